Context: an optimization exercise on an open-source flow, tuned for small area, a short achievable clock period and few clock cycles. The choices shown serve that exercise and are no tape-out recipe.
Where RTL was checked, it was by simulation tests only, not by an equivalence proof against the original.
Order is by start time. A run may have started before the one above it ended, and the first run may already hold edits.
Not every run is shown, and edits may drop behaviour that the tests do not exercise.
Function not checked in run 6: the RTL went through the layout flow alone.
Power figures rest on the tool's default switching activity, not on a simulated workload.

### design/flow/config.mk
export PLATFORM = sky130hd
export DESIGN_NAME = pse_query
export DESIGN_NICKNAME = pse_query
export VERILOG_FILES = /design/flow/design.v
export SDC_FILE = /design/flow/constraint.sdc
export NUM_CORES = 4
export LEC_CHECK = 0
export CAP_MARGIN = 20
export CORE_MARGIN = 2
export CORE_UTILIZATION = 40
export SLEW_MARGIN = 20
### design/flow/constraint.sdc
create_clock -name core_clock -period 12.0 [get_ports {clk}]
set_input_delay 2.4000 -clock core_clock [delete_from_list [all_inputs] [get_ports {clk}]]
set_output_delay 2.4000 -clock core_clock [all_outputs]
set_load 0.01 [all_outputs]
### design/flow/design.v
module pse_clamp (
    input  wire signed [31:0] v,
    input  wire signed [32:0] hi,
    output wire [11:0]        c
);
    wire signed [32:0] vx = {v[31], v};
    assign c = (vx < 33'sd0) ? 12'd0 :
               (vx > hi)     ? hi[11:0] :
                               v[11:0];
endmodule
module pse_u2f (
    input  wire [64:0] val,
    output reg  [52:0] mant,
    output reg  [6:0]  exp      
);
    reg [6:0]  lz;
    reg        found;
    reg [64:0] norm;
    reg        guard, sticky;
    reg [53:0] rounded;
    integer    i;
    always @* begin
        lz = 7'd65;
        for (i = 0; i <= 64; i = i + 1)
            if (val[i]) lz = 7'd64 - i[6:0];
        found = (val != 65'd0);
        norm    = val << lz;
        guard   = norm[11];
        sticky  = |norm[10:0];
        rounded = {1'b0, norm[64:12]};
        if (guard && (sticky || norm[12]))
            rounded = rounded + 54'd1;
        if (!found) begin
            mant = 53'd0;
            exp  = 7'd0;
        end else if (rounded[53]) begin
            mant = {1'b1, 52'd0};
            exp  = 7'd64 - lz + 7'd1;
        end else begin
            mant = rounded[52:0];
            exp  = 7'd64 - lz;
        end
    end
endmodule
module pse_query (
    input  wire               clk,
    input  wire               rst,
    input  wire               start,
    input  wire [2:0]         op,
    input  wire signed [31:0] qx0,
    input  wire signed [31:0] qy0,
    input  wire signed [31:0] qx1,
    input  wire signed [31:0] qy1,
    input  wire [12:0]        tab_w,
    input  wire [12:0]        tab_h,
    output wire               ready,
    output reg                done,
    output reg                fault,
    output reg  [31:0]        res_u32,
    output reg  [63:0]        res_f64,
    output reg  [11:0]        rect_x0,
    output reg  [11:0]        rect_y0,
    output reg  [11:0]        rect_x1,
    output reg  [11:0]        rect_y1,
    output reg                mem_req,
    output reg                mem_tab,
    output reg  [23:0]        mem_addr,
    input  wire [31:0]        mem_rdata
);
    localparam OP_QSUM = 3'd0, OP_QAVG = 3'd1, OP_QNZC = 3'd2, OP_QNZAVG = 3'd3,
               OP_TRDS = 3'd4, OP_TRDN = 3'd5;
    localparam S_IDLE = 3'd0, S_PREP = 3'd1, S_READ = 3'd2, S_CONV = 3'd3,
               S_DIV  = 3'd4, S_ROUND = 3'd5, S_DONE = 3'd6;
    reg [2:0] state;
    assign ready = (state == S_IDLE);
    reg [2:0]         l_op;
    reg signed [31:0] l_x0, l_y0, l_x1, l_y1;
    reg [12:0]        l_w, l_h;
    wire signed [31:0] nx0 = (l_x0 < l_x1) ? l_x0 : l_x1;
    wire signed [31:0] nx1 = (l_x0 < l_x1) ? l_x1 : l_x0;
    wire signed [31:0] ny0 = (l_y0 < l_y1) ? l_y0 : l_y1;
    wire signed [31:0] ny1 = (l_y0 < l_y1) ? l_y1 : l_y0;
    wire signed [32:0] wmax = {20'd0, l_w} - 33'sd1;
    wire signed [32:0] hmax = {20'd0, l_h} - 33'sd1;
    wire [11:0] cx0, cx1, cy0, cy1;
    pse_clamp u_cx0 (.v(nx0), .hi(wmax), .c(cx0));
    pse_clamp u_cx1 (.v(nx1), .hi(wmax), .c(cx1));
    pse_clamp u_cy0 (.v(ny0), .hi(hmax), .c(cy0));
    pse_clamp u_cy1 (.v(ny1), .hi(hmax), .c(cy1));
    wire [32:0] qw = {nx1[31], nx1} - {nx0[31], nx0} + 33'd1;
    wire [32:0] qh = {ny1[31], ny1} - {ny0[31], ny0} + 33'd1;
    wire trd_oob = (l_x0 < 0) || ({l_x0[31], l_x0} > wmax) ||
                   (l_y0 < 0) || ({l_y0[31], l_y0} > hmax);
    reg [11:0] rx0, ry0, rx1, ry1;     
    reg [32:0] rw, rh;                 
    reg [3:0]  term;                   
    reg [3:0]  last_term;              
    reg        p_valid, p_neg, p_nz;   
    reg        a_valid, a_neg, a_nz;   
    reg [31:0] acc_s, acc_n;           
    reg        t_en;
    reg [11:0] t_x, t_y;
    reg        t_neg;
    always @* begin
        t_en  = 1'b0;
        t_x   = rx1;
        t_y   = ry1;
        t_neg = 1'b0;
        if (l_op == OP_TRDS || l_op == OP_TRDN) begin
            t_en = 1'b1;
            t_x  = l_x0[11:0];
            t_y  = l_y0[11:0];
        end else begin
            case (term[1:0])
                2'd0: begin t_en = 1'b1;                        t_x = rx1;         t_y = ry1;         end
                2'd1: begin t_en = (rx0 != 0) && (ry0 != 0);    t_x = rx0 - 12'd1; t_y = ry0 - 12'd1; end
                2'd2: begin t_en = (ry0 != 0); t_neg = 1'b1;    t_x = rx1;         t_y = ry0 - 12'd1; end
                2'd3: begin t_en = (rx0 != 0); t_neg = 1'b1;    t_x = rx0 - 12'd1; t_y = ry1;         end
            endcase
        end
    end
    wire t_nz = (l_op == OP_QNZC) || (l_op == OP_TRDN) || (term[2] == 1'b1);
    reg  [64:0] den_int;           
    wire [52:0] num_m, den_m;
    wire [6:0]  num_e, den_e;
    pse_u2f u_num (.val({33'd0, acc_s}), .mant(num_m), .exp(num_e));
    pse_u2f u_den (.val(den_int),        .mant(den_m), .exp(den_e));
    reg [52:0] dv_b;               
    reg [53:0] dv_rem;             
    reg [55:0] dv_q;               
    reg [5:0]  dv_cnt;
    reg signed [8:0] dv_exp;       
    wire [53:0] dv_diff = dv_rem - {1'b0, dv_b};
    wire        dv_ge   = (dv_rem >= {1'b0, dv_b});
    reg [52:0] r_mant;
    reg        r_g, r_s;
    reg signed [8:0] r_exp;
    reg [53:0] r_rnd;
    reg [10:0] r_bexp;
    reg [51:0] r_frac;
    always @* begin
        if (dv_q[55]) begin
            r_mant = dv_q[55:3];
            r_g    = dv_q[2];
            r_s    = (|dv_q[1:0]) || (dv_rem != 0);
            r_exp  = dv_exp;
        end else begin
            r_mant = dv_q[54:2];
            r_g    = dv_q[1];
            r_s    = dv_q[0] || (dv_rem != 0);
            r_exp  = dv_exp - 9'sd1;
        end
        r_rnd = {1'b0, r_mant};
        if (r_g && (r_s || r_mant[0]))
            r_rnd = r_rnd + 54'd1;
        if (r_rnd[53]) begin
            r_frac = 52'd0;
            r_bexp = {{2{r_exp[8]}}, r_exp} + 11'd1024;
        end else begin
            r_frac = r_rnd[51:0];
            r_bexp = {{2{r_exp[8]}}, r_exp} + 11'd1023;
        end
    end
    always @(posedge clk) begin
        if (rst) begin
            state   <= S_IDLE;
            done    <= 1'b0;
            fault   <= 1'b0;
            mem_req <= 1'b0;
            p_valid <= 1'b0;
            a_valid <= 1'b0;
        end else begin
            done    <= 1'b0;
            mem_req <= 1'b0;
            if (a_valid) begin
                if (a_nz) acc_n <= a_neg ? acc_n - mem_rdata : acc_n + mem_rdata;
                else      acc_s <= a_neg ? acc_s - mem_rdata : acc_s + mem_rdata;
            end
            a_valid <= p_valid;
            a_neg   <= p_neg;
            a_nz    <= p_nz;
            p_valid <= 1'b0;
            case (state)
                S_IDLE: begin
                    if (start) begin
                        l_op  <= op;
                        l_x0  <= qx0;
                        l_y0  <= qy0;
                        l_x1  <= qx1;
                        l_y1  <= qy1;
                        l_w   <= tab_w;
                        l_h   <= tab_h;
                        state <= S_PREP;
                    end
                end
                S_PREP: begin
                    rx0   <= cx0;
                    ry0   <= cy0;
                    rx1   <= cx1;
                    ry1   <= cy1;
                    rw    <= qw;
                    rh    <= qh;
                    acc_s <= 32'd0;
                    acc_n <= 32'd0;
                    term  <= 4'd0;
                    case (l_op)
                        OP_QSUM, OP_QAVG, OP_QNZC: begin
                            last_term <= 4'd3;
                            state     <= S_READ;
                        end
                        OP_QNZAVG: begin
                            last_term <= 4'd7;
                            state     <= S_READ;
                        end
                        OP_TRDS, OP_TRDN: begin
                            last_term <= 4'd0;
                            if (trd_oob) begin
                                fault <= 1'b1;
                                done  <= 1'b1;
                                state <= S_IDLE;
                            end else begin
                                state <= S_READ;
                            end
                        end
                        default: begin
                            fault <= 1'b1;
                            done  <= 1'b1;
                            state <= S_IDLE;
                        end
                    endcase
                end
                S_READ: begin
                    if (term <= last_term) begin
                        if (t_en) begin
                            mem_req  <= 1'b1;
                            mem_tab  <= t_nz;
                            mem_addr <= t_y * l_w + {12'd0, t_x};
                        end
                        p_valid <= t_en;
                        p_neg   <= t_neg;
                        p_nz    <= t_nz;
                        term    <= term + 4'd1;
                    end else if (!p_valid && !a_valid) begin
                        if (l_op == OP_QAVG || l_op == OP_QNZAVG)
                            state <= S_CONV;
                        else
                            state <= S_DONE;
                    end
                    if (l_op == OP_QAVG) den_int <= {32'd0, rw} * {32'd0, rh};
                    else                 den_int <= {33'd0, acc_n};
                end
                S_CONV: begin
                    dv_rem <= {1'b0, num_m};
                    dv_b   <= den_m;
                    dv_exp <= $signed({2'b00, num_e}) - $signed({2'b00, den_e});
                    dv_q   <= 56'd0;
                    dv_cnt <= 6'd0;
                    if (acc_s == 32'd0) begin
                        res_f64 <= 64'd0;
                        state   <= S_DONE;
                    end else begin
                        state <= S_DIV;
                    end
                end
                S_DIV: begin
                    if (dv_ge) begin
                        dv_q   <= {dv_q[54:0], 1'b1};
                        dv_rem <= {dv_diff[52:0], 1'b0};
                    end else begin
                        dv_q   <= {dv_q[54:0], 1'b0};
                        dv_rem <= {dv_rem[52:0], 1'b0};
                    end
                    dv_cnt <= dv_cnt + 6'd1;
                    if (dv_cnt == 6'd55)
                        state <= S_ROUND;
                end
                S_ROUND: begin
                    res_f64 <= {1'b0, r_bexp, r_frac};
                    state   <= S_DONE;
                end
                S_DONE: begin
                    fault   <= 1'b0;
                    res_u32 <= (l_op == OP_QNZC || l_op == OP_QNZAVG || l_op == OP_TRDN) ? acc_n : acc_s;
                    if (l_op != OP_TRDS && l_op != OP_TRDN) begin
                        rect_x0 <= rx0;
                        rect_y0 <= ry0;
                        rect_x1 <= rx1;
                        rect_y1 <= ry1;
                    end
                    done  <= 1'b1;
                    state <= S_IDLE;
                end
                default: state <= S_IDLE;
            endcase
        end
    end
endmodule
### design/flow/run.sh
#!/bin/bash
# synth_recipe.tcl (not shown) runs the flow's synth.tcl, then flattens the netlist and writes it again
# the make line also repeats each setting of config.mk as NAME=value (left out here)
make -C /OpenROAD-flow-scripts/flow DESIGN_CONFIG=/design/flow/config.mk WORK_HOME=/design/flow/orfs CLKGATE_MAP_FILE= SYNTH_SCRIPT=/design/flow/synth_recipe.tcl finish
==> results of run 1 <==
-- through the flow --
stage | area, um^2 | hold WS (ns) | util | cells | setup slack (ns)
final | 106000 | 0.429 | 0.445 | 13700 | 2.31
after global routing | 106000 | 0.464 | 0.445 | 13600 | 1.97
after CTS | 106000 | 0.436 | 0.445 | 13600 | 2.31
after floorplan | 95300 | 0.400 | - | 10200 | 4.01
after detailed placement | 102000 | 0.421 | 0.432 | 13500 | 2.32
after global placement | 102000 | 0.408 | 0.431 | 13500 | 2.32
-- synthesized netlist by cell type (109+ instances only) --
library cell / instances / area, um^2
sky130_fd_sc_hd__fa_1: 1083 / 21700
sky130_fd_sc_hd__ha_1: 789 / 9870
sky130_fd_sc_hd__mux2_2: 130 / 1460
sky130_fd_sc_hd__inv_1: 1363 / 5120
sky130_fd_sc_hd__nor2_1: 628 / 2360
sky130_fd_sc_hd__and3_1: 109 / 682
sky130_fd_sc_hd__nand2_1: 1366 / 5130
sky130_fd_sc_hd__nor3_1: 162 / 811
sky130_fd_sc_hd__mux2i_1: 257 / 2570
sky130_fd_sc_hd__a21o_1: 123 / 923
sky130_fd_sc_hd__nor2b_1: 191 / 1190
sky130_fd_sc_hd__o21ai_0: 342 / 1710
sky130_fd_sc_hd__a21oi_1: 432 / 2160
sky130_fd_sc_hd__edfxtp_1: 755 / 22700
sky130_fd_sc_hd__xnor2_1: 258 / 2260
sky130_fd_sc_hd__and2_1: 368 / 2300
sky130_fd_sc_hd__xor2_1: 153 / 1340
sky130_fd_sc_hd__nand3_1: 186 / 931
sky130_fd_sc_hd__clkbuf_1: 390 / 1460
-- path summary, 6_finish.rpt --
path	to	slack (ns)
min reg2reg	a_nz	0.43
max reg2reg	den_int[61]	2.31
min	a_nz	0.43
max	den_int[61]	2.31
-- registers in the layout, summed over array words and instances (netlist names), 33 cells and up --
register  flops
res_f64      63
dv_q         56
rh           33
rw           33
dv_b         53
den_int      65
dv_rem       54
-- layout make-up --
cell class              instances  area share
diodes                          9    0.000213
well taps                    3167      0.0375
flip-flops and latches        762       0.216
inverters                    1366      0.0485
clock buffers                 107      0.0224
multi-input cells            7660       0.622
repair buffers                517      0.0457
clock inverters                62     0.00854
-- routing by layer --
metal | vias up | part of all wire
met5 | - | 0.000091
met4 | 6 | 0.036
met3 | 456 | 0.065
met2 | 2872 | 0.46
met1 | 37800 | 0.44
li1 | 34600 | -
-- cell families (layout without fill, tap and decap cells) --
family | after synthesis | count (layout) | synth area share
compound gates | 1515 | 1515 | 0.102
xor+xnor | 411 | 411 | 0.0378
fa+ha+maj | 1872 | 1872 | 0.331
buf+inv | 1827 | 2052 | 0.0734
flops | 762 | 762 | 0.239
mux | 392 | 392 | 0.0435
other cells | 1 | 11 | 0.0000393
simple gates | 3468 | 3468 | 0.173
==> results.txt, run 1 <==
Critical path:
- The family of cells with the greatest summed delay on the critical path is adder cells.
- The worst-path maximum fanout is 20.
- For this design, the slowest cell found on the critical path is sky130_fd_sc_hd__edfxtp_1.
- The class of the most critical setup path is reg2reg.
- STA classifies the critical path endpoint as a flip-flop.
- The critical path launch point is rh[22].
- The buffer and inverter count on the worst path is 4.
- The startpoint type of the worst setup path is a flip-flop.
- Among the stages of the critical path, the cell type that occurs most often is sky130_fd_sc_hd__fa_1.
- Data arrives at the worst endpoint at 10.17 ns.
- In this run the critical register-to-register path is launched from rh[22].
- At the worst endpoint, the required time is 12.47 ns.
- The depth of the worst register-to-register path is 28.
- The delay of the slowest critical-path stage is 1.05 ns.
- The path length in cells of the critical path is 28.

Global route:
- The largest net degree at the start of global routing is 138.
- The number of global-route vias before repair is 77400.
- The initial antenna violation count is 13.
- The first global-routing pass estimated 473 mm of wire.
- The fraction of met1 tracks used by global routing is 0.352.
- For this run the aggregate overflow at the end of global routing stands at 0.
- For this run, the total global-route usage over all layers was measured as 0.252.
- For this run, global-route usage on met2 was measured as 0.404.
- For met3 alone, demand over resource in global routing was 0.0325.
- The peak-usage layer in the global routing report is met2.

STA:
- The number of setup violations in the final report is 0.
- For this run, the top clock speed supported by timing is between 100 and 150 MHz.
- The summed negative setup slack over all endpoints is 0 ns.
- Of the available clock period, the critical path in the final layout requires 0.808.
- Setup repair after global routing left no endpoint under its margin.
- The count of final hold-check violations came to 0.
- For the final database, setup skew stands at 0.0759 ns.
- The number of max-slew violations in the final report came to 0.
- The final critical delay including setup and external delays is around 9.7 ns.
- Headroom to the max-slew limit came out at 0.268.
- The slew of the pin with the lowest slew margin is 1.10 ns.

Yosys:
- The top flip-flop cell by instance count after synthesis is sky130_fd_sc_hd__edfxtp_1.
- Synthesis instantiated 100 different standard cells from the library.
- For this run, asynchronously set or reset flops after synthesis account for 0.
- The netlist area before placement is 95300 um^2.
- The number of warnings issued by yosys is 2.
- The mean instance size in the synthesized netlist is 9.30 um^2.
- The cell count after synthesis is 10200.
- The share of the Yosys chip area taken by registers is 0.239.
- The register bit total from synthesis is 762.
- Yosys mapped a number of flops with a built-in enable equal to between 700 and 800.

Final layout:
- After the last flow step, the layout net total stands at roughly 12000.
- The combined area of the multi-input logic cells is around 66000 um^2.
- The top cell types in the final layout, fill and taps aside, are sky130_fd_sc_hd__nand2_1, sky130_fd_sc_hd__inv_1, sky130_fd_sc_hd__fa_1.
- In the final layout, flip-flops and latches occupy 22800 um^2.
- Leaving out fill and tap cells, the most frequent cell in the layout is sky130_fd_sc_hd__nand2_1.
- The number of filler cells placed in the layout is 22900.
- The share of final-layout standard cells stronger than drive strength 1 is 0.0524.
- The layout overhead on the synthesized area is 11.0%.

Placement:
- The number of port buffers is 363.
- The congestion estimate from routability-driven global placement came to roughly 0.96.
- The sum of net half-perimeters after detailed placement is 246 mm.

Drt:
- In the routed design, unresolved DRC markers number 0.
- The total routed wirelength is 309 mm.
- The number of nets with antenna violations after detailed routing is 0.
- The via-per-instance ratio is 5.55.
- The routed wire length per instance is 22.6 um.
- For this block, the initial DRC count from the detailed router was 6447.
- The routed layout has 75800 vias.
- The first TritonRoute pass finished after 6 iterations.

Clock network:
- Clock-pin slew was measured on the worst setup and hold paths at 0.06 ns.
- The clock reaches the later pin of the worst-skew pair after 0.79 ns.
- TritonCTS created 91 clock buffers.
- No sink is reached through more buffers than the 3 on the longest clock path.
- In this run the clock root is driven by a sky130_fd_sc_hd__clkbuf_16.
- TritonCTS built the clock tree.
- The number of clock sinks is 762.
- Once the clock tree was built, the resizer swapped 0 gates to a different size.
- For this design, the CTS-stage hold fixing added 0 buffers.
- The number of setup buffers added after CTS is 0.
- In this run the number of H-tree levels came out at 3.

Die:
- After floorplanning, the core was divided into around 180 placement rows.
- During I/O placement, the number of pins put on the boundary was ~370.
- The total die area is 242000 um^2.
- The area of the placeable core is 237000 um^2.
- The die height is 492 um.
- The effective utilization at floorplan is 0.401.
- Measured along the x axis, the die boundary spans between 400 and 500 um.

Run status:
- The run finished with no timing, DRC or antenna violations.

Min path:
- The worst min-delay path category is reg2reg.
- Counting instances, the worst hold path has a depth of 0.
- The startpoint of the lowest-slack hold path is p_nz.

Run:
- Across the run, the number of max-cap violations was 0.
Testbench counts, summed over its fixed seeds: cycles 139,606.
Power of run 1 is left out: the tool's default activity adds up to more than one toggle a clock period on the data nets, which glitch-free logic cannot reach.
==> run 2, diff against run 1 <==
==> design/flow/design.v (replaced) <==
module pse_clamp (
    input  wire signed [31:0] v,
    input  wire [11:0]        hi,
    output wire [11:0]        c
);
    wire over = (v[30:12] != 19'd0) || (v[11:0] > hi);
    assign c = v[31] ? 12'd0 :
               over  ? hi    :
                       v[11:0];
endmodule
module pse_u2f #(
    parameter W  = 32,
    parameter LW = 6
) (
    input  wire [W-1:0]  val,
    output wire [W-1:0]  mant,
    output reg  [LW-1:0] lz
);
    integer i;
    always @* begin
        lz = W - 1;
        for (i = 0; i < W; i = i + 1)
            if (val[i]) lz = W - 1 - i;
    end
    assign mant = val << lz;
endmodule
module pse_query (
    input  wire               clk,
    input  wire               rst,
    input  wire               start,
    input  wire [2:0]         op,
    input  wire signed [31:0] qx0,
    input  wire signed [31:0] qy0,
    input  wire signed [31:0] qx1,
    input  wire signed [31:0] qy1,
    input  wire [12:0]        tab_w,
    input  wire [12:0]        tab_h,
    output wire               ready,
    output reg                done,
    output reg                fault,
    output reg  [31:0]        res_u32,
    output wire [63:0]        res_f64,
    output reg  [11:0]        rect_x0,
    output reg  [11:0]        rect_y0,
    output reg  [11:0]        rect_x1,
    output reg  [11:0]        rect_y1,
    output reg                mem_req,
    output reg                mem_tab,
    output reg  [23:0]        mem_addr,
    input  wire [31:0]        mem_rdata
);
    localparam OP_QSUM = 3'd0, OP_QAVG = 3'd1, OP_QNZC = 3'd2, OP_QNZAVG = 3'd3,
               OP_TRDS = 3'd4, OP_TRDN = 3'd5;
    localparam K    = 2;                           
    localparam NIT  = ((56 + K - 1) / K) * K;      
    localparam NCYC = NIT / K;
    reg               l_full;
    reg [2:0]         l_op;
    reg signed [31:0] l_x0, l_y0, l_x1, l_y1;
    reg [12:0]        l_w, l_h;
    assign ready = !l_full;
    wire               x_sw = l_x1 < l_x0;
    wire               y_sw = l_y1 < l_y0;
    wire signed [31:0] nx0 = x_sw ? l_x1 : l_x0;
    wire signed [31:0] nx1 = x_sw ? l_x0 : l_x1;
    wire signed [31:0] ny0 = y_sw ? l_y1 : l_y0;
    wire signed [31:0] ny1 = y_sw ? l_y0 : l_y1;
    wire [11:0] wmax = l_w[11:0] - 12'd1;
    wire [11:0] hmax = l_h[11:0] - 12'd1;
    wire [11:0] cx0, cx1, cy0, cy1;
    pse_clamp u_cx0 (.v(nx0), .hi(wmax), .c(cx0));
    pse_clamp u_cx1 (.v(nx1), .hi(wmax), .c(cx1));
    pse_clamp u_cy0 (.v(ny0), .hi(hmax), .c(cy0));
    pse_clamp u_cy1 (.v(ny1), .hi(hmax), .c(cy1));
    wire [32:0] qw = {nx1[31], nx1} - {nx0[31], nx0} + 33'd1;
    wire [32:0] qh = {ny1[31], ny1} - {ny0[31], ny0} + 33'd1;
    wire        xen = (cx0 != 12'd0);
    wire        yen = (cy0 != 12'd0);
    wire trd_oob = l_x0[31] || (l_x0[30:12] != 19'd0) || (l_x0[11:0] > wmax) ||
                   l_y0[31] || (l_y0[30:12] != 19'd0) || (l_y0[11:0] > hmax);
    wire l_trd   = (l_op == OP_TRDS) || (l_op == OP_TRDN);
    wire l_fault = (l_op[2:1] == 2'b11) || (l_trd && trd_oob);
    wire l_qavg  = (l_op == OP_QAVG);
    wire [3:0] tmask = {xen && yen, yen, xen, 1'b1};
    reg  [7:0] l_mask;
    always @* begin
        case (l_op)
            OP_QSUM, OP_QAVG: l_mask = {4'd0, tmask};
            OP_QNZC:          l_mask = {tmask, 4'd0};
            OP_QNZAVG:        l_mask = {tmask, tmask};
            OP_TRDN:          l_mask = 8'h10;
            default:          l_mask = 8'h01;      
        endcase
    end
    reg        i_act;         
    reg        i_started;     
    reg        i_mpend;       
    reg        i_noreq;       
    reg [7:0]  i_mask;        
    reg [11:0] i_x1, i_y1, i_x0m, i_y0m;
    reg [12:0] i_w;
    reg        i_avg, i_qavg, i_nzavg, i_nzsel, i_fault;
    wire [7:0] t_one  = i_mask & (~i_mask + 8'd1);
    wire [7:0] m_next = i_mask & ~t_one;
    wire [1:0] t_sub  = {t_one[2] | t_one[3] | t_one[6] | t_one[7],
                         t_one[1] | t_one[3] | t_one[5] | t_one[7]};
    wire       t_nz   = |t_one[7:4];
    wire       t_last = (m_next == 8'd0);
    wire [11:0] t_x   = (t_sub == 2'd0 || t_sub == 2'd2) ? i_x1 : i_x0m;
    wire [11:0] t_y   = (t_sub == 2'd0 || t_sub == 2'd1) ? i_y1 : i_y0m;
    wire        t_neg = (t_sub == 2'd1 || t_sub == 2'd2);
    wire        t_first = (t_sub == 2'd0);
    reg [1:0]  au_n;          
    reg        au_cmpl;       
    reg [31:0] acc_s, acc_n;
    reg        p_valid, p_neg, p_nz, p_first, p_last, p_cst;
    reg        a_valid, a_neg, a_nz, a_first, a_last, a_cst;
    reg        m_avg, m_qavg, m_nzavg, m_nzsel, m_fault;
    reg [11:0] m_rx0, m_ry0, m_rx1, m_ry1;
    reg        m_prod_ok;     
    reg [52:0] m_prod;
    reg [6:0]  m_pexp;
    reg        mu_busy, mu_fin;
    reg [32:0] mu_w;           
    reg [32:0] mu_h;           
    reg [32:0] mu_acc;
    reg [22:0] mu_low;
    reg        mu_stk;
    reg signed [7:0] mu_exp;
    wire [32:0] wn;
    wire [5:0]  wlz;
    pse_u2f #(.W(33), .LW(6)) u_wn (.val(qw), .mant(wn), .lz(wlz));
    wire [33:0] mu_s1 = {1'b0, mu_acc} + (mu_h[0] ? {1'b0, mu_w} : 34'd0);
    wire [33:0] mu_s2 = {1'b0, mu_s1[33:1]} + (mu_h[1] ? {1'b0, mu_w} : 34'd0);
    wire [55:0] mu_v = {mu_acc, mu_low};
    reg  [52:0] pr_m;
    reg         pr_g, pr_s;
    reg  [7:0]  pr_e;
    reg  [53:0] pr_r;
    reg  [52:0] pr_mant;
    reg  [7:0]  pr_exp;
    always @* begin
        if (mu_v[55]) begin
            pr_m = mu_v[55:3]; pr_g = mu_v[2]; pr_s = (|mu_v[1:0]) | mu_stk;
            pr_e = mu_exp + 8'sd32;
        end else if (mu_v[54]) begin
            pr_m = mu_v[54:2]; pr_g = mu_v[1]; pr_s = mu_v[0] | mu_stk;
            pr_e = mu_exp + 8'sd31;
        end else begin
            pr_m = mu_v[53:1]; pr_g = mu_v[0]; pr_s = mu_stk;
            pr_e = mu_exp + 8'sd30;
        end
        pr_r = {1'b0, pr_m} + {53'd0, pr_g & (pr_s | pr_m[0])};
        if (pr_r[53]) begin
            pr_mant = {1'b1, 52'd0};
            pr_exp  = pr_e + 8'd1;
        end else begin
            pr_mant = pr_r[52:0];
            pr_exp  = pr_e;
        end
    end
    reg             be_busy;
    reg [5:0]       be_cnt;
    reg [53:0]      be_rem;
    reg [52:0]      be_d;
    reg [NIT-1:0]   be_q;
    reg signed [7:0] be_e;
    reg             be_zero;
    wire [31:0] sn;
    wire [4:0]  slz;
    pse_u2f #(.W(32), .LW(5)) u_sn (.val(acc_s), .mant(sn), .lz(slz));
    wire [31:0] nn;
    wire [4:0]  nlz;
    pse_u2f #(.W(32), .LW(5)) u_nn (.val(acc_n), .mant(nn), .lz(nlz));
    reg [53:0] dv_r;
    reg [54:0] dv_t;
    reg [K-1:0] dv_qb;
    integer k;
    always @* begin
        dv_r = be_rem;
        for (k = 0; k < K; k = k + 1) begin
            dv_t = {1'b0, dv_r} - {2'b0, be_d};
            dv_qb[K-1-k] = !dv_t[54];
            dv_r = dv_t[54] ? {dv_r[52:0], 1'b0} : {dv_t[52:0], 1'b0};
        end
    end
    reg [52:0] r_mant;
    reg        r_g, r_s;
    reg [10:0] r_e;
    reg [53:0] r_rnd;
    reg [10:0] r_bexp;
    wire       rem_nz = (be_rem != 54'd0);
    always @* begin
        if (be_q[NIT-1]) begin
            r_mant = be_q[NIT-1 -: 53];
            r_g    = be_q[NIT-54];
            r_s    = (|be_q[NIT-55:0]) | rem_nz;
            r_e    = {{3{be_e[7]}}, be_e} + 11'd1023;
        end else begin
            r_mant = be_q[NIT-2 -: 53];
            r_g    = be_q[NIT-55];
            r_s    = (|be_q[NIT-56:0]) | rem_nz;
            r_e    = {{3{be_e[7]}}, be_e} + 11'd1022;
        end
        r_rnd  = {1'b0, r_mant} + {53'd0, r_g & (r_s | r_mant[0])};
        r_bexp = r_e + {10'd0, r_rnd[53]};
    end
    assign res_f64 = be_zero ? 64'd0 : {1'b0, r_bexp, r_rnd[51:0]};
    wire first_ok = (au_n == 2'd0) ||
                    (au_n == 2'd1 && (!be_busy || be_cnt <= 6'd1) && (!m_qavg || m_prod_ok));
    wire issue    = i_act && (i_started || first_ok);
    wire copy_now = a_valid && a_cst;
    wire i_free   = (!i_act || (issue && t_last)) &&
                    (!i_mpend || copy_now) && !(issue && !i_started);
    wire prep     = l_full && i_free && (!l_qavg || !mu_busy);
    wire hand     = (au_n != 2'd0) && au_cmpl && !be_busy && (!m_qavg || m_prod_ok);
    wire h_zero   = (acc_s == 32'd0) || (m_nzavg && acc_n == 32'd0);
    always @(posedge clk) begin
        if (rst) begin
            l_full    <= 1'b0;
            i_act     <= 1'b0;
            i_started <= 1'b0;
            i_mpend   <= 1'b0;
            mem_req   <= 1'b0;
            p_valid   <= 1'b0;
            a_valid   <= 1'b0;
            au_n      <= 2'd0;
            au_cmpl   <= 1'b0;
            m_qavg    <= 1'b0;
            m_prod_ok <= 1'b0;
            mu_busy   <= 1'b0;
            mu_fin    <= 1'b0;
            be_busy   <= 1'b0;
            done      <= 1'b0;
            fault     <= 1'b0;
        end else begin
            done <= 1'b0;
            if (!l_full && start) begin
                l_full <= 1'b1;
                l_op   <= op;
                l_x0   <= qx0;
                l_y0   <= qy0;
                l_x1   <= qx1;
                l_y1   <= qy1;
                l_w    <= tab_w;
                l_h    <= tab_h;
            end else if (prep) begin
                l_full <= 1'b0;
            end
            mem_req <= 1'b0;
            p_valid <= issue;
            if (issue) begin
                mem_req   <= !i_noreq;
                mem_tab   <= t_nz;
                mem_addr  <= t_y * i_w + {12'd0, t_x};
                p_neg     <= t_neg;
                p_nz      <= t_nz;
                p_first   <= t_first;
                p_last    <= t_last;
                p_cst     <= !i_started;
                i_mask    <= m_next;
                i_started <= 1'b1;
                if (t_last) i_act <= 1'b0;
            end
            if (issue && !i_started) i_mpend <= 1'b1;
            else if (copy_now)       i_mpend <= 1'b0;
            if (prep) begin
                i_act     <= 1'b1;
                i_started <= 1'b0;
                i_mask    <= l_mask;
                i_noreq   <= l_fault;
                i_x1      <= l_trd ? l_x0[11:0] : cx1;
                i_y1      <= l_trd ? l_y0[11:0] : cy1;
                i_x0m     <= cx0 - 12'd1;
                i_y0m     <= cy0 - 12'd1;
                i_w       <= l_w;
                i_avg     <= !l_fault && (l_op == OP_QAVG || l_op == OP_QNZAVG);
                i_qavg    <= l_op == OP_QAVG;
                i_nzavg   <= l_op == OP_QNZAVG;
                i_nzsel   <= l_op == OP_QNZC || l_op == OP_QNZAVG || l_op == OP_TRDN;
                i_fault   <= l_fault;
            end
            if (prep && l_qavg) begin
                mu_busy <= 1'b1;
                mu_fin  <= 1'b0;
                mu_w    <= wn;
                mu_h    <= qh;
                mu_acc  <= 33'd0;
                mu_low  <= 23'd0;
                mu_stk  <= 1'b0;
                mu_exp  <= -$signed({2'b00, wlz});
            end else if (mu_busy && !mu_fin) begin
                mu_acc  <= mu_s2[33:1];
                mu_low  <= {mu_s2[0], mu_s1[0], mu_low[22:2]};
                mu_stk  <= mu_stk | mu_low[1] | mu_low[0];
                mu_h    <= {2'b00, mu_h[32:2]};
                mu_exp  <= mu_exp + 8'sd2;
                mu_fin  <= (mu_h[32:2] == 31'd0);
            end
            a_valid <= p_valid;
            a_neg   <= p_neg;
            a_nz    <= p_nz;
            a_first <= p_first;
            a_last  <= p_last;
            a_cst   <= p_cst;
            if (a_valid) begin
                if (a_nz) acc_n <= a_first ? mem_rdata : a_neg ? acc_n - mem_rdata : acc_n + mem_rdata;
                else      acc_s <= a_first ? mem_rdata : a_neg ? acc_s - mem_rdata : acc_s + mem_rdata;
            end
            if (copy_now) begin
                m_avg     <= i_avg;
                m_qavg    <= i_qavg;
                m_nzavg   <= i_nzavg;
                m_nzsel   <= i_nzsel;
                m_fault   <= i_fault;
                m_rx0     <= i_x0m + 12'd1;
                m_ry0     <= i_y0m + 12'd1;
                m_rx1     <= i_x1;
                m_ry1     <= i_y1;
                m_prod_ok <= 1'b0;
            end else if (m_qavg && !m_prod_ok && mu_busy && mu_fin) begin
                m_prod    <= pr_mant;
                m_pexp    <= pr_exp[6:0];
                m_prod_ok <= 1'b1;
                mu_busy   <= 1'b0;
            end
            case ({issue && !i_started, hand})
                2'b10:   au_n <= au_n + 2'd1;
                2'b01:   au_n <= au_n - 2'd1;
                default: ;
            endcase
            if (a_valid && a_last) au_cmpl <= 1'b1;
            else if (hand)         au_cmpl <= 1'b0;
            if (hand) begin
                res_u32 <= m_nzsel ? acc_n : acc_s;
                rect_x0 <= m_rx0;
                rect_y0 <= m_ry0;
                rect_x1 <= m_rx1;
                rect_y1 <= m_ry1;
                fault   <= m_fault;
                be_zero <= 1'b1;
                if (!m_avg || h_zero) begin
                    done <= 1'b1;
                end else begin
                    be_zero <= 1'b0;
                    be_busy <= 1'b1;
                    be_cnt  <= NCYC - 1;
                    be_rem  <= {1'b0, sn, 21'd0};
                    be_q    <= {NIT{1'b0}};
                    if (m_qavg) begin
                        be_d <= m_prod;
                        be_e <= $signed({3'b000, 5'd31 - slz}) - $signed({1'b0, m_pexp});
                    end else begin
                        be_d <= {nn, 21'd0};
                        be_e <= $signed({3'b000, 5'd31 - slz}) - $signed({3'b000, 5'd31 - nlz});
                    end
                end
            end else if (be_busy) begin
                be_rem <= dv_r;
                be_q   <= {be_q[NIT-K-1:0], dv_qb};
                be_cnt <= be_cnt - 6'd1;
                if (be_cnt == 6'd0) begin
                    be_busy <= 1'b0;
                    done    <= 1'b1;
                end
            end
        end
    end
endmodule
==> run 2 against run 1 <==
Maximum frequency decreased by 5.1%. Core utilization increased by 1.1 points. First-iteration DRC count decreased by 45%. Area after synthesis decreased by 28%. Count of clock-buffer cells in the layout increased by 17. Still clean. Non-clock buffer count decreased by 87. Clock skew decreased by 0.042 ns. Global-route usage decreased by 3.4 points. Flip-flop and latch count increased by 82. Worst hold slack got worse by 0.012 ns. Via count decreased by 28%.
==> results.txt, run 2 <==
Critical path:
- The cell at the slowest stage of the critical path is sky130_fd_sc_hd__nor4b_1.
- The delay of the slowest critical-path stage came to 0.79 ns (-0.26 ns).
- The worst setup path is captured at a flip-flop.
- The data required time of the critical path is 12.57 ns (+0.10 ns).
- The worst-path maximum fanout is 72 (+260%).
- The critical path data arrival time came to 10.78 ns (+0.61 ns).
- The worst setup path is of the reg2reg kind.
- The worst setup path is launched from a flip-flop.

Yosys:
- The register area share after synthesis is 0.366 (+0.127).
- The number of warnings issued by yosys is 3 (+1).
- The area fraction of the dominant cell type after synthesis is 0.361 (+0.123).
- The top flip-flop cell by instance count after synthesis is sky130_fd_sc_hd__edfxtp_1.
- The netlist area before placement is 68700 um^2 (-28%).
- Sorting the synthesized cells by area gives the leading types as sky130_fd_sc_hd__edfxtp_1, sky130_fd_sc_hd__ha_1, sky130_fd_sc_hd__mux2i_1, sky130_fd_sc_hd__xnor2_1, sky130_fd_sc_hd__fa_1.
- The cell count after synthesis came to 7244 (-29%).
- The cell with the most instances after synthesis is sky130_fd_sc_hd__edfxtp_1.
- The mean instance size in the synthesized netlist came to 9.49 um^2 (+2.0%).
- The register bit total from synthesis was 844 (+11%).
- The number of enable flip-flop cells after synthesis is 827 (+9.5%).
- The commonest cells after synthesis are sky130_fd_sc_hd__edfxtp_1, sky130_fd_sc_hd__nor2_1, sky130_fd_sc_hd__nand2_1, sky130_fd_sc_hd__ha_1, sky130_fd_sc_hd__a21oi_1.
- The biggest area contributor in the post-synthesis netlist is sky130_fd_sc_hd__edfxtp_1.
- The number of distinct library cells after synthesis is 104 (+4.0%).
- The fraction of registers with async set/reset was 0 (unchanged).

Die:
- The die height is 419 um (-15%).
- The total I/O pin count is 365 (unchanged).
- The width of the die is 419 um (-15%).
- The total die area is 175000 um^2 (-28%).
- The area of the placeable core came to 171000 um^2 (-28%).
- The standard-cell row count came to 152 (-15%).
- The effective utilization at floorplan came to 0.402 (about the same).

Clock network:
- The number of clock sinks came to 844 (+11%).
- The buffer type at the clock tree root is sky130_fd_sc_hd__clkbuf_16.
- The post-cts sizing count was 0 (unchanged).
- The largest buffer count on any clock path is 3 (unchanged).
- The clock buffer count from CTS is 100 (+9.9%).
- The worst-skew pair later-pin latency was 0.73 ns (-0.06 ns).
- The number of hold-repair buffers added at the cts stage is 0 (unchanged).
- The post-CTS clock slew at the launch and capture registers of the worst setup and hold paths is 0.06 ns (about the same).
- The maximum level of the CTS H-tree came to 3 (unchanged).
- The clock tree from TritonCTS is done.
- The post-CTS repair timing setup buffer count is 0 (unchanged).

Drt:
- The routed wire length per instance is 19.9 um (-12%).
- The post-detailed-route DRC marker count is 0 (unchanged).
- The initial detailed-routing violation count is 3521 (-45%).
- The via total after detailed routing is 54300 (-28%).
- The number of nets with antenna violations after detailed routing is 0 (unchanged).
- The total routed wirelength was 195 mm (-37%).
- The via-per-instance ratio is 5.53 (-0.44%).
- The detailed-routing iteration count for the pre-antenna-repair pass is 5 (-1).

Placement:
- The number of port buffers came to 362 (-0.28%).
- The worst slack at placement was 1.87 ns (-0.454 ns).
- The sum of net half-perimeters after detailed placement is 152 mm (-38%).
- The placer's final routability congestion estimate was 0.945 (-1.8%).

Final layout:
- Leaving out fill and tap cells, the most frequent cell in the layout is sky130_fd_sc_hd__edfxtp_1.
- The number of flip-flops in the largest register is 56 (-14%).
- In the layout the commonest cells are sky130_fd_sc_hd__edfxtp_1, sky130_fd_sc_hd__nor2_1, sky130_fd_sc_hd__nand2_1.
- The number of filler cells placed in the layout is 16200 (-29%).
- The area of all sequential standard cells is 25200 um^2 (+10%).
- The share of final-layout standard cells stronger than drive strength 1 was 0.0574 (+0.00494).
- From synthesis to final layout, the design area changed by 13.5%.
- The combined area of the multi-input logic cells is 40900 um^2 (-38%).
- The final-stage net count is 8367 (-33%).
- The register name with the most flops is be_q.

STA:
- The number of setup violations in the final report came to 0 (unchanged).
- The final hold slack is 0.417 ns (-0.0116 ns).
- The slew of the pin with the lowest slew margin is 1.14 ns (+0.0401 ns).
- The final critical delay including setup and external delays was 10.22 ns (+0.523 ns).
- The summed negative setup slack over all endpoints was 0 ns (unchanged).
- The number of max-slew violations in the final report came to 0 (unchanged).
- The clock skew after layout is 0.0338 ns (-0.0421 ns).
- The final worst slack is 1.78 ns (-0.523 ns).
- The post-route fraction of the period consumed by the critical path came to 0.851 (+0.0436).
- The headroom to the max-slew limit is 0.239 (-0.0283).
- The highest attainable clock frequency is 97.9 MHz (-5.1%).
- Setup repair after global routing left no endpoint under its margin.
- The count of final hold-check violations is 0 (unchanged).

Power:
- Across the VDD grid, the largest voltage drop is 0.000337 V.
- Summed over all cells, the static leakage comes to 31.4 nW.
- Power spread over the standard cell area amounts to about 150 nW/um^2.

Min path:
- The worst min-delay path category is reg2reg.

Global route:
- The remaining global-route overflow was 0 (unchanged).
- The number of global-route vias before repair came to 53100 (-31%).
- The largest net degree at the start of global routing was 92 (-33%).
- The global-route wire length before repair came to 303 mm (-36%).
- The initial antenna violation count is 15 (+2).
- The overall global routing resource usage is 0.218 (-0.0341).

Run status:
- The flow ran to the end and the layout has no timing, DRC or antenna violations.

Run:
- The max capacitance violation total was 0 (unchanged).
run 2: final timing paths:
check | startpoint | endpoint | slack, ns | depth (start not counted)
worst min register to register | m_ry1[5] | rect_y1[5] | 0.42 | 0
worst max register to register | be_rem[1] | be_rem[43] | 1.78 | 35
worst min-delay path | m_ry1[5] | rect_y1[5] | 0.42 | 0
worst max-delay path | be_rem[1] | be_rem[43] | 1.78 | 35
run 2: power by group:
group / switching [mW] / leakage (nW) / internal [mW]
Sequential: 0.0911 / 7.65 / 3.57
Clock: 1.29 / 1.61 / 1.81
Combinational: 2.68 / 22.2 / 1.98
run 2: layout make-up:
class                           instances  share of cell area
Antenna cell                            3           0.0000962
Clock buffer                          124              0.0347
Clock inverter                         54             0.00773
Inverter                              472              0.0228
Multi-Input combinational cell       5660               0.523
Sequential cell                       844               0.323
Tap cell                             2233              0.0358
Timing Repair Buffer                  430              0.0531
run 2: kinds of logic after synthesis:
family	count (synthesis)	share of synthesized area
and+or+nand+nor	2361	0.166
AOI/OAI and AO/OA	1682	0.157
DFF	844	0.366
buffers and inverters	740	0.0421
adders and majority gates	669	0.136
xor gates and xnor gates	488	0.0623
muxes	459	0.0705
other	1	0.0000546
run 2: critical path: cells and delay by family (launching register included):
family                     cells  cell delay, ns
buffers and inverters          5            1.22
muxes                          1            0.42
DFF                            1            0.41
adders and majority gates      2            0.69
AOI/OAI and AO/OA             24            6.04
and+or+nand+nor                3            1.21
run 2: per-stage QoR:
step | instances | util | cell area [um^2] | power, mW
floorplan | 7244 | - | 68700 | 7.15
CTS | 9817 | 0.456 | 78000 | 11.6
detailed placement | 9639 | 0.437 | 74700 | 8.39
finish | 9820 | 0.456 | 78100 | 11.4
global placement | 9639 | 0.437 | 74700 | 8.33
global route | 9817 | 0.456 | 78000 | 12.3
run 2: metal layers:
layer	global-route usage	wire length (um)	vias to the layer above
met4	0.0833	7850	24
met3	0.0322	9140	341
met2	0.373	93400	1282
met5	0	155	-
met1	0.278	84500	25800
li1	-	-	26800
Testbench counts for the RTL of run 2, summed over its fixed seeds: cycles 59,669.
==> run 3, diff against run 2 <==
--- a/design/flow/design.v
+++ b/design/flow/design.v
@@ -52,7 +52,6 @@
     localparam OP_QSUM = 3'd0, OP_QAVG = 3'd1, OP_QNZC = 3'd2, OP_QNZAVG = 3'd3,
                OP_TRDS = 3'd4, OP_TRDN = 3'd5;
-    localparam K    = 2;                           
-    localparam NIT  = ((56 + K - 1) / K) * K;      
-    localparam NCYC = NIT / K;
+    localparam K    = 4;                           
+    localparam NCYC = 56 / K;                      
     reg               l_full;
     reg [2:0]         l_op;
@@ -122,4 +121,5 @@
     reg [6:0]  m_pexp;
     reg        mu_busy, mu_fin;
+    reg        mu_nrm;         
     reg [32:0] mu_w;           
     reg [32:0] mu_h;           
@@ -130,5 +130,5 @@
     wire [32:0] wn;
     wire [5:0]  wlz;
-    pse_u2f #(.W(33), .LW(6)) u_wn (.val(qw), .mant(wn), .lz(wlz));
+    pse_u2f #(.W(33), .LW(6)) u_wn (.val(mu_w), .mant(wn), .lz(wlz));
     wire [33:0] mu_s1 = {1'b0, mu_acc} + (mu_h[0] ? {1'b0, mu_w} : 34'd0);
     wire [33:0] mu_s2 = {1'b0, mu_s1[33:1]} + (mu_h[1] ? {1'b0, mu_w} : 34'd0);
@@ -161,10 +161,13 @@
     end
     reg             be_busy;
-    reg [5:0]       be_cnt;
-    reg [53:0]      be_rem;
+    reg [4:0]       be_cnt;       
+    reg [55:0]      be_ws, be_wc;  
+    reg [55:0]      be_qp, be_qn;  
     reg [52:0]      be_d;
-    reg [NIT-1:0]   be_q;
     reg signed [7:0] be_e;
     reg             be_zero;
+    reg             be_inx;       
+    reg             be_top;       
+    reg [3:0]       be_est;       
     wire [31:0] sn;
     wire [4:0]  slz;
@@ -173,40 +176,56 @@
     wire [4:0]  nlz;
     pse_u2f #(.W(32), .LW(5)) u_nn (.val(acc_n), .mant(nn), .lz(nlz));
-    reg [53:0] dv_r;
-    reg [54:0] dv_t;
-    reg [K-1:0] dv_qb;
+    wire [55:0] dv_d = {3'b000, be_d};
+    reg  [55:0] dv_s, dv_c, dv_a, dv_ys, dv_yc;
+    reg  [3:0]  dv_est, dv_ep, dv_ez, dv_en;
+    reg  [K-1:0] dv_qp, dv_qn;
+    reg  signed [K+1:0] dv_v;            
     integer k;
+    function [3:0] nxt_est(input [4:0] ys, input [4:0] yc, input [4:0] a);
+        nxt_est = (ys[4:1] ^ yc[4:1] ^ a[4:1]) +
+                  ((ys[3:0] & yc[3:0]) | (ys[3:0] & a[3:0]) | (yc[3:0] & a[3:0]));
+    endfunction
     always @* begin
-        dv_r = be_rem;
+        dv_s   = be_ws;
+        dv_c   = be_wc;
+        dv_est = be_est;
+        dv_v   = 0;
         for (k = 0; k < K; k = k + 1) begin
-            dv_t = {1'b0, dv_r} - {2'b0, be_d};
-            dv_qb[K-1-k] = !dv_t[54];
-            dv_r = dv_t[54] ? {dv_r[52:0], 1'b0} : {dv_t[52:0], 1'b0};
+            dv_ys = {dv_s[54:0], 1'b0};
+            dv_yc = {dv_c[54:0], 1'b0};
+            dv_qp[K-1-k] = !dv_est[3];
+            dv_qn[K-1-k] = dv_est[3] && (dv_est != 4'b1111);
+            dv_ep = nxt_est(dv_ys[54:50], dv_yc[54:50], ~dv_d[54:50]);
+            dv_ez = nxt_est(dv_ys[54:50], dv_yc[54:50], 5'd0);
+            dv_en = nxt_est(dv_ys[54:50], dv_yc[54:50], dv_d[54:50]);
+            dv_a  = dv_qp[K-1-k] ? ~dv_d : dv_qn[K-1-k] ? dv_d : 56'd0;
+            dv_s  = dv_ys ^ dv_yc ^ dv_a;
+            dv_c  = {(dv_ys[54:0] & dv_yc[54:0]) | (dv_ys[54:0] & dv_a[54:0]) |
+                     (dv_yc[54:0] & dv_a[54:0]), dv_qp[K-1-k]};
+            dv_est = dv_qp[K-1-k] ? dv_ep : dv_qn[K-1-k] ? dv_en : dv_ez;
+            dv_v   = dv_v * 2 + (dv_qp[K-1-k] ? 1 : 0) - (dv_qn[K-1-k] ? 1 : 0);
         end
     end
-    reg [52:0] r_mant;
-    reg        r_g, r_s;
-    reg [10:0] r_e;
-    reg [53:0] r_rnd;
-    reg [10:0] r_bexp;
-    wire       rem_nz = (be_rem != 54'd0);
-    always @* begin
-        if (be_q[NIT-1]) begin
-            r_mant = be_q[NIT-1 -: 53];
-            r_g    = be_q[NIT-54];
-            r_s    = (|be_q[NIT-55:0]) | rem_nz;
-            r_e    = {{3{be_e[7]}}, be_e} + 11'd1023;
-        end else begin
-            r_mant = be_q[NIT-2 -: 53];
-            r_g    = be_q[NIT-55];
-            r_s    = (|be_q[NIT-56:0]) | rem_nz;
-            r_e    = {{3{be_e[7]}}, be_e} + 11'd1022;
-        end
-        r_rnd  = {1'b0, r_mant} + {53'd0, r_g & (r_s | r_mant[0])};
-        r_bexp = r_e + {10'd0, r_rnd[53]};
-    end
+    wire signed [K+1:0] dv_vm = dv_v - 1;
+    wire [55:0] otf_q  = dv_v[K+1]  ? {be_qn[55-K:0], dv_v[K-1:0]}  : {be_qp[55-K:0], dv_v[K-1:0]};
+    wire [55:0] otf_qm = (dv_v[K+1] || dv_v == 0) ? {be_qn[55-K:0], dv_vm[K-1:0]} :
+                                                     {be_qp[55-K:0], dv_vm[K-1:0]};
+    wire [55:0] fn_w   = be_ws + be_wc;
+    wire        fn_neg = fn_w[55];
+    wire [55:0] fn_q   = fn_neg ? be_qn : be_qp;
+    wire [55:0] fn_s3  = be_ws ^ be_wc ^ dv_d;
+    wire [55:0] fn_c3  = {(be_ws[54:0] & be_wc[54:0]) | (be_ws[54:0] & dv_d[54:0]) |
+                          (be_wc[54:0] & dv_d[54:0]), 1'b0};
+    wire        fn_z0  = ((be_ws ^ be_wc) == {(be_ws[54:0] | be_wc[54:0]), 1'b0});
+    wire        fn_z1  = ((fn_s3 ^ fn_c3) == {(fn_s3[54:0] | fn_c3[54:0]), 1'b0});
+    wire        fn_inx = !(fn_z0 || fn_z1);
+    wire [52:0] r_mant = be_qp[55:3];
+    wire        r_g    = be_qp[2];
+    wire        r_s    = (|be_qp[1:0]) | be_inx;
+    wire [53:0] r_rnd  = {1'b0, r_mant} + {53'd0, r_g & (r_s | r_mant[0])};
+    wire [10:0] r_bexp = {{3{be_e[7]}}, be_e} + 11'd1022 + {10'd0, be_top} + {10'd0, r_rnd[53]};
     assign res_f64 = be_zero ? 64'd0 : {1'b0, r_bexp, r_rnd[51:0]};
     wire first_ok = (au_n == 2'd0) ||
-                    (au_n == 2'd1 && (!be_busy || be_cnt <= 6'd1) && (!m_qavg || m_prod_ok));
+                    (au_n == 2'd1 && (!be_busy || be_cnt <= 5'd1) && (!m_qavg || m_prod_ok));
     wire issue    = i_act && (i_started || first_ok);
     wire copy_now = a_valid && a_cst;
@@ -284,9 +303,13 @@
                 mu_busy <= 1'b1;
                 mu_fin  <= 1'b0;
-                mu_w    <= wn;
+                mu_nrm  <= 1'b1;
+                mu_w    <= qw;
                 mu_h    <= qh;
                 mu_acc  <= 33'd0;
                 mu_low  <= 23'd0;
                 mu_stk  <= 1'b0;
+            end else if (mu_busy && mu_nrm) begin
+                mu_nrm  <= 1'b0;
+                mu_w    <= wn;
                 mu_exp  <= -$signed({2'b00, wlz});
             end else if (mu_busy && !mu_fin) begin
@@ -345,7 +368,10 @@
                     be_zero <= 1'b0;
                     be_busy <= 1'b1;
-                    be_cnt  <= NCYC - 1;
-                    be_rem  <= {1'b0, sn, 21'd0};
-                    be_q    <= {NIT{1'b0}};
+                    be_cnt  <= NCYC;
+                    be_ws   <= {4'd0, sn, 20'd0};      
+                    be_wc   <= 56'd0;
+                    be_est  <= 4'b0001;
+                    be_qp   <= 56'd0;
+                    be_qn   <= {56{1'b1}};
                     if (m_qavg) begin
                         be_d <= m_prod;
@@ -357,8 +383,15 @@
                 end
             end else if (be_busy) begin
-                be_rem <= dv_r;
-                be_q   <= {be_q[NIT-K-1:0], dv_qb};
-                be_cnt <= be_cnt - 6'd1;
-                if (be_cnt == 6'd0) begin
+                if (be_cnt != 5'd0) begin
+                    be_ws  <= dv_s;
+                    be_wc  <= dv_c;
+                    be_est <= dv_est;
+                    be_qp  <= otf_q;
+                    be_qn  <= otf_qm;
+                    be_cnt <= be_cnt - 5'd1;
+                end else begin
+                    be_qp   <= fn_q[55] ? fn_q : {fn_q[54:0], 1'b0};
+                    be_top  <= fn_q[55];
+                    be_inx  <= fn_inx;
                     be_busy <= 1'b0;
                     done    <= 1'b1;
--- a/design/flow/config.mk
+++ b/design/flow/config.mk
@@ -9,3 +9,4 @@
 export CORE_MARGIN = 2
 export CORE_UTILIZATION = 40
+export SETUP_SLACK_MARGIN = 5
 export SLEW_MARGIN = 20
==> run 3 against run 2 <==
Still clean on timing, DRC and antenna. Flip-flop and latch count up 120. Sequential share of layout area decreased by 2.9 points. Cell area is 26% higher. Clock power grew 14%. Clock skew increased by 0.017 ns. Wire length up 35%. Combinational power rose by 8.2%. Via count up 25%. Cell count increased by 23%. Worst setup slack gained 3.1 ns. Non-clock buffer count up 186. Maximum frequency is 43% higher. Critical endpoint is now be_qn[47]. Highest routed layer unchanged.
==> results.txt, run 3 <==
Run status:
- The run finished with no timing, DRC or antenna violations.

Placement:
- The number of port buffers is 362 (unchanged).
- The cell area after placement is 91300 um^2 (+22%).
- The worst slack at placement is 2.65 ns (+0.780 ns).
- The placer's final routability congestion estimate came to 0.938 (-0.69%).
- The sum of net half-perimeters after detailed placement is 193 mm (+27%).

Yosys:
- The fraction of registers with async set/reset is 0 (unchanged).
- In the synthesized netlist the dominant register cell turns out to be sky130_fd_sc_hd__edfxtp_1.
- The area fraction of the dominant cell type after synthesis is 0.338 (-0.0235).
- The adder-cell area share of the yosys netlist was 0.196 (+0.0601).
- The fraction of the mapped netlist area in compound gates was 0.133 (-0.0236).
- The post-synthesis share of cell area spent on and, or, nand and nor gates is 0.147 (-0.0189).
- The register bit total from synthesis is 964 (+14%).
- The area share of xor/xnor cells in the synthesized design is 0.0518 (-0.0105).
- The number of enable flip-flop cells after synthesis was 947 (+15%).
- The number of distinct library cells after synthesis came to 97 (-6.7%).
- By count the netlist is led by sky130_fd_sc_hd__edfxtp_1, sky130_fd_sc_hd__inv_1, sky130_fd_sc_hd__nand2_1, sky130_fd_sc_hd__ha_1, sky130_fd_sc_hd__nor2_1.
- The portion of netlist area occupied by mux cells is 0.0746 (+0.00400).
- The largest area contributor in the netlist is sky130_fd_sc_hd__edfxtp_1.
- The number of warnings issued by yosys is 3 (unchanged).
- Sorting the synthesized cells by area gives the leading types as sky130_fd_sc_hd__edfxtp_1, sky130_fd_sc_hd__fa_1, sky130_fd_sc_hd__ha_1, sky130_fd_sc_hd__mux2i_1, sky130_fd_sc_hd__inv_1.
- The main combinational cell family by area after synthesis is adder cells.
- The mean instance size in the synthesized netlist was 9.59 um^2 (+1.1%).
- The netlist area before placement was 84200 um^2 (+22%).
- The cell count after synthesis is 8780 (+21%).
- The register area share after synthesis is 0.342 (-0.0244).
- The most common cell in the synthesized netlist is sky130_fd_sc_hd__edfxtp_1.

STA:
- The headroom to the max-slew limit was 0.229 (-0.0104).
- The final worst slack came to 4.87 ns (+3.08 ns).
- The final critical delay including setup and external delays came to 7.13 ns (-3.08 ns).
- The number of setup violations in the final report is 0 (unchanged).
- The post-route fraction of the period consumed by the critical path is 0.594 (-0.257).
- Setup repair after global routing could not meet its margin everywhere.
- The clock skew after layout was 0.0504 ns (+0.0167 ns).
- The count of final hold-check violations is 0 (unchanged).
- The slew of the pin with the lowest slew margin is 1.15 ns (+0.00731 ns).
- The highest attainable clock frequency is 140 MHz (+43%).
- The summed negative setup slack over all endpoints is 0 ns (unchanged).
- The number of max-slew violations in the final report came to 0 (unchanged).
- The final hold slack is 0.411 ns (-0.00577 ns).

Critical path:
- The critical path data arrival time came to 7.64 ns (-3.14 ns).
- The critical path launch point is be_d[52].
- The class of the most critical setup path is reg2reg.
- The worst register-to-register path begins at be_d[52].
- The worst-path maximum fanout was 6 (-92%).
- The capturing element type of the critical path is a flip-flop.
- The delay of the slowest critical-path stage is 0.60 ns (-0.19 ns).
- The data required time of the critical path is 12.51 ns (-0.06 ns).
- The largest individual stage delay along the critical path comes from the cell sky130_fd_sc_hd__o41a_4.
- The startpoint type of the worst setup path is a flip-flop.

Global route:
- The remaining global-route overflow is 0 (unchanged).
- The overall global routing resource usage is 0.236 (+0.0174).
- The global-route wire length before repair is 398 mm (+32%).
- The initial antenna violation count came to 13 (-2).
- The number of global-route vias before repair was 67200 (+27%).
- The largest net degree at the start of global routing came to 101 (+9.8%).

Die:
- The die height was 463 um (+11%).
- The effective utilization at floorplan is 0.402 (+0.000565).
- The total I/O pin count is 365 (unchanged).
- The standard-cell row count is 168 (+11%).
- The width of the die is 463 um (+11%).
- The total die area came to 214000 um^2 (+22%).
- The area of the placeable core is 209000 um^2 (+22%).

Drt:
- The number of nets with antenna violations after detailed routing is 0 (unchanged).
- The via total after detailed routing is 67700 (+25%).
- The total routed wirelength is 263 mm (+35%).
- The detailed-routing iteration count for the pre-antenna-repair pass is 5 (unchanged).
- The post-detailed-route DRC marker count is 0 (unchanged).
- The routed wire length per instance is 21.8 um (+9.8%).
- The via-per-instance ratio is 5.61 (+1.6%).
- The initial detailed-routing violation count is 5760 (+64%).

Power:
- The cell leakage power is 40.4 nW (+28%).
- The worst voltage drop across the vdd grid came to 0.000427 V (+27%).
- The power density normalized to cell area is 129 nW/um^2 (-12%).

Clock network:
- The clock buffer count from CTS came to 114 (+14%).
- The post-CTS clock slew at the launch and capture registers of the worst setup and hold paths is 0.07 ns (about the same).
- The largest buffer count on any clock path is 3 (unchanged).
- The maximum level of the CTS H-tree was 3 (unchanged).
- The number of hold-repair buffers added at the cts stage is 0 (unchanged).
- The worst-skew pair later-pin latency is 0.80 ns (+0.07 ns).
- TritonCTS built the clock tree.
- The tree is rooted in a sky130_fd_sc_hd__clkbuf_16.
- The number of clock sinks came to 964 (+14%).

Final layout:
- Leaving out fill and tap cells, the most frequent cells in the layout are sky130_fd_sc_hd__edfxtp_1, sky130_fd_sc_hd__inv_1, sky130_fd_sc_hd__nand2_1.
- From synthesis to final layout, the design area changed by 16.6%.
- The final cell area excluding filler cells was 98200 um^2 (+26%).
- The final-stage net count is 10400 (+24%).
- In the final layout, the registers with the most flip-flops are be_qn x56, be_qp x56, be_ws x56.
- The share of final-layout standard cells stronger than drive strength 1 came to 0.0967 (+0.0394).
- The post-layout utilization of the core is 0.469 (+0.0129).
- Leaving out fill and tap cells, the most frequent cell in the layout is sky130_fd_sc_hd__edfxtp_1.

Min path:
- The worst min-delay path category is reg2reg.
- The startpoint of the lowest-slack hold path is m_rx1[8].

Run:
- The max capacitance violation total is 0 (unchanged).
-- run 3: area by class of cell --
class / count / area, um^2
Fill cell: 19400 / 111000
Multi-Input combinational cell: 6613 / 52800
Sequential cell: 964 / 28800
Timing Repair Buffer: 616 / 6130
Tap cell: 2805 / 3510
Inverter: 844 / 3200
Clock buffer: 142 / 2970
Clock inverter: 74 / 781
Antenna cell: 6 / 15.0
Timing Repair inverter: 1 / 5.00
-- run 3: worst paths after layout --
kind | end | slack, ns | cells past startpoint
min | rect_x1[8] | 0.41 | 0
max | be_qn[47] | 4.87 | 30
min reg2reg | rect_x1[8] | 0.41 | 0
max reg2reg | be_qn[47] | 4.87 | 30
-- run 3: metrics by stage --
step           power [mW]  std cells
2_1_floorplan        7.64       8780
3_5_place_dp         8.71      11700
4_1_cts              12.6      12000
5_1_grt              13.6      12100
3_3_place_gp         8.66      11700
6_report             12.7      12100
-- run 3: power breakdown --
group	switching, mW	internal, mW
registers	0.0970	4.02
clock network	1.52	2.02
logic	2.78	2.26
-- run 3: repair_timing --
action                     in CTS  in global routing
setup endpoints to repair     303                280
setup buffers                  77                 74
resized for setup             139                193
pin swaps                      38                 88
cloned                         13                 17
-- run 3: logic make-up (layout without fill, tap and decap cells) --
kind of cell             count (synthesis)  after routing
AND/OR/NAND/NOR                       2590           2598
AO/OA/AOI/OAI                         1832           1836
buffers and inverters                 1215           1677
adder cells (fa/ha/maj)               1069           1069
flip-flops                             964            964
multiplexers                           613            613
XOR/XNOR                               496            496
other                                    1              7
-- run 3: layer usage --
metal  track usage  part of all wire  wire [um]  vias to the layer above
li1              -                 -          -                    31800
met1         0.301              0.42     109000                    33000
met2         0.398              0.47     125000                     2303
met3        0.0356             0.062      16400                      536
met4        0.0969             0.048      12600                        6
met5             0           0.00010         27                        -
-- run 3: worst max-delay path: cells and delay by family, from the launching register on --
kind | cells | cell delay, ns
xor gates and xnor gates | 2 | 0.31
AOI/OAI and AO/OA | 9 | 1.97
adders and majority gates | 6 | 2.30
buffers and inverters | 6 | 0.68
DFF | 1 | 0.42
and+or+nand+nor | 7 | 1.16
Testbench counts for the RTL of run 3, summed over its fixed seeds: cycles 37,901.
==> run 4, diff against run 3 <==
--- a/design/flow/config.mk
+++ b/design/flow/config.mk
@@ -6,4 +6,5 @@
 export NUM_CORES = 4
 export LEC_CHECK = 0
+export ABC_CLOCK_PERIOD_IN_PS = 5000
 export CAP_MARGIN = 20
 export CORE_MARGIN = 2
==> run 4 against run 3 <==
Non-clock buffer count stayed put. Combinational power hardly changed. Global-route usage stayed put. Die area stayed put. Worst hold slack stayed put. Via count stayed put. Sequential power hardly changed. Cell count stayed put. Area after synthesis stayed put. Critical path depth stayed put. Flip-flop and latch count stayed put. Synthesized cell count stayed put. Critical path type unchanged. Critical endpoint unchanged.
==> results.txt, run 4 <==
Clock network:
- The worst-skew pair later-pin latency was 0.80 ns (about the same).
- The largest buffer count on any clock path came to 3 (unchanged).
- The number of hold-repair buffers added at the cts stage is 0 (unchanged).
- The post-CTS clock slew at the launch and capture registers of the worst setup and hold paths came to 0.07 ns (about the same).
- The tree is rooted in a sky130_fd_sc_hd__clkbuf_16.
- The maximum level of the CTS H-tree was 3 (unchanged).
- The clock buffer count from CTS is 114 (unchanged).
- The clock tree from TritonCTS is done.
- The number of clock sinks came to 964 (unchanged).

Critical path:
- The critical path data arrival time was 7.64 ns (about the same).
- The reg2reg setup slack was 4.87 ns (about the same).
- The delay of the slowest critical-path stage is 0.60 ns (about the same).
- The critical path launch point is be_d[52].
- The data required time of the critical path is 12.51 ns (about the same).
- The startpoint type of the worst setup path is a flip-flop.
- The depth of the worst register-to-register path is 30 (unchanged).
- The worst-path maximum fanout is 6 (unchanged).
- The worst register-to-register path begins at be_d[52].
- The cell at the slowest stage of the critical path is sky130_fd_sc_hd__o41a_4.
- The worst setup path is of the reg2reg kind.
- The worst register-to-register path ends at be_qn[47].
- STA classifies the critical path endpoint as a flip-flop.

STA:
- The number of max-slew violations in the final report is 0 (unchanged).
- The clock skew after layout is 0.0504 ns (unchanged).
- The headroom to the max-slew limit was 0.229 (unchanged).
- The final critical delay including setup and external delays is 7.13 ns (unchanged).
- The number of setup violations in the final report came to 0 (unchanged).
- The count of final hold-check violations came to 0 (unchanged).
- The slew of the pin with the lowest slew margin is 1.15 ns (unchanged).
- The post-route fraction of the period consumed by the critical path is 0.594 (unchanged).
- Setup repair after global routing could not meet its margin everywhere.
- The final hold slack was 0.411 ns (unchanged).
- The highest attainable clock frequency is 140 MHz (unchanged).
- The summed negative setup slack over all endpoints is 0 ns (unchanged).

Drt:
- The number of nets with antenna violations after detailed routing is 0 (unchanged).
- The initial detailed-routing violation count is 5760 (unchanged).
- The via total after detailed routing is 67700 (unchanged).
- The post-detailed-route DRC marker count is 0 (unchanged).
- The routed wire length per instance is 21.8 um (unchanged).
- The via-per-instance ratio is 5.61 (unchanged).
- The total routed wirelength is 263 mm (unchanged).
- The detailed-routing iteration count for the pre-antenna-repair pass is 5 (unchanged).

Power:
- The worst voltage drop across the vdd grid is 0.000427 V (unchanged).
- The power density normalized to cell area is 129 nW/um^2 (unchanged).
- The total power was 12.7 mW (unchanged).
- The cell leakage power is 40.4 nW (unchanged).

Global route:
- The initial antenna violation count came to 13 (unchanged).
- The overall global routing resource usage is 0.236 (unchanged).
- The global-route wire length before repair is 398 mm (unchanged).
- The largest net degree at the start of global routing is 101 (unchanged).
- The number of global-route vias before repair is 67200 (unchanged).
- The remaining global-route overflow came to 0 (unchanged).

Final layout:
- The final non-filler cell total is 12100 (unchanged).
- The layout overhead on the synthesized area was 16.6% (unchanged).
- The largest registers in the layout are be_qn x56, be_qp x56, be_ws x56.
- The most frequent standard cell in the layout excluding fill and tap cells is sky130_fd_sc_hd__edfxtp_1.
- In the layout the commonest cells are sky130_fd_sc_hd__edfxtp_1, sky130_fd_sc_hd__inv_1, sky130_fd_sc_hd__nand2_1.
- The final cell area excluding filler cells is 98200 um^2 (unchanged).
- The final-stage net count came to 10400 (unchanged).
- The share of final-layout standard cells stronger than drive strength 1 is 0.0967 (unchanged).

Yosys:
- The cell count after synthesis is 8780 (unchanged).
- The number of warnings issued by yosys is 3 (unchanged).
- The biggest area contributor in the post-synthesis netlist is sky130_fd_sc_hd__edfxtp_1.
- The register area share after synthesis is 0.342 (unchanged).
- The fraction of registers with async set/reset came to 0 (unchanged).
- The most used flip-flop cell after synthesis is sky130_fd_sc_hd__edfxtp_1.
- The number of distinct library cells after synthesis is 97 (unchanged).
- The register bit total from synthesis is 964 (unchanged).
- The area fraction of the dominant cell type after synthesis is 0.338 (unchanged).
- The number of enable flip-flop cells after synthesis is 947 (unchanged).
- The netlist area before placement was 84200 um^2 (unchanged).
- The mean instance size in the synthesized netlist is 9.59 um^2 (unchanged).
- The cell with the most instances after synthesis is sky130_fd_sc_hd__edfxtp_1.
- Sorting the synthesized cells by area gives the leading types as sky130_fd_sc_hd__edfxtp_1, sky130_fd_sc_hd__fa_1, sky130_fd_sc_hd__ha_1, sky130_fd_sc_hd__mux2i_1, sky130_fd_sc_hd__inv_1.
- Counting instances in the post-synthesis netlist gives the leading cell types as sky130_fd_sc_hd__edfxtp_1, sky130_fd_sc_hd__inv_1, sky130_fd_sc_hd__nand2_1, sky130_fd_sc_hd__ha_1, sky130_fd_sc_hd__nor2_1.

Min path:
- For hold timing, the worst endpoint is rect_x1[8].
- The startpoint of the lowest-slack hold path is m_rx1[8].
- The hold path depth came to 0 (unchanged).
- The worst min-delay path category is reg2reg.

Die:
- The standard-cell row count is 168 (unchanged).
- The width of the die is 463 um (unchanged).
- The die height is 463 um (unchanged).
- The total I/O pin count is 365 (unchanged).
- The area of the placeable core came to 209000 um^2 (unchanged).
- The total die area is 214000 um^2 (unchanged).
- The effective utilization at floorplan is 0.402 (unchanged).

Run:
- The max capacitance violation total is 0 (unchanged).

Placement:
- The placer's final routability congestion estimate is 0.938 (unchanged).
- The placed instance count is 11700 (unchanged).
- The sum of net half-perimeters after detailed placement is 193 mm (unchanged).
- The cell area after placement came to 91300 um^2 (unchanged).
- The number of port buffers is 362 (unchanged).

Run status:
- The run finished with no timing, DRC or antenna violations.
run 4: cell counts after synthesis:
Identical to the previous run, type by type.
run 4: worst max path at each step:
| stage | cells after the start | slack [ns] | to |
|---|---|---|---|
| after floorplan | 4 | 4.24 | be_cnt[0] |
| after global placement | 24 | 2.69 | be_qn[34] |
| after detailed placement | 24 | 2.65 | be_qn[33] |
| after CTS | 30 | 4.83 | be_qn[47] |
| after global routing | 30 | 4.56 | be_qn[47] |
| final | 30 | 4.87 | be_qn[47] |
run 4: logic make-up after synthesis:
family	synth area share
mux	0.0746
other cells	0.0000445
flops	0.342
compound gates	0.133
xor+xnor	0.0518
fa+ha+maj	0.196
simple gates	0.147
buf+inv	0.0555
run 4: routing by layer:
metal  vias to the layer above  global-route usage  routed length [um]
li1                      31800                   -                   -
met2                      2303               0.398              125000
met4                         6              0.0969               12600
met5                         -                   0                  27
met1                     33000               0.301              109000
met3                       536              0.0356               16400
run 4: report_power, final:
| part | internal, mW | total (mW) | switching [mW] |
|---|---|---|---|
| Clock | 2.02 | 3.54 | 1.52 |
| Combinational | 2.26 | 5.04 | 2.78 |
| Sequential | 4.02 | 4.12 | 0.0970 |
| Total | 8.30 | 12.7 | 4.40 |
run 4: cell type report:
cell class | count | area (um^2)
flip-flops and latches | 964 | 28800
fillers | 19400 | 111000
well taps | 2805 | 3510
inverters | 844 | 3200
repair buffers | 616 | 6130
clock buffers | 142 | 2970
clock inverters | 74 | 781
repair inverters | 1 | 5.00
multi-input cells | 6613 | 52800
diodes | 6 | 15.0
run 4: timing repair:
| action | CTS | global route |
|---|---|---|
| cloned | 13 | 17 |
| pin swaps | 38 | 88 |
| resized for setup | 139 | 193 |
| setup buffers | 77 | 74 |
| endpoints found under the setup margin | 303 | 280 |
run 4: critical path, delay by kind of cell (launching register included):
family,cells,cell delay (ns)
compound gates,9,1.97
xor+xnor,2,0.31
fa+ha+maj,6,2.30
buf+inv,6,0.68
flops,1,0.42
simple gates,7,1.16
run 4: through the flow:
stage	setup WS [ns]	util
2_1_floorplan	4.24	-
3_3_place_gp	2.69	0.436
3_5_place_dp	2.65	0.436
4_1_cts	4.83	0.461
5_1_grt	4.56	0.469
6_report	4.87	0.469
==> run 5, diff against run 4 <==
--- a/design/flow/design.v
+++ b/design/flow/design.v
@@ -54,17 +54,12 @@
     localparam K    = 4;                           
     localparam NCYC = 56 / K;                      
-    reg               l_full;
-    reg [2:0]         l_op;
-    reg signed [31:0] l_x0, l_y0, l_x1, l_y1;
-    reg [12:0]        l_w, l_h;
-    assign ready = !l_full;
-    wire               x_sw = l_x1 < l_x0;
-    wire               y_sw = l_y1 < l_y0;
-    wire signed [31:0] nx0 = x_sw ? l_x1 : l_x0;
-    wire signed [31:0] nx1 = x_sw ? l_x0 : l_x1;
-    wire signed [31:0] ny0 = y_sw ? l_y1 : l_y0;
-    wire signed [31:0] ny1 = y_sw ? l_y0 : l_y1;
-    wire [11:0] wmax = l_w[11:0] - 12'd1;
-    wire [11:0] hmax = l_h[11:0] - 12'd1;
+    wire [32:0] dx   = {qx1[31], qx1} - {qx0[31], qx0};
+    wire [32:0] dy   = {qy1[31], qy1} - {qy0[31], qy0};
+    wire signed [31:0] nx0 = dx[32] ? qx1 : qx0;
+    wire signed [31:0] nx1 = dx[32] ? qx0 : qx1;
+    wire signed [31:0] ny0 = dy[32] ? qy1 : qy0;
+    wire signed [31:0] ny1 = dy[32] ? qy0 : qy1;
+    wire [11:0] wmax = tab_w[11:0] - 12'd1;
+    wire [11:0] hmax = tab_h[11:0] - 12'd1;
     wire [11:0] cx0, cx1, cy0, cy1;
     pse_clamp u_cx0 (.v(nx0), .hi(wmax), .c(cx0));
@@ -72,22 +67,19 @@
     pse_clamp u_cy0 (.v(ny0), .hi(hmax), .c(cy0));
     pse_clamp u_cy1 (.v(ny1), .hi(hmax), .c(cy1));
-    wire [32:0] qw = {nx1[31], nx1} - {nx0[31], nx0} + 33'd1;
-    wire [32:0] qh = {ny1[31], ny1} - {ny0[31], ny0} + 33'd1;
     wire        xen = (cx0 != 12'd0);
     wire        yen = (cy0 != 12'd0);
-    wire trd_oob = l_x0[31] || (l_x0[30:12] != 19'd0) || (l_x0[11:0] > wmax) ||
-                   l_y0[31] || (l_y0[30:12] != 19'd0) || (l_y0[11:0] > hmax);
-    wire l_trd   = (l_op == OP_TRDS) || (l_op == OP_TRDN);
-    wire l_fault = (l_op[2:1] == 2'b11) || (l_trd && trd_oob);
-    wire l_qavg  = (l_op == OP_QAVG);
+    wire c_trd   = (op == OP_TRDS) || (op == OP_TRDN);
+    wire trd_oob = qx0[31] || (qx0[30:12] != 19'd0) || (qx0[11:0] > wmax) ||
+                   qy0[31] || (qy0[30:12] != 19'd0) || (qy0[11:0] > hmax);
+    wire c_fault = (op[2:1] == 2'b11) || (c_trd && trd_oob);
     wire [3:0] tmask = {xen && yen, yen, xen, 1'b1};
-    reg  [7:0] l_mask;
+    reg  [7:0] c_mask;
     always @* begin
-        case (l_op)
-            OP_QSUM, OP_QAVG: l_mask = {4'd0, tmask};
-            OP_QNZC:          l_mask = {tmask, 4'd0};
-            OP_QNZAVG:        l_mask = {tmask, tmask};
-            OP_TRDN:          l_mask = 8'h10;
-            default:          l_mask = 8'h01;      
+        case (op)
+            OP_QSUM, OP_QAVG: c_mask = {4'd0, tmask};
+            OP_QNZC:          c_mask = {tmask, 4'd0};
+            OP_QNZAVG:        c_mask = {tmask, tmask};
+            OP_TRDN:          c_mask = 8'h10;
+            default:          c_mask = 8'h01;      
         endcase
     end
@@ -95,8 +87,10 @@
     reg        i_started;     
     reg        i_mpend;       
+    reg        i_mul;         
     reg        i_noreq;       
     reg [7:0]  i_mask;        
     reg [11:0] i_x1, i_y1, i_x0m, i_y0m;
     reg [12:0] i_w;
+    reg [32:0] i_dx, i_dy;    
     reg        i_avg, i_qavg, i_nzavg, i_nzsel, i_fault;
     wire [7:0] t_one  = i_mask & (~i_mask + 8'd1);
@@ -118,4 +112,8 @@
     reg [11:0] m_rx0, m_ry0, m_rx1, m_ry1;
     reg        m_prod_ok;     
+    reg        m2_v;          
+    reg        m2_fault;
+    reg [31:0] m2_u32;
+    reg [11:0] m2_rx0, m2_ry0, m2_rx1, m2_ry1;
     reg [52:0] m_prod;
     reg [6:0]  m_pexp;
@@ -123,15 +121,24 @@
     reg        mu_nrm;         
     reg [32:0] mu_w;           
-    reg [32:0] mu_h;           
+    reg [33:0] mu_h;           
     reg [32:0] mu_acc;
-    reg [22:0] mu_low;
-    reg        mu_stk;
+    reg [4:0]  mu_cnt;         
     reg signed [7:0] mu_exp;
+    wire [32:0] i_wv = i_dx[32] ? ~i_dx + 33'd2 : i_dx + 33'd1;    
+    wire [32:0] i_hv = i_dy[32] ? ~i_dy + 33'd2 : i_dy + 33'd1;
+    wire        mu_load = i_mul && !mu_busy;
     wire [32:0] wn;
     wire [5:0]  wlz;
     pse_u2f #(.W(33), .LW(6)) u_wn (.val(mu_w), .mant(wn), .lz(wlz));
+    reg  [5:0]  hlen;          
+    integer hi;
+    always @* begin
+        hlen = 6'd0;
+        for (hi = 0; hi < 34; hi = hi + 1)
+            if (mu_h[hi]) hlen = hi + 1;
+    end
     wire [33:0] mu_s1 = {1'b0, mu_acc} + (mu_h[0] ? {1'b0, mu_w} : 34'd0);
     wire [33:0] mu_s2 = {1'b0, mu_s1[33:1]} + (mu_h[1] ? {1'b0, mu_w} : 34'd0);
-    wire [55:0] mu_v = {mu_acc, mu_low};
+    wire [66:0] mu_v = {mu_acc, mu_h};
     reg  [52:0] pr_m;
     reg         pr_g, pr_s;
@@ -141,12 +148,12 @@
     reg  [7:0]  pr_exp;
     always @* begin
-        if (mu_v[55]) begin
-            pr_m = mu_v[55:3]; pr_g = mu_v[2]; pr_s = (|mu_v[1:0]) | mu_stk;
+        if (mu_v[66]) begin
+            pr_m = mu_v[66:14]; pr_g = mu_v[13]; pr_s = |mu_v[12:0];
             pr_e = mu_exp + 8'sd32;
-        end else if (mu_v[54]) begin
-            pr_m = mu_v[54:2]; pr_g = mu_v[1]; pr_s = mu_v[0] | mu_stk;
+        end else if (mu_v[65]) begin
+            pr_m = mu_v[65:13]; pr_g = mu_v[12]; pr_s = |mu_v[11:0];
             pr_e = mu_exp + 8'sd31;
         end else begin
-            pr_m = mu_v[53:1]; pr_g = mu_v[0]; pr_s = mu_stk;
+            pr_m = mu_v[64:12]; pr_g = mu_v[11]; pr_s = |mu_v[10:0];
             pr_e = mu_exp + 8'sd30;
         end
@@ -163,5 +170,5 @@
     reg [4:0]       be_cnt;       
     reg [55:0]      be_ws, be_wc;  
-    reg [55:0]      be_qp, be_qn;  
+    reg [55:0]      be_qp;         
     reg [52:0]      be_d;
     reg signed [7:0] be_e;
@@ -180,5 +187,4 @@
     reg  [3:0]  dv_est, dv_ep, dv_ez, dv_en;
     reg  [K-1:0] dv_qp, dv_qn;
-    reg  signed [K+1:0] dv_v;            
     integer k;
     function [3:0] nxt_est(input [4:0] ys, input [4:0] yc, input [4:0] a);
@@ -190,5 +196,4 @@
         dv_c   = be_wc;
         dv_est = be_est;
-        dv_v   = 0;
         for (k = 0; k < K; k = k + 1) begin
             dv_ys = {dv_s[54:0], 1'b0};
@@ -204,14 +209,22 @@
                      (dv_yc[54:0] & dv_a[54:0]), dv_qp[K-1-k]};
             dv_est = dv_qp[K-1-k] ? dv_ep : dv_qn[K-1-k] ? dv_en : dv_ez;
-            dv_v   = dv_v * 2 + (dv_qp[K-1-k] ? 1 : 0) - (dv_qn[K-1-k] ? 1 : 0);
         end
     end
-    wire signed [K+1:0] dv_vm = dv_v - 1;
-    wire [55:0] otf_q  = dv_v[K+1]  ? {be_qn[55-K:0], dv_v[K-1:0]}  : {be_qp[55-K:0], dv_v[K-1:0]};
-    wire [55:0] otf_qm = (dv_v[K+1] || dv_v == 0) ? {be_qn[55-K:0], dv_vm[K-1:0]} :
-                                                     {be_qp[55-K:0], dv_vm[K-1:0]};
+    wire [K-1:0] dv_z   = ~(dv_qp | dv_qn);
+    reg          dv_neg, dv_zero;
+    always @* begin
+        dv_neg  = 1'b0;
+        dv_zero = 1'b1;
+        for (k = K - 1; k >= 0; k = k - 1) begin
+            dv_neg  = dv_neg | (dv_zero & dv_qn[k]);
+            dv_zero = dv_zero & dv_z[k];
+        end
+    end
+    wire [K-1:0] dv_lo  = dv_qp - dv_qn;
+    wire [55:0] be_qm  = be_qp - 56'd1;
+    wire [55:0] otf_q  = dv_neg ? {be_qm[55-K:0], dv_lo} : {be_qp[55-K:0], dv_lo};
     wire [55:0] fn_w   = be_ws + be_wc;
     wire        fn_neg = fn_w[55];
-    wire [55:0] fn_q   = fn_neg ? be_qn : be_qp;
+    wire [55:0] fn_q   = fn_neg ? be_qm : be_qp;
     wire [55:0] fn_s3  = be_ws ^ be_wc ^ dv_d;
     wire [55:0] fn_c3  = {(be_ws[54:0] & be_wc[54:0]) | (be_ws[54:0] & dv_d[54:0]) |
@@ -227,18 +240,23 @@
     assign res_f64 = be_zero ? 64'd0 : {1'b0, r_bexp, r_rnd[51:0]};
     wire first_ok = (au_n == 2'd0) ||
-                    (au_n == 2'd1 && (!be_busy || be_cnt <= 5'd1) && (!m_qavg || m_prod_ok));
+                    (au_n == 2'd1 && !m2_v && (!m_qavg || m_prod_ok) &&
+                     (!be_busy || be_cnt <= 5'd1 || !m_avg));
     wire issue    = i_act && (i_started || first_ok);
     wire copy_now = a_valid && a_cst;
     wire i_free   = (!i_act || (issue && t_last)) &&
-                    (!i_mpend || copy_now) && !(issue && !i_started);
-    wire prep     = l_full && i_free && (!l_qavg || !mu_busy);
-    wire hand     = (au_n != 2'd0) && au_cmpl && !be_busy && (!m_qavg || m_prod_ok);
+                    (!i_mpend || copy_now) && !(issue && !i_started) && !(i_mul && !mu_load);
+    wire accept   = start && i_free;
+    assign ready  = i_free;
+    wire m_out    = (au_n != 2'd0) && au_cmpl && !m2_v;
+    wire hand     = m_out && !be_busy && (!m_qavg || m_prod_ok);
+    wire mv       = m_out && be_busy && !m_avg;      
+    wire m2_out   = m2_v && !be_busy;
     wire h_zero   = (acc_s == 32'd0) || (m_nzavg && acc_n == 32'd0);
     always @(posedge clk) begin
         if (rst) begin
-            l_full    <= 1'b0;
             i_act     <= 1'b0;
             i_started <= 1'b0;
             i_mpend   <= 1'b0;
+            i_mul     <= 1'b0;
             mem_req   <= 1'b0;
             p_valid   <= 1'b0;
@@ -248,4 +266,5 @@
             m_qavg    <= 1'b0;
             m_prod_ok <= 1'b0;
+            m2_v      <= 1'b0;
             mu_busy   <= 1'b0;
             mu_fin    <= 1'b0;
@@ -255,16 +274,4 @@
         end else begin
             done <= 1'b0;
-            if (!l_full && start) begin
-                l_full <= 1'b1;
-                l_op   <= op;
-                l_x0   <= qx0;
-                l_y0   <= qy0;
-                l_x1   <= qx1;
-                l_y1   <= qy1;
-                l_w    <= tab_w;
-                l_h    <= tab_h;
-            end else if (prep) begin
-                l_full <= 1'b0;
-            end
             mem_req <= 1'b0;
             p_valid <= issue;
@@ -284,40 +291,43 @@
             if (issue && !i_started) i_mpend <= 1'b1;
             else if (copy_now)       i_mpend <= 1'b0;
-            if (prep) begin
+            if (accept) begin
                 i_act     <= 1'b1;
                 i_started <= 1'b0;
-                i_mask    <= l_mask;
-                i_noreq   <= l_fault;
-                i_x1      <= l_trd ? l_x0[11:0] : cx1;
-                i_y1      <= l_trd ? l_y0[11:0] : cy1;
+                i_mask    <= c_mask;
+                i_noreq   <= c_fault;
+                i_x1      <= c_trd ? qx0[11:0] : cx1;
+                i_y1      <= c_trd ? qy0[11:0] : cy1;
                 i_x0m     <= cx0 - 12'd1;
                 i_y0m     <= cy0 - 12'd1;
-                i_w       <= l_w;
-                i_avg     <= !l_fault && (l_op == OP_QAVG || l_op == OP_QNZAVG);
-                i_qavg    <= l_op == OP_QAVG;
-                i_nzavg   <= l_op == OP_QNZAVG;
-                i_nzsel   <= l_op == OP_QNZC || l_op == OP_QNZAVG || l_op == OP_TRDN;
-                i_fault   <= l_fault;
+                i_w       <= tab_w;
+                i_dx      <= dx;
+                i_dy      <= dy;
+                i_mul     <= op == OP_QAVG;
+                i_avg     <= op == OP_QAVG || op == OP_QNZAVG;
+                i_qavg    <= op == OP_QAVG;
+                i_nzavg   <= op == OP_QNZAVG;
+                i_nzsel   <= op == OP_QNZC || op == OP_QNZAVG || op == OP_TRDN;
+                i_fault   <= c_fault;
+            end else if (mu_load) begin
+                i_mul     <= 1'b0;
             end
-            if (prep && l_qavg) begin
+            if (mu_load) begin
                 mu_busy <= 1'b1;
                 mu_fin  <= 1'b0;
                 mu_nrm  <= 1'b1;
-                mu_w    <= qw;
-                mu_h    <= qh;
+                mu_w    <= i_wv;
+                mu_h    <= {1'b0, i_hv};
                 mu_acc  <= 33'd0;
-                mu_low  <= 23'd0;
-                mu_stk  <= 1'b0;
             end else if (mu_busy && mu_nrm) begin
                 mu_nrm  <= 1'b0;
                 mu_w    <= wn;
                 mu_exp  <= -$signed({2'b00, wlz});
+                mu_cnt  <= hlen[5:1] + {4'd0, hlen[0]};
             end else if (mu_busy && !mu_fin) begin
                 mu_acc  <= mu_s2[33:1];
-                mu_low  <= {mu_s2[0], mu_s1[0], mu_low[22:2]};
-                mu_stk  <= mu_stk | mu_low[1] | mu_low[0];
-                mu_h    <= {2'b00, mu_h[32:2]};
+                mu_h    <= {mu_s2[0], mu_s1[0], mu_h[33:2]};
                 mu_exp  <= mu_exp + 8'sd2;
-                mu_fin  <= (mu_h[32:2] == 31'd0);
+                mu_cnt  <= mu_cnt - 5'd1;
+                mu_fin  <= (mu_cnt == 5'd1);
             end
             a_valid <= p_valid;
@@ -348,5 +358,5 @@
                 mu_busy   <= 1'b0;
             end
-            case ({issue && !i_started, hand})
+            case ({issue && !i_started, hand || mv})
                 2'b10:   au_n <= au_n + 2'd1;
                 2'b01:   au_n <= au_n - 2'd1;
@@ -354,5 +364,25 @@
             endcase
             if (a_valid && a_last) au_cmpl <= 1'b1;
-            else if (hand)         au_cmpl <= 1'b0;
+            else if (hand || mv)   au_cmpl <= 1'b0;
+            if (mv) begin
+                m2_v     <= 1'b1;
+                m2_u32   <= m_nzsel ? acc_n : acc_s;
+                m2_rx0   <= m_rx0;
+                m2_ry0   <= m_ry0;
+                m2_rx1   <= m_rx1;
+                m2_ry1   <= m_ry1;
+                m2_fault <= m_fault;
+            end else if (m2_out) begin
+                m2_v     <= 1'b0;
+            end
+            if (m2_out) begin
+                res_u32 <= m2_u32;
+                rect_x0 <= m2_rx0;
+                rect_y0 <= m2_ry0;
+                rect_x1 <= m2_rx1;
+                rect_y1 <= m2_ry1;
+                fault   <= m2_fault;
+                done    <= 1'b1;
+            end
             if (hand) begin
                 res_u32 <= m_nzsel ? acc_n : acc_s;
@@ -373,5 +403,4 @@
                     be_est  <= 4'b0001;
                     be_qp   <= 56'd0;
-                    be_qn   <= {56{1'b1}};
                     if (m_qavg) begin
                         be_d <= m_prod;
@@ -388,5 +417,4 @@
                     be_est <= dv_est;
                     be_qp  <= otf_q;
-                    be_qn  <= otf_qm;
                     be_cnt <= be_cnt - 5'd1;
                 end else begin
--- a/design/flow/config.mk
+++ b/design/flow/config.mk
@@ -6,5 +6,4 @@
 export NUM_CORES = 4
 export LEC_CHECK = 0
-export ABC_CLOCK_PERIOD_IN_PS = 5000
 export CAP_MARGIN = 20
 export CORE_MARGIN = 2
==> run 5 against run 4 <==
Still clean. Synthesized cell count is 5.3% higher. First-iteration DRC count is 3.3% higher. Cell count is 2.8% higher. Cell area is 0.52% higher. Critical path type is now in2reg. Largest power group unchanged.
==> results.txt, run 5 <==
Run status:
- The flow ran to the end and the layout has no timing, DRC or antenna violations.

Drt:
- The total routed wirelength is 276 mm (+4.9%).
- The detailed-routing iteration count for the pre-antenna-repair pass came to 8 (+3).
- The via-per-instance ratio was 5.67 (+0.97%).
- The initial detailed-routing violation count was 5948 (+3.3%).
- The number of nets with antenna violations after detailed routing is 0 (unchanged).
- The post-detailed-route DRC marker count is 0 (unchanged).
- The via total after detailed routing is 70300 (+3.8%).
- The routed wire length per instance is 22.2 um (+2.0%).

Yosys:
- By area the synthesized netlist is led by sky130_fd_sc_hd__edfxtp_1, sky130_fd_sc_hd__fa_1, sky130_fd_sc_hd__ha_1, sky130_fd_sc_hd__nand2_1, sky130_fd_sc_hd__inv_1.
- The number of enable flip-flop cells after synthesis is 864 (-8.8%).
- The fraction of registers with async set/reset is 0 (unchanged).
- The number of warnings issued by yosys was 3 (unchanged).
- The number of distinct library cells after synthesis is 95 (-2.1%).
- The register area share after synthesis is 0.316 (-0.0255).
- The cell with the most instances after synthesis is sky130_fd_sc_hd__nand2_1.
- The area fraction of the dominant cell type after synthesis is 0.312 (-0.0258).
- The mean instance size in the synthesized netlist is 9.00 um^2 (-6.2%).
- The top flip-flop cell by instance count after synthesis is sky130_fd_sc_hd__edfxtp_1.
- In the synthesized netlist, the cells that appear most often are sky130_fd_sc_hd__nand2_1, sky130_fd_sc_hd__edfxtp_1, sky130_fd_sc_hd__inv_1, sky130_fd_sc_hd__nor2_1, sky130_fd_sc_hd__a21oi_1.
- The register bit total from synthesis is 882 (-8.5%).
- The largest area contributor in the netlist is sky130_fd_sc_hd__edfxtp_1.
- The netlist area before placement was 83200 um^2 (-1.2%).
- The cell count after synthesis was 9246 (+5.3%).

Global route:
- The largest net degree at the start of global routing is 144 (+43%).
- The overall global routing resource usage came to 0.252 (+0.0160).
- The remaining global-route overflow is 0 (unchanged).
- The number of global-route vias before repair is 68400 (+1.8%).
- The initial antenna violation count is 34 (+21).
- The global-route wire length before repair is 413 mm (+3.8%).

Critical path:
- The critical path data arrival time was 7.87 ns (+0.23 ns).
- The capturing element type of the critical path is a flip-flop.
- In this run the critical register-to-register path is captured at be_ws[20].
- The critical path is of the in2reg type.
- The depth of the worst register-to-register path is 34 (+13%).
- The worst-path maximum fanout was 8 (+2).
- The reg2reg setup slack is 4.89 ns (+0.02 ns).
- The critical path launch point is qy1[22].
- The startpoint of the worst register-to-register path is be_ws[50].
- The critical path ends at i_mask[2].
- The data required time of the critical path came to 12.51 ns (about the same).
- The startpoint type of the worst setup path is a primary input.

Clock network:
- The largest buffer count on any clock path is 3 (unchanged).
- The number of hold-repair buffers added at the cts stage is 0 (unchanged).
- The clock buffer count from CTS is 106 (-7.0%).
- The buffer type at the clock tree root is sky130_fd_sc_hd__clkbuf_16.
- The clock tree from TritonCTS is done.
- The maximum level of the CTS H-tree is 3 (unchanged).
- The post-CTS clock slew at the launch and capture registers of the worst setup and hold paths is 0.06 ns (about the same).
- The worst-skew pair later-pin latency is 0.79 ns (about the same).
- The number of clock sinks was 882 (-8.5%).

Die:
- The area of the placeable core is 207000 um^2 (-1.2%).
- The total I/O pin count is 365 (unchanged).
- The die height is 460 um (-0.61%).
- The standard-cell row count is 167 (-0.60%).
- The effective utilization at floorplan is 0.402 (about the same).
- The total die area is 212000 um^2 (-1.2%).
- The width of the die is 460 um (-0.61%).

Power:
- The share of power burned in the clock network was 0.190 (-0.089).
- The net switching power is 6.97 mW (+58%).
- The cell leakage power is 40.4 nW (about the same).
- The worst voltage drop across the vdd grid is 0.00129 V (+200%).
- The switching power share of the total is 0.390 (+0.0437).
- The power density normalized to cell area is 181 nW/um^2 (+40%).
- The share of total power in combinational logic is 0.580 (+0.183).
- The sequential group share of total power came to 0.230 (-0.094).
- The cell internal power dissipation is 10.9 mW (+31%).

Final layout:
- From synthesis to final layout, the design area changed by 18.6%.
- The share of final-layout standard cells stronger than drive strength 1 is 0.130 (+0.0332).
- The largest registers in the layout are be_qp x56, be_ws x56, be_wc x55.
- The final non-filler cell total is 12400 (+2.8%).
- The final-stage net count is 10800 (+3.8%).
- Leaving out fill and tap cells, the most frequent cell in the layout is sky130_fd_sc_hd__nand2_1.
- The number of filler cells placed in the layout is 19400 (-0.21%).
- The top cell types in the final layout, fill and taps aside, are sky130_fd_sc_hd__nand2_1, sky130_fd_sc_hd__edfxtp_1, sky130_fd_sc_hd__inv_1.
- The final cell area excluding filler cells is 98700 um^2 (+0.52%).

STA:
- The post-route fraction of the period consumed by the critical path is 0.613 (+0.0189).
- The number of max-slew violations in the final report is 0 (unchanged).
- The highest attainable clock frequency is 136 MHz (-3.1%).
- The number of setup violations in the final report is 0 (unchanged).
- The final critical delay including setup and external delays is 7.36 ns (+0.227 ns).
- The clock skew after layout is 0.0581 ns (+0.00767 ns).
- The count of final hold-check violations is 0 (unchanged).
- The headroom to the max-slew limit is 0.279 (+0.0502).
- Setup repair after global routing could not meet its margin everywhere.
- The slew of the pin with the lowest slew margin is 1.08 ns (-0.0648 ns).
- The summed negative setup slack over all endpoints came to 0 ns (unchanged).

Placement:
- The placer's final routability congestion estimate is 0.966 (+3.0%).
- The placed instance count is 11900 (+2.2%).
- The sum of net half-perimeters after detailed placement is 202 mm (+4.6%).
- The number of port buffers came to 362 (unchanged).
- The cell area after placement came to 89600 um^2 (-1.8%).

Min path:
- The worst min-delay path category is reg2reg.

Run:
- The max capacitance violation total was 0 (unchanged).
==> run 5: worst min path at each step <==
stage                       start       to  slack [ns]  cells after the start
after floorplan             p_cst    a_cst        0.40                      0
after global placement     p_last   a_last        0.40                      0
after detailed placement  p_first  a_first        0.41                      0
after CTS                   p_cst    a_cst        0.42                      0
after global routing       p_last   a_last        0.42                      0
final                      p_last   a_last        0.42                      0
==> run 5: layout make-up <==
class                           instances  area (um^2)  area share
Antenna cell                            9         22.5    0.000228
Clock buffer                          127         2780      0.0282
Clock inverter                         70          841     0.00852
Inverter                              870         3340      0.0338
Multi-Input combinational cell       7035        55000       0.558
Sequential cell                       882        26300       0.267
Tap cell                             2704         3380      0.0343
Timing Repair Buffer                  706         6900      0.0700
Timing Repair inverter                  3         60.1    0.000609
==> run 5: timing repair <==
item                       4_1_cts  5_1_grt
gates resized for setup        445      494
cloned                          20       11
pin swaps                      119      177
setup buffers                  155       94
setup endpoints to repair      263      238
==> run 5: power by group through the flow <==
stage | sequential [mW] | combinational (mW) | clock (mW)
floorplan | 4.13 | 5.73 | 0
global placement | 4.16 | 7.30 | 0
detailed placement | 4.17 | 7.38 | 0
CTS | 4.10 | 8.87 | 3.45
global route | 4.12 | 11.6 | 3.56
finish | 4.11 | 10.4 | 3.39
==> run 5: logic make-up after synthesis <==
kind of cell,Yosys count,share of synthesized area
AO/OA/AOI/OAI,1879,0.139
XOR/XNOR,646,0.0684
adder cells (fa/ha/maj),1020,0.191
buffers and inverters,1341,0.0612
flip-flops,882,0.316
multiplexers,408,0.0511
other,1,0.0000451
AND/OR/NAND/NOR,3069,0.173
==> run 5: stage by stage <==
| step | total power [mW] | util | hold slack [ns] | setup slack [ns] |
|---|---|---|---|---|
| 2_1_floorplan | 9.85 | - | 0.400 | 3.97 |
| 3_3_place_gp | 11.5 | 0.433 | 0.401 | 2.19 |
| 3_5_place_dp | 11.6 | 0.433 | 0.406 | 2.15 |
| 4_1_cts | 16.4 | 0.465 | 0.420 | 4.69 |
| 5_1_grt | 19.3 | 0.477 | 0.422 | 4.52 |
| 6_report | 17.9 | 0.477 | 0.419 | 4.64 |
==> run 5: metal layers <==
metal | GRT usage | vias up | share of wire
met2 | 0.424 | 2463 | 0.48
met3 | 0.0419 | 502 | 0.067
met1 | 0.326 | 34400 | 0.42
met4 | 0.0870 | 42 | 0.039
li1 | - | 33000 | -
met5 | 0 | - | 0.00099
==> run 5: worst max-delay path, stage by stage <==
cell	delay [ns]
sky130_fd_sc_hd__clkdlybuf4s50_1	0.57
sky130_fd_sc_hd__ha_4	0.25
sky130_fd_sc_hd__a21o_1	0.15
sky130_fd_sc_hd__a21o_1	0.19
sky130_fd_sc_hd__a311o_1	0.36
sky130_fd_sc_hd__nand2_2	0.09
sky130_fd_sc_hd__o21ai_4	0.06
sky130_fd_sc_hd__or2_4	0.29
sky130_fd_sc_hd__a21oi_4	0.18
sky130_fd_sc_hd__buf_12	0.15
sky130_fd_sc_hd__mux2i_4	0.24
sky130_fd_sc_hd__inv_2	0.07
sky130_fd_sc_hd__ha_4	0.22
sky130_fd_sc_hd__a21o_1	0.15
sky130_fd_sc_hd__a21o_1	0.18
sky130_fd_sc_hd__a21oi_2	0.14
sky130_fd_sc_hd__o21ai_2	0.07
sky130_fd_sc_hd__o22a_4	0.28
sky130_fd_sc_hd__nor3_2	0.10
sky130_fd_sc_hd__or3b_4	0.43
sky130_fd_sc_hd__and3_4	0.25
sky130_fd_sc_hd__o211ai_1	0.26
sky130_fd_sc_hd__buf_4	0.17
sky130_fd_sc_hd__buf_6	0.09
sky130_fd_sc_hd__ha_4	0.12
sky130_fd_sc_hd__o31a_1	0.29
sky130_fd_sc_hd__o22ai_1	0.12
Testbench counts for the RTL of run 5, summed over its fixed seeds: cycles 36,083.
==> run 6, diff against run 5 <==
--- a/design/flow/design.v
+++ b/design/flow/design.v
@@ -240,6 +240,7 @@
     assign res_f64 = be_zero ? 64'd0 : {1'b0, r_bexp, r_rnd[51:0]};
     wire first_ok = (au_n == 2'd0) ||
-                    (au_n == 2'd1 && !m2_v && (!m_qavg || m_prod_ok) &&
-                     (!be_busy || be_cnt <= 5'd1 || !m_avg));
+                    (au_n == 2'd1 && (!m_qavg || m_prod_ok) &&
+                     (m2_v ? (!be_busy || be_cnt == 5'd0) :
+                             (!m_avg || !be_busy || be_cnt <= 5'd1)));
     wire issue    = i_act && (i_started || first_ok);
     wire copy_now = a_valid && a_cst;
--- a/design/flow/config.mk
+++ b/design/flow/config.mk
@@ -9,4 +9,4 @@
 export CORE_MARGIN = 2
 export CORE_UTILIZATION = 40
-export SETUP_SLACK_MARGIN = 5
+export SETUP_SLACK_MARGIN = 4
 export SLEW_MARGIN = 20
==> run 6 against run 5 <==
Still clean. Register-to-register slack got worse by 0.62 ns. Sequential share of layout area rose by 1.0 points. Clock power rose by 1%. Wire length fell by 2.4%. Area after synthesis up 0.98%. Global-route usage fell by 0.35 points. Critical path type unchanged. Critical endpoint unchanged. Largest cell class unchanged.
==> results.txt, run 6 <==
Min path:
- For hold timing, the worst endpoint is a_first.
- The tightest min-delay check is of the reg2reg type.
- The startpoint of the lowest-slack hold path is p_first.
- The hold path depth is 0 (unchanged).

Critical path:
- The critical path is of the in2reg type.
- On the critical path, the stage with the largest delay is an instance of sky130_fd_sc_hd__clkdlybuf4s50_1.
- The capturing element type of the critical path is a flip-flop.
- The delay of the slowest critical-path stage is 0.61 ns (+0.04 ns).
- The family of cells with the greatest summed delay on the critical path is compound AO/OA/AOI/OAI gates.
- The depth of the worst register-to-register path was 32 (-5.9%).
- The buffer and inverter count on the worst path is 3 (-2).
- The reg2reg setup slack is 4.27 ns (-0.62 ns).
- The worst register-to-register path ends at be_ws[41].
- The worst setup path is launched from a primary input.
- The worst-path maximum fanout is 7 (-1).
- The data required time of the critical path is 12.55 ns (+0.04 ns).
- The critical path data arrival time was 8.34 ns (+0.47 ns).
- The startpoint of the worst register-to-register path is be_d[51].

Final layout:
- The post-layout utilization of the core is 0.454 (-0.0226).
- The most frequent standard cell in the layout excluding fill and tap cells is sky130_fd_sc_hd__nand2_1.
- The largest registers in the layout are be_qp x56, be_ws x56, be_wc x55.
- The combined area of the multi-input logic cells is 53200 um^2 (-3.3%).
- The share of final-layout standard cells stronger than drive strength 1 is 0.0682 (-0.0617).
- The final-stage net count is 10600 (-1.5%).
- The area of all sequential standard cells was 26300 um^2 (unchanged).
- In the layout the commonest cells are sky130_fd_sc_hd__nand2_1, sky130_fd_sc_hd__inv_1, sky130_fd_sc_hd__edfxtp_1.
- The number of filler cells placed in the layout came to 20100 (+3.5%).
- Compared with the post-synthesis result, the final layout area differs by 13.1%.

STA:
- Setup repair after global routing could not meet its margin everywhere.
- The final worst slack is 4.21 ns (-0.432 ns).
- The number of setup violations in the final report is 0 (unchanged).
- The clock skew after layout came to 0.0512 ns (-0.00695 ns).
- The post-route fraction of the period consumed by the critical path came to 0.649 (+0.0360).
- The count of final hold-check violations is 0 (unchanged).
- The highest attainable clock frequency is 128 MHz (-5.5%).
- The final critical delay including setup and external delays is 7.79 ns (+0.432 ns).
- The slew of the pin with the lowest slew margin was 1.07 ns (-0.00734 ns).
- The number of max-slew violations in the final report came to 0 (unchanged).
- The final hold slack is 0.415 ns (-0.00396 ns).
- The headroom to the max-slew limit is 0.284 (+0.00489).
- The summed negative setup slack over all endpoints was 0 ns (unchanged).

Power:
- The cell internal power dissipation is 9.19 mW (-16%).
- The share of total power in combinational logic is 0.497 (-0.083).
- The cell leakage power is 38.4 nW (-5.0%).
- The worst voltage drop across the vdd grid is 0.00123 V (-4.6%).
- The sequential group share of total power is 0.275 (+0.045).
- The switching power share of the total is 0.386 (-0.00388).
- The power density normalized to cell area is 158 nW/um^2 (-13%).
- The net switching power is 5.79 mW (-17%).
- The share of power burned in the clock network is 0.229 (+0.039).

Yosys:
- The number of warnings issued by yosys is 3 (unchanged).
- The area fraction of the dominant cell type after synthesis is 0.309 (-0.00302).
- The area share of xor/xnor cells in the synthesized design is 0.0700 (+0.00156).
- The register area share after synthesis is 0.313 (-0.00306).
- The post-synthesis share of cell area spent on and, or, nand and nor gates is 0.166 (-0.00746).
- The netlist area before placement was 84000 um^2 (+0.98%).
- By count the netlist is led by sky130_fd_sc_hd__nand2_1, sky130_fd_sc_hd__inv_1, sky130_fd_sc_hd__edfxtp_1, sky130_fd_sc_hd__nor2_1, sky130_fd_sc_hd__ha_1.
- The fraction of registers with async set/reset is 0 (unchanged).
- The mean instance size in the synthesized netlist was 9.08 um^2 (+0.96%).
- Yosys attributes the largest share of cell area to sky130_fd_sc_hd__edfxtp_1, sky130_fd_sc_hd__fa_1, sky130_fd_sc_hd__ha_1, sky130_fd_sc_hd__xnor2_1, sky130_fd_sc_hd__nand2_1.
- The portion of netlist area occupied by mux cells is 0.0589 (+0.00773).
- The adder-cell area share of the yosys netlist is 0.189 (-0.00197).
- The number of distinct library cells after synthesis is 105 (+11%).
- The largest area contributor in the netlist is sky130_fd_sc_hd__edfxtp_1.
- The register bit total from synthesis is 882 (unchanged).
- The number of enable flip-flop cells after synthesis is 864 (unchanged).
- By area, the combinational part of the netlist is dominated by adder cells.
- The cell count after synthesis was 9248 (+0.022%).
- The cell with the most instances after synthesis is sky130_fd_sc_hd__nand2_1.
- The fraction of the mapped netlist area in compound gates came to 0.143 (+0.00363).
- The top flip-flop cell by instance count after synthesis is sky130_fd_sc_hd__edfxtp_1.

Placement:
- The worst slack at placement is 1.78 ns (-0.369 ns).
- The number of port buffers is 362 (unchanged).
- The placer's final routability congestion estimate came to 0.971 (+0.47%).
- The sum of net half-perimeters after detailed placement is 207 mm (+2.5%).

Clock network:
- TritonCTS built the clock tree.
- The clock buffer count from CTS came to 104 (-1.9%).
- The number of hold-repair buffers added at the cts stage is 0 (unchanged).
- The number of clock sinks was 882 (unchanged).
- The buffer type at the clock tree root is sky130_fd_sc_hd__clkbuf_16.
- The maximum level of the CTS H-tree is 3 (unchanged).
- The worst-skew pair later-pin latency came to 0.79 ns (about the same).
- The post-CTS clock slew at the launch and capture registers of the worst setup and hold paths was 0.07 ns (about the same).
- The largest buffer count on any clock path is 3 (unchanged).

Global route:
- The global-route wire length before repair came to 410 mm (-0.76%).
- The overall global routing resource usage is 0.248 (-0.00346).
- The initial antenna violation count is 29 (-15%).
- The number of global-route vias before repair is 67600 (-1.1%).
- The largest net degree at the start of global routing is 109 (-24%).
- The remaining global-route overflow is 0 (unchanged).

Die:
- The standard-cell row count came to 168 (+0.60%).
- The effective utilization at floorplan was 0.402 (-0.000513).
- The total I/O pin count is 365 (unchanged).
- The width of the die is 462 um (+0.48%).
- The total die area is 214000 um^2 (+0.97%).
- The die height is 462 um (+0.48%).
- The area of the placeable core is 209000 um^2 (+1.1%).

Drt:
- The total routed wirelength is 269 mm (-2.4%).
- The post-detailed-route DRC marker count is 0 (unchanged).
- The number of nets with antenna violations after detailed routing is 0 (unchanged).
- The initial detailed-routing violation count is 5518 (-7.2%).
- The routed wire length per instance is 21.8 um (-2.0%).
- The via total after detailed routing is 69300 (-1.4%).
- The via-per-instance ratio is 5.61 (-0.93%).
- The detailed-routing iteration count for the pre-antenna-repair pass is 6 (-2).

Run status:
- The run finished with no timing, DRC or antenna violations.

Run:
- The max capacitance violation total is 0 (unchanged).
## run 6: cell type report
| class | count | area share |
|---|---|---|
| multi-input cells | 7037 | 0.560 |
| flip-flops and latches | 882 | 0.277 |
| repair buffers | 523 | 0.0517 |
| well taps | 2805 | 0.0369 |
| inverters | 891 | 0.0354 |
| clock buffers | 110 | 0.0276 |
| clock inverters | 85 | 0.0110 |
| diodes | 12 | 0.000316 |
## run 6: through the flow
stage,power [mW],instances,area (um^2)
floorplan,9.78,9248,84100
global placement,11.5,12100,90400
detailed placement,11.5,12100,90400
CTS,15.0,12300,94500
global route,16.4,12300,95000
finish,15.0,12300,95000
## run 6: metal layers
| layer | vias up | track usage | routed length [um] |
|---|---|---|---|
| met5 | - | 0 | 223 |
| met4 | 36 | 0.0940 | 10800 |
| met2 | 2247 | 0.423 | 130000 |
| met3 | 466 | 0.0344 | 16000 |
| met1 | 33700 | 0.319 | 112000 |
| li1 | 32800 | - | - |
## run 6: worst register-to-register path, delay by kind of cell (launching register included)
family | cells | cell delay, ns
fa+ha+maj | 7 | 2.97
simple gates | 9 | 1.65
compound gates | 8 | 1.38
buf+inv | 7 | 0.82
flops | 1 | 0.52
xor+xnor | 1 | 0.16
## run 6: cells by family (layout without fill, tap and decap cells)
group                      after synthesis  count (layout)
other                                    1              13
AOI/OAI and AO/OA                     1959            1960
adders and majority gates             1019            1019
DFF                                    882             882
xor gates and xnor gates               671             671
and+or+nand+nor                       2911            2915
buffers and inverters                 1334            1609
muxes                                  471             471
## run 6: worst max path at each step
stage / start / to / slack, ns / cells after the start
after global placement: qy0[0] / i_y0m[10] / 1.82 / 26
after detailed placement: qy0[0] / i_y0m[10] / 1.78 / 26
final: qy0[11] / i_mask[2] / 4.21 / 27
after global routing: qx1[0] / i_x0m[4] / 3.95 / 26
after floorplan: qy1[0] / i_mask[2] / 4.01 / 31
after CTS: be_wc[50] / be_ws[41] / 3.92 / 31
## run 6: repair_timing
action	4_1_cts	5_1_grt
resized for setup	54	68
pin swaps	13	20
setup endpoints to repair	224	201
setup buffers	20	36
cloned	5	0
## run 6: power groups by stage
stage               logic (mW)  clock network (mW)  registers (mW)
floorplan                 5.64                   0            4.13
global placement          7.30                   0            4.17
detailed placement        7.33                   0            4.18
CTS                       7.42                3.50            4.11
global route              8.64                3.61            4.13
finish                    7.44                3.43            4.11
==> run 7, diff against run 6 <==
--- a/design/flow/design.v
+++ b/design/flow/design.v
@@ -54,12 +54,17 @@
     localparam K    = 4;                           
     localparam NCYC = 56 / K;                      
-    wire [32:0] dx   = {qx1[31], qx1} - {qx0[31], qx0};
-    wire [32:0] dy   = {qy1[31], qy1} - {qy0[31], qy0};
-    wire signed [31:0] nx0 = dx[32] ? qx1 : qx0;
-    wire signed [31:0] nx1 = dx[32] ? qx0 : qx1;
-    wire signed [31:0] ny0 = dy[32] ? qy1 : qy0;
-    wire signed [31:0] ny1 = dy[32] ? qy0 : qy1;
-    wire [11:0] wmax = tab_w[11:0] - 12'd1;
-    wire [11:0] hmax = tab_h[11:0] - 12'd1;
+    reg               l_full;
+    reg [2:0]         l_op;
+    reg signed [31:0] l_x0, l_y0, l_x1, l_y1;
+    reg [12:0]        l_w, l_h;
+    assign ready = !l_full;
+    wire               x_sw = l_x1 < l_x0;
+    wire               y_sw = l_y1 < l_y0;
+    wire signed [31:0] nx0 = x_sw ? l_x1 : l_x0;
+    wire signed [31:0] nx1 = x_sw ? l_x0 : l_x1;
+    wire signed [31:0] ny0 = y_sw ? l_y1 : l_y0;
+    wire signed [31:0] ny1 = y_sw ? l_y0 : l_y1;
+    wire [11:0] wmax = l_w[11:0] - 12'd1;
+    wire [11:0] hmax = l_h[11:0] - 12'd1;
     wire [11:0] cx0, cx1, cy0, cy1;
     pse_clamp u_cx0 (.v(nx0), .hi(wmax), .c(cx0));
@@ -67,19 +72,22 @@
     pse_clamp u_cy0 (.v(ny0), .hi(hmax), .c(cy0));
     pse_clamp u_cy1 (.v(ny1), .hi(hmax), .c(cy1));
+    wire [32:0] qw = {nx1[31], nx1} - {nx0[31], nx0} + 33'd1;
+    wire [32:0] qh = {ny1[31], ny1} - {ny0[31], ny0} + 33'd1;
     wire        xen = (cx0 != 12'd0);
     wire        yen = (cy0 != 12'd0);
-    wire c_trd   = (op == OP_TRDS) || (op == OP_TRDN);
-    wire trd_oob = qx0[31] || (qx0[30:12] != 19'd0) || (qx0[11:0] > wmax) ||
-                   qy0[31] || (qy0[30:12] != 19'd0) || (qy0[11:0] > hmax);
-    wire c_fault = (op[2:1] == 2'b11) || (c_trd && trd_oob);
+    wire trd_oob = l_x0[31] || (l_x0[30:12] != 19'd0) || (l_x0[11:0] > wmax) ||
+                   l_y0[31] || (l_y0[30:12] != 19'd0) || (l_y0[11:0] > hmax);
+    wire l_trd   = (l_op == OP_TRDS) || (l_op == OP_TRDN);
+    wire l_fault = (l_op[2:1] == 2'b11) || (l_trd && trd_oob);
+    wire l_qavg  = (l_op == OP_QAVG);
     wire [3:0] tmask = {xen && yen, yen, xen, 1'b1};
-    reg  [7:0] c_mask;
+    reg  [7:0] l_mask;
     always @* begin
-        case (op)
-            OP_QSUM, OP_QAVG: c_mask = {4'd0, tmask};
-            OP_QNZC:          c_mask = {tmask, 4'd0};
-            OP_QNZAVG:        c_mask = {tmask, tmask};
-            OP_TRDN:          c_mask = 8'h10;
-            default:          c_mask = 8'h01;      
+        case (l_op)
+            OP_QSUM, OP_QAVG: l_mask = {4'd0, tmask};
+            OP_QNZC:          l_mask = {tmask, 4'd0};
+            OP_QNZAVG:        l_mask = {tmask, tmask};
+            OP_TRDN:          l_mask = 8'h10;
+            default:          l_mask = 8'h01;      
         endcase
     end
@@ -87,10 +95,8 @@
     reg        i_started;     
     reg        i_mpend;       
-    reg        i_mul;         
     reg        i_noreq;       
     reg [7:0]  i_mask;        
     reg [11:0] i_x1, i_y1, i_x0m, i_y0m;
     reg [12:0] i_w;
-    reg [32:0] i_dx, i_dy;    
     reg        i_avg, i_qavg, i_nzavg, i_nzsel, i_fault;
     wire [7:0] t_one  = i_mask & (~i_mask + 8'd1);
@@ -125,7 +131,4 @@
     reg [4:0]  mu_cnt;         
     reg signed [7:0] mu_exp;
-    wire [32:0] i_wv = i_dx[32] ? ~i_dx + 33'd2 : i_dx + 33'd1;    
-    wire [32:0] i_hv = i_dy[32] ? ~i_dy + 33'd2 : i_dy + 33'd1;
-    wire        mu_load = i_mul && !mu_busy;
     wire [32:0] wn;
     wire [5:0]  wlz;
@@ -246,7 +249,6 @@
     wire copy_now = a_valid && a_cst;
     wire i_free   = (!i_act || (issue && t_last)) &&
-                    (!i_mpend || copy_now) && !(issue && !i_started) && !(i_mul && !mu_load);
-    wire accept   = start && i_free;
-    assign ready  = i_free;
+                    (!i_mpend || copy_now) && !(issue && !i_started);
+    wire prep     = l_full && i_free && (!l_qavg || !mu_busy);
     wire m_out    = (au_n != 2'd0) && au_cmpl && !m2_v;
     wire hand     = m_out && !be_busy && (!m_qavg || m_prod_ok);
@@ -256,8 +258,8 @@
     always @(posedge clk) begin
         if (rst) begin
+            l_full    <= 1'b0;
             i_act     <= 1'b0;
             i_started <= 1'b0;
             i_mpend   <= 1'b0;
-            i_mul     <= 1'b0;
             mem_req   <= 1'b0;
             p_valid   <= 1'b0;
@@ -275,4 +277,16 @@
         end else begin
             done <= 1'b0;
+            if (!l_full && start) begin
+                l_full <= 1'b1;
+                l_op   <= op;
+                l_x0   <= qx0;
+                l_y0   <= qy0;
+                l_x1   <= qx1;
+                l_y1   <= qy1;
+                l_w    <= tab_w;
+                l_h    <= tab_h;
+            end else if (prep) begin
+                l_full <= 1'b0;
+            end
             mem_req <= 1'b0;
             p_valid <= issue;
@@ -292,31 +306,26 @@
             if (issue && !i_started) i_mpend <= 1'b1;
             else if (copy_now)       i_mpend <= 1'b0;
-            if (accept) begin
+            if (prep) begin
                 i_act     <= 1'b1;
                 i_started <= 1'b0;
-                i_mask    <= c_mask;
-                i_noreq   <= c_fault;
-                i_x1      <= c_trd ? qx0[11:0] : cx1;
-                i_y1      <= c_trd ? qy0[11:0] : cy1;
+                i_mask    <= l_mask;
+                i_noreq   <= l_fault;
+                i_x1      <= l_trd ? l_x0[11:0] : cx1;
+                i_y1      <= l_trd ? l_y0[11:0] : cy1;
                 i_x0m     <= cx0 - 12'd1;
                 i_y0m     <= cy0 - 12'd1;
-                i_w       <= tab_w;
-                i_dx      <= dx;
-                i_dy      <= dy;
-                i_mul     <= op == OP_QAVG;
-                i_avg     <= op == OP_QAVG || op == OP_QNZAVG;
-                i_qavg    <= op == OP_QAVG;
-                i_nzavg   <= op == OP_QNZAVG;
-                i_nzsel   <= op == OP_QNZC || op == OP_QNZAVG || op == OP_TRDN;
-                i_fault   <= c_fault;
-            end else if (mu_load) begin
-                i_mul     <= 1'b0;
+                i_w       <= l_w;
+                i_avg     <= !l_fault && (l_op == OP_QAVG || l_op == OP_QNZAVG);
+                i_qavg    <= l_op == OP_QAVG;
+                i_nzavg   <= l_op == OP_QNZAVG;
+                i_nzsel   <= l_op == OP_QNZC || l_op == OP_QNZAVG || l_op == OP_TRDN;
+                i_fault   <= l_fault;
             end
-            if (mu_load) begin
+            if (prep && l_qavg) begin
                 mu_busy <= 1'b1;
                 mu_fin  <= 1'b0;
                 mu_nrm  <= 1'b1;
-                mu_w    <= i_wv;
-                mu_h    <= {1'b0, i_hv};
+                mu_w    <= qw;
+                mu_h    <= {1'b0, qh};
                 mu_acc  <= 33'd0;
             end else if (mu_busy && mu_nrm) begin
--- a/design/flow/config.mk
+++ b/design/flow/config.mk
@@ -9,4 +9,4 @@
 export CORE_MARGIN = 2
 export CORE_UTILIZATION = 40
-export SETUP_SLACK_MARGIN = 4
+export SETUP_SLACK_MARGIN = 5
 export SLEW_MARGIN = 20
==> run 7 against run 6 <==
Still clean on timing, DRC and antenna. Via count grew 1.4%. Sequential share of layout area grew 1.7 points. Maximum frequency grew 13%. Die area grew 2.2%. Critical path depth grew 6. Critical path type is now reg2reg. Critical endpoint is now be_ws[41]. Largest power group unchanged.
==> results.txt, run 7 <==
Final layout:
- The library cells used most frequently in the layout, excluding fill and tap cells, are sky130_fd_sc_hd__nand2_1, sky130_fd_sc_hd__edfxtp_1, sky130_fd_sc_hd__inv_1.
- Leaving out fill and tap cells, the most frequent cell in the layout is sky130_fd_sc_hd__nand2_1.
- The share of final-layout standard cells stronger than drive strength 1 is 0.0767 (+0.00853).
- The final-stage net count was 10800 (+1.4%).
- Compared with the post-synthesis result, the final layout area differs by 14.9%.
- In the final layout, the registers with the most flip-flops are be_qp x56, be_ws x56, be_wc x55.
- The post-layout utilization of the core is 0.461 (+0.00684).

Drt:
- The post-detailed-route DRC marker count is 0 (unchanged).
- The via-per-instance ratio is 5.64 (+0.36%).
- The number of nets with antenna violations after detailed routing is 0 (unchanged).
- The detailed-routing iteration count for the pre-antenna-repair pass was 8 (+2).
- The total routed wirelength is 275 mm (+2.2%).
- The initial detailed-routing violation count came to 6688 (+21%).
- The routed wire length per instance was 22.1 um (+1.2%).
- The via total after detailed routing is 70300 (+1.4%).

Critical path:
- The critical path data arrival time is 7.37 ns (-0.97 ns).
- The worst-path maximum fanout is 7 (unchanged).
- The data required time of the critical path is 12.47 ns (-0.08 ns).
- The delay of the slowest critical-path stage is 0.50 ns (-0.11 ns).
- The capturing element type of the critical path is a flip-flop.
- For this design, the slowest cell found on the critical path is sky130_fd_sc_hd__edfxtp_1.
- The startpoint type of the worst setup path is a flip-flop.
- The buffer and inverter count on the worst path is 10 (+7).
- The kind of cell with the highest combined delay along the critical path is adder cells.
- The worst setup path is of the reg2reg kind.

Yosys:
- The number of enable flip-flop cells after synthesis is 954 (+10%).
- The mean instance size in the synthesized netlist is 9.27 um^2 (+2.1%).
- The cell with the most instances after synthesis is sky130_fd_sc_hd__nand2_1.
- The number of distinct library cells after synthesis is 105 (unchanged).
- Counting instances in the post-synthesis netlist gives the leading cell types as sky130_fd_sc_hd__nand2_1, sky130_fd_sc_hd__edfxtp_1, sky130_fd_sc_hd__inv_1, sky130_fd_sc_hd__nor2_1, sky130_fd_sc_hd__ha_1.
- The cell count after synthesis is 9262 (+0.15%).
- The register bit total from synthesis is 972 (+10%).
- Among all flip-flop cells after synthesis, the most frequent one is sky130_fd_sc_hd__edfxtp_1.
- The register area share after synthesis is 0.338 (+0.0246).
- The largest area contributor in the netlist is sky130_fd_sc_hd__edfxtp_1.
- The number of warnings issued by yosys is 3 (unchanged).
- The netlist area before placement is 85900 um^2 (+2.2%).
- The fraction of registers with async set/reset was 0 (unchanged).
- The area fraction of the dominant cell type after synthesis is 0.334 (+0.0247).
- By area the synthesized netlist is led by sky130_fd_sc_hd__edfxtp_1, sky130_fd_sc_hd__fa_1, sky130_fd_sc_hd__ha_1, sky130_fd_sc_hd__nand2_1, sky130_fd_sc_hd__mux2i_1.

STA:
- The highest attainable clock frequency is 145 MHz (+13%).
- The number of setup violations in the final report is 0 (unchanged).
- The post-route fraction of the period consumed by the critical path came to 0.575 (-0.0742).
- The headroom to the max-slew limit is 0.207 (-0.0768).
- The clock skew after layout is 0.0504 ns (-0.000742 ns).
- Setup repair after global routing could not meet its margin everywhere.
- The slew of the pin with the lowest slew margin was 1.17 ns (+0.100 ns).
- The count of final hold-check violations is 0 (unchanged).
- The final critical delay including setup and external delays is 6.90 ns (-0.891 ns).
- The summed negative setup slack over all endpoints is 0 ns (unchanged).
- The number of max-slew violations in the final report is 0 (unchanged).

Clock network:
- TritonCTS built the clock tree.
- The largest buffer count on any clock path is 3 (unchanged).
- The worst-skew pair later-pin latency came to 0.79 ns (about the same).
- The post-CTS clock slew at the launch and capture registers of the worst setup and hold paths is 0.06 ns (about the same).
- The buffer type at the clock tree root is sky130_fd_sc_hd__clkbuf_16.
- The maximum level of the CTS H-tree came to 3 (unchanged).
- The number of clock sinks is 972 (+10%).
- The clock buffer count from CTS is 112 (+7.7%).

Global route:
- The global-route wire length before repair came to 415 mm (+1.2%).
- The remaining global-route overflow is 0 (unchanged).
- The largest net degree at the start of global routing is 77 (-29%).
- The number of global-route vias before repair is 68900 (+1.9%).
- The overall global routing resource usage is 0.245 (-0.00352).
- The initial antenna violation count came to 15 (-48%).

Placement:
- The sum of net half-perimeters after detailed placement is 205 mm (-1.1%).
- The number of port buffers was 362 (unchanged).
- The placer's final routability congestion estimate is 0.954 (-1.7%).

Die:
- The die height was 467 um (+1.1%).
- The total I/O pin count is 365 (unchanged).
- The width of the die is 467 um (+1.1%).
- The total die area is 218000 um^2 (+2.2%).
- The area of the placeable core was 214000 um^2 (+2.3%).
- The standard-cell row count is 170 (+1.2%).
- The effective utilization at floorplan was 0.401 (about the same).

Run:
- The max capacitance violation total is 0 (unchanged).

Min path:
- The tightest min-delay check is of the reg2reg type.

Power:
- The power density normalized to cell area is 121 nW/um^2 (-24%).
- The cell leakage power is 40.4 nW (+5.2%).
- The worst voltage drop across the vdd grid is 0.000507 V (-59%).

Run status:
- The run finished with no timing, DRC or antenna violations.
## run 7: changes by cell type in the layout (fill, tap and decap cells not counted), sizes merged, moves of 31 or more
cell    change
ha         +54
mux2       -65
o21ai      -54
nor2       +47
nand2      +89
buf        +74
xnor2      -63
o22ai      +32
edfxtp     +90
or3        -31
## run 7: through the flow
stage / setup slack, ns / hold slack (ns) / total power, mW / instance area [um^2] / cells
2_1_floorplan: 4.98 / 0.400 / 6.89 / 86000 / 9262
3_3_place_gp: 3.23 / 0.403 / 7.81 / 92400 / 12100
3_5_place_dp: 3.11 / 0.405 / 7.87 / 92400 / 12100
4_1_cts: 5.00 / 0.419 / 11.7 / 97500 / 12400
5_1_grt: 4.91 / 0.428 / 12.7 / 98700 / 12500
6_report: 5.10 / 0.418 / 11.9 / 98700 / 12500
## run 7: layer usage
metal  GRT usage  part of all wire  up-vias
li1            -                 -    32900
met1       0.323              0.42    34200
met2       0.409              0.47     2595
met3      0.0314             0.062      509
met4      0.0913             0.041        8
met5           0           0.00017        -
## run 7: path summary, 6_finish.rpt
| path | start | end | slack [ns] | cells past startpoint |
|---|---|---|---|---|
| setup / recovery | be_d[51] | be_ws[41] | 5.10 | 33 |
| hold / removal | i_nzsel | m_nzsel | 0.42 | 0 |
| setup reg to reg | be_d[51] | be_ws[41] | 5.10 | 33 |
| hold reg to reg | i_nzsel | m_nzsel | 0.42 | 0 |
## run 7: layout make-up
type                    count  area, um^2
well taps                2838        3550
diodes                      6        15.0
flip-flops and latches    972       29000
repair inverters            1        8.76
inverters                 874        3310
clock inverters            78        1010
multi-input cells        6967       52900
repair buffers            608        6010
fillers                 20400      115000
clock buffers             129        2880
## run 7: power breakdown
group          switching, mW  total, mW  internal (mW)
logic                   2.34       4.17           1.83
clock network           1.55       3.66           2.10
registers             0.0917       4.08           3.98
total                   3.99       11.9           7.91
## run 7: what timing repair did
item | CTS | global route
pin swaps | 32 | 55
gates resized for setup | 117 | 147
hold buffers | 0 | 0
endpoints found under the setup margin | 301 | 323
setup buffers | 57 | 68
cloned | 12 | 7
## run 7: cells by family after synthesis
family | synth area share
adders and majority gates | 0.193
buffers and inverters | 0.0590
and+or+nand+nor | 0.160
xor gates and xnor gates | 0.0618
AOI/OAI and AO/OA | 0.140
other | 0.0000437
DFF | 0.338
muxes | 0.0493
Testbench counts for the RTL of run 7, summed over its fixed seeds: cycles 34,915.
==> run 8, diff against run 7 <==
--- a/design/flow/design.v
+++ b/design/flow/design.v
@@ -111,11 +111,33 @@
     wire        t_first = (t_sub == 2'd0);
     reg [1:0]  au_n;          
-    reg        au_cmpl;       
-    reg [31:0] acc_s, acc_n;
-    reg        p_valid, p_neg, p_nz, p_first, p_last, p_cst;
-    reg        a_valid, a_neg, a_nz, a_first, a_last, a_cst;
-    reg        m_avg, m_qavg, m_nzavg, m_nzsel, m_fault;
-    reg [11:0] m_rx0, m_ry0, m_rx1, m_ry1;
+    reg        wr_b;          
+    reg        rd_b;          
+    reg        i_b;           
+    reg [1:0]  mb_cmpl;       
+    reg [31:0] acc_s [0:1];
+    reg [31:0] acc_n [0:1];
+    reg        p_valid, p_neg, p_nz, p_first, p_last, p_cst, p_b;
+    reg        a_valid, a_neg, a_nz, a_first, a_last, a_cst, a_b;
+    reg [1:0]  mb_avg, mb_qavg, mb_nzavg, mb_nzsel, mb_fault;
+    reg [11:0] mb_rx0 [0:1];
+    reg [11:0] mb_ry0 [0:1];
+    reg [11:0] mb_rx1 [0:1];
+    reg [11:0] mb_ry1 [0:1];
     reg        m_prod_ok;     
+    reg        mu_inm;        
+    wire        m_avg   = mb_avg[rd_b];
+    wire        m_qavg  = mb_qavg[rd_b];
+    wire        m_nzavg = mb_nzavg[rd_b];
+    wire        m_nzsel = mb_nzsel[rd_b];
+    wire        m_fault = mb_fault[rd_b];
+    wire        m_cmpl  = mb_cmpl[rd_b];
+    wire [31:0] m_s     = acc_s[rd_b];
+    wire [31:0] m_n     = acc_n[rd_b];
+    wire [11:0] m_rx0   = mb_rx0[rd_b];
+    wire [11:0] m_ry0   = mb_ry0[rd_b];
+    wire [11:0] m_rx1   = mb_rx1[rd_b];
+    wire [11:0] m_ry1   = mb_ry1[rd_b];
+    wire [31:0] a_s     = acc_s[a_b];
+    wire [31:0] a_n     = acc_n[a_b];
     reg        m2_v;          
     reg        m2_fault;
@@ -182,8 +204,8 @@
     wire [31:0] sn;
     wire [4:0]  slz;
-    pse_u2f #(.W(32), .LW(5)) u_sn (.val(acc_s), .mant(sn), .lz(slz));
+    pse_u2f #(.W(32), .LW(5)) u_sn (.val(m_s), .mant(sn), .lz(slz));
     wire [31:0] nn;
     wire [4:0]  nlz;
-    pse_u2f #(.W(32), .LW(5)) u_nn (.val(acc_n), .mant(nn), .lz(nlz));
+    pse_u2f #(.W(32), .LW(5)) u_nn (.val(m_n), .mant(nn), .lz(nlz));
     wire [55:0] dv_d = {3'b000, be_d};
     reg  [55:0] dv_s, dv_c, dv_a, dv_ys, dv_yc;
@@ -242,6 +264,6 @@
     wire [10:0] r_bexp = {{3{be_e[7]}}, be_e} + 11'd1022 + {10'd0, be_top} + {10'd0, r_rnd[53]};
     assign res_f64 = be_zero ? 64'd0 : {1'b0, r_bexp, r_rnd[51:0]};
-    wire first_ok = (au_n == 2'd0) ||
-                    (au_n == 2'd1 && (!m_qavg || m_prod_ok) &&
+    wire first_ok = (au_n != 2'd2) ||
+                    ((!m_qavg || m_prod_ok) &&
                      (m2_v ? (!be_busy || be_cnt == 5'd0) :
                              (!m_avg || !be_busy || be_cnt <= 5'd1)));
@@ -251,9 +273,9 @@
                     (!i_mpend || copy_now) && !(issue && !i_started);
     wire prep     = l_full && i_free && (!l_qavg || !mu_busy);
-    wire m_out    = (au_n != 2'd0) && au_cmpl && !m2_v;
+    wire m_out    = (au_n != 2'd0) && m_cmpl && !m2_v;
     wire hand     = m_out && !be_busy && (!m_qavg || m_prod_ok);
     wire mv       = m_out && be_busy && !m_avg;      
     wire m2_out   = m2_v && !be_busy;
-    wire h_zero   = (acc_s == 32'd0) || (m_nzavg && acc_n == 32'd0);
+    wire h_zero   = (m_s == 32'd0) || (m_nzavg && m_n == 32'd0);
     always @(posedge clk) begin
         if (rst) begin
@@ -266,7 +288,9 @@
             a_valid   <= 1'b0;
             au_n      <= 2'd0;
-            au_cmpl   <= 1'b0;
-            m_qavg    <= 1'b0;
+            wr_b      <= 1'b0;
+            rd_b      <= 1'b0;
+            mb_cmpl   <= 2'b00;
             m_prod_ok <= 1'b0;
+            mu_inm    <= 1'b0;
             m2_v      <= 1'b0;
             mu_busy   <= 1'b0;
@@ -300,4 +324,9 @@
                 p_last    <= t_last;
                 p_cst     <= !i_started;
+                p_b       <= i_started ? i_b : wr_b;
+                if (!i_started) begin
+                    i_b  <= wr_b;
+                    wr_b <= !wr_b;
+                end
                 i_mask    <= m_next;
                 i_started <= 1'b1;
@@ -347,24 +376,29 @@
             a_last  <= p_last;
             a_cst   <= p_cst;
+            a_b     <= p_b;
             if (a_valid) begin
-                if (a_nz) acc_n <= a_first ? mem_rdata : a_neg ? acc_n - mem_rdata : acc_n + mem_rdata;
-                else      acc_s <= a_first ? mem_rdata : a_neg ? acc_s - mem_rdata : acc_s + mem_rdata;
+                if (a_nz) acc_n[a_b] <= a_first ? mem_rdata : a_neg ? a_n - mem_rdata : a_n + mem_rdata;
+                else      acc_s[a_b] <= a_first ? mem_rdata : a_neg ? a_s - mem_rdata : a_s + mem_rdata;
             end
             if (copy_now) begin
-                m_avg     <= i_avg;
-                m_qavg    <= i_qavg;
-                m_nzavg   <= i_nzavg;
-                m_nzsel   <= i_nzsel;
-                m_fault   <= i_fault;
-                m_rx0     <= i_x0m + 12'd1;
-                m_ry0     <= i_y0m + 12'd1;
-                m_rx1     <= i_x1;
-                m_ry1     <= i_y1;
+                mb_avg[a_b]   <= i_avg;
+                mb_qavg[a_b]  <= i_qavg;
+                mb_nzavg[a_b] <= i_nzavg;
+                mb_nzsel[a_b] <= i_nzsel;
+                mb_fault[a_b] <= i_fault;
+                mb_rx0[a_b]   <= i_x0m + 12'd1;
+                mb_ry0[a_b]   <= i_y0m + 12'd1;
+                mb_rx1[a_b]   <= i_x1;
+                mb_ry1[a_b]   <= i_y1;
+                if (i_qavg) mu_inm <= 1'b1;
+            end
+            if (hand && m_qavg) begin
                 m_prod_ok <= 1'b0;
-            end else if (m_qavg && !m_prod_ok && mu_busy && mu_fin) begin
+            end else if (!m_prod_ok && mu_inm && mu_busy && mu_fin) begin
                 m_prod    <= pr_mant;
                 m_pexp    <= pr_exp[6:0];
                 m_prod_ok <= 1'b1;
                 mu_busy   <= 1'b0;
+                mu_inm    <= 1'b0;
             end
             case ({issue && !i_started, hand || mv})
@@ -373,9 +407,12 @@
                 default: ;
             endcase
-            if (a_valid && a_last) au_cmpl <= 1'b1;
-            else if (hand || mv)   au_cmpl <= 1'b0;
+            if (hand || mv) begin
+                mb_cmpl[rd_b] <= 1'b0;
+                rd_b          <= !rd_b;
+            end
+            if (a_valid && a_last) mb_cmpl[a_b] <= 1'b1;
             if (mv) begin
                 m2_v     <= 1'b1;
-                m2_u32   <= m_nzsel ? acc_n : acc_s;
+                m2_u32   <= m_nzsel ? m_n : m_s;
                 m2_rx0   <= m_rx0;
                 m2_ry0   <= m_ry0;
@@ -396,5 +433,5 @@
             end
             if (hand) begin
-                res_u32 <= m_nzsel ? acc_n : acc_s;
+                res_u32 <= m_nzsel ? m_n : m_s;
                 rect_x0 <= m_rx0;
                 rect_y0 <= m_ry0;
==> run 8 against run 7 <==
Still clean on timing, DRC and antenna. Worst setup slack worse by 0.48 ns. Cell count rose by 5.7%. Register-to-register slack lost 0.48 ns. Count of clock-buffer cells in the layout increased by 20. Total power rose by 11%. Via count increased by 6.5%. Global-route usage hardly changed. Area after synthesis up 8.4%. Maximum frequency fell by 6.5%. Core utilization grew 0.72 points. Clock power up 16%. Critical endpoint is now mem_addr[22]. Highest routed layer unchanged.
==> results.txt, run 8 <==
Drt:
- The via-per-instance ratio is 5.68 (+0.77%).
- The number of nets with antenna violations after detailed routing was 0 (unchanged).
- The detailed-routing iteration count for the pre-antenna-repair pass is 6 (-2).
- The routed wire length per instance came to 22.6 um (+2.5%).
- The via total after detailed routing is 74800 (+6.5%).
- The total routed wirelength is 298 mm (+8.3%).
- The post-detailed-route DRC marker count is 0 (unchanged).
- The initial detailed-routing violation count is 6742 (+0.81%).

Die:
- The total die area is 237000 um^2 (+8.3%).
- The standard-cell row count is 177 (+4.1%).
- The effective utilization at floorplan is 0.401 (about the same).
- The area of the placeable core came to 232000 um^2 (+8.4%).
- The die height is 486 um (+4.1%).
- The width of the die is 486 um (+4.1%).
- The total I/O pin count was 365 (unchanged).

Yosys:
- The register bit total from synthesis was 1097 (+13%).
- After synthesis, the cell types taking the most area are sky130_fd_sc_hd__edfxtp_1, sky130_fd_sc_hd__fa_1, sky130_fd_sc_hd__ha_1, sky130_fd_sc_hd__mux2i_1, sky130_fd_sc_hd__xnor2_1.
- The number of enable flip-flop cells after synthesis is 1074 (+13%).
- The fraction of registers with async set/reset is 0 (unchanged).
- The area fraction of the dominant cell type after synthesis was 0.347 (+0.0130).
- The cell with the most instances after synthesis is sky130_fd_sc_hd__edfxtp_1.
- The register area share after synthesis is 0.352 (+0.0137).
- The mean instance size in the synthesized netlist was 9.58 um^2 (+3.3%).
- The netlist area before placement was 93100 um^2 (+8.4%).
- The number of distinct library cells after synthesis came to 105 (unchanged).
- The largest area contributor in the netlist is sky130_fd_sc_hd__edfxtp_1.
- The number of warnings issued by yosys came to 3 (unchanged).
- In the synthesized netlist the dominant register cell turns out to be sky130_fd_sc_hd__edfxtp_1.
- The cell count after synthesis came to 9718 (+4.9%).
- Ranked by instance count, the synthesized netlist is headed by sky130_fd_sc_hd__edfxtp_1, sky130_fd_sc_hd__nand2_1, sky130_fd_sc_hd__inv_1, sky130_fd_sc_hd__nor2_1, sky130_fd_sc_hd__ha_1.

Global route:
- The remaining global-route overflow is 0 (unchanged).
- The number of global-route vias before repair came to 72800 (+5.6%).
- The global-route wire length before repair is 448 mm (+7.9%).
- The initial antenna violation count came to 21 (+6).
- The overall global routing resource usage is 0.245 (about the same).
- The largest net degree at the start of global routing came to 134 (+74%).

Final layout:
- Relative to the synthesized area, the layout overhead comes to 16.7%.
- In the final layout, the registers with the most flip-flops are acc_n x64, acc_s x64.
- Leaving out fill and tap cells, the most frequent cell in the layout is sky130_fd_sc_hd__edfxtp_1.
- The number of filler cells placed in the layout was 21400 (+5.2%).
- The share of final-layout standard cells stronger than drive strength 1 is 0.120 (+0.0429).
- The final non-filler cell total is 13200 (+5.7%).
- Leaving out fill and tap cells, the most frequent cells in the layout are sky130_fd_sc_hd__edfxtp_1, sky130_fd_sc_hd__nand2_1, sky130_fd_sc_hd__inv_1.
- The final cell area excluding filler cells is 109000 um^2 (+10%).
- The final-stage net count is 11300 (+4.5%).

Clock network:
- TritonCTS built the clock tree.
- The maximum level of the CTS H-tree is 4 (+1).
- The number of clock sinks came to 1097 (+13%).
- The clock buffer count from CTS is 136 (+21%).
- The worst-skew pair later-pin latency is 0.82 ns (+0.03 ns).
- The post-CTS clock slew at the launch and capture registers of the worst setup and hold paths was 0.06 ns (about the same).
- The buffer type at the clock tree root is sky130_fd_sc_hd__clkbuf_16.
- The largest buffer count on any clock path is 3 (unchanged).

STA:
- The final critical delay including setup and external delays came to 7.38 ns (+0.481 ns).
- The slew of the pin with the lowest slew margin is 1.26 ns (+0.0855 ns).
- The final hold slack is 0.422 ns (+0.00472 ns).
- The number of max-slew violations in the final report is 0 (unchanged).
- The number of setup violations in the final report is 0 (unchanged).
- The clock skew after layout is 0.0466 ns (-0.00387 ns).
- The highest attainable clock frequency is 135 MHz (-6.5%).
- The headroom to the max-slew limit is 0.150 (-0.0577).
- The summed negative setup slack over all endpoints is 0 ns (unchanged).
- Setup repair after global routing could not meet its margin everywhere.
- The post-route fraction of the period consumed by the critical path is 0.615 (+0.0401).
- The count of final hold-check violations came to 0 (unchanged).

Placement:
- The placed instance count is 12700 (+5.1%).
- The number of port buffers is 362 (unchanged).
- The cell area after placement was 99900 um^2 (+8.1%).
- The placer's final routability congestion estimate is 0.964 (+1.1%).
- The sum of net half-perimeters after detailed placement is 220 mm (+7.2%).

Run:
- The max capacitance violation total is 0 (unchanged).

Critical path:
- STA classifies the critical path endpoint as a flip-flop.
- The data required time of the critical path is 12.55 ns (+0.08 ns).
- Counting stages on the worst path, the most repeated cell is sky130_fd_sc_hd__fa_1.
- The worst setup path is launched from a flip-flop.
- The delay of the slowest critical-path stage was 0.55 ns (+0.05 ns).
- The worst-path maximum fanout came to 6 (-1).
- The critical path data arrival time is 7.93 ns (+0.56 ns).
- The critical path in this run is classified as reg2reg.
- The largest individual stage delay along the critical path comes from the cell sky130_fd_sc_hd__fa_1.

Power:
- The power density normalized to cell area is 121 nW/um^2 (+0.65%).
- The worst voltage drop across the vdd grid is 0.000356 V (-30%).
- The cell leakage power is 42.9 nW (+6.1%).

Run status:
- The flow ran to the end and the layout has no timing, DRC or antenna violations.

Min path:
- The worst min-delay path category is reg2reg.
==> run 8: cell count changes in the layout (fill, tap and decap cells not counted), sizes merged, moves of 39 or more <==
cell,change
mux2,+203
nand2,-138
edfxtp,+120
a21oi,+72
o21ai,-55
xor2,-53
a211oi,+51
xnor2,+51
buf,+46
nor2,+39
==> run 8: cell type report <==
type | instances | area, um^2 | share of cell area
Clock inverter | 98 | 1100 | 0.0101
Clock buffer | 149 | 3470 | 0.0320
Timing Repair inverter | 7 | 196 | 0.00181
Multi-Input combinational cell | 7269 | 57600 | 0.530
Tap cell | 3043 | 3810 | 0.0351
Sequential cell | 1097 | 32700 | 0.301
Antenna cell | 8 | 20.0 | 0.000184
Timing Repair Buffer | 650 | 6450 | 0.0594
Inverter | 860 | 3280 | 0.0302
==> run 8: final timing paths <==
check,startpoint,endpoint,slack (ns),cells after the start
worst max-delay path,i_mask[2],mem_addr[22],4.62,29
worst min-delay path,p_cst,a_cst,0.42,0
worst max register to register,i_mask[2],mem_addr[22],4.62,29
worst min register to register,p_cst,a_cst,0.42,0
==> run 8: critical path: cells and delay by family (launching register included) <==
kind	cells	cell delay [ns]
multiplexers	1	0.29
adder cells (fa/ha/maj)	7	2.83
buffers and inverters	9	0.84
AND/OR/NAND/NOR	6	1.51
flip-flops	1	0.40
AO/OA/AOI/OAI	6	1.22
==> run 8: cells by family (layout without fill, tap and decap cells) <==
logic type      Yosys count  count (layout)  share of synthesized area
simple gates           2911            2916                      0.148
flops                  1097            1097                      0.352
fa+ha+maj              1072            1072                      0.178
buf+inv                1362            1764                     0.0559
xor+xnor                601             601                     0.0566
other cells               1               9                  0.0000403
compound gates         2041            2042                      0.138
mux                     633             637                     0.0725
==> run 8: power breakdown <==
group / total [mW] / internal, mW / leakage, nW / switching [mW]
clock network: 4.23 / 2.40 / 2.20 / 1.84
registers: 4.52 / 4.43 / 9.92 / 0.0866
logic: 4.43 / 2.14 / 30.7 / 2.29
==> run 8: stage by stage <==
stage,power [mW],setup WS [ns],utilization
5_1_grt,13.9,4.38,0.468
6_report,13.2,4.62,0.468
3_3_place_gp,8.08,2.87,0.431
4_1_cts,12.8,4.69,0.459
2_1_floorplan,7.27,4.61,-
3_5_place_dp,8.11,2.75,0.431
==> run 8: repair_timing <==
item                                    CTS  global route
endpoints found under the hold margin     0             0
gates resized for setup                 151           336
cloned                                   17            10
pin swaps                                49           140
hold buffers                              0             0
endpoints found under the setup margin  336           197
setup buffers                            99            63
==> run 8: per-layer routing <==
metal / wire (um) / global-route usage / share of wire / vias to the layer above
li1: - / - / - / 35100
met1: 131000 / 0.344 / 0.44 / 36600
met2: 136000 / 0.389 / 0.46 / 2785
met3: 22400 / 0.0379 / 0.075 / 429
met4: 8900 / 0.0714 / 0.030 / 14
met5: 94 / 0 / 0.00032 / -
Testbench counts for the RTL of run 8, summed over its fixed seeds: cycles 32,489.
==> run 9, diff against run 8 <==
--- a/design/flow/design.v
+++ b/design/flow/design.v
@@ -59,6 +59,8 @@
     reg [12:0]        l_w, l_h;
     assign ready = !l_full;
-    wire               x_sw = l_x1 < l_x0;
-    wire               y_sw = l_y1 < l_y0;
+    wire [32:0]        dx   = {l_x1[31], l_x1} - {l_x0[31], l_x0};
+    wire [32:0]        dy   = {l_y1[31], l_y1} - {l_y0[31], l_y0};
+    wire               x_sw = dx[32];
+    wire               y_sw = dy[32];
     wire signed [31:0] nx0 = x_sw ? l_x1 : l_x0;
     wire signed [31:0] nx1 = x_sw ? l_x0 : l_x1;
@@ -72,6 +74,6 @@
     pse_clamp u_cy0 (.v(ny0), .hi(hmax), .c(cy0));
     pse_clamp u_cy1 (.v(ny1), .hi(hmax), .c(cy1));
-    wire [32:0] qw = {nx1[31], nx1} - {nx0[31], nx0} + 33'd1;
-    wire [32:0] qh = {ny1[31], ny1} - {ny0[31], ny0} + 33'd1;
+    wire [32:0] qw = x_sw ? ~dx + 33'd2 : dx + 33'd1;     
+    wire [32:0] qh = y_sw ? ~dy + 33'd2 : dy + 33'd1;
     wire        xen = (cx0 != 12'd0);
     wire        yen = (cy0 != 12'd0);
@@ -111,33 +113,13 @@
     wire        t_first = (t_sub == 2'd0);
     reg [1:0]  au_n;          
-    reg        wr_b;          
-    reg        rd_b;          
-    reg        i_b;           
-    reg [1:0]  mb_cmpl;       
-    reg [31:0] acc_s [0:1];
-    reg [31:0] acc_n [0:1];
-    reg        p_valid, p_neg, p_nz, p_first, p_last, p_cst, p_b;
-    reg        a_valid, a_neg, a_nz, a_first, a_last, a_cst, a_b;
-    reg [1:0]  mb_avg, mb_qavg, mb_nzavg, mb_nzsel, mb_fault;
-    reg [11:0] mb_rx0 [0:1];
-    reg [11:0] mb_ry0 [0:1];
-    reg [11:0] mb_rx1 [0:1];
-    reg [11:0] mb_ry1 [0:1];
+    reg        au_cmpl;       
+    reg [31:0] acc_s, acc_n;
+    reg        p_valid, p_neg, p_nz, p_first, p_last, p_cst;
+    reg        a_valid, a_neg, a_nz, a_first, a_last, a_cst;
+    reg        m_avg, m_qavg, m_nzavg, m_nzsel, m_fault;
+    reg [11:0] m_rx0, m_ry0, m_rx1, m_ry1;
     reg        m_prod_ok;     
-    reg        mu_inm;        
-    wire        m_avg   = mb_avg[rd_b];
-    wire        m_qavg  = mb_qavg[rd_b];
-    wire        m_nzavg = mb_nzavg[rd_b];
-    wire        m_nzsel = mb_nzsel[rd_b];
-    wire        m_fault = mb_fault[rd_b];
-    wire        m_cmpl  = mb_cmpl[rd_b];
-    wire [31:0] m_s     = acc_s[rd_b];
-    wire [31:0] m_n     = acc_n[rd_b];
-    wire [11:0] m_rx0   = mb_rx0[rd_b];
-    wire [11:0] m_ry0   = mb_ry0[rd_b];
-    wire [11:0] m_rx1   = mb_rx1[rd_b];
-    wire [11:0] m_ry1   = mb_ry1[rd_b];
-    wire [31:0] a_s     = acc_s[a_b];
-    wire [31:0] a_n     = acc_n[a_b];
+    wire [31:0] acc_o  = a_nz ? acc_n : acc_s;
+    wire [31:0] acc_nx = a_first ? mem_rdata : a_neg ? acc_o - mem_rdata : acc_o + mem_rdata;
     reg        m2_v;          
     reg        m2_fault;
@@ -204,8 +186,8 @@
     wire [31:0] sn;
     wire [4:0]  slz;
-    pse_u2f #(.W(32), .LW(5)) u_sn (.val(m_s), .mant(sn), .lz(slz));
+    pse_u2f #(.W(32), .LW(5)) u_sn (.val(acc_s), .mant(sn), .lz(slz));
     wire [31:0] nn;
     wire [4:0]  nlz;
-    pse_u2f #(.W(32), .LW(5)) u_nn (.val(m_n), .mant(nn), .lz(nlz));
+    pse_u2f #(.W(32), .LW(5)) u_nn (.val(acc_n), .mant(nn), .lz(nlz));
     wire [55:0] dv_d = {3'b000, be_d};
     reg  [55:0] dv_s, dv_c, dv_a, dv_ys, dv_yc;
@@ -264,6 +246,6 @@
     wire [10:0] r_bexp = {{3{be_e[7]}}, be_e} + 11'd1022 + {10'd0, be_top} + {10'd0, r_rnd[53]};
     assign res_f64 = be_zero ? 64'd0 : {1'b0, r_bexp, r_rnd[51:0]};
-    wire first_ok = (au_n != 2'd2) ||
-                    ((!m_qavg || m_prod_ok) &&
+    wire first_ok = (au_n == 2'd0) ||
+                    (au_n == 2'd1 && (!m_qavg || m_prod_ok) &&
                      (m2_v ? (!be_busy || be_cnt == 5'd0) :
                              (!m_avg || !be_busy || be_cnt <= 5'd1)));
@@ -273,9 +255,9 @@
                     (!i_mpend || copy_now) && !(issue && !i_started);
     wire prep     = l_full && i_free && (!l_qavg || !mu_busy);
-    wire m_out    = (au_n != 2'd0) && m_cmpl && !m2_v;
+    wire m_out    = (au_n != 2'd0) && au_cmpl && !m2_v;
     wire hand     = m_out && !be_busy && (!m_qavg || m_prod_ok);
     wire mv       = m_out && be_busy && !m_avg;      
     wire m2_out   = m2_v && !be_busy;
-    wire h_zero   = (m_s == 32'd0) || (m_nzavg && m_n == 32'd0);
+    wire h_zero   = (acc_s == 32'd0) || (m_nzavg && acc_n == 32'd0);
     always @(posedge clk) begin
         if (rst) begin
@@ -288,9 +270,7 @@
             a_valid   <= 1'b0;
             au_n      <= 2'd0;
-            wr_b      <= 1'b0;
-            rd_b      <= 1'b0;
-            mb_cmpl   <= 2'b00;
+            au_cmpl   <= 1'b0;
+            m_qavg    <= 1'b0;
             m_prod_ok <= 1'b0;
-            mu_inm    <= 1'b0;
             m2_v      <= 1'b0;
             mu_busy   <= 1'b0;
@@ -324,9 +304,4 @@
                 p_last    <= t_last;
                 p_cst     <= !i_started;
-                p_b       <= i_started ? i_b : wr_b;
-                if (!i_started) begin
-                    i_b  <= wr_b;
-                    wr_b <= !wr_b;
-                end
                 i_mask    <= m_next;
                 i_started <= 1'b1;
@@ -376,29 +351,24 @@
             a_last  <= p_last;
             a_cst   <= p_cst;
-            a_b     <= p_b;
             if (a_valid) begin
-                if (a_nz) acc_n[a_b] <= a_first ? mem_rdata : a_neg ? a_n - mem_rdata : a_n + mem_rdata;
-                else      acc_s[a_b] <= a_first ? mem_rdata : a_neg ? a_s - mem_rdata : a_s + mem_rdata;
+                if (a_nz) acc_n <= acc_nx;
+                else      acc_s <= acc_nx;
             end
             if (copy_now) begin
-                mb_avg[a_b]   <= i_avg;
-                mb_qavg[a_b]  <= i_qavg;
-                mb_nzavg[a_b] <= i_nzavg;
-                mb_nzsel[a_b] <= i_nzsel;
-                mb_fault[a_b] <= i_fault;
-                mb_rx0[a_b]   <= i_x0m + 12'd1;
-                mb_ry0[a_b]   <= i_y0m + 12'd1;
-                mb_rx1[a_b]   <= i_x1;
-                mb_ry1[a_b]   <= i_y1;
-                if (i_qavg) mu_inm <= 1'b1;
-            end
-            if (hand && m_qavg) begin
+                m_avg     <= i_avg;
+                m_qavg    <= i_qavg;
+                m_nzavg   <= i_nzavg;
+                m_nzsel   <= i_nzsel;
+                m_fault   <= i_fault;
+                m_rx0     <= i_x0m + 12'd1;
+                m_ry0     <= i_y0m + 12'd1;
+                m_rx1     <= i_x1;
+                m_ry1     <= i_y1;
                 m_prod_ok <= 1'b0;
-            end else if (!m_prod_ok && mu_inm && mu_busy && mu_fin) begin
+            end else if (m_qavg && !m_prod_ok && mu_busy && mu_fin) begin
                 m_prod    <= pr_mant;
                 m_pexp    <= pr_exp[6:0];
                 m_prod_ok <= 1'b1;
                 mu_busy   <= 1'b0;
-                mu_inm    <= 1'b0;
             end
             case ({issue && !i_started, hand || mv})
@@ -407,12 +377,9 @@
                 default: ;
             endcase
-            if (hand || mv) begin
-                mb_cmpl[rd_b] <= 1'b0;
-                rd_b          <= !rd_b;
-            end
-            if (a_valid && a_last) mb_cmpl[a_b] <= 1'b1;
+            if (a_valid && a_last) au_cmpl <= 1'b1;
+            else if (hand || mv)   au_cmpl <= 1'b0;
             if (mv) begin
                 m2_v     <= 1'b1;
-                m2_u32   <= m_nzsel ? m_n : m_s;
+                m2_u32   <= m_nzsel ? acc_n : acc_s;
                 m2_rx0   <= m_rx0;
                 m2_ry0   <= m_ry0;
@@ -433,5 +400,5 @@
             end
             if (hand) begin
-                res_u32 <= m_nzsel ? m_n : m_s;
+                res_u32 <= m_nzsel ? acc_n : acc_s;
                 rect_x0 <= m_rx0;
                 rect_y0 <= m_ry0;
==> run 9 against run 8 <==
Via count decreased by 7.5%. Critical path type unchanged. Worst setup slack improved by 0.55 ns. Core utilization down 0.65 points. Register-to-register slack improved by 0.55 ns. Maximum frequency increased by 8.0%. Global-route usage down 0.35 points. Cell count down 6.6%. Total power down 7.4%. Worst hold slack improved by 0.0012 ns. Die area shrank 8.2%.
==> results.txt, run 9 <==
Run status:
- The flow ran to the end and the layout has no timing, DRC or antenna violations.

Yosys:
- The cell with the most instances after synthesis is sky130_fd_sc_hd__edfxtp_1.
- The number of distinct library cells after synthesis is 100 (-4.8%).
- Summed over all instances, the cell type with the most area after synthesis is sky130_fd_sc_hd__edfxtp_1.
- The number of warnings issued by yosys is 3 (unchanged).
- The register bit total from synthesis came to 972 (-11%).
- The register area share after synthesis was 0.340 (-0.0117).
- The fraction of registers with async set/reset is 0 (unchanged).
- The top flip-flop cell by instance count after synthesis is sky130_fd_sc_hd__edfxtp_1.
- The area fraction of the dominant cell type after synthesis is 0.336 (-0.0109).
- The cell count after synthesis is 9162 (-5.7%).
- The netlist area before placement is 85400 um^2 (-8.3%).
- The number of enable flip-flop cells after synthesis is 954 (-11%).
- The mean instance size in the synthesized netlist is 9.32 um^2 (-2.7%).
- Sorting the synthesized cells by how often they occur yields sky130_fd_sc_hd__edfxtp_1, sky130_fd_sc_hd__nand2_1, sky130_fd_sc_hd__inv_1, sky130_fd_sc_hd__nor2_1, sky130_fd_sc_hd__ha_1.
- Ranked by total cell area, the synthesized netlist is headed by sky130_fd_sc_hd__edfxtp_1, sky130_fd_sc_hd__fa_1, sky130_fd_sc_hd__ha_1, sky130_fd_sc_hd__xnor2_1, sky130_fd_sc_hd__nand2_1.

Drt:
- The via-per-instance ratio is 5.62 (-1.0%).
- The number of nets with antenna violations after detailed routing is 0 (unchanged).
- The via total after detailed routing is 69200 (-7.5%).
- The detailed-routing iteration count for the pre-antenna-repair pass is 6 (unchanged).
- The post-detailed-route DRC marker count came to 0 (unchanged).
- The total routed wirelength is 269 mm (-9.8%).
- The initial detailed-routing violation count is 5691 (-16%).
- The routed wire length per instance is 21.8 um (-3.5%).

STA:
- The headroom to the max-slew limit was 0.179 (+0.0299).
- The number of setup violations in the final report is 0 (unchanged).
- The clock skew after layout is 0.0440 ns (-0.00260 ns).
- The final critical delay including setup and external delays is 6.83 ns (-0.548 ns).
- The number of max-slew violations in the final report is 0 (unchanged).
- The count of final hold-check violations is 0 (unchanged).
- The final hold slack was 0.424 ns (+0.00124 ns).
- Setup repair after global routing could not meet its margin everywhere.
- The summed negative setup slack over all endpoints is 0 ns (unchanged).
- The slew of the pin with the lowest slew margin was 1.20 ns (-0.0631 ns).
- The highest attainable clock frequency came to 146 MHz (+8.0%).
- The post-route fraction of the period consumed by the critical path is 0.569 (-0.0457).
- The final worst slack came to 5.17 ns (+0.548 ns).

Die:
- The total die area was 217000 um^2 (-8.2%).
- The width of the die was 466 um (-4.2%).
- The total I/O pin count came to 365 (unchanged).
- The standard-cell row count is 169 (-4.5%).
- The effective utilization at floorplan is 0.402 (+0.00112).
- The die height came to 466 um (-4.2%).
- The area of the placeable core was 212000 um^2 (-8.5%).

Placement:
- The number of port buffers is 362 (unchanged).
- The worst slack at placement is 3.03 ns (+0.283 ns).
- The placer's final routability congestion estimate is 0.935 (-3.0%).
- The sum of net half-perimeters after detailed placement was 202 mm (-8.1%).

Critical path:
- For this design, the slowest cell found on the critical path is sky130_fd_sc_hd__fa_1.
- STA classifies the critical path endpoint as a flip-flop.
- The worst setup path is launched from a flip-flop.
- The library cell appearing most often on the critical path is sky130_fd_sc_hd__fa_1.
- The worst setup path is of the reg2reg kind.
- The delay of the slowest critical-path stage is 0.54 ns (about the same).
- The critical path data arrival time came to 7.35 ns (-0.58 ns).
- The worst-path maximum fanout is 8 (+2).
- The data required time of the critical path was 12.51 ns (-0.04 ns).

Power:
- The total power came to 12.2 mW (-7.4%).
- The switching power share of the total is 0.326 (+0.00585).
- The power density normalized to cell area is 125 nW/um^2 (+2.7%).
- The sequential group share of total power came to 0.334 (-0.009).
- The share of total power in combinational logic is 0.368 (+0.032).
- The cell leakage power is 39.1 nW (-8.6%).
- The cell internal power dissipation is 8.23 mW (-8.2%).
- The worst voltage drop across the vdd grid is 0.000552 V (+55%).
- The share of power burned in the clock network is 0.298 (-0.023).
- The net switching power came to 3.98 mW (-5.7%).

Clock network:
- The post-CTS clock slew at the launch and capture registers of the worst setup and hold paths is 0.06 ns (about the same).
- The clock buffer count from CTS was 113 (-17%).
- The worst-skew pair later-pin latency is 0.78 ns (-0.04 ns).
- The number of clock sinks is 972 (-11%).
- The maximum level of the CTS H-tree is 3 (-1).
- The buffer type at the clock tree root is sky130_fd_sc_hd__clkbuf_16.
- The clock tree from TritonCTS is done.
- The largest buffer count on any clock path is 3 (unchanged).

Global route:
- The initial antenna violation count was 20 (-4.8%).
- The global-route wire length before repair is 408 mm (-8.9%).
- The peak-usage layer in the global routing report is met2.
- The fraction of met1 tracks used by global routing is 0.317 (-0.0265).
- The global-route track usage on met2 came to 0.407 (+0.0183).
- The overall global routing resource usage is 0.241 (-0.00354).
- The largest net degree at the start of global routing is 93 (-31%).
- The remaining global-route overflow is 0 (unchanged).
- The global routing met3 resource utilization is 0.0325 (-0.00545).
- The number of global-route vias before repair is 67800 (-6.8%).

Final layout:
- The share of final-layout standard cells stronger than drive strength 1 is 0.0871 (-0.0325).
- The largest registers in the layout are be_qp x56, be_ws x56, be_wc x55.
- Compared with the post-synthesis result, the final layout area differs by 14.8%.
- The final-stage net count was 10600 (-6.4%).
- The library cell used most frequently in the layout, excluding fill and tap cells, is sky130_fd_sc_hd__edfxtp_1.
- Leaving out fill and tap cells, the most frequent cells in the layout are sky130_fd_sc_hd__edfxtp_1, sky130_fd_sc_hd__nand2_1, sky130_fd_sc_hd__inv_1.

Min path:
- The path class of the tightest hold or removal check is reg2reg.

Run:
- The max capacitance violation total is 0 (unchanged).
==> run 9: cell families (layout without fill, tap and decap cells) <==
family,count (synthesis),in the layout,share of synthesized area
buffers and inverters,1360,1675,0.0603
adders and majority gates,986,986,0.181
AOI/OAI and AO/OA,1881,1883,0.138
xor gates and xnor gates,650,650,0.0669
muxes,451,452,0.0550
DFF,972,972,0.340
other,1,10,0.0000439
and+or+nand+nor,2861,2863,0.159
==> run 9: power groups by stage <==
stage | clock (mW) | combinational, mW | sequential, mW
final | 3.64 | 4.49 | 4.08
after CTS | 3.72 | 4.09 | 4.08
after detailed placement | 0 | 3.74 | 4.15
after floorplan | 0 | 2.83 | 4.12
after global placement | 0 | 3.68 | 4.14
after global routing | 3.84 | 5.07 | 4.08
==> run 9: path summary, 6_finish.rpt <==
| kind | startpoint | end | slack, ns | cells after the start |
|---|---|---|---|---|
| min reg2reg | p_first | a_first | 0.42 | 0 |
| max reg2reg | i_mask[7] | mem_addr[22] | 5.17 | 32 |
| max | i_mask[7] | mem_addr[22] | 5.17 | 32 |
| min | p_first | a_first | 0.42 | 0 |
==> run 9: worst max-delay path: cells and delay by family, from the launching register on <==
family / cells / cell delay, ns
fa+ha+maj: 7 / 2.95
compound gates: 8 / 1.30
simple gates: 8 / 0.86
buf+inv: 7 / 0.58
flops: 1 / 0.43
mux: 1 / 0.37
xor+xnor: 1 / 0.09
==> run 9: what timing repair did <==
action | CTS | global route
gates resized for setup | 100 | 146
pin swaps | 29 | 70
setup buffers | 73 | 56
setup endpoints to repair | 218 | 192
hold buffers | 0 | 0
gates cloned | 10 | 6
==> run 9: area by class of cell <==
type                       count  area, um^2
multi-input combinational   6835       52400
tap                         2821        3530
timing repair buffer         596        5850
fill                       20100      114000
sequential                   972       29000
clock buffer                 127        2900
antenna                        9        22.5
clock inverter                83         986
inverter                     869        3290
==> run 9: metal layers <==
metal	wire length (um)	vias to the layer above	share of wire
li1	-	32500	-
met1	114000	33800	0.42
met2	128000	2363	0.48
met3	16700	503	0.062
met4	10100	18	0.038
met5	115	-	0.00043
==> run 9: stage by stage <==
stage	instance area [um^2]	util	instances
after global placement	91700	0.432	11900
after floorplan	85500	-	9162
final	98000	0.462	12300
after CTS	96800	0.456	12200
after global routing	97900	0.462	12300
after detailed placement	91700	0.432	11900
Testbench counts for the RTL of run 9, summed over its fixed seeds: cycles 34,915.
==> run 10, diff against run 9 <==
--- a/design/flow/config.mk
+++ b/design/flow/config.mk
@@ -6,7 +6,7 @@
 export NUM_CORES = 4
 export LEC_CHECK = 0
-export CAP_MARGIN = 20
+export CAP_MARGIN = 0
 export CORE_MARGIN = 2
 export CORE_UTILIZATION = 40
 export SETUP_SLACK_MARGIN = 5
-export SLEW_MARGIN = 20
+export SLEW_MARGIN = 0
==> run 10 against run 9 <==
Via count up 0.55%. Highest routed layer unchanged. Non-clock buffer count up 28. Largest cell class unchanged. Clock power up 2%. Global-route usage down 0.078 points. Cell count up 0.32%. Largest power group unchanged.
==> results.txt, run 10 <==
Clock network:
- The number of hold-repair buffers added at the cts stage is 0 (unchanged).
- The largest buffer count on any clock path is 3 (unchanged).
- The post-CTS clock slew at the launch and capture registers of the worst setup and hold paths is 0.06 ns (about the same).
- The worst-skew pair later-pin latency is 0.78 ns (about the same).
- The clock buffer count from CTS was 114 (+0.88%).
- TritonCTS built the clock tree.
- The number of clock sinks is 972 (unchanged).
- The maximum level of the CTS H-tree was 3 (unchanged).
- The cell sitting at the root of the clock tree is a sky130_fd_sc_hd__clkbuf_16.

Yosys:
- The fraction of registers with async set/reset is 0 (unchanged).
- After synthesis, the cell types taking the most area are sky130_fd_sc_hd__edfxtp_1, sky130_fd_sc_hd__fa_1, sky130_fd_sc_hd__ha_1, sky130_fd_sc_hd__xnor2_1, sky130_fd_sc_hd__nand2_1.
- The netlist area before placement was 85400 um^2 (unchanged).
- The cell count after synthesis came to 9162 (unchanged).
- The register area share after synthesis is 0.340 (unchanged).
- The mean instance size in the synthesized netlist was 9.32 um^2 (unchanged).
- The number of warnings issued by yosys is 3 (unchanged).
- After synthesis, the most frequently instantiated cells are sky130_fd_sc_hd__edfxtp_1, sky130_fd_sc_hd__nand2_1, sky130_fd_sc_hd__inv_1, sky130_fd_sc_hd__nor2_1, sky130_fd_sc_hd__ha_1.
- The top flip-flop cell by instance count after synthesis is sky130_fd_sc_hd__edfxtp_1.
- The number of distinct library cells after synthesis was 100 (unchanged).
- sky130_fd_sc_hd__edfxtp_1 is the most common cell in the netlist.
- The register bit total from synthesis is 972 (unchanged).
- The number of enable flip-flop cells after synthesis is 954 (unchanged).
- The largest area contributor in the netlist is sky130_fd_sc_hd__edfxtp_1.
- The area fraction of the dominant cell type after synthesis is 0.336 (unchanged).

Global route:
- The largest net degree at the start of global routing is 93 (unchanged).
- The global-route wire length before repair is 408 mm (-0.22%).
- The global-route track usage on met2 was 0.405 (-0.00139).
- The initial antenna violation count was 16 (-20%).
- The remaining global-route overflow is 0 (unchanged).
- The global routing met3 resource utilization is 0.0328 (+0.000326).
- The number of global-route vias before repair is 68000 (+0.28%).
- The peak-usage layer in the global routing report is met2.
- The fraction of met1 tracks used by global routing was 0.317 (about the same).
- The overall global routing resource usage is 0.240 (-0.000783).

STA:
- The highest attainable clock frequency is 144 MHz (-1.6%).
- The count of final hold-check violations is 0 (unchanged).
- The final critical delay including setup and external delays came to 6.95 ns (+0.112 ns).
- The slew of the pin with the lowest slew margin is 1.19 ns (-0.00570 ns).
- The number of max-slew violations in the final report is 0 (unchanged).
- The summed negative setup slack over all endpoints is 0 ns (unchanged).
- The post-route fraction of the period consumed by the critical path was 0.579 (+0.00934).
- The clock skew after layout is 0.0302 ns (-0.0138 ns).
- The headroom to the max-slew limit is 0.183 (+0.00391).
- Setup repair after global routing could not meet its margin everywhere.
- The number of setup violations in the final report is 0 (unchanged).

Final layout:
- The share of final-layout standard cells stronger than drive strength 1 came to 0.0896 (+0.00250).
- In the layout the commonest cells are sky130_fd_sc_hd__edfxtp_1, sky130_fd_sc_hd__nand2_1, sky130_fd_sc_hd__inv_1.
- The final non-filler cell total is 12400 (+0.32%).
- The final-stage net count came to 10600 (+0.29%).
- The final cell area excluding filler cells is 98300 um^2 (+0.38%).
- In the final layout, the registers with the most flip-flops are be_qp x56, be_ws x56, be_wc x55.
- The most frequent standard cell in the layout excluding fill and tap cells is sky130_fd_sc_hd__edfxtp_1.
- The layout overhead on the synthesized area is 15.2%.

Placement:
- The placer's final routability congestion estimate is 0.935 (unchanged).
- The number of port buffers is 362 (unchanged).
- The placed instance count is 11900 (unchanged).
- The sum of net half-perimeters after detailed placement is 202 mm (about the same).
- The cell area after placement is 91700 um^2 (about the same).

Drt:
- The via-per-instance ratio was 5.63 (+0.22%).
- The routed wire length per instance is 21.9 um (+0.31%).
- The detailed-routing iteration count for the pre-antenna-repair pass is 6 (unchanged).
- The number of nets with antenna violations after detailed routing is 0 (unchanged).
- The total routed wirelength is 270 mm (+0.63%).
- The post-detailed-route DRC marker count is 0 (unchanged).
- The initial detailed-routing violation count is 5543 (-2.6%).
- The via total after detailed routing is 69600 (+0.55%).

Power:
- The share of power burned in the clock network is 0.305 (+0.007).
- The power density normalized to cell area is 124 nW/um^2 (-0.52%).
- The sequential group share of total power is 0.334 (about the same).
- The switching power share of the total is 0.326 (+0.000463).
- The cell leakage power is 39.4 nW (+0.59%).
- The share of total power in combinational logic is 0.361 (-0.007).
- The cell internal power dissipation is 8.22 mW (-0.21%).
- The worst voltage drop across the vdd grid is 0.000487 V (-12%).
- The net switching power was 3.98 mW (about the same).

Die:
- The total I/O pin count is 365 (unchanged).
- The area of the placeable core is 212000 um^2 (unchanged).
- The effective utilization at floorplan is 0.402 (unchanged).
- The width of the die is 466 um (unchanged).
- The die height came to 466 um (unchanged).
- The standard-cell row count is 169 (unchanged).
- The total die area is 217000 um^2 (unchanged).

Critical path:
- The delay of the slowest critical-path stage is 0.55 ns (about the same).
- The cell at the slowest stage of the critical path is sky130_fd_sc_hd__fa_1.
- The family of cells with the greatest summed delay on the critical path is adder cells.
- The data required time of the critical path is 12.52 ns (about the same).
- The worst setup path is of the reg2reg kind.
- STA classifies the critical path endpoint as a flip-flop.
- The critical path data arrival time is 7.47 ns (+0.12 ns).
- The library cell appearing most often on the critical path is sky130_fd_sc_hd__fa_1.
- The worst-path maximum fanout came to 7 (-1).
- STA classifies the critical path startpoint as a flip-flop.
- The buffer and inverter count on the worst path is 9 (+2).

Run status:
- The run finished with no timing, DRC or antenna violations.

Run:
- The max capacitance violation total is 0 (unchanged).

Min path:
- The min-delay analysis places its worst path in the category reg2reg.
==> run 10: worst paths after layout <==
path              from      endpoint  slack [ns]  cells past startpoint
max reg2reg  i_mask[6]  mem_addr[22]        5.05                     34
min            p_first       a_first        0.42                      0
max          i_mask[6]  mem_addr[22]        5.05                     34
min reg2reg    p_first       a_first        0.42                      0
==> run 10: power by group through the flow <==
stage	Sequential, mW	Clock (mW)	Combinational, mW
after floorplan	4.12	0	2.83
after global placement	4.14	0	3.68
after detailed placement	4.15	0	3.74
after CTS	4.08	3.78	4.11
after global routing	4.08	3.91	4.96
final	4.08	3.72	4.40
==> run 10: area by class of cell <==
type | count | area (um^2)
Antenna cell | 12 | 30.0
Clock buffer | 134 | 2940
Clock inverter | 83 | 1040
Fill cell | 20000 | 114000
Inverter | 869 | 3290
Multi-Input combinational cell | 6837 | 52400
Sequential cell | 972 | 29000
Tap cell | 2821 | 3530
Timing Repair Buffer | 624 | 6150
==> run 10: layer usage <==
layer / vias up / routed length, um
met5: - / 66
met4: 10 / 9690
met3: 496 / 16500
met2: 2414 / 129000
met1: 34100 / 115000
li1: 32600 / -
==> run 10: metrics by stage <==
| stage | power, mW | utilization | hold slack (ns) | setup slack, ns |
|---|---|---|---|---|
| 2_1_floorplan | 6.95 | - | 0.400 | 4.93 |
| 3_3_place_gp | 7.83 | 0.432 | 0.403 | 2.62 |
| 3_5_place_dp | 7.89 | 0.432 | 0.411 | 2.65 |
| 4_1_cts | 12.0 | 0.457 | 0.427 | 4.98 |
| 5_1_grt | 13.0 | 0.464 | 0.435 | 4.77 |
| 6_report | 12.2 | 0.464 | 0.423 | 5.05 |
==> run 10: worst register-to-register path: cells and delay by family, from the launching register on <==
kind            cells  cell delay, ns
mux                 1            0.35
compound gates      8            1.30
fa+ha+maj           7            3.00
buf+inv             9            0.71
xor+xnor            1            0.09
flops               1            0.36
simple gates        8            0.88
==> run 10: kinds of logic (layout without fill, tap and decap cells) <==
group / Yosys count / after routing / synth area share
compound gates: 1881 / 1884 / 0.138
xor+xnor: 650 / 650 / 0.0669
fa+ha+maj: 986 / 986 / 0.181
buf+inv: 1360 / 1710 / 0.0603
flops: 972 / 972 / 0.340
mux: 451 / 453 / 0.0550
other cells: 1 / 13 / 0.0000439
simple gates: 2861 / 2863 / 0.159
==> run 10: timing repair <==
action,in CTS,in global routing
pin swaps,26,76
gates resized for setup,104,147
hold endpoints to repair,0,0
endpoints found under the setup margin,218,193
setup buffers,71,81
cloned,10,13
==> run 11, diff against run 10 <==
--- a/design/flow/design.v
+++ b/design/flow/design.v
@@ -123,4 +123,5 @@
     wire [31:0] acc_nx = a_first ? mem_rdata : a_neg ? acc_o - mem_rdata : acc_o + mem_rdata;
     reg        m2_v;          
+    reg        m2_p;          
     reg        m2_fault;
     reg [31:0] m2_u32;
@@ -180,5 +181,6 @@
     reg [52:0]      be_d;
     reg signed [7:0] be_e;
-    reg             be_zero;
+    reg signed [7:0] out_e;       
+    reg             out_zero;     
     reg             be_inx;       
     reg             be_top;       
@@ -244,10 +246,10 @@
     wire        r_s    = (|be_qp[1:0]) | be_inx;
     wire [53:0] r_rnd  = {1'b0, r_mant} + {53'd0, r_g & (r_s | r_mant[0])};
-    wire [10:0] r_bexp = {{3{be_e[7]}}, be_e} + 11'd1022 + {10'd0, be_top} + {10'd0, r_rnd[53]};
-    assign res_f64 = be_zero ? 64'd0 : {1'b0, r_bexp, r_rnd[51:0]};
+    wire [10:0] r_bexp = {{3{out_e[7]}}, out_e} + 11'd1022 + {10'd0, be_top} + {10'd0, r_rnd[53]};
+    assign res_f64 = out_zero ? 64'd0 : {1'b0, r_bexp, r_rnd[51:0]};
     wire first_ok = (au_n == 2'd0) ||
                     (au_n == 2'd1 && (!m_qavg || m_prod_ok) &&
                      (m2_v ? (!be_busy || be_cnt == 5'd0) :
-                             (!m_avg || !be_busy || be_cnt <= 5'd1)));
+                      m_avg ? (!m2_p && (!be_busy || be_cnt <= 5'd1)) : 1'b1));
     wire issue    = i_act && (i_started || first_ok);
     wire copy_now = a_valid && a_cst;
@@ -255,9 +257,13 @@
                     (!i_mpend || copy_now) && !(issue && !i_started);
     wire prep     = l_full && i_free && (!l_qavg || !mu_busy);
-    wire m_out    = (au_n != 2'd0) && au_cmpl && !m2_v;
-    wire hand     = m_out && !be_busy && (!m_qavg || m_prod_ok);
-    wire mv       = m_out && be_busy && !m_avg;      
-    wire m2_out   = m2_v && !be_busy;
+    wire be_fin   = be_busy && (be_cnt == 5'd0);
     wire h_zero   = (acc_s == 32'd0) || (m_nzavg && acc_n == 32'd0);
+    wire m_rdy    = (au_n != 2'd0) && au_cmpl && (!m_qavg || m_prod_ok);
+    wire m2_out   = m2_v && !be_busy;
+    wire hand_d   = m_rdy && m_avg && !h_zero && !m2_p &&
+                    (m2_v ? m2_out : (!be_busy || be_fin));
+    wire hand_p   = m_rdy && (!m_avg || h_zero) && !be_busy && !m2_v && !m2_p;
+    wire mv       = m_rdy && !m_avg && be_busy && !m2_v && !m2_p;
+    wire hand     = hand_d || hand_p;
     always @(posedge clk) begin
         if (rst) begin
@@ -274,4 +280,5 @@
             m_prod_ok <= 1'b0;
             m2_v      <= 1'b0;
+            m2_p      <= 1'b0;
             mu_busy   <= 1'b0;
             mu_fin    <= 1'b0;
@@ -379,6 +386,7 @@
             if (a_valid && a_last) au_cmpl <= 1'b1;
             else if (hand || mv)   au_cmpl <= 1'b0;
-            if (mv) begin
-                m2_v     <= 1'b1;
+            if (mv || hand_d) begin
+                m2_v     <= mv;
+                m2_p     <= hand_d;
                 m2_u32   <= m_nzsel ? acc_n : acc_s;
                 m2_rx0   <= m_rx0;
@@ -387,8 +395,9 @@
                 m2_ry1   <= m_ry1;
                 m2_fault <= m_fault;
-            end else if (m2_out) begin
+            end else if (m2_out || m2_p) begin
                 m2_v     <= 1'b0;
+                m2_p     <= 1'b0;
             end
-            if (m2_out) begin
+            if (m2_out || m2_p) begin
                 res_u32 <= m2_u32;
                 rect_x0 <= m2_rx0;
@@ -397,33 +406,17 @@
                 rect_y1 <= m2_ry1;
                 fault   <= m2_fault;
-                done    <= 1'b1;
+                done    <= m2_out;
             end
-            if (hand) begin
-                res_u32 <= m_nzsel ? acc_n : acc_s;
-                rect_x0 <= m_rx0;
-                rect_y0 <= m_ry0;
-                rect_x1 <= m_rx1;
-                rect_y1 <= m_ry1;
-                fault   <= m_fault;
-                be_zero <= 1'b1;
-                if (!m_avg || h_zero) begin
-                    done <= 1'b1;
-                end else begin
-                    be_zero <= 1'b0;
-                    be_busy <= 1'b1;
-                    be_cnt  <= NCYC;
-                    be_ws   <= {4'd0, sn, 20'd0};      
-                    be_wc   <= 56'd0;
-                    be_est  <= 4'b0001;
-                    be_qp   <= 56'd0;
-                    if (m_qavg) begin
-                        be_d <= m_prod;
-                        be_e <= $signed({3'b000, 5'd31 - slz}) - $signed({1'b0, m_pexp});
-                    end else begin
-                        be_d <= {nn, 21'd0};
-                        be_e <= $signed({3'b000, 5'd31 - slz}) - $signed({3'b000, 5'd31 - nlz});
-                    end
-                end
-            end else if (be_busy) begin
+            if (hand_p) begin
+                res_u32  <= m_nzsel ? acc_n : acc_s;
+                rect_x0  <= m_rx0;
+                rect_y0  <= m_ry0;
+                rect_x1  <= m_rx1;
+                rect_y1  <= m_ry1;
+                fault    <= m_fault;
+                out_zero <= 1'b1;
+                done     <= 1'b1;
+            end
+            if (be_busy) begin
                 if (be_cnt != 5'd0) begin
                     be_ws  <= dv_s;
@@ -433,9 +426,26 @@
                     be_cnt <= be_cnt - 5'd1;
                 end else begin
-                    be_qp   <= fn_q[55] ? fn_q : {fn_q[54:0], 1'b0};
-                    be_top  <= fn_q[55];
-                    be_inx  <= fn_inx;
-                    be_busy <= 1'b0;
-                    done    <= 1'b1;
+                    be_qp    <= fn_q[55] ? fn_q : {fn_q[54:0], 1'b0};
+                    be_top   <= fn_q[55];
+                    be_inx   <= fn_inx;
+                    out_e    <= be_e;
+                    out_zero <= 1'b0;
+                    be_busy  <= 1'b0;
+                    done     <= 1'b1;
+                end
+            end
+            if (hand_d) begin
+                be_busy <= 1'b1;
+                be_cnt  <= NCYC;
+                be_ws   <= {4'd0, sn, 20'd0};      
+                be_wc   <= 56'd0;
+                be_est  <= 4'b0001;
+                if (!be_busy) be_qp <= 56'd0;      
+                if (m_qavg) begin
+                    be_d <= m_prod;
+                    be_e <= $signed({3'b000, 5'd31 - slz}) - $signed({1'b0, m_pexp});
+                end else begin
+                    be_d <= {nn, 21'd0};
+                    be_e <= $signed({3'b000, 5'd31 - slz}) - $signed({3'b000, 5'd31 - nlz});
                 end
             end
--- a/design/flow/config.mk
+++ b/design/flow/config.mk
@@ -6,7 +6,7 @@
 export NUM_CORES = 4
 export LEC_CHECK = 0
-export CAP_MARGIN = 0
+export CAP_MARGIN = 20
 export CORE_MARGIN = 2
 export CORE_UTILIZATION = 40
 export SETUP_SLACK_MARGIN = 5
-export SLEW_MARGIN = 0
+export SLEW_MARGIN = 20
==> run 11 against run 10 <==
Worst setup slack worse by 0.30 ns. Cell count rose by 1.0%. Critical path depth decreased by 4. Critical path type unchanged. Total power rose by 1.5%. Flip-flop and latch count is 9 higher.
==> results.txt, run 11 <==
STA:
- The highest attainable clock frequency is 138 MHz (-4.2%).
- The final hold slack is 0.418 ns (-0.00565 ns).
- The post-route fraction of the period consumed by the critical path is 0.604 (+0.0251).
- The number of max-slew violations in the final report came to 0 (unchanged).
- The headroom to the max-slew limit is 0.234 (+0.0511).
- The final critical delay including setup and external delays is 7.25 ns (+0.301 ns).
- The summed negative setup slack over all endpoints is 0 ns (unchanged).
- The count of final hold-check violations is 0 (unchanged).
- The clock skew after layout came to 0.0620 ns (+0.0318 ns).
- The slew of the pin with the lowest slew margin is 1.15 ns (-0.0425 ns).
- The final worst slack is 4.75 ns (-0.301 ns).
- Setup repair after global routing could not meet its margin everywhere.
- The number of setup violations in the final report is 0 (unchanged).

Yosys:
- The number of enable flip-flop cells after synthesis came to 962 (+0.84%).
- The cell count after synthesis is 9149 (-0.14%).
- The top flip-flop cell by instance count after synthesis is sky130_fd_sc_hd__edfxtp_1.
- The cell with the most instances after synthesis is sky130_fd_sc_hd__edfxtp_1.
- The mean instance size in the synthesized netlist came to 9.39 um^2 (+0.81%).
- The number of distinct library cells after synthesis is 117 (+17%).
- The number of warnings issued by yosys is 3 (unchanged).
- The register area share after synthesis was 0.341 (+0.000792).
- By area the synthesized netlist is led by sky130_fd_sc_hd__edfxtp_1, sky130_fd_sc_hd__fa_1, sky130_fd_sc_hd__ha_1, sky130_fd_sc_hd__xnor2_1, sky130_fd_sc_hd__inv_1.
- The register bit total from synthesis came to 981 (+0.93%).
- The synthesized design spends more area on one cell type than any other, namely sky130_fd_sc_hd__edfxtp_1.
- The netlist area before placement is 85900 um^2 (+0.66%).
- The fraction of registers with async set/reset came to 0 (unchanged).
- The area fraction of the dominant cell type after synthesis is 0.336 (+0.000587).
- After synthesis, the most frequently instantiated cells are sky130_fd_sc_hd__edfxtp_1, sky130_fd_sc_hd__inv_1, sky130_fd_sc_hd__nand2_1, sky130_fd_sc_hd__nor2_1, sky130_fd_sc_hd__o21ai_0.

Global route:
- The initial antenna violation count is 8 (-8).
- The remaining global-route overflow is 0 (unchanged).
- The number of global-route vias before repair was 69900 (+2.7%).
- The largest net degree at the start of global routing is 91 (-2.2%).
- The global-route wire length before repair came to 415 mm (+1.9%).
- The overall global routing resource usage is 0.243 (+0.00242).

Clock network:
- The clock buffer count from CTS came to 113 (-0.88%).
- The worst-skew pair later-pin latency is 0.82 ns (+0.04 ns).
- The number of hold-repair buffers added at the cts stage is 0 (unchanged).
- The post-CTS clock slew at the launch and capture registers of the worst setup and hold paths is 0.07 ns (about the same).
- The largest buffer count on any clock path is 3 (unchanged).
- The tree is rooted in a sky130_fd_sc_hd__clkbuf_16.
- The number of clock sinks is 981 (+0.93%).
- TritonCTS built the clock tree.
- The maximum level of the CTS H-tree is 3 (unchanged).

Die:
- The standard-cell row count is 170 (+0.59%).
- The effective utilization at floorplan is 0.402 (-0.000918).
- The die height is 467 um (+0.33%).
- The total die area is 219000 um^2 (+0.66%).
- The area of the placeable core is 214000 um^2 (+0.89%).
- The width of the die came to 467 um (+0.33%).
- The total I/O pin count is 365 (unchanged).

Critical path:
- The data required time of the critical path is 12.57 ns (+0.05 ns).
- The class of the most critical setup path is reg2reg.
- The family of cells with the greatest summed delay on the critical path is compound AO/OA/AOI/OAI gates.
- The buffer and inverter count on the worst path is 5 (-4).
- The worst setup path is launched from a flip-flop.
- The critical path data arrival time came to 7.82 ns (+0.35 ns).
- The worst-path maximum fanout came to 4 (-3).
- The slowest stage of the critical path belongs to the cell sky130_fd_sc_hd__fa_2.
- The reg2reg setup slack was 4.75 ns (-0.30 ns).
- The capturing element type of the critical path is a flip-flop.
- The delay of the slowest critical-path stage is 0.61 ns (+0.06 ns).

Drt:
- The post-detailed-route DRC marker count was 0 (unchanged).
- The total routed wirelength came to 275 mm (+1.6%).
- The via total after detailed routing was 70800 (+1.7%).
- The routed wire length per instance is 22.0 um (+0.56%).
- The via-per-instance ratio is 5.67 (+0.70%).
- The detailed-routing iteration count for the pre-antenna-repair pass came to 6 (unchanged).
- The number of nets with antenna violations after detailed routing was 0 (unchanged).
- The initial detailed-routing violation count is 5703 (+2.9%).

Power:
- The share of power burned in the clock network is 0.300 (-0.005).
- The switching power share of the total is 0.332 (+0.00577).
- The sequential group share of total power came to 0.335 (about the same).
- The net switching power was 4.11 mW (+3.3%).
- The power density normalized to cell area is 122 nW/um^2 (-1.7%).
- The cell leakage power came to 40.5 nW (+2.9%).
- The share of total power in combinational logic came to 0.365 (+0.004).
- The worst voltage drop across the vdd grid is 0.000392 V (-19%).
- The cell internal power dissipation is 8.27 mW (+0.60%).

Final layout:
- The share of final-layout standard cells stronger than drive strength 1 is 0.133 (+0.0436).
- The largest registers in the layout are be_qp x56, be_ws x56, be_wc x55.
- The final non-filler cell total is 12500 (+1.0%).
- Leaving out fill and tap cells, the most frequent cells in the layout are sky130_fd_sc_hd__edfxtp_1, sky130_fd_sc_hd__inv_1, sky130_fd_sc_hd__nand2_1.
- The final cell area excluding filler cells is 101000 um^2 (+3.2%).
- The number of filler cells placed in the layout came to 20000 (-0.020%).
- The most frequent standard cell in the layout excluding fill and tap cells is sky130_fd_sc_hd__edfxtp_1.
- The final-stage net count came to 10700 (+1.2%).
- From synthesis to final layout, the design area changed by 18.1%.

Run:
- The max capacitance violation total is 0 (unchanged).

Placement:
- The number of port buffers came to 362 (unchanged).
- The worst slack at placement is 2.44 ns (-0.211 ns).
- The cell area after placement is 92800 um^2 (+1.3%).
- The sum of net half-perimeters after detailed placement is 199 mm (-1.2%).
- The placed instance count is 12000 (+0.47%).
- The placer's final routability congestion estimate came to 0.936 (about the same).

Run status:
- The run finished with no timing, DRC or antenna violations.

Min path:
- The worst min-delay path category is reg2reg.
run 11: cell count changes after synthesis, moves of 33 or more:
| cell | previous run | this run |
|---|---|---|
| sky130_fd_sc_hd__clkbuf_1 | 426 | 351 |
| sky130_fd_sc_hd__o21ai_0 | 518 | 593 |
| sky130_fd_sc_hd__a21oi_1 | 563 | 499 |
| sky130_fd_sc_hd__nand2_1 | 870 | 813 |
| sky130_fd_sc_hd__mux2_2 | 147 | 199 |
| sky130_fd_sc_hd__mux2i_1 | 304 | 253 |
| sky130_fd_sc_hd__and2_1 | 235 | 202 |
run 11: stage by stage:
| stage | utilization | total power [mW] |
|---|---|---|
| after floorplan | - | 7.11 |
| after global placement | 0.434 | 7.98 |
| after detailed placement | 0.434 | 8.04 |
| after CTS | 0.462 | 12.1 |
| after global routing | 0.474 | 13.1 |
| final | 0.474 | 12.4 |
run 11: final cells by class:
type	count	area [um^2]	share of cell area
diodes	3	7.51	0.0000740
clock buffers	126	2900	0.0286
clock inverters	81	1050	0.0104
inverters	869	3290	0.0324
multi-input cells	6855	54100	0.533
flip-flops and latches	981	29300	0.288
well taps	2838	3550	0.0350
repair buffers	726	7350	0.0724
repair inverters	1	5.00	0.0000493
run 11: what timing repair did:
item                       CTS  global route
setup endpoints to repair  234           231
gates cloned                15            16
setup buffers              129           105
pin swaps                   80           173
gates resized for setup    174           333
run 11: routing by layer:
layer	GRT usage	part of all wire	vias to the layer above
met5	0	0.00018	-
met4	0.111	0.053	8
met3	0.0323	0.064	594
met2	0.404	0.47	2518
met1	0.313	0.41	34600
li1	-	-	33100
run 11: worst reg2reg max path, delay by kind of cell, from the launching register on:
family	cells	cell delay, ns
buffers and inverters	5	0.60
AOI/OAI and AO/OA	12	2.39
xor gates and xnor gates	2	0.27
adders and majority gates	5	2.15
and+or+nand+nor	5	0.86
DFF	1	0.43
muxes	1	0.36
run 11: kinds of logic after synthesis:
logic type	share of synthesized area
DFF	0.341
buffers and inverters	0.0586
adders and majority gates	0.180
AOI/OAI and AO/OA	0.144
muxes	0.0565
xor gates and xnor gates	0.0631
other	0.0000436
and+or+nand+nor	0.158
run 11: final timing paths:
path                to      from  cells after the start
max          be_qp[18]  be_d[52]                     30
min             a_last    p_last                      0
max reg2reg  be_qp[18]  be_d[52]                     30
min reg2reg     a_last    p_last                      0
run 11: power by group through the flow:
stage,Combinational [mW],Sequential (mW),Clock (mW)
global placement,3.76,4.22,0
finish,4.51,4.15,3.71
floorplan,2.94,4.17,0
CTS,4.22,4.15,3.78
global route,5.06,4.16,3.91
detailed placement,3.82,4.22,0
Testbench counts for the RTL of run 11, summed over its fixed seeds: cycles 33,890.
==> run 12, diff against run 11 <==
--- a/design/flow/config.mk
+++ b/design/flow/config.mk
@@ -8,5 +8,6 @@
 export CAP_MARGIN = 20
 export CORE_MARGIN = 2
-export CORE_UTILIZATION = 40
+export CORE_UTILIZATION = 55
+export CTS_BUF_LIST = sky130_fd_sc_hd__clkbuf_8
 export SETUP_SLACK_MARGIN = 5
 export SLEW_MARGIN = 20
==> run 12 against run 11 <==
Global-route usage up 8.3 points. Flip-flop and latch count did not move. Highest routed layer is now met4. Register-to-register slack got worse by 0.08 ns. Sequential power is essentially flat. Largest cell class unchanged. Sequential share of layout area increased by 0.62 points. Synthesized cell count unchanged. Wire length fell by 3.1%. Total power is 2.5% lower. Core utilization is 16 points higher.
==> results.txt, run 12 <==
Run status:
- The flow ran to the end and the layout has no timing, DRC or antenna violations.

Die:
- The total die area is 159000 um^2 (-27%).
- The effective utilization at floorplan was 0.552 (+0.150).
- The area of the placeable core was 156000 um^2 (-27%).
- The width of the die was 399 um (-15%).
- The total I/O pin count was 365 (unchanged).
- The die height is 399 um (-15%).
- The standard-cell row count is 145 (-15%).

Yosys:
- The fraction of registers with async set/reset was 0 (unchanged).
- The number of warnings issued by yosys is 3 (unchanged).
- The number of distinct library cells after synthesis was 117 (unchanged).
- The area fraction of the dominant cell type after synthesis is 0.336 (unchanged).
- The cell count after synthesis is 9149 (unchanged).
- The mean instance size in the synthesized netlist is 9.39 um^2 (unchanged).
- The synthesized design spends more area on one cell type than any other, namely sky130_fd_sc_hd__edfxtp_1.
- The cell with the most instances after synthesis is sky130_fd_sc_hd__edfxtp_1.
- The netlist area before placement is 85900 um^2 (unchanged).
- For this run, the leading register cell type out of synthesis is sky130_fd_sc_hd__edfxtp_1.
- The number of enable flip-flop cells after synthesis is 962 (unchanged).
- The register bit total from synthesis was 981 (unchanged).
- The register area share after synthesis is 0.341 (unchanged).
- After synthesis, the most frequently instantiated cells are sky130_fd_sc_hd__edfxtp_1, sky130_fd_sc_hd__inv_1, sky130_fd_sc_hd__nand2_1, sky130_fd_sc_hd__nor2_1, sky130_fd_sc_hd__o21ai_0.
- Sorting the synthesized cells by area gives the leading types as sky130_fd_sc_hd__edfxtp_1, sky130_fd_sc_hd__fa_1, sky130_fd_sc_hd__ha_1, sky130_fd_sc_hd__xnor2_1, sky130_fd_sc_hd__inv_1.

Clock network:
- The largest buffer count on any clock path is 3 (unchanged).
- The clock buffer count from CTS is 171 (+51%).
- The number of hold-repair buffers added at the cts stage came to 0 (unchanged).
- The worst-skew pair later-pin latency is 0.95 ns (+0.13 ns).
- The buffer type at the clock tree root is sky130_fd_sc_hd__clkbuf_8.
- The post-CTS clock slew at the launch and capture registers of the worst setup and hold paths is 0.06 ns (about the same).
- TritonCTS built the clock tree.
- The number of clock sinks came to 981 (unchanged).
- The maximum level of the CTS H-tree is 4 (+1).

Global route:
- The largest net degree at the start of global routing is 85 (-6.6%).
- The remaining global-route overflow is 0 (unchanged).
- The initial antenna violation count is 3 (-5).
- The number of global-route vias before repair is 69400 (-0.58%).
- The overall global routing resource usage came to 0.326 (+0.0830).
- The global-route wire length before repair is 402 mm (-3.1%).

STA:
- The number of setup violations in the final report is 0 (unchanged).
- The final hold slack is 0.418 ns (+0.000608 ns).
- Setup repair after global routing could not meet its margin everywhere.
- The count of final hold-check violations is 0 (unchanged).
- The number of max-slew violations in the final report is 0 (unchanged).
- The final worst slack is 4.68 ns (-0.0758 ns).
- The final critical delay including setup and external delays was 7.32 ns (+0.0758 ns).
- The slew of the pin with the lowest slew margin came to 1.30 ns (+0.156 ns).
- The highest attainable clock frequency is 137 MHz (-1.0%).
- The clock skew after layout came to 0.0604 ns (-0.00163 ns).
- The headroom to the max-slew limit was 0.123 (-0.112).
- The post-route fraction of the period consumed by the critical path came to 0.610 (+0.00631).
- The summed negative setup slack over all endpoints is 0 ns (unchanged).

Drt:
- The via-per-instance ratio was 6.04 (+6.4%).
- The number of nets with antenna violations after detailed routing is 0 (unchanged).
- The via total after detailed routing was 70900 (+0.15%).
- The total routed wirelength is 266 mm (-3.1%).
- The detailed-routing iteration count for the pre-antenna-repair pass was 7 (+1).
- The initial detailed-routing violation count is 5943 (+4.2%).
- The routed wire length per instance is 22.7 um (+2.9%).
- The post-detailed-route DRC marker count is 0 (unchanged).

Critical path:
- The capturing element type of the critical path is a flip-flop.
- By startpoint and endpoint, the worst setup path is classified as reg2reg.
- The delay of the slowest critical-path stage came to 0.59 ns (-0.02 ns).
- The worst-path maximum fanout is 8 (+4).
- The critical path data arrival time is 7.99 ns (+0.17 ns).
- For this design, the slowest cell found on the critical path is sky130_fd_sc_hd__fa_2.
- The data required time of the critical path is 12.67 ns (+0.10 ns).
- The startpoint type of the worst setup path is a flip-flop.

Run:
- The max capacitance violation total is 0 (unchanged).

Placement:
- The sum of net half-perimeters after detailed placement is 195 mm (-2.2%).
- The worst slack at placement is 2.41 ns (-0.0334 ns).
- The placer's final routability congestion estimate is 0.950 (+1.5%).
- The number of port buffers is 362 (unchanged).
- The placed instance count is 11200 (-6.5%).

Power:
- The share of power burned in the clock network is 0.263 (-0.037).
- The cell leakage power is 40.3 nW (-0.51%).
- The worst voltage drop across the vdd grid came to 0.000391 V (-0.23%).
- The switching power share of the total is 0.348 (+0.0156).
- The cell internal power dissipation is 7.87 mW (-4.8%).
- The share of total power in combinational logic is 0.393 (+0.028).
- The net switching power is 4.19 mW (+2.0%).
- The power density normalized to cell area was 121 nW/um^2 (-0.46%).
- The total power was 12.1 mW (-2.5%).
- The sequential group share of total power is 0.344 (+0.009).

Final layout:
- The number of filler cells placed in the layout is 12800 (-36%).
- In the layout the commonest cells are sky130_fd_sc_hd__edfxtp_1, sky130_fd_sc_hd__inv_1, sky130_fd_sc_hd__nand2_1.
- The final-stage net count is 10700 (-0.047%).
- The share of final-layout standard cells stronger than drive strength 1 is 0.131 (-0.00190).
- The layout overhead on the synthesized area is 15.6%.
- The library cell used most frequently in the layout, excluding fill and tap cells, is sky130_fd_sc_hd__edfxtp_1.
- The final non-filler cell total is 11700 (-5.9%).
- The largest registers in the layout are be_qp x56, be_ws x56, be_wc x55.

Min path:
- The worst min-delay path category is reg2reg.
-- run 12: final timing paths --
kind / cells past startpoint / slack (ns) / end / start
worst max-delay path: 33 / 4.68 / be_ws[31] / be_d[52]
worst min-delay path: 0 / 0.42 / out_e[7] / be_e[7]
worst max register to register: 33 / 4.68 / be_ws[31] / be_d[52]
worst min register to register: 0 / 0.42 / out_e[7] / be_e[7]
-- run 12: cells by family after synthesis --
kind of cell	synth area share
mux	0.0565
flops	0.341
other cells	0.0000436
simple gates	0.158
buf+inv	0.0586
compound gates	0.144
fa+ha+maj	0.180
xor+xnor	0.0631
-- run 12: worst max-delay path: cells and delay by family, from the launching register on --
family | cells | cell delay (ns)
simple gates | 5 | 0.75
buf+inv | 10 | 1.46
xor+xnor | 1 | 0.15
compound gates | 10 | 1.66
mux | 1 | 0.35
flops | 1 | 0.43
fa+ha+maj | 6 | 2.25
-- run 12: through the flow --
| stage | instance area, um^2 | util |
|---|---|---|
| 2_1_floorplan | 86700 | - |
| 3_3_place_gp | 91900 | 0.590 |
| 3_5_place_dp | 91900 | 0.590 |
| 4_1_cts | 97300 | 0.625 |
| 5_1_grt | 99400 | 0.638 |
| 6_report | 99400 | 0.638 |
-- run 12: final cells by class --
cell class              instances  area (um^2)  share of cell area
repair buffers                669         6730              0.0677
clock inverters               145         1040              0.0105
flip-flops and latches        981        29300               0.295
well taps                    2058         2570              0.0259
inverters                     869         3280              0.0331
multi-input cells            6850        54100               0.544
diodes                          2         5.00           0.0000504
clock buffers                 173         2380              0.0240
-- run 12: repair_timing --
item	4_1_cts	5_1_grt
hold endpoints to repair	0	0
cloned	9	13
pin swaps	79	152
setup buffers	124	60
gates resized for setup	198	320
endpoints found under the setup margin	231	220
-- run 12: metal layers --
layer | global-route usage | wire [um] | up-vias
li1 | - | - | 33200
met1 | 0.410 | 106000 | 34200
met2 | 0.538 | 126000 | 2782
met3 | 0.0472 | 17200 | 720
met4 | 0.184 | 17200 | 0
met5 | 0 | 0 | -
-- run 12: power by group through the flow --
stage,registers [mW],logic (mW),clock network [mW]
after CTS,4.15,4.23,3.23
after floorplan,4.17,2.94,0
after global routing,4.16,5.25,3.38
final,4.15,4.74,3.17
after detailed placement,4.22,3.82,0
after global placement,4.22,3.74,0
==> run 13, diff against run 12 <==
--- a/design/flow/design.v
+++ b/design/flow/design.v
@@ -2,10 +2,12 @@
     input  wire signed [31:0] v,
     input  wire [11:0]        hi,
-    output wire [11:0]        c
+    output wire [11:0]        c,
+    output wire               oob
 );
     wire over = (v[30:12] != 19'd0) || (v[11:0] > hi);
-    assign c = v[31] ? 12'd0 :
-               over  ? hi    :
-                       v[11:0];
+    assign c   = v[31] ? 12'd0 :
+                 over  ? hi    :
+                         v[11:0];
+    assign oob = v[31] || over;
 endmodule
 module pse_u2f #(
@@ -63,21 +65,21 @@
     wire               x_sw = dx[32];
     wire               y_sw = dy[32];
-    wire signed [31:0] nx0 = x_sw ? l_x1 : l_x0;
-    wire signed [31:0] nx1 = x_sw ? l_x0 : l_x1;
-    wire signed [31:0] ny0 = y_sw ? l_y1 : l_y0;
-    wire signed [31:0] ny1 = y_sw ? l_y0 : l_y1;
     wire [11:0] wmax = l_w[11:0] - 12'd1;
     wire [11:0] hmax = l_h[11:0] - 12'd1;
-    wire [11:0] cx0, cx1, cy0, cy1;
-    pse_clamp u_cx0 (.v(nx0), .hi(wmax), .c(cx0));
-    pse_clamp u_cx1 (.v(nx1), .hi(wmax), .c(cx1));
-    pse_clamp u_cy0 (.v(ny0), .hi(hmax), .c(cy0));
-    pse_clamp u_cy1 (.v(ny1), .hi(hmax), .c(cy1));
+    wire [11:0] kx0, kx1, ky0, ky1;
+    wire        ox0, oy0;
+    pse_clamp u_kx0 (.v(l_x0), .hi(wmax), .c(kx0), .oob(ox0));
+    pse_clamp u_kx1 (.v(l_x1), .hi(wmax), .c(kx1), .oob());
+    pse_clamp u_ky0 (.v(l_y0), .hi(hmax), .c(ky0), .oob(oy0));
+    pse_clamp u_ky1 (.v(l_y1), .hi(hmax), .c(ky1), .oob());
+    wire [11:0] cx0 = x_sw ? kx1 : kx0;
+    wire [11:0] cx1 = x_sw ? kx0 : kx1;
+    wire [11:0] cy0 = y_sw ? ky1 : ky0;
+    wire [11:0] cy1 = y_sw ? ky0 : ky1;
     wire [32:0] qw = x_sw ? ~dx + 33'd2 : dx + 33'd1;     
     wire [32:0] qh = y_sw ? ~dy + 33'd2 : dy + 33'd1;
     wire        xen = (cx0 != 12'd0);
     wire        yen = (cy0 != 12'd0);
-    wire trd_oob = l_x0[31] || (l_x0[30:12] != 19'd0) || (l_x0[11:0] > wmax) ||
-                   l_y0[31] || (l_y0[30:12] != 19'd0) || (l_y0[11:0] > hmax);
+    wire trd_oob = ox0 || oy0;
     wire l_trd   = (l_op == OP_TRDS) || (l_op == OP_TRDN);
     wire l_fault = (l_op[2:1] == 2'b11) || (l_trd && trd_oob);
@@ -123,10 +125,7 @@
     wire [31:0] acc_nx = a_first ? mem_rdata : a_neg ? acc_o - mem_rdata : acc_o + mem_rdata;
     reg        m2_v;          
-    reg        m2_p;          
     reg        m2_fault;
     reg [31:0] m2_u32;
     reg [11:0] m2_rx0, m2_ry0, m2_rx1, m2_ry1;
-    reg [52:0] m_prod;
-    reg [6:0]  m_pexp;
     reg        mu_busy, mu_fin;
     reg        mu_nrm;         
@@ -138,5 +137,6 @@
     wire [32:0] wn;
     wire [5:0]  wlz;
-    pse_u2f #(.W(33), .LW(6)) u_wn (.val(mu_w), .mant(wn), .lz(wlz));
+    wire        nz_norm;
+    pse_u2f #(.W(33), .LW(6)) u_wn (.val(nz_norm ? {1'b0, acc_n} : mu_w), .mant(wn), .lz(wlz));
     reg  [5:0]  hlen;          
     integer hi;
@@ -181,6 +181,5 @@
     reg [52:0]      be_d;
     reg signed [7:0] be_e;
-    reg signed [7:0] out_e;       
-    reg             out_zero;     
+    reg             be_zero;
     reg             be_inx;       
     reg             be_top;       
@@ -189,7 +188,4 @@
     wire [4:0]  slz;
     pse_u2f #(.W(32), .LW(5)) u_sn (.val(acc_s), .mant(sn), .lz(slz));
-    wire [31:0] nn;
-    wire [4:0]  nlz;
-    pse_u2f #(.W(32), .LW(5)) u_nn (.val(acc_n), .mant(nn), .lz(nlz));
     wire [55:0] dv_d = {3'b000, be_d};
     reg  [55:0] dv_s, dv_c, dv_a, dv_ys, dv_yc;
@@ -246,10 +242,10 @@
     wire        r_s    = (|be_qp[1:0]) | be_inx;
     wire [53:0] r_rnd  = {1'b0, r_mant} + {53'd0, r_g & (r_s | r_mant[0])};
-    wire [10:0] r_bexp = {{3{out_e[7]}}, out_e} + 11'd1022 + {10'd0, be_top} + {10'd0, r_rnd[53]};
-    assign res_f64 = out_zero ? 64'd0 : {1'b0, r_bexp, r_rnd[51:0]};
+    wire [10:0] r_bexp = {{3{be_e[7]}}, be_e} + 11'd1022 + {10'd0, be_top} + {10'd0, r_rnd[53]};
+    assign res_f64 = be_zero ? 64'd0 : {1'b0, r_bexp, r_rnd[51:0]};
     wire first_ok = (au_n == 2'd0) ||
                     (au_n == 2'd1 && (!m_qavg || m_prod_ok) &&
                      (m2_v ? (!be_busy || be_cnt == 5'd0) :
-                      m_avg ? (!m2_p && (!be_busy || be_cnt <= 5'd1)) : 1'b1));
+                             (!m_avg || !be_busy || be_cnt <= 5'd1)));
     wire issue    = i_act && (i_started || first_ok);
     wire copy_now = a_valid && a_cst;
@@ -257,13 +253,10 @@
                     (!i_mpend || copy_now) && !(issue && !i_started);
     wire prep     = l_full && i_free && (!l_qavg || !mu_busy);
-    wire be_fin   = be_busy && (be_cnt == 5'd0);
-    wire h_zero   = (acc_s == 32'd0) || (m_nzavg && acc_n == 32'd0);
-    wire m_rdy    = (au_n != 2'd0) && au_cmpl && (!m_qavg || m_prod_ok);
+    wire m_out    = (au_n != 2'd0) && au_cmpl && !m2_v;
+    wire hand     = m_out && !be_busy && (!m_qavg || m_prod_ok);
+    wire mv       = m_out && be_busy && !m_avg;      
     wire m2_out   = m2_v && !be_busy;
-    wire hand_d   = m_rdy && m_avg && !h_zero && !m2_p &&
-                    (m2_v ? m2_out : (!be_busy || be_fin));
-    wire hand_p   = m_rdy && (!m_avg || h_zero) && !be_busy && !m2_v && !m2_p;
-    wire mv       = m_rdy && !m_avg && be_busy && !m2_v && !m2_p;
-    wire hand     = hand_d || hand_p;
+    wire h_zero   = (acc_s == 32'd0) || (m_nzavg && acc_n == 32'd0);
+    assign nz_norm = hand && m_avg && !h_zero && !m_qavg;
     always @(posedge clk) begin
         if (rst) begin
@@ -280,5 +273,4 @@
             m_prod_ok <= 1'b0;
             m2_v      <= 1'b0;
-            m2_p      <= 1'b0;
             mu_busy   <= 1'b0;
             mu_fin    <= 1'b0;
@@ -322,6 +314,6 @@
                 i_mask    <= l_mask;
                 i_noreq   <= l_fault;
-                i_x1      <= l_trd ? l_x0[11:0] : cx1;
-                i_y1      <= l_trd ? l_y0[11:0] : cy1;
+                i_x1      <= l_trd ? kx0 : cx1;
+                i_y1      <= l_trd ? ky0 : cy1;
                 i_x0m     <= cx0 - 12'd1;
                 i_y0m     <= cy0 - 12'd1;
@@ -340,5 +332,5 @@
                 mu_h    <= {1'b0, qh};
                 mu_acc  <= 33'd0;
-            end else if (mu_busy && mu_nrm) begin
+            end else if (mu_busy && mu_nrm && !nz_norm) begin
                 mu_nrm  <= 1'b0;
                 mu_w    <= wn;
@@ -374,8 +366,5 @@
                 m_prod_ok <= 1'b0;
             end else if (m_qavg && !m_prod_ok && mu_busy && mu_fin) begin
-                m_prod    <= pr_mant;
-                m_pexp    <= pr_exp[6:0];
                 m_prod_ok <= 1'b1;
-                mu_busy   <= 1'b0;
             end
             case ({issue && !i_started, hand || mv})
@@ -386,7 +375,6 @@
             if (a_valid && a_last) au_cmpl <= 1'b1;
             else if (hand || mv)   au_cmpl <= 1'b0;
-            if (mv || hand_d) begin
-                m2_v     <= mv;
-                m2_p     <= hand_d;
+            if (mv) begin
+                m2_v     <= 1'b1;
                 m2_u32   <= m_nzsel ? acc_n : acc_s;
                 m2_rx0   <= m_rx0;
@@ -395,9 +383,9 @@
                 m2_ry1   <= m_ry1;
                 m2_fault <= m_fault;
-            end else if (m2_out || m2_p) begin
+            end else if (m2_out) begin
                 m2_v     <= 1'b0;
-                m2_p     <= 1'b0;
             end
-            if (m2_out || m2_p) begin
+            if (hand && m_qavg) mu_busy <= 1'b0;      
+            if (m2_out) begin
                 res_u32 <= m2_u32;
                 rect_x0 <= m2_rx0;
@@ -406,17 +394,33 @@
                 rect_y1 <= m2_ry1;
                 fault   <= m2_fault;
-                done    <= m2_out;
+                done    <= 1'b1;
             end
-            if (hand_p) begin
-                res_u32  <= m_nzsel ? acc_n : acc_s;
-                rect_x0  <= m_rx0;
-                rect_y0  <= m_ry0;
-                rect_x1  <= m_rx1;
-                rect_y1  <= m_ry1;
-                fault    <= m_fault;
-                out_zero <= 1'b1;
-                done     <= 1'b1;
-            end
-            if (be_busy) begin
+            if (hand) begin
+                res_u32 <= m_nzsel ? acc_n : acc_s;
+                rect_x0 <= m_rx0;
+                rect_y0 <= m_ry0;
+                rect_x1 <= m_rx1;
+                rect_y1 <= m_ry1;
+                fault   <= m_fault;
+                be_zero <= 1'b1;
+                if (!m_avg || h_zero) begin
+                    done <= 1'b1;
+                end else begin
+                    be_zero <= 1'b0;
+                    be_busy <= 1'b1;
+                    be_cnt  <= NCYC;
+                    be_ws   <= {4'd0, sn, 20'd0};      
+                    be_wc   <= 56'd0;
+                    be_est  <= 4'b0001;
+                    be_qp   <= 56'd0;
+                    if (m_qavg) begin
+                        be_d <= pr_mant;
+                        be_e <= $signed({3'b000, 5'd31 - slz}) - $signed({1'b0, pr_exp[6:0]});
+                    end else begin
+                        be_d <= {wn[32:1], 21'd0};
+                        be_e <= $signed({3'b000, 5'd31 - slz}) - $signed({2'b00, 6'd32 - wlz});
+                    end
+                end
+            end else if (be_busy) begin
                 if (be_cnt != 5'd0) begin
                     be_ws  <= dv_s;
@@ -426,26 +430,9 @@
                     be_cnt <= be_cnt - 5'd1;
                 end else begin
-                    be_qp    <= fn_q[55] ? fn_q : {fn_q[54:0], 1'b0};
-                    be_top   <= fn_q[55];
-                    be_inx   <= fn_inx;
-                    out_e    <= be_e;
-                    out_zero <= 1'b0;
-                    be_busy  <= 1'b0;
-                    done     <= 1'b1;
-                end
-            end
-            if (hand_d) begin
-                be_busy <= 1'b1;
-                be_cnt  <= NCYC;
-                be_ws   <= {4'd0, sn, 20'd0};      
-                be_wc   <= 56'd0;
-                be_est  <= 4'b0001;
-                if (!be_busy) be_qp <= 56'd0;      
-                if (m_qavg) begin
-                    be_d <= m_prod;
-                    be_e <= $signed({3'b000, 5'd31 - slz}) - $signed({1'b0, m_pexp});
-                end else begin
-                    be_d <= {nn, 21'd0};
-                    be_e <= $signed({3'b000, 5'd31 - slz}) - $signed({3'b000, 5'd31 - nlz});
+                    be_qp   <= fn_q[55] ? fn_q : {fn_q[54:0], 1'b0};
+                    be_top  <= fn_q[55];
+                    be_inx  <= fn_inx;
+                    be_busy <= 1'b0;
+                    done    <= 1'b1;
                 end
             end
--- a/design/flow/config.mk
+++ b/design/flow/config.mk
@@ -8,6 +8,5 @@
 export CAP_MARGIN = 20
 export CORE_MARGIN = 2
-export CORE_UTILIZATION = 55
-export CTS_BUF_LIST = sky130_fd_sc_hd__clkbuf_8
+export CORE_UTILIZATION = 40
 export SETUP_SLACK_MARGIN = 5
 export SLEW_MARGIN = 20
==> run 13 against run 12 <==
The layout now fails its checks (antenna rules). Global-route usage is 7.8 points lower. Synthesized cell count is 5.0% lower. Flip-flop and latch count is 69 lower. Clock skew is 0.0013 ns lower. First-iteration DRC count is 1.5% lower. Cell count hardly changed. Total power is 3.8% higher. Cell area is 6.0% lower. Worst hold slack worse by 0.0018 ns. Via count is 6.6% lower. Critical endpoint is now mem_addr[23]. Largest power group unchanged. Highest routed layer unchanged.
==> results.txt, run 13 <==
Run status:
- The run finished, with violations left.
- The reasons given for failing layout checks are antenna rules.

Yosys:
- The number of enable flip-flop cells after synthesis is 894 (-7.1%).
- The netlist area before placement is 81200 um^2 (-5.4%).
- The mean instance size in the synthesized netlist is 9.35 um^2 (-0.48%).
- The top flip-flop cell by instance count after synthesis is sky130_fd_sc_hd__edfxtp_1.
- The register bit total from synthesis is 912 (-7.0%).
- The number of warnings issued by yosys was 3 (unchanged).
- Sorting the synthesized cells by area gives the leading types as sky130_fd_sc_hd__edfxtp_1, sky130_fd_sc_hd__fa_1, sky130_fd_sc_hd__ha_1, sky130_fd_sc_hd__xnor2_1, sky130_fd_sc_hd__nand2_1.
- The cell count after synthesis came to 8693 (-5.0%).
- The fraction of registers with async set/reset is 0 (unchanged).
- The largest area contributor in the netlist is sky130_fd_sc_hd__edfxtp_1.
- The register area share after synthesis is 0.335 (-0.00577).
- The cell with the most instances after synthesis is sky130_fd_sc_hd__edfxtp_1.
- The commonest cells after synthesis are sky130_fd_sc_hd__edfxtp_1, sky130_fd_sc_hd__nand2_1, sky130_fd_sc_hd__inv_1, sky130_fd_sc_hd__nor2_1, sky130_fd_sc_hd__ha_1.
- The area fraction of the dominant cell type after synthesis came to 0.330 (-0.00577).
- The number of distinct library cells after synthesis is 114 (-2.6%).

Critical path:
- The cell at the slowest stage of the critical path is sky130_fd_sc_hd__fa_1.
- The worst-path maximum fanout is 8 (unchanged).
- The class of the most critical setup path is reg2reg.
- The data required time of the critical path is 12.52 ns (-0.15 ns).
- The capturing element type of the critical path is a flip-flop.
- The depth of the worst register-to-register path is 31 (-6.1%).
- The delay of the slowest critical-path stage is 0.56 ns (-0.03 ns).
- STA classifies the critical path startpoint as a flip-flop.
- The critical path data arrival time came to 7.42 ns (-0.57 ns).

Final layout:
- The final non-filler cell total is 11700 (-0.051%).
- The final-stage net count is 10100 (-5.5%).
- The area of all sequential standard cells was 27200 um^2 (-7.0%).
- The combined area of the multi-input logic cells came to 50300 um^2 (-7.0%).
- Relative to the synthesized area, the layout overhead comes to 15.0%.
- The most frequent standard cell in the layout excluding fill and tap cells is sky130_fd_sc_hd__edfxtp_1.
- The number of filler cells placed in the layout came to 19000 (+48%).
- The largest registers in the layout are be_qp x56, be_ws x56, be_wc x55.
- The share of final-layout standard cells stronger than drive strength 1 is 0.0907 (-0.0406).
- In the layout the commonest cells are sky130_fd_sc_hd__edfxtp_1, sky130_fd_sc_hd__nand2_1, sky130_fd_sc_hd__inv_1.

Clock network:
- The maximum level of the CTS H-tree is 3 (-1).
- The number of clock sinks was 912 (-7.0%).
- The post-CTS clock slew at the launch and capture registers of the worst setup and hold paths is 0.06 ns (about the same).
- TritonCTS built the clock tree.
- The clock buffer count from CTS came to 109 (-36%).
- The largest buffer count on any clock path is 3 (unchanged).
- The worst-skew pair later-pin latency is 0.79 ns (-0.16 ns).
- The buffer type at the clock tree root is sky130_fd_sc_hd__clkbuf_16.

Global route:
- The number of global-route vias before repair is 64800 (-6.7%).
- The global-route wire length before repair is 395 mm (-1.9%).
- The initial antenna violation count is 4 (+1).
- The largest net degree at the start of global routing was 81 (-4.7%).
- The overall global routing resource usage came to 0.247 (-0.0783).
- The remaining global-route overflow is 0 (unchanged).

Die:
- The standard-cell row count is 165 (+14%).
- The area of the placeable core is 202000 um^2 (+30%).
- The width of the die was 455 um (+14%).
- The effective utilization at floorplan is 0.402 (-0.150).
- The die height came to 455 um (+14%).
- The total I/O pin count is 365 (unchanged).
- The total die area is 207000 um^2 (+30%).

Drt:
- The total routed wirelength came to 262 mm (-1.6%).
- The post-detailed-route DRC marker count is 0 (unchanged).
- The detailed-routing iteration count for the pre-antenna-repair pass is 5 (-2).
- The initial detailed-routing violation count is 5851 (-1.5%).
- The number of nets with antenna violations after detailed routing was 1 (+1).
- The via total after detailed routing is 66200 (-6.6%).
- The via-per-instance ratio is 5.64 (-6.5%).
- The routed wire length per instance is 22.3 um (-1.6%).

STA:
- The final hold slack is 0.417 ns (-0.00177 ns).
- The headroom to the max-slew limit is 0.222 (+0.0992).
- The clock skew after layout is 0.0591 ns (-0.00128 ns).
- The highest attainable clock frequency is 145 MHz (+6.2%).
- The post-route fraction of the period consumed by the critical path is 0.574 (-0.0358).
- The slew of the pin with the lowest slew margin came to 1.13 ns (-0.170 ns).
- The count of final hold-check violations is 0 (unchanged).
- The number of setup violations in the final report is 0 (unchanged).
- The summed negative setup slack over all endpoints was 0 ns (unchanged).
- Setup repair after global routing could not meet its margin everywhere.
- The number of max-slew violations in the final report was 0 (unchanged).
- The final critical delay including setup and external delays is 6.89 ns (-0.429 ns).

Placement:
- The placed instance count is 11400 (+1.3%).
- The number of port buffers is 362 (unchanged).
- The placer's final routability congestion estimate came to 0.952 (+0.28%).
- The sum of net half-perimeters after detailed placement came to 194 mm (-0.51%).

Power:
- The cell leakage power is 37.2 nW (-7.7%).
- The worst voltage drop across the vdd grid is 0.000561 V (+43%).
- The power density normalized to cell area is 134 nW/um^2 (+10%).

Run:
- The max capacitance violation total is 0 (unchanged).

Min path:
- The worst min-delay path category is reg2reg.
- The hold path depth came to 0 (unchanged).
==> run 13: changes by cell type after synthesis, moves of 22 or more <==
cell / before / now
sky130_fd_sc_hd__nand2_1: 813 / 838
sky130_fd_sc_hd__o22ai_1: 43 / 89
sky130_fd_sc_hd__a211oi_1: 78 / 110
sky130_fd_sc_hd__edfxtp_1: 962 / 894
sky130_fd_sc_hd__o21ai_0: 593 / 464
sky130_fd_sc_hd__mux2_2: 199 / 151
sky130_fd_sc_hd__inv_1: 858 / 829
sky130_fd_sc_hd__ha_1: 568 / 546
sky130_fd_sc_hd__a21o_1: 137 / 103
sky130_fd_sc_hd__nand3_1: 212 / 177
==> run 13: through the flow <==
| step | worst slack (ns) | area, um^2 | total power, mW | util |
|---|---|---|---|---|
| 2_1_floorplan | 5.01 | 81400 | 7.53 | - |
| 3_3_place_gp | 2.74 | 87300 | 8.55 | 0.432 |
| 3_5_place_dp | 2.63 | 87300 | 8.64 | 0.432 |
| 4_1_cts | 4.94 | 92300 | 12.2 | 0.457 |
| 5_1_grt | 4.80 | 93400 | 13.4 | 0.462 |
| 6_report | 5.11 | 93400 | 12.5 | 0.462 |
==> run 13: what timing repair did <==
item | 4_1_cts | 5_1_grt
endpoints found under the setup margin | 211 | 199
hold buffers | 0 | 0
gates cloned | 14 | 5
hold endpoints to repair | 0 | 0
pin swaps | 46 | 87
resized for setup | 132 | 136
setup buffers | 92 | 55
==> run 13: cells by family after synthesis <==
logic type,synth area share
other cells,0.0000462
compound gates,0.132
simple gates,0.161
xor+xnor,0.0695
mux,0.0541
fa+ha+maj,0.187
buf+inv,0.0613
flops,0.335
==> run 13: metal layers <==
metal  part of all wire  track usage  vias to the layer above
met5                  0            0                        -
met4              0.048        0.102                        0
met3              0.060       0.0337                      500
met2               0.47        0.413                     2305
met1               0.42        0.322                    32400
li1                   -            -                    31000
==> run 13: power by group <==
| group | switching (mW) | total [mW] | internal [mW] |
|---|---|---|---|
| Sequential | 0.107 | 3.94 | 3.84 |
| Combinational | 2.85 | 5.27 | 2.42 |
| Clock | 1.48 | 3.31 | 1.83 |
==> run 13: path summary, 6_finish.rpt <==
check / startpoint / to / slack [ns]
worst max-delay path: i_mask[5] / mem_addr[23] / 5.11
worst min-delay path: p_neg / a_neg / 0.42
worst max register to register: i_mask[5] / mem_addr[23] / 5.11
worst min register to register: p_neg / a_neg / 0.42
==> run 13: layout make-up <==
cell class              instances  area share
diodes                          7    0.000188
repair buffers                602      0.0631
clock inverters                77     0.00765
inverters                     836      0.0338
clock buffers                 124      0.0300
well taps                    2672      0.0358
flip-flops and latches        912       0.291
multi-input cells            6511       0.538
==> run 13: critical path: cells and delay by family (launching register included) <==
kind / cells / cell delay, ns
AOI/OAI and AO/OA: 11 / 2.10
xor gates and xnor gates: 1 / 0.08
adders and majority gates: 7 / 2.83
buffers and inverters: 7 / 0.53
DFF: 1 / 0.41
muxes: 1 / 0.24
and+or+nand+nor: 4 / 0.42
Testbench counts for the RTL of run 13, summed over its fixed seeds: cycles 34,997.
==> run 14, diff against run 13 <==
--- a/design/flow/config.mk
+++ b/design/flow/config.mk
@@ -11,2 +11,3 @@
 export SETUP_SLACK_MARGIN = 5
 export SLEW_MARGIN = 20
+export TNS_END_PERCENT = 0
==> run 14 against run 13 <==
The run now finishes clean. Total power fell by 1.7%. Core utilization fell by 0.64 points. Highest routed layer is now met5. Sequential share of layout area rose by 0.41 points. Cell count fell by 0.70%. Largest power group unchanged. Flip-flop and latch count did not move. Wire length fell by 1.5%. Critical endpoint is now be_d[49]. Register-to-register slack got worse by 0.22 ns. Clock power rose by 4%. Worst hold slack improved by 0.0020 ns.
==> results.txt, run 14 <==
STA:
- The final critical delay including setup and external delays came to 7.12 ns (+0.225 ns).
- The post-route fraction of the period consumed by the critical path was 0.593 (+0.0187).
- The highest attainable clock frequency is 141 MHz (-3.2%).
- The number of setup violations in the final report was 0 (unchanged).
- The number of max-slew violations in the final report is 0 (unchanged).
- The summed negative setup slack over all endpoints is 0 ns (unchanged).
- The clock skew after layout is 0.0606 ns (+0.00153 ns).
- The count of final hold-check violations is 0 (unchanged).
- The headroom to the max-slew limit is 0.242 (+0.0198).
- Setup repair after global routing could not meet its margin everywhere.
- The slew of the pin with the lowest slew margin was 1.11 ns (-0.0289 ns).

Clock network:
- The post-CTS clock slew at the launch and capture registers of the worst setup and hold paths came to 0.06 ns (about the same).
- In this run the clock root is driven by a sky130_fd_sc_hd__clkbuf_16.
- The clock tree from TritonCTS is done.
- The worst-skew pair later-pin latency is 0.78 ns (about the same).
- The clock buffer count from CTS is 110 (+0.92%).
- The largest buffer count on any clock path came to 3 (unchanged).
- The maximum level of the CTS H-tree is 3 (unchanged).
- The number of clock sinks came to 912 (unchanged).

Critical path:
- The family of cells with the greatest summed delay on the critical path is multiplexers.
- The cell at the slowest stage of the critical path is sky130_fd_sc_hd__mux2i_1.
- The delay of the slowest critical-path stage is 0.94 ns (+0.38 ns).
- The critical path data arrival time is 7.54 ns (+0.12 ns).
- The class of the most critical setup path is reg2reg.
- The startpoint type of the worst setup path is a flip-flop.
- The data required time of the critical path was 12.42 ns (-0.10 ns).
- The worst-path maximum fanout is 62 (+54).
- The depth of the worst register-to-register path was 17 (-45%).
- The capturing element type of the critical path is a flip-flop.
- The capture instance of the worst register-to-register path is be_d[49].
- The reg2reg setup slack is 4.88 ns (-0.22 ns).
- In this run the critical register-to-register path is launched from acc_s[30].
- The buffer and inverter count on the worst path is 3 (-4).
- By instance count, the cell type seen most on the critical path is sky130_fd_sc_hd__mux2i_1.
- Walking the worst path, the cells encountered are nor4_4 > nand2_1 > nor2_4 > inv_2 > o41a_1 > nand4b_4 > buf_4 > mux2i_1 > o311a_1 > o31ai_4 > buf_4 > mux2i_1 > mux2i_1 > mux2i_1 > a21oi_1 > o21ai_1 > o21ai_1.

Placement:
- The placed instance count is 11400 (+0.053%).
- The sum of net half-perimeters after detailed placement is 197 mm (+1.5%).
- The number of port buffers is 362 (unchanged).
- The cell area after placement is 87300 um^2 (about the same).
- The placer's final routability congestion estimate came to 0.938 (-1.6%).

Min path:
- The startpoint identified for the worst hold timing path is p_cst.
- The hold path depth is 0 (unchanged).
- The terminating pin of the worst hold path is a_cst.
- The worst min-delay path category is reg2reg.

Power:
- The power density normalized to cell area is 134 nW/um^2 (-0.27%).
- The total power was 12.3 mW (-1.7%).
- The cell leakage power is 36.7 nW (-1.4%).
- The worst voltage drop across the vdd grid is 0.000574 V (+2.3%).

Yosys:
- The area fraction of the dominant cell type after synthesis is 0.330 (unchanged).
- The netlist area before placement came to 81200 um^2 (unchanged).
- The register bit total from synthesis is 912 (unchanged).
- The largest area contributor in the netlist is sky130_fd_sc_hd__edfxtp_1.
- In the synthesized netlist, the cells that appear most often are sky130_fd_sc_hd__edfxtp_1, sky130_fd_sc_hd__nand2_1, sky130_fd_sc_hd__inv_1, sky130_fd_sc_hd__nor2_1, sky130_fd_sc_hd__ha_1.
- The cell with the most instances after synthesis is sky130_fd_sc_hd__edfxtp_1.
- The number of warnings issued by yosys is 3 (unchanged).
- The register area share after synthesis came to 0.335 (unchanged).
- For this run, the leading register cell type out of synthesis is sky130_fd_sc_hd__edfxtp_1.
- The number of enable flip-flop cells after synthesis is 894 (unchanged).
- The fraction of registers with async set/reset is 0 (unchanged).
- The mean instance size in the synthesized netlist is 9.35 um^2 (unchanged).
- After synthesis, the cell types taking the most area are sky130_fd_sc_hd__edfxtp_1, sky130_fd_sc_hd__fa_1, sky130_fd_sc_hd__ha_1, sky130_fd_sc_hd__xnor2_1, sky130_fd_sc_hd__nand2_1.
- The number of distinct library cells after synthesis is 114 (unchanged).
- The cell count after synthesis came to 8693 (unchanged).

Drt:
- The number of nets with antenna violations after detailed routing is 0 (-1).
- The routed wire length per instance is 22.1 um (-0.82%).
- The detailed-routing iteration count for the pre-antenna-repair pass is 9 (+4).
- The via-per-instance ratio is 5.62 (-0.35%).
- The post-detailed-route DRC marker count is 0 (unchanged).
- The via total after detailed routing is 65500 (-1.0%).
- The total routed wirelength is 258 mm (-1.5%).
- The initial detailed-routing violation count is 5930 (+1.4%).

Run status:
- The flow ran to the end and the layout has no timing, DRC or antenna violations.

Final layout:
- The final non-filler cell total is 11700 (-0.70%).
- The most frequent standard cell in the layout excluding fill and tap cells is sky130_fd_sc_hd__edfxtp_1.
- The layout overhead on the synthesized area is 13.4%.
- The share of final-layout standard cells stronger than drive strength 1 is 0.0743 (-0.0164).
- The final-stage net count is 10000 (-0.78%).
- The post-layout utilization of the core was 0.456 (-0.00644).
- The final cell area excluding filler cells is 92100 um^2 (-1.4%).
- The number of filler cells placed in the layout came to 19100 (+0.92%).
- The largest registers in the layout are be_qp x56, be_ws x56, be_wc x55.
- In the layout the commonest cells are sky130_fd_sc_hd__edfxtp_1, sky130_fd_sc_hd__nand2_1, sky130_fd_sc_hd__inv_1.

Global route:
- The overall global routing resource usage was 0.246 (-0.00158).
- The remaining global-route overflow is 0 (unchanged).
- The number of global-route vias before repair is 64500 (-0.45%).
- The largest net degree at the start of global routing is 107 (+32%).
- The initial antenna violation count was 5 (+1).
- The global-route wire length before repair is 393 mm (-0.51%).

Die:
- The effective utilization at floorplan is 0.402 (unchanged).
- The standard-cell row count came to 165 (unchanged).
- The die height was 455 um (unchanged).
- The width of the die is 455 um (unchanged).
- The total die area is 207000 um^2 (unchanged).
- The area of the placeable core is 202000 um^2 (unchanged).
- The total I/O pin count is 365 (unchanged).

Run:
- The max capacitance violation total is 0 (unchanged).
[run 14: area by class of cell]
type | instances | area, um^2 | share of cell area
Clock inverter | 75 | 813 | 0.00883
Inverter | 836 | 3150 | 0.0342
Multi-Input combinational cell | 6504 | 49700 | 0.540
Sequential cell | 912 | 27200 | 0.295
Timing Repair Buffer | 529 | 5050 | 0.0549
Antenna cell | 1 | 2.50 | 0.0000272
Tap cell | 2672 | 3340 | 0.0363
Clock buffer | 130 | 2830 | 0.0307
[run 14: how the worst max path moves through the flow]
stage	from	end	slack, ns	cells past startpoint
2_1_floorplan	i_mask[6]	mem_addr[23]	4.17	36
3_3_place_gp	be_d[52]	be_ws[20]	2.42	29
3_5_place_dp	be_d[52]	be_ws[20]	2.22	29
4_1_cts	be_qp[15]	res_f64[53]	4.83	16
5_1_grt	be_d[52]	be_ws[22]	4.62	32
6_report	acc_s[30]	be_d[49]	4.88	17
[run 14: logic make-up after synthesis]
group	after synthesis	share of synthesized area
flops	912	0.335
xor+xnor	643	0.0695
buf+inv	1280	0.0613
compound gates	1723	0.132
fa+ha+maj	963	0.187
simple gates	2752	0.161
other cells	1	0.0000462
mux	419	0.0541
[run 14: what timing repair did]
action	4_1_cts	5_1_grt
hold buffers	0	0
setup buffers	53	21
pin swaps	18	28
resized for setup	87	54
endpoints found under the hold margin	0	0
setup endpoints to repair	202	217
cloned	4	1
[run 14: per-layer routing]
layer,part of all wire,global-route usage,wire length (um)
met1,0.42,0.325,109000
met2,0.47,0.412,122000
met3,0.059,0.0317,15200
met4,0.042,0.0880,10800
met5,0.000050,0,13
[run 14: power breakdown]
group / switching (mW) / internal [mW]
combinational: 2.71 / 2.23
clock: 1.47 / 1.96
sequential: 0.104 / 3.84
total: 4.29 / 8.02
[run 14: metrics by stage]
step / setup WS (ns) / hold slack, ns
3_5_place_dp: 2.22 / 0.407
5_1_grt: 4.62 / 0.425
4_1_cts: 4.83 / 0.420
3_3_place_gp: 2.42 / 0.404
6_report: 4.88 / 0.419
2_1_floorplan: 4.17 / 0.400

[static timing again, ports no longer ideal]
The results above use ideal ports. As a check the final layouts listed here were re-extracted and re-timed, cells and wires unchanged.
Step 1: set_driving_cell puts a clkbuf_16 on clk and a buf_2 on each other input, an assumption about the parent block.
Step 2 moves the port delays by t, midway between the first and last clock arrival at a register: inputs arrive t later, outputs are due t later. That takes back most of the time a late clock gives input paths.
Slacks: no drivers / after step 1 / after step 2; pairs: no drivers / after step 1.
| run | t, ns | setup WS [ns] | clock arrival spread, ns | cell pins on the clock port's net |
|---|---|---|---|---|
| run 1 | 0.832 | 2.306 / 2.306 / 2.306 | 0.095 / 0.095 | 1 |
| run 2 | 0.794 | 1.783 / 1.713 / 1.783 | 0.036 / 0.036 | 1 |
| run 3 | 0.859 | 4.867 / 4.867 / 4.350 | 0.051 / 0.051 | 1 |
| run 4 | 0.859 | 4.867 / 4.867 / 4.350 | 0.051 / 0.051 | 1 |
| run 5 | 0.854 | 4.641 / 4.636 / 3.782 | 0.058 / 0.058 | 1 |
| run 6 | 0.849 | 4.209 / 4.197 / 3.348 | 0.052 / 0.053 | 1 |
| run 7 | 0.857 | 5.100 / 5.087 / 4.470 | 0.061 / 0.061 | 1 |
| run 8 | 0.896 | 4.619 / 4.619 / 4.348 | 0.058 / 0.058 | 1 |
| run 9 | 0.847 | 5.167 / 5.166 / 4.530 | 0.045 / 0.045 | 1 |
| run 10 | 0.867 | 5.055 / 5.055 / 4.469 | 0.034 / 0.035 | 1 |
| run 11 | 0.883 | 4.754 / 4.754 / 4.531 | 0.070 / 0.069 | 1 |
| run 12 | 1.005 | 4.678 / 4.678 / 4.416 | 0.061 / 0.062 | 1 |
| run 13 | 0.854 | 5.107 / 5.107 / 4.619 | 0.065 / 0.064 | 1 |
| run 14 | 0.839 | 4.883 / 4.809 / 4.201 | 0.061 / 0.060 | 1 |
The setup slack of run 6, which loses most, moves by -0.012 ns with the drivers and by -0.861 ns with both steps.
